Source: an optimization exercise on an open RTL-to-GDS flow (aim: small area, a short achievable clock period and few clock cycles). Production flows keep margins and buffers that such runs may drop. Where RTL was checked, it was by simulation tests only, not by an equivalence proof against the original. The runs stand in the order in which they began. Some may have run side by side, so a run need not build on the results above it, and the first need not be the original design. Some runs may be left out. An edit can pass the tests and still lose a function that they never use. The RTL of runs 3 to 7, 9, 14, 15, 20, 25 and 26 was laid out without a check of its function. Power is estimated from default activity; no workload was simulated.

$ cat flow/run.sh
#!/bin/bash
# synth_recipe.tcl (not shown) runs the flow's synth.tcl, then flattens the netlist and writes it again
# the make line also repeats each setting of config.mk as NAME=value (left out here)
make -C /OpenROAD-flow-scripts/flow DESIGN_CONFIG=/design/flow/config.mk WORK_HOME=/design/flow/orfs CLKGATE_MAP_FILE= SYNTH_SCRIPT=/design/flow/synth_recipe.tcl finish
$ cat flow/config.mk
export PLATFORM = sky130hd
export DESIGN_NAME = fww_micro_cpu
export DESIGN_NICKNAME = fww_micro_cpu
export VERILOG_FILES = /design/flow/design.v
export SDC_FILE = /design/flow/constraint.sdc
export NUM_CORES = 4
export LEC_CHECK = 0
export CAP_MARGIN = 20
export CORE_MARGIN = 2
export CORE_UTILIZATION = 40
export SLEW_MARGIN = 20
$ cat flow/design.v
module fww_micro_cpu (
    input  wire        clk,
    input  wire        rst,             
    input  wire        start,           
    input  wire [7:0]  start_mpc,
    input  wire        lit_msb_first,   
    output wire        busy,
    output wire        done,
    output wire [15:0] reg_a,
    output wire [15:0] reg_b,
    output wire [15:0] reg_c,
    output wire [15:0] reg_d,
    output wire [15:0] mdr,
    output wire [11:0] mar,
    output wire [7:0]  mpc,
    output wire        cs_req,
    output wire [7:0]  cs_addr,
    input  wire        cs_ack,
    input  wire [21:0] cs_rdata,
    output reg         mem_req,
    output reg         mem_we,
    output reg  [11:0] mem_addr,
    output reg  [15:0] mem_wdata,
    input  wire        mem_ack,
    input  wire [15:0] mem_rdata
);
    localparam [2:0] S_IDLE  = 3'd0,
                     S_FETCH = 3'd1,
                     S_PH12  = 3'd2,
                     S_READ  = 3'd3,
                     S_WRITE = 3'd4,
                     S_PH45  = 3'd5,
                     S_DONE  = 3'd6;
    reg [2:0]  state;
    reg [15:0] a_r, b_r, c_r, d_r, mdr_r;
    reg [11:0] mar_r;
    reg [7:0]  mpc_r;
    reg [21:0] mir;
    reg        msb_r;
    wire [22:1] cb = mir;
    reg [15:0] v1a, v2a;
    always @(*) begin
        v2a = 16'd0;
        if (cb[1]) v2a = a_r;
        if (cb[2]) v2a = b_r;
        if (cb[3]) v2a = c_r;
        if (cb[4]) v2a = d_r;
        v1a = 16'd0;
        if (cb[5]) v1a = 16'd1;
        if (cb[6]) v1a = mdr_r;
    end
    wire [15:0] sum1 = (cb[7] ? (~v1a + 16'd1) : v1a) + v2a;
    wire [15:0] v3a  = cb[8] ? {sum1[14:0], 1'b0} : sum1;
    wire [7:0] lit8 = msb_r ? {cb[15], cb[16], cb[17], cb[18], cb[19], cb[20], cb[21], cb[22]}
                            : {cb[8], cb[7], cb[6], cb[5], cb[4], cb[3], cb[2], cb[1]};
    reg [15:0] v1b;
    always @(*) begin
        v1b = 16'd0;
        if (cb[17]) v1b = 16'd1;
        if (cb[18]) v1b = {8'd0, lit8};
        if (cb[19]) v1b = (a_r == 16'd0) ? 16'd1 : 16'd2;
        if (cb[20]) v1b = a_r[15] ? 16'd1 : 16'd2;
        if (cb[21]) v1b = {12'd0, mdr_r[15:12]};
    end
    wire [15:0] v2b = cb[22] ? {8'd0, mpc_r} : 16'd0;
    wire [15:0] v3b = v1b + v2b;
    assign busy  = (state != S_IDLE) && (state != S_DONE);
    assign done  = (state == S_DONE);
    assign reg_a = a_r;
    assign reg_b = b_r;
    assign reg_c = c_r;
    assign reg_d = d_r;
    assign mdr   = mdr_r;
    assign mar   = mar_r;
    assign mpc   = mpc_r;
    assign cs_req  = (state == S_FETCH);
    assign cs_addr = mpc_r;
    always @(*) begin
        mem_req   = 1'b0;
        mem_we    = 1'b0;
        mem_addr  = mar_r;
        mem_wdata = mdr_r;
        if (state == S_READ) begin
            mem_req = 1'b1;
        end else if (state == S_WRITE) begin
            mem_req = 1'b1;
            mem_we  = 1'b1;
        end
    end
    always @(posedge clk) begin
        if (rst) begin
            state <= S_IDLE;
            a_r   <= 16'd0;
            b_r   <= 16'd0;
            c_r   <= 16'd0;
            d_r   <= 16'd0;
            mdr_r <= 16'd0;
            mar_r <= 12'd0;
            mpc_r <= 8'd0;
            mir   <= 22'd0;
            msb_r <= 1'b0;
        end else begin
            case (state)
                S_IDLE, S_DONE: begin
                    if (start) begin
                        a_r   <= 16'd0;
                        b_r   <= 16'd0;
                        c_r   <= 16'd0;
                        d_r   <= 16'd0;
                        mdr_r <= 16'd0;
                        mar_r <= 12'd0;
                        mpc_r <= start_mpc;
                        msb_r <= lit_msb_first;
                        state <= S_FETCH;
                    end
                end
                S_FETCH: begin
                    if (cs_ack) begin
                        mir <= cs_rdata;
                        state <= (cs_rdata == 22'd0) ? S_DONE : S_PH12;
                    end
                end
                S_PH12: begin
                    if (cb[9])  a_r   <= v3a;
                    if (cb[10]) b_r   <= v3a;
                    if (cb[11]) c_r   <= v3a;
                    if (cb[12]) d_r   <= v3a;
                    if (cb[13]) mdr_r <= v3a;
                    if (cb[14]) mar_r <= v3a[11:0];
                    if (cb[15])      state <= S_READ;
                    else if (cb[16]) state <= S_WRITE;
                    else             state <= S_PH45;
                end
                S_READ: begin
                    if (mem_ack) begin
                        mdr_r <= mem_rdata;
                        state <= cb[16] ? S_WRITE : S_PH45;
                    end
                end
                S_WRITE: begin
                    if (mem_ack)
                        state <= S_PH45;
                end
                S_PH45: begin
                    mpc_r <= v3b[7:0];
                    state <= S_FETCH;
                end
                default: state <= S_IDLE;
            endcase
        end
    end
endmodule
$ cat flow/constraint.sdc
create_clock -name core_clock -period 8.0 [get_ports {clk}]
set_input_delay 1.6000 -clock core_clock [delete_from_list [all_inputs] [get_ports {clk}]]
set_output_delay 1.6000 -clock core_clock [all_outputs]
set_load 0.01 [all_outputs]
==> flow_summary.json, run 1 <==
{
  "swShare_pct": 34.6,
  "ioPinCount": 193,
  "total_power_uw": 2060,
  "via_count": 8238,
  "critPathLaunchType": "flop",
  "status": "timing/DRC/antenna clean",
  "reg2reg_slack_ps": 3860,
  "dieWidth_um": 143,
  "diodes": 0,
  "syn_inst": 1077,
  "finClkSkew_ps": 9.73,
  "cpPeakStageDelay_ps": 710,
  "p_int_uw": 1350,
  "track_usage_pct": 27.2,
  "synth-main-ff-cell": "dfxtp_1",
  "wl_per_cell_um": 19.1,
  "die_h_um": 143,
  "postCtsSetupBuffers": 0,
  "n_fill_cell": 1937,
  "end_kind": "output pin",
  "leakage_uw": 0.00355,
  "fmax_mhz": 216,
  "drv_slew": 0,
  "power_frac_clock_pct": 38.4,
  "power.switching_uw": 713,
  "drtIter0Drc": 685,
  "htreeDepth": 4,
  "path_max_fanout": 18,
  "ys_types": 70,
  "finalSetupViolCount": 0,
  "syn-num-nets": 1154,
  "critical_path_required_ps": 6400,
  "grt_overflow": 0,
  "power_frac_seq_pct": 36.3,
  "route.detailed.drc": 0,
  "instances_no_fill": 1463,
  "synth_area_leaders": "dfxtp_1 32%, nand2_1 11%, a21oi_1 10%, nor2_1 4.6%, o21ai_0 4.1%",
  "r2r_start": "mir[5]$_SDFFE_PP0P_",
  "cts.sinks": 126,
  "min_delay_path_depth": 2,
  "area_growth_pct": 30.4,
  "holdCritStartpoint": "mir[12]$_SDFFE_PP0P_",
  "ctsResizeCount": 0,
  "hold_viol": 0,
  "drive_above_1_share_pct": 4.92,
  "ys_warn_count": 1,
  "cp-startpoint": "state[1]$_SDFFE_PP0P_",
  "rows": 51,
  "arrival_ps": 3020,
  "grt_max_degree": 107,
  "clk_latency_ps": 430,
  "yosys_register_bits": 126,
  "avgSynthCellArea_um2": 7.22,
  "critical_path.top_delay_family": "simple AND/OR/NAND/NOR gates",
  "synthArstFlopShare_pct": 0,
  "comb_power_share_pct": 25.3,
  "yosys.area.top_type_share_pct": 32.4,
  "hp-class": "reg -> reg",
  "numCtsBuffers": 17,
  "cts_root_buf": "clkbuf_16",
  "path_clk_slew_ps": 60,
  "port-buffer-count": 192,
  "antenna_found_initial": 0,
  "maxCapViolations": 0,
  "dieArea_um2": 20600,
  "finalCriticalPeriod_ps": 4620,
  "hold_slack_ps": 460,
  "gp_congestion": 0.875,
  "initial_core_util_pct": 40.4,
  "cts_tree": "done",
  "ctsHoldBuffers": 0,
  "setup_tns_ps": 0,
  "final_nets": 1262,
  "peakVddDrop_mv": 0.152,
  "numPlacedInstances": 1431,
  "finalCritPeriodShare_pct": 57.8,
  "reg2reg_to": "mdr_r[10]$_SDFFE_PP0P_",
  "vias_per_cell": 5.63,
  "first_pass_iters": 6,
  "worst_slew_pin_slew_ps": 1060,
  "syn-cell-area_um2": 7780,
  "synth-seq-area-share_pct": 32.4,
  "dp_hpwl_mm": 20.4,
  "relSlewSlack_pct": 27.2,
  "grt_pass1_wl_mm": 42.5,
  "cts_buffer_depth": 2,
  "drtAntennaViolNets": 0,
  "yosys.area.top_type": "dfxtp_1",
  "r2r_cells": 12,
  "min_to": "mir[12]$_SDFFE_PP0P_",
  "grt_pass1_vias": 7411,
  "cp_slowest_cell": "and2_1",
  "crit_type": "reg -> out",
  "synth_edf_count": 0,
  "path_cells": "nor2b_1 -> and2_1 -> or2_2 -> clkdlybuf4s50_1",
  "routed_wl_mm": 28.0,
  "worst-path-buf-inv": 1,
  "power_density_nw_per_um2": 203,
  "core_area_um2": 19300,
  "rsz0062_at_grt": "no"
}
## cells in the mapped netlist (3+ instances only)
master,n
nor4_1,12
nand2_1,222
xnor2_1,11
a22oi_1,3
or4_1,7
nor2b_1,5
o22ai_1,3
nor3b_1,5
nor2_1,95
inv_1,12
o2111ai_1,3
a31oi_1,6
a21o_1,12
nand4_1,6
a211o_1,5
mux2i_1,12
nor3_1,10
o21a_1,5
a21oi_1,158
a311oi_1,15
o21ai_0,64
nand3b_1,16
o31ai_1,11
buf_2,4
or3_1,3
and3_1,7
nand3_1,14
a211oi_1,19
clkbuf_1,71
xor2_1,9
o21bai_1,7
and2_1,9
ha_1,23
o21ai_1,3
buf_4,36
dfxtp_1,126
o211ai_1,6
## area by class of cell
class | count | area (um2) | area share [%]
Inverter | 13 | 48.8 | 0.481
Clock inverter | 14 | 161 | 1.59
Sequential cell | 126 | 2520 | 24.9
Tap cell | 265 | 332 | 3.27
Multi-Input combinational cell | 825 | 4660 | 45.9
Timing Repair Buffer | 202 | 1990 | 19.7
Clock buffer | 18 | 429 | 4.23
## power groups by stage
| stage | Clock, uW | Combinational, uW | Sequential (uW) |
|---|---|---|---|
| 2_1_floorplan | 0 | 334 | 738 |
| 3_3_place_gp | 0 | 519 | 761 |
| 3_5_place_dp | 0 | 520 | 762 |
| 4_1_cts | 798 | 521 | 748 |
| 5_1_grt | 825 | 567 | 755 |
| 6_report | 790 | 522 | 748 |
## flip-flops by register name, indices dropped and copies added (netlist names), 8 cells and up
| register | cells |
|---|---|
| b_r | 16 |
| a_r | 16 |
| mar_r | 12 |
| c_r | 16 |
| mpc_r | 8 |
| d_r | 16 |
| mir | 22 |
| mdr_r | 16 |
## per-layer routing
layer | up-vias | global-route usage, % | part of all wire, %
met4 | 0 | 8.72 | 2.5
met1 | 3879 | 38.6 | 46
met3 | 36 | 5.63 | 7.4
met2 | 333 | 41.1 | 44
li1 | 3990 | - | -
met5 | - | 0 | 0
## logic make-up (layout without fill, tap and decap cells)
| kind of cell | after synthesis | in the layout | share of synthesized area, % |
|---|---|---|---|
| compound gates | 342 | 342 | 26.8 |
| xor+xnor | 21 | 21 | 2.54 |
| fa+ha+maj | 25 | 25 | 4.21 |
| buf+inv | 126 | 247 | 7.88 |
| flops | 126 | 126 | 32.4 |
| mux | 15 | 15 | 1.98 |
| simple gates | 422 | 422 | 24.2 |
## worst reg2reg max path: stages, from the launching register on
cell       delay (ps)
dfxtp_1           570
nor2b_1            90
a21oi_1           180
ha_1              260
nand2_1            60
o21ai_0           180
fa_1              520
a211o_1           380
a2111oi_2         430
o21a_1            250
nor3_1             70
o311ai_1          780
a311oi_1          190
## worst max-delay path by stage
stage / end / slack [ps] / cells past startpoint
finish: mem_req / 3380 / 4
detailed placement: mem_req / 3850 / 4
CTS: mem_req / 3400 / 4
global placement: mem_req / 3920 / 4
global route: mem_req / 3170 / 4
floorplan: mdr_r[10]$_SDFFE_PP0P_ / 4270 / 13
## layout by cell type, fill, tap and decap left out, types with 9 or more instances in the layout
master,instances
nand2_1,222
o21ai_0,64
mux2i_1,12
nor4_1,12
nor2_1,94
nand3_1,14
o31ai_1,11
inv_1,12
and2_1,10
buf_4,11
clkdlybuf4s50_1,191
nand3b_1,16
ha_1,23
dfxtp_1,126
clkbuf_16,17
a21o_1,12
a21oi_1,158
a311oi_1,15
nor3_1,10
xor2_1,9
a211oi_1,18
xnor2_1,11
## metrics by stage
stage / utilization, % / cell area (um2) / worst slack, ps
global route: 52.6 / 10100 / 3170
global placement: 49.6 / 9550 / 3920
detailed placement: 49.6 / 9550 / 3850
CTS: 52.6 / 10100 / 3400
floorplan: - / 7780 / 4270
finish: 52.6 / 10100 / 3380
Testbench counts, summed over its fixed seeds: cycles 93,134.
==> run 2, diff against run 1 <==
==> flow/design.v (replaced) <==
module fww_micro_cpu (
    input  wire        clk,
    input  wire        rst,             
    input  wire        start,           
    input  wire [7:0]  start_mpc,
    input  wire        lit_msb_first,   
    output wire        busy,
    output wire        done,
    output wire [15:0] reg_a,
    output wire [15:0] reg_b,
    output wire [15:0] reg_c,
    output wire [15:0] reg_d,
    output wire [15:0] mdr,
    output wire [11:0] mar,
    output wire [7:0]  mpc,
    output wire        cs_req,
    output wire [7:0]  cs_addr,
    input  wire        cs_ack,
    input  wire [21:0] cs_rdata,
    output wire        mem_req,
    output wire        mem_we,
    output wire [11:0] mem_addr,
    output wire [15:0] mem_wdata,
    input  wire        mem_ack,
    input  wire [15:0] mem_rdata
);
    reg        run_r, done_r;
    reg        cs_pend;            
    reg        mem_pend;           
    reg        we_r;               
    reg        wr_after;           
    reg        npc_pend;           
    reg [3:0]  lw;                 
    reg        lw15;               
    reg [15:0] a_r, b_r, c_r, d_r, mdr_r;
    reg [11:0] mar_r;
    reg [7:0]  mpc_r;
    reg        msb_r;
    wire [22:1] cb = cs_rdata;
    wire rd_ack   = mem_ack & ~we_r;
    wire mem_free = ~mem_pend | (mem_ack & (we_r | ~wr_after));
    wire [15:0] mdr_f = rd_ack ? mem_rdata : mdr_r;
    wire exec = run_r & cs_ack & mem_free;
    wire halt = (cs_rdata == 22'd0);
    reg [15:0] v2a;
    always @(*) begin
        v2a = 16'd0;
        if (cb[1]) v2a = a_r;
        if (cb[2]) v2a = b_r;
        if (cb[3]) v2a = c_r;
        if (cb[4]) v2a = d_r;
    end
    wire [15:0] v1a = cb[6] ? mdr_f : {15'd0, cb[5]};
    wire [15:0] sum1 = v2a + (v1a ^ {16{cb[7]}}) + {15'd0, cb[7]};
    wire [15:0] v3a  = cb[8] ? {sum1[14:0], 1'b0} : sum1;
    wire [7:0] lit8 = msb_r ? {cb[15], cb[16], cb[17], cb[18], cb[19], cb[20], cb[21], cb[22]}
                            : {cb[8], cb[7], cb[6], cb[5], cb[4], cb[3], cb[2], cb[1]};
    wire a_zero = (a_r == 16'd0);
    reg [7:0] v1b;
    always @(*) begin
        v1b = 8'd0;
        if (cb[17]) v1b = 8'd1;
        if (cb[18]) v1b = lit8;
        if (cb[19]) v1b = a_zero ? 8'd1 : 8'd2;
        if (cb[20]) v1b = a_r[15] ? 8'd1 : 8'd2;
        if (cb[21]) v1b = {4'd0, mdr_f[15:12]};
    end
    wire [7:0] npc_fast = v1b + (cb[22] ? mpc_r : 8'd0);
    wire late = cb[21] ? (cb[13] | cb[15]) : ((cb[19] | cb[20]) & cb[9]);
    reg [7:0] v1l;
    always @(*) begin
        v1l = a_zero ? 8'd1 : 8'd2;
        if (lw[1]) v1l = a_r[15] ? 8'd1 : 8'd2;
        if (lw[2]) v1l = {4'd0, mdr_f[15:12]};
    end
    wire [7:0] npc_late = v1l + (lw[3] ? mpc_r : 8'd0);
    wire late_go = npc_pend & (~(lw[2] & lw15 & mem_pend & ~we_r) | mem_ack);
    assign busy  = run_r;
    assign done  = done_r;
    assign reg_a = a_r;
    assign reg_b = b_r;
    assign reg_c = c_r;
    assign reg_d = d_r;
    assign mdr   = mdr_r;
    assign mar   = mar_r;
    assign mpc   = mpc_r;
    assign cs_req    = cs_pend;
    assign cs_addr   = mpc_r;
    assign mem_req   = mem_pend;
    assign mem_we    = we_r;
    assign mem_addr  = mar_r;
    assign mem_wdata = mdr_r;
    wire go = start & ~run_r;
    always @(posedge clk) begin
        if (rst) begin
            run_r    <= 1'b0;
            done_r   <= 1'b0;
            cs_pend  <= 1'b0;
            mem_pend <= 1'b0;
            npc_pend <= 1'b0;
        end else if (go) begin
            run_r    <= 1'b1;
            done_r   <= 1'b0;
            cs_pend  <= 1'b1;
            mem_pend <= 1'b0;
            npc_pend <= 1'b0;
        end else if (run_r) begin
            if (mem_ack) begin
                if (~we_r & wr_after) begin
                    we_r     <= 1'b1;
                    wr_after <= 1'b0;
                end else
                    mem_pend <= 1'b0;
            end
            if (exec) begin
                if (halt) begin
                    run_r   <= 1'b0;
                    done_r  <= 1'b1;
                    cs_pend <= 1'b0;
                end else begin
                    if (cb[15] | cb[16]) begin
                        mem_pend <= 1'b1;
                        we_r     <= ~cb[15];
                        wr_after <= cb[15] & cb[16];
                    end
                    cs_pend  <= ~late;
                    npc_pend <= late;
                end
            end else if (late_go) begin
                npc_pend <= 1'b0;
                cs_pend  <= 1'b1;
            end
        end
    end
    always @(posedge clk) begin
        if (go) begin
            a_r   <= 16'd0;
            b_r   <= 16'd0;
            c_r   <= 16'd0;
            d_r   <= 16'd0;
            mdr_r <= 16'd0;
            mar_r <= 12'd0;
            mpc_r <= start_mpc;
            msb_r <= lit_msb_first;
        end else begin
            if (exec & cb[9])  a_r <= v3a;
            if (exec & cb[10]) b_r <= v3a;
            if (exec & cb[11]) c_r <= v3a;
            if (exec & cb[12]) d_r <= v3a;
            if (exec & cb[13]) mdr_r <= v3a;
            else if (rd_ack)   mdr_r <= mem_rdata;
            if (exec & cb[14]) mar_r <= v3a[11:0];
            if (exec & ~halt & ~late) mpc_r <= npc_fast;
            else if (~exec & late_go) mpc_r <= npc_late;
            if (exec) begin
                lw   <= cb[22:19];
                lw15 <= cb[15];
            end
        end
    end
endmodule
==> run 2 against run 1 <==
  * Largest power group is now registers
  * Still clean on timing, DRC and antenna
  * Combinational power grew 18%
  * Sequential share of layout area up 1.2 points
  * Highest routed layer unchanged
  * Flip-flop and latch count decreased by 14
  * Hold slack better by 25 ps
  * Die area decreased by 8.6%
==> flow_summary.json, run 2 <==
{
  "relSlewSlack_pct": 31.2,
  "dr_wl_met3_mm": 1.45,
  "drtAntennaViolNets": 0,
  "die_h_um": 137,
  "maxCapViolations": 0,
  "dp_hpwl_mm": 17.6,
  "rows": 48,
  "area_growth_pct": 29.6,
  "clk_latency_ps": 380,
  "synth-xor-area-share_pct": 4.97,
  "met1Wirelength_mm": 11.7,
  "fmax_mhz": 186,
  "synthArstFlopShare_pct": 0,
  "finClkSkew_ps": 12.7,
  "synth_common_cells": "115 x a21oi_1, 97 x dfxtp_1, 95 x nand2_1",
  "ctsHoldBuffers": 0,
  "route.detailed.drc": 0,
  "drtIter0Drc": 563,
  "syn-cell-area_um2": 7090,
  "ys_types": 73,
  "cts_tree": "done",
  "synth_edf_count": 15,
  "synth_comb_area_leader": "compound AO/OA/AOI/OAI gates",
  "finalCriticalPeriod_ps": 5380,
  "grt_overflow": 0,
  "routed_wl_mm": 24.1,
  "syn_inst": 882,
  "ctsResizeCount": 0,
  "mostFrequentLayoutCells": "192 x clkdlybuf4s50_1, 115 x a21oi_1, 97 x dfxtp_1, 94 x nand2_1, 89 x nor2_1",
  "syn-num-nets": 962,
  "ioPinCount": 193,
  "synth_area_leaders": "dfxtp_1 27%, a21oi_1 8.1%, edfxtp_1 6.3%, o21ai_0 5.4%, nand2_1 5.0%",
  "synth-main-ff-cell": "dfxtp_1",
  "design_area_um2": 9190,
  "cts.sinks": 112,
  "vias_per_cell": 5.55,
  "yosys.area.top_type_share_pct": 27.4,
  "avgSynthCellArea_um2": 8.04,
  "power_density_nw_per_um2": 193,
  "via_count": 6843,
  "postCtsSetupBuffers": 0,
  "critical_path_required_ps": 8210,
  "status": "timing/DRC/antenna clean",
  "end_kind": "flop",
  "arrival_ps": 5600,
  "cts_root_buf": "clkbuf_16",
  "wl_per_cell_um": 19.5,
  "grt_pass1_vias": 6368,
  "core_area_um2": 17300,
  "yosysMostFrequentCell": "a21oi_1",
  "min_delay_path_depth": 2,
  "finalSetupViolCount": 0,
  "rsz0062_at_grt": "no",
  "setup_tns_ps": 0,
  "worst_slew_pin_slew_ps": 1030,
  "synth-simple-area-share_pct": 18.2,
  "leakage_uw": 0.00340,
  "dieWidth_um": 137,
  "drv_slew": 0,
  "cts_buffer_depth": 2,
  "synth-adder-area-share_pct": 5.26,
  "gp_congestion": 0.878,
  "grt_pass1_wl_mm": 36.9,
  "port-buffer-count": 192,
  "numCtsBuffers": 9,
  "dieArea_um2": 18800,
  "grt_max_degree": 70,
  "r2r_cells": 14,
  "finalCritPeriodShare_pct": 67.3,
  "yosys.area.top_type": "dfxtp_1",
  "hold_viol": 0,
  "synth_mux_area_share_pct": 5.06,
  "layout_commonest_cell": "clkdlybuf4s50_1",
  "path_clk_slew_ps": 80,
  "antenna_found_initial": 0,
  "diodes": 0,
  "track_usage_pct": 25.9,
  "wl_met2_mm": 10.6,
  "crit_type": "in -> reg",
  "final_nets": 1083,
  "peakVddDrop_mv": 0.121,
  "hp-class": "reg -> reg",
  "first_pass_iters": 5,
  "path_max_fanout": 17,
  "top_layer": "met4",
  "drive_above_1_share_pct": 6.94,
  "synth-seq-area-share_pct": 33.7,
  "htreeDepth": 3,
  "critPathLaunchType": "primary input",
  "place_area_um2": 8880,
  "yosys_register_bits": 112,
  "synth-compound-area-share_pct": 24.9,
  "initial_core_util_pct": 41.0,
  "ys_warn_count": 1
}
[run 2: cell types whose count changed in the layout (fill, tap and decap cells not counted), sizes merged, moves of 11 or more]
cell,change
nand3b,-15
a21oi,-43
nand2,-127
o31ai,-11
a311oi,-13
o21ai,+25
dfxtp,-29
xnor2,+16
edfxtp,+15
[run 2: metrics by stage]
stage	utilization, %	total power, uW	setup WS [ps]	std cells	hold slack [ps]
floorplan	-	1040	3340	882	456
global placement	51.4	1290	2380	1217	468
detailed placement	51.4	1290	2340	1217	466
CTS	53.1	1770	2710	1233	488
global route	53.1	1850	2420	1233	509
finish	53.1	1770	2620	1233	485
[run 2: kinds of logic after synthesis]
logic type | Yosys count
muxes | 31
xor gates and xnor gates | 36
and+or+nand+nor | 281
AOI/OAI and AO/OA | 283
DFF | 112
adders and majority gates | 28
buffers and inverters | 111
[run 2: worst max-delay path, stage by stage]
cell,delay (ps)
clkdlybuf4s50_1,670
nor2b_1,180
buf_4,280
mux2i_1,280
nand2b_1,150
xnor2_1,110
ha_1,410
a211oi_1,310
nor2_1,130
o41ai_4,400
a21o_1,220
a31oi_4,50
xor2_2,220
mux2i_2,460
a21oi_1,130
[run 2: power by group]
group	total (uW)	switching (uW)	leakage, uW	internal, uW
clock network	482	249	0.000152	233
logic	617	341	0.00231	276
registers	672	50.5	0.000937	621
[run 2: layout make-up]
class / instances / area [um2]
Clock buffer: 10 / 239
Clock inverter: 6 / 70.1
Fill cell: 1686 / 8110
Inverter: 19 / 71.3
Multi-Input combinational cell: 659 / 4140
Sequential cell: 112 / 2390
Tap cell: 225 / 282
Timing Repair Buffer: 202 / 2000
[run 2: path summary, 6_finish.rpt]
check	slack, ps	end	start
max	2620	b_r[13]$_SDFFE_PP0P_	mem_ack
min	490	mar_r[0]$_SDFFE_PP0P_	mar_r[0]$_SDFFE_PP0P_
max reg2reg	3970	b_r[13]$_SDFFE_PP0P_	we_r$_DFFE_PP_
min reg2reg	490	mar_r[0]$_SDFFE_PP0P_	mar_r[0]$_SDFFE_PP0P_
[run 2: routing by layer]
metal,up-vias,track usage (%)
met4,0,6.53
met1,3257,38.9
li1,3324,-
met3,28,4.67
met2,234,37.9
met5,-,0
Testbench counts for the RTL of run 2, summed over its fixed seeds: cycles 44,244.
==> run 3, diff against run 2 <==
--- a/flow/design.v
+++ b/flow/design.v
@@ -37,44 +37,41 @@
     reg [7:0]  mpc_r;
     reg        msb_r;
     wire [22:1] cb = cs_rdata;
+    wire rd_pend  = mem_pend & ~we_r;
     wire rd_ack   = mem_ack & ~we_r;
     wire mem_free = ~mem_pend | (mem_ack & (we_r | ~wr_after));
-    wire [15:0] mdr_f = rd_ack ? mem_rdata : mdr_r;
+    wire [15:0] mdr_f = rd_pend ? mem_rdata : mdr_r;
     wire exec = run_r & cs_ack & mem_free;
     wire halt = (cs_rdata == 22'd0);
+    wire [22:1] cr = run_r ? cb : 22'd0;
     reg [15:0] v2a;
     always @(*) begin
         v2a = 16'd0;
-        if (cb[1]) v2a = a_r;
-        if (cb[2]) v2a = b_r;
-        if (cb[3]) v2a = c_r;
-        if (cb[4]) v2a = d_r;
+        if (cr[1]) v2a = a_r;
+        if (cr[2]) v2a = b_r;
+        if (cr[3]) v2a = c_r;
+        if (cr[4]) v2a = d_r;
     end
-    wire [15:0] v1a = cb[6] ? mdr_f : {15'd0, cb[5]};
-    wire [15:0] sum1 = v2a + (v1a ^ {16{cb[7]}}) + {15'd0, cb[7]};
-    wire [15:0] v3a  = cb[8] ? {sum1[14:0], 1'b0} : sum1;
+    wire [15:0] v1a = cr[6] ? mdr_f : {15'd0, cr[5]};
+    wire [15:0] v2s = cr[8] ? {v2a[14:0], 1'b0} : v2a;
+    wire [15:0] v1s = cr[8] ? {v1a[14:0], 1'b0} : v1a;
+    wire [15:0] v3a = v2s + (v1s ^ {16{cr[7]}}) + {15'd0, cr[7]};
+    wire [22:17] sb = npc_pend ? {lw, 2'b00} : cb[22:17];
     wire [7:0] lit8 = msb_r ? {cb[15], cb[16], cb[17], cb[18], cb[19], cb[20], cb[21], cb[22]}
                             : {cb[8], cb[7], cb[6], cb[5], cb[4], cb[3], cb[2], cb[1]};
     wire a_zero = (a_r == 16'd0);
     reg [7:0] v1b;
     always @(*) begin
         v1b = 8'd0;
-        if (cb[17]) v1b = 8'd1;
-        if (cb[18]) v1b = lit8;
-        if (cb[19]) v1b = a_zero ? 8'd1 : 8'd2;
-        if (cb[20]) v1b = a_r[15] ? 8'd1 : 8'd2;
-        if (cb[21]) v1b = {4'd0, mdr_f[15:12]};
+        if (sb[17]) v1b = 8'd1;
+        if (sb[18]) v1b = lit8;
+        if (sb[19]) v1b = a_zero ? 8'd1 : 8'd2;
+        if (sb[20]) v1b = a_r[15] ? 8'd1 : 8'd2;
+        if (sb[21]) v1b = {4'd0, mdr_f[15:12]};
     end
-    wire [7:0] npc_fast = v1b + (cb[22] ? mpc_r : 8'd0);
+    wire [7:0] npc = v1b + (sb[22] ? mpc_r : 8'd0);
     wire late = cb[21] ? (cb[13] | cb[15]) : ((cb[19] | cb[20]) & cb[9]);
-    reg [7:0] v1l;
-    always @(*) begin
-        v1l = a_zero ? 8'd1 : 8'd2;
-        if (lw[1]) v1l = a_r[15] ? 8'd1 : 8'd2;
-        if (lw[2]) v1l = {4'd0, mdr_f[15:12]};
-    end
-    wire [7:0] npc_late = v1l + (lw[3] ? mpc_r : 8'd0);
-    wire late_go = npc_pend & (~(lw[2] & lw15 & mem_pend & ~we_r) | mem_ack);
+    wire late_go = npc_pend & (~(lw[2] & lw15 & rd_pend) | mem_ack);
     assign busy  = run_r;
     assign done  = done_r;
     assign reg_a = a_r;
@@ -132,30 +129,22 @@
             end
         end
     end
+    wire rd_only = rd_ack & ~(exec & cb[13]);
     always @(posedge clk) begin
+        if (go | (exec & cb[9]))  a_r <= v3a;
+        if (go | (exec & cb[10])) b_r <= v3a;
+        if (go | (exec & cb[11])) c_r <= v3a;
+        if (go | (exec & cb[12])) d_r <= v3a;
+        if (go | (exec & cb[13]) | rd_ack) mdr_r <= rd_only ? mem_rdata : v3a;
+        if (go | (exec & cb[14])) mar_r <= v3a[11:0];
         if (go) begin
-            a_r   <= 16'd0;
-            b_r   <= 16'd0;
-            c_r   <= 16'd0;
-            d_r   <= 16'd0;
-            mdr_r <= 16'd0;
-            mar_r <= 12'd0;
             mpc_r <= start_mpc;
             msb_r <= lit_msb_first;
-        end else begin
-            if (exec & cb[9])  a_r <= v3a;
-            if (exec & cb[10]) b_r <= v3a;
-            if (exec & cb[11]) c_r <= v3a;
-            if (exec & cb[12]) d_r <= v3a;
-            if (exec & cb[13]) mdr_r <= v3a;
-            else if (rd_ack)   mdr_r <= mem_rdata;
-            if (exec & cb[14]) mar_r <= v3a[11:0];
-            if (exec & ~halt & ~late) mpc_r <= npc_fast;
-            else if (~exec & late_go) mpc_r <= npc_late;
-            if (exec) begin
-                lw   <= cb[22:19];
-                lw15 <= cb[15];
-            end
+        end else if ((exec & ~halt & ~late) | late_go)
+            mpc_r <= npc;
+        if (exec) begin
+            lw   <= cb[22:19];
+            lw15 <= cb[15];
         end
     end
 endmodule
==> run 3 against run 2 <==
  * Still clean on timing, DRC and antenna
  * Synthesized cell count decreased by 23%
  * Hold slack better by 38 ps
  * Die area fell by 2.6%
  * Final area up 1.4%
  * Sequential share of layout area increased by 9.8 points
  * Largest cell class is now sequential cells
  * Largest power group unchanged
==> flow_summary.json, run 3 <==
{
  "worst_slew_pin_slew_ps": 1010,
  "dieWidth_um": 135,
  "ys_types": 59,
  "maxCapViolations": 0,
  "design_area_um2": 9320,
  "via_count": 5832,
  "synth-seq-area-share_pct": 48.4,
  "yosys.area.top_type_share_pct": 47.0,
  "power_density_nw_per_um2": 234,
  "clk_latency_ps": 420,
  "crit_type": "in -> reg",
  "hp-class": "reg -> reg",
  "yosysMostFrequentCell": "edfxtp_1",
  "first_pass_iters": 7,
  "finalCritPeriodShare_pct": 72.5,
  "area_growth_pct": 35.1,
  "reg2reg_slack_ps": 3500,
  "rows": 48,
  "min_delay_path_depth": 2,
  "grt_pass1_vias": 5591,
  "syn_inst": 680,
  "antenna_found_initial": 0,
  "relSlewSlack_pct": 32.1,
  "syn-cell-area_um2": 6900,
  "numCtsBuffers": 17,
  "synth_edf_count": 108,
  "yosys_register_bits": 113,
  "mostFrequentLayoutCells": "192 x clkdlybuf4s50_1, 108 x edfxtp_1, 105 x nand2_1, 71 x a21oi_1, 51 x nor2_1",
  "final_nets": 903,
  "dp_slack_ps": 1870,
  "synthArstFlopShare_pct": 0,
  "track_usage_pct": 23.8,
  "syn-num-nets": 755,
  "vias_per_cell": 5.47,
  "route.detailed.drc": 0,
  "cts_root_buf": "clkbuf_16",
  "min_to": "done_r$_SDFFE_PP0P_",
  "ctsResizeCount": 0,
  "holdCritStartpoint": "done_r$_SDFFE_PP0P_",
  "worst-path-buf-inv": 1,
  "die_h_um": 135,
  "synth_common_cells": "108 x edfxtp_1, 105 x nand2_1, 72 x a21oi_1",
  "finClkSkew_ps": 10.0,
  "peakVddDrop_mv": 0.130,
  "finalCriticalPeriod_ps": 5800,
  "drive_above_1_share_pct": 7.25,
  "drv_slew": 0,
  "setup_tns_ps": 0,
  "reg2reg_to": "mdr_r[14]$_DFFE_PP_",
  "core_area_um2": 17100,
  "place_area_um2": 8710,
  "r2r_cells": 15,
  "cp-startpoint": "cs_rdata[1]",
  "synth_area_leaders": "edfxtp_1 47%, nand2_1 5.7%, mux2i_1 5.7%, a21oi_1 5.2%, buf_4 4.1%",
  "grt_max_degree": 35,
  "grt_overflow": 0,
  "finalSetupViolCount": 0,
  "arrival_ps": 5970,
  "end_kind": "flop",
  "total_power_uw": 2180,
  "fin_ws_ps": 2200,
  "initial_core_util_pct": 40.5,
  "layout_commonest_cell": "clkdlybuf4s50_1",
  "dieArea_um2": 18300,
  "crit_top_cell": "a21oi_1",
  "avgSynthCellArea_um2": 10.1,
  "drtIter0Drc": 468,
  "path_cells": "clkdlybuf4s50_1 -> nor2_1 -> a21oi_1 -> nor2_1 -> a21oi_1 -> o21ai_0 -> nand2_1 -> mux2i_1 -> fa_1 -> a21o_1 -> a21oi_1 -> o211ai_1 -> a311oi_1 -> o21bai_1 -> a41oi_1 -> xnor2_1 -> mux2_2",
  "r2r_start": "run_r$_SDFF_PP0_",
  "cts.sinks": 113,
  "ys_warn_count": 1,
  "gp_congestion": 0.986,
  "drtAntennaViolNets": 0,
  "routed_wl_mm": 21.8,
  "ctsHoldBuffers": 0,
  "path_clk_slew_ps": 60,
  "cts_buffer_depth": 2,
  "critPathLaunchType": "primary input",
  "hold_viol": 0,
  "ioPinCount": 193,
  "utilization_pct": 54.7,
  "cpPeakStageDelay_ps": 1050,
  "postCtsSetupBuffers": 0,
  "fmax_mhz": 172,
  "port-buffer-count": 192,
  "dp_hpwl_mm": 16.6,
  "critical_path_required_ps": 8170,
  "synth-main-ff-cell": "edfxtp_1",
  "wl_per_cell_um": 20.4,
  "cp_slowest_cell": "clkdlybuf4s50_1",
  "leakage_uw": 0.00358,
  "critical_path.top_delay_family": "compound AO/OA/AOI/OAI gates",
  "status": "timing/DRC/antenna clean",
  "rsz0062_at_grt": "no",
  "diodes": 0,
  "yosys.area.top_type": "edfxtp_1",
  "grt_pass1_wl_mm": 32.4,
  "path_max_fanout": 25,
  "htreeDepth": 4,
  "cts_tree": "done"
}
## run 3: cell type report
type                            instances  area (um2)
Fill cell                            1494        7730
Sequential cell                       113        3340
Multi-Input combinational cell        481        3070
Timing Repair Buffer                  196        1950
Clock buffer                           18         429
Tap cell                              225         282
Clock inverter                         14         179
Inverter                               19        71.3
## run 3: cell families after synthesis
group	after synthesis	synth area share, %
AND/OR/NAND/NOR	208	13.3
AO/OA/AOI/OAI	161	13.8
flip-flops	113	48.4
buffers and inverters	86	7.27
multiplexers	54	8.27
XOR/XNOR	35	4.55
adder cells (fa/ha/maj)	23	4.39
## run 3: power breakdown
group          internal, uW  switching [uW]
Clock                   494             294
Combinational           279             289
Sequential              766            62.2
Total                  1540             644
## run 3: worst reg2reg max path, delay by kind of cell, from the launching register on
kind                     cells  cell delay, ps
AND/OR/NAND/NOR              2             450
flip-flops                   1             420
AO/OA/AOI/OAI                8            1930
buffers and inverters        1             290
XOR/XNOR                     1             210
multiplexers                 2             480
adder cells (fa/ha/maj)      1             460
## run 3: how the worst max path moves through the flow
| stage | end | slack [ps] | depth (start not counted) |
|---|---|---|---|
| floorplan | mdr_r[14]$_DFFE_PP_ | 2530 | 14 |
| global placement | mdr_r[14]$_DFFE_PP_ | 1940 | 17 |
| detailed placement | mdr_r[14]$_DFFE_PP_ | 1870 | 17 |
| CTS | mdr_r[14]$_DFFE_PP_ | 2270 | 17 |
| global route | mdr_r[12]$_DFFE_PP_ | 1850 | 17 |
| finish | mdr_r[14]$_DFFE_PP_ | 2200 | 17 |
## run 3: metal layers
layer	wire, um	track usage (%)	share of wire (%)
met5	0	0	0
met4	462	9.72	2.1
met3	1910	5.24	8.8
met2	9510	34.5	44
met1	9890	34.5	45
## run 3: stage by stage
step | cells | hold WS [ps]
global placement | 1034 | 517
global route | 1066 | 537
detailed placement | 1034 | 507
CTS | 1066 | 519
floorplan | 680 | 526
finish | 1066 | 524
==> run 4, diff against run 3 <==
--- a/flow/config.mk
+++ b/flow/config.mk
@@ -8,4 +8,5 @@
 export CAP_MARGIN = 20
 export CORE_MARGIN = 2
 export CORE_UTILIZATION = 40
+export SETUP_SLACK_MARGIN = 4.5
 export SLEW_MARGIN = 20
==> run 4 against run 3 <==
  * Sequential share of layout area fell by 5.1 points
  * Synthesized cell count did not move
  * Synthesized area did not move
  * Largest cell class is now multi-input gates
  * Final area rose by 16%
  * Clock-buffer cell count fell by 1
  * Maximum frequency rose by 31%
==> flow_summary.json, run 4 <==
{
  "status": "timing/DRC/antenna clean",
  "cts_root_buf": "clkbuf_16",
  "leakage_uw": 0.00420,
  "final_nets": 978,
  "dp_hpwl_mm": 17.3,
  "grt_max_degree": 27,
  "hp-class": "reg -> reg",
  "numCtsBuffers": 17,
  "finalSetupViolCount": 0,
  "track_usage_pct": 26.6,
  "grt_pass1_wl_mm": 36.2,
  "setup_tns_ps": 0,
  "cts_tree": "done",
  "rsz0062_at_grt": "yes",
  "relSlewSlack_pct": 44.1,
  "synth-main-ff-cell": "edfxtp_1",
  "yosys.area.top_type_share_pct": 47.0,
  "ys_warn_count": 1,
  "critPathLaunchType": "primary input",
  "peakVddDrop_mv": 0.151,
  "critical_path_required_ps": 8170,
  "drtIter0Drc": 523,
  "worst_slew_pin_slew_ps": 837,
  "power_density_nw_per_um2": 218,
  "hold_slack_ps": 535,
  "via_count": 6336,
  "die_h_um": 135,
  "route.detailed.drc": 0,
  "ioPinCount": 193,
  "port-buffer-count": 192,
  "cp_slowest_cell": "fa_2",
  "cpPeakStageDelay_ps": 400,
  "area_growth_pct": 57.4,
  "maxCapViolations": 0,
  "htreeDepth": 4,
  "first_pass_iters": 5,
  "drive_above_1_share_pct": 28.7,
  "path_cells": "buf_12 -> buf_8 -> o21ai_4 -> a311oi_4 -> a21o_2 -> nand2_1 -> fa_2 -> a21o_1 -> a21oi_2 -> o211ai_1 -> a311oi_2 -> o21bai_2 -> a41oi_2 -> xnor2_2 -> mux2_4",
  "avgSynthCellArea_um2": 10.1,
  "gp_congestion": 0.928,
  "syn-num-nets": 755,
  "core_area_um2": 17100,
  "arrival_ps": 4610,
  "path_clk_slew_ps": 60,
  "initial_core_util_pct": 40.5,
  "cts_buffer_depth": 2,
  "wl_per_cell_um": 21.7,
  "worst-path-buf-inv": 2,
  "drtAntennaViolNets": 0,
  "synth_edf_count": 108,
  "mostFrequentLayoutCells": "174 x clkdlybuf4s50_1, 108 x edfxtp_1, 93 x nand2_1, 61 x buf_4, 50 x a21oi_1",
  "regArea_um2": 3340,
  "crit_type": "in -> reg",
  "dieArea_um2": 18300,
  "grt_pass1_vias": 6099,
  "end_kind": "flop",
  "n_fill_cell": 1338,
  "reg2reg_slack_ps": 4070,
  "hold_viol": 0,
  "ys_types": 59,
  "diodes": 0,
  "yosys.area.top_type": "edfxtp_1",
  "routed_wl_mm": 24.7,
  "syn_inst": 680,
  "fmax_mhz": 225,
  "finClkSkew_ps": 14.5,
  "synthArstFlopShare_pct": 0,
  "critical_path.top_delay_family": "compound AO/OA/AOI/OAI gates",
  "synth-seq-area-share_pct": 48.4,
  "synth_common_cells": "108 x edfxtp_1, 105 x nand2_1, 72 x a21oi_1",
  "vias_per_cell": 5.55,
  "utilization_pct": 63.7,
  "path_max_fanout": 4,
  "cts.sinks": 113,
  "finalCriticalPeriod_ps": 4440,
  "drv_slew": 0,
  "dieWidth_um": 135,
  "finalCritPeriodShare_pct": 55.5,
  "synth_area_leaders": "edfxtp_1 47%, nand2_1 5.7%, mux2i_1 5.7%, a21oi_1 5.2%, buf_4 4.1%",
  "yosys_register_bits": 113,
  "multiInputGateArea_um2": 3800,
  "syn-cell-area_um2": 6900,
  "grt_overflow": 0,
  "yosysMostFrequentCell": "edfxtp_1",
  "layout_commonest_cell": "clkdlybuf4s50_1",
  "rows": 48,
  "clk_latency_ps": 430,
  "antenna_found_initial": 0
}
[run 4: cell counts after synthesis]
Identical to the previous run, type by type.
[run 4: cell families after synthesis]
| logic type | share of synthesized area (%) |
|---|---|
| and+or+nand+nor | 13.3 |
| AOI/OAI and AO/OA | 13.8 |
| DFF | 48.4 |
| buffers and inverters | 7.27 |
| muxes | 8.27 |
| xor gates and xnor gates | 4.55 |
| adders and majority gates | 4.39 |
[run 4: worst paths after layout]
path,start,to,cells after the start
max,cs_rdata[5],mdr_r[14]$_DFFE_PP_,15
min,done_r$_SDFFE_PP0P_,done_r$_SDFFE_PP0P_,2
max reg2reg,run_r$_SDFF_PP0_,mdr_r[14]$_DFFE_PP_,13
min reg2reg,done_r$_SDFFE_PP0P_,done_r$_SDFFE_PP0P_,2
[run 4: per-stage QoR]
stage	std cells	power [uW]	area, um2	setup slack (ps)
2_1_floorplan	680	1130	7120	3470
3_3_place_gp	1033	1420	8800	2020
3_5_place_dp	1033	1420	8800	1970
4_1_cts	1113	2340	10500	3520
5_1_grt	1141	2460	10900	3490
6_report	1141	2370	10900	3560
[run 4: timing repair]
item	in CTS	in global routing
pin swaps	43	45
gates resized for setup	175	59
setup buffers	43	27
hold buffers	0	0
gates cloned	5	1
endpoints found under the setup margin	205	153
[run 4: per-layer routing]
layer / up-vias / track usage (%) / part of all wire (%)
li1: 2885 / - / -
met1: 3097 / 38.3 / 44
met2: 325 / 41.1 / 46
met3: 29 / 5.72 / 8.6
met4: 0 / 6.37 / 1.4
met5: - / 0 / 0
[run 4: worst register-to-register path: cells and delay by family (launching register included)]
kind | cells | cell delay (ps)
compound gates | 9 | 2020
flops | 1 | 770
fa+ha+maj | 1 | 400
mux | 1 | 270
simple gates | 1 | 110
xor+xnor | 1 | 110
[run 4: report_power, final]
part,leakage (uW),internal (uW),switching (uW),total [uW]
clock network,0.000306,525,298,823
logic,0.00277,371,343,714
registers,0.00111,766,67.6,833
[run 4: cell type report]
cell class	instances	area share [%]
clock inverters	15	1.90
multi-input cells	482	35.0
clock buffers	17	3.92
repair inverters	1	0.0461
repair buffers	269	25.1
inverters	19	0.703
well taps	225	2.59
flip-flops and latches	113	30.8
==> run 5, diff against run 4 <==
==> flow/design.v (replaced) <==
module fww_micro_cpu (
    input  wire        clk,
    input  wire        rst,             
    input  wire        start,           
    input  wire [7:0]  start_mpc,
    input  wire        lit_msb_first,   
    output wire        busy,
    output wire        done,
    output wire [15:0] reg_a,
    output wire [15:0] reg_b,
    output wire [15:0] reg_c,
    output wire [15:0] reg_d,
    output wire [15:0] mdr,
    output wire [11:0] mar,
    output wire [7:0]  mpc,
    output wire        cs_req,
    output wire [7:0]  cs_addr,
    input  wire        cs_ack,
    input  wire [21:0] cs_rdata,
    output wire        mem_req,
    output wire        mem_we,
    output wire [11:0] mem_addr,
    output wire [15:0] mem_wdata,
    input  wire        mem_ack,
    input  wire [15:0] mem_rdata
);
    reg        run_r, done_r;
    reg        cs_pend;            
    reg        cs_dly;             
    reg        f_pend;             
    reg        mem_pend;           
    reg        we_r;               
    reg        wr_after;           
    reg        npc_pend;           
    reg        halt_pend;          
    reg [22:19] lw;                
    reg        l_needf;            
    reg [15:0] op2_r;              
    reg [16:5] fc;                 
    reg [15:0] a_r, b_r, c_r, d_r, mdr_r;
    reg [11:0] mar_r;
    reg [7:0]  mpc_r;
    reg        msb_r;
    wire [22:1] cb = cs_rdata;
    wire rd_pend  = mem_pend & ~we_r;
    wire rd_ack   = mem_ack & ~we_r;
    wire mem_done = ~mem_pend | (mem_ack & (we_r | ~wr_after));
    wire go     = start & ~run_r;
    wire e_go   = run_r & cs_ack & ~f_pend;
    wire halt   = (cs_rdata == 22'd0);
    wire f_go   = f_pend & mem_done & ~(fc[6] & rd_pend);
    wire [4:1] cr = run_r ? cb[4:1] : 4'd0;
    reg [15:0] v2a;
    always @(*) begin
        v2a = 16'd0;
        if (cr[1]) v2a = a_r;
        if (cr[2]) v2a = b_r;
        if (cr[3]) v2a = c_r;
        if (cr[4]) v2a = d_r;
    end
    wire [15:0] v2s = cb[8] ? {v2a[14:0], 1'b0} : v2a;
    wire [22:17] sb = npc_pend ? {lw, 2'b00} : cb[22:17];
    wire [7:0] lit8 = msb_r ? {cb[15], cb[16], cb[17], cb[18], cb[19], cb[20], cb[21], cb[22]}
                            : {cb[8], cb[7], cb[6], cb[5], cb[4], cb[3], cb[2], cb[1]};
    wire [15:0] mdr_f = rd_pend ? mem_rdata : mdr_r;
    wire a_zero = (a_r == 16'd0);
    reg [7:0] v1b;
    always @(*) begin
        v1b = 8'd0;
        if (sb[17]) v1b = 8'd1;
        if (sb[18]) v1b = lit8;
        if (sb[19]) v1b = a_zero ? 8'd1 : 8'd2;
        if (sb[20]) v1b = a_r[15] ? 8'd1 : 8'd2;
        if (sb[21]) v1b = {4'd0, mdr_f[15:12]};
    end
    wire [7:0] npc = v1b + (sb[22] ? mpc_r : 8'd0);
    wire late = cb[21] ? (cb[13] | cb[15] | rd_pend) : ((cb[19] | cb[20]) & cb[9]);
    wire late_go = npc_pend & (~l_needf | ~f_pend) & (~lw[21] | ~rd_pend | mem_ack);
    wire f_wait = cb[6] & rd_pend;
    wire [15:0] v1a = fc[6] ? mdr_r : {15'd0, fc[5]};
    wire [15:0] v1s = fc[8] ? {v1a[14:0], 1'b0} : v1a;
    wire [15:0] v3  = op2_r + (v1s ^ {16{fc[7]}}) + {15'd0, fc[7]};
    assign busy  = run_r;
    assign done  = done_r;
    assign reg_a = a_r;
    assign reg_b = b_r;
    assign reg_c = c_r;
    assign reg_d = d_r;
    assign mdr   = mdr_r;
    assign mar   = mar_r;
    assign mpc   = mpc_r;
    assign cs_req    = cs_pend;
    assign cs_addr   = mpc_r;
    assign mem_req   = mem_pend;
    assign mem_we    = we_r;
    assign mem_addr  = mar_r;
    assign mem_wdata = mdr_r;
    always @(posedge clk) begin
        if (rst) begin
            run_r     <= 1'b0;
            done_r    <= 1'b0;
            cs_pend   <= 1'b0;
            cs_dly    <= 1'b0;
            f_pend    <= 1'b0;
            mem_pend  <= 1'b0;
            npc_pend  <= 1'b0;
            halt_pend <= 1'b0;
        end else if (go) begin
            run_r     <= 1'b1;
            done_r    <= 1'b0;
            cs_pend   <= 1'b1;
            cs_dly    <= 1'b0;
            f_pend    <= 1'b1;
            mem_pend  <= 1'b0;
            npc_pend  <= 1'b0;
            halt_pend <= 1'b0;
        end else if (run_r) begin
            if (mem_ack) begin
                if (~we_r & wr_after) begin
                    we_r     <= 1'b1;
                    wr_after <= 1'b0;
                end else
                    mem_pend <= 1'b0;
            end
            if (f_go) begin
                f_pend <= 1'b0;
                if (fc[15] | fc[16]) begin
                    mem_pend <= 1'b1;
                    we_r     <= ~fc[15];
                    wr_after <= fc[15] & fc[16];
                end
            end
            if (cs_dly) begin
                cs_dly  <= 1'b0;
                cs_pend <= 1'b1;
            end
            if (late_go) begin
                npc_pend <= 1'b0;
                cs_pend  <= 1'b1;
            end
            if (halt_pend & mem_done) begin
                halt_pend <= 1'b0;
                run_r     <= 1'b0;
                done_r    <= 1'b1;
            end
            if (e_go) begin
                if (halt) begin
                    cs_pend <= 1'b0;
                    if (mem_done) begin
                        run_r  <= 1'b0;
                        done_r <= 1'b1;
                    end else
                        halt_pend <= 1'b1;
                end else begin
                    f_pend   <= 1'b1;
                    npc_pend <= late;
                    cs_pend  <= ~late & ~f_wait;
                    cs_dly   <= ~late & f_wait;
                end
            end
        end
    end
    wire rd_only = rd_ack & ~(f_go & fc[13]);
    always @(posedge clk) begin
        if (go | e_go) begin
            op2_r <= v2s;
            fc    <= run_r ? cb[16:5] : 12'b0011_1111_0000;
        end
        if (f_go & fc[9])  a_r <= v3;
        if (f_go & fc[10]) b_r <= v3;
        if (f_go & fc[11]) c_r <= v3;
        if (f_go & fc[12]) d_r <= v3;
        if ((f_go & fc[13]) | rd_ack) mdr_r <= rd_only ? mem_rdata : v3;
        if (f_go & fc[14]) mar_r <= v3[11:0];
        if (go) begin
            mpc_r <= start_mpc;
            msb_r <= lit_msb_first;
        end else if ((e_go & ~halt & ~late) | late_go)
            mpc_r <= npc;
        if (e_go) begin
            lw      <= cb[22:19];
            l_needf <= cb[9] | cb[13] | cb[15];
        end
    end
endmodule
--- a/flow/config.mk
+++ b/flow/config.mk
@@ -8,5 +8,5 @@
 export CAP_MARGIN = 20
 export CORE_MARGIN = 2
 export CORE_UTILIZATION = 40
-export SETUP_SLACK_MARGIN = 4.5
+export SETUP_SLACK_MARGIN = 5
 export SLEW_MARGIN = 20
==> run 5 against run 4 <==
  * Largest power group is now combinational logic
  * Synthesized cell count shrank 2.4%
  * Maximum frequency grew 23%
  * Flip-flop and latch count grew 31
  * Hold slack lost 62 ps
  * Synthesized area grew 12%
  * Highest routed layer unchanged
  * Largest cell class is now sequential cells
  * Cell count grew 1.4%
  * Utilization shrank 1.6 points
  * Critical path depth shrank 1
  * Clock skew is essentially flat
  * Via count grew 0.27%
==> flow_summary.json, run 5 <==
{
  "status": "timing/DRC/antenna clean",
  "cts_buffer_depth": 2,
  "htreeDepth": 4,
  "setup_tns_ps": 0,
  "dieArea_um2": 20400,
  "grt_max_degree": 43,
  "grt_pass1_vias": 6215,
  "clk_latency_ps": 420,
  "grt_pass1_wl_mm": 34.9,
  "layout_commonest_cell": "edfxtp_1",
  "dp_slack_ps": 3380,
  "cp-startpoint": "cs_rdata[19]",
  "drtIter0Drc": 463,
  "path_clk_slew_ps": 60,
  "mostFrequentLayoutCells": "136 x edfxtp_1, 116 x clkdlybuf4s50_1, 63 x buf_4, 51 x nand2_1, 46 x dlymetal6s2s_1",
  "hold_viol": 0,
  "synth-seq-area-share_pct": 55.0,
  "area_growth_pct": 51.3,
  "critical_path_required_ps": 8170,
  "final_nets": 960,
  "vias_per_cell": 5.49,
  "cts_tree": "done",
  "utilization_pct": 62.0,
  "synth_common_cells": "136 x edfxtp_1, 62 x nand2_1, 48 x nor2_1",
  "initial_core_util_pct": 41.0,
  "yosysMostFrequentCell": "edfxtp_1",
  "rsz0062_at_grt": "yes",
  "cts_root_buf": "clkbuf_16",
  "synth_area_leaders": "edfxtp_1 53%, buf_4 3.5%, mux2_2 3.5%, ha_1 3.4%, xnor2_1 3.3%",
  "leakage_uw": 0.00476,
  "yosys.area.top_type_share_pct": 52.9,
  "grt_overflow": 0,
  "instances_no_fill": 1157,
  "antenna_found_initial": 0,
  "track_usage_pct": 22.8,
  "power_density_nw_per_um2": 273,
  "drtAntennaViolNets": 0,
  "arrival_ps": 3780,
  "syn_inst": 664,
  "first_pass_iters": 5,
  "ys_types": 67,
  "yosys.area.top_type": "edfxtp_1",
  "hold_slack_ps": 473,
  "peakVddDrop_mv": 0.179,
  "crit_type": "in -> reg",
  "drv_slew": 0,
  "port-buffer-count": 192,
  "ioPinCount": 193,
  "critPathLaunchType": "primary input",
  "gp_congestion": 0.903,
  "worst_slew_pin_slew_ps": 701,
  "ys_warn_count": 1,
  "cts.sinks": 144,
  "path_max_fanout": 7,
  "via_count": 6353,
  "drive_above_1_share_pct": 28.7,
  "numCtsBuffers": 17,
  "syn-cell-area_um2": 7720,
  "hp-class": "reg -> reg",
  "dieWidth_um": 143,
  "end_kind": "flop",
  "synth_edf_count": 136,
  "relSlewSlack_pct": 52.9,
  "holdCritStartpoint": "cs_dly$_SDFFE_PP0P_",
  "finalCriticalPeriod_ps": 3620,
  "avgSynthCellArea_um2": 11.6,
  "die_h_um": 143,
  "routed_wl_mm": 24.3,
  "finalSetupViolCount": 0,
  "numPlacedInstances": 1056,
  "syn-num-nets": 739,
  "synthArstFlopShare_pct": 0,
  "r2r_start": "a_r[0]$_DFFE_PP_",
  "core_area_um2": 18800,
  "rows": 50,
  "ctsHoldBuffers": 0,
  "maxCapViolations": 0,
  "fin_ws_ps": 4380,
  "synth-main-ff-cell": "edfxtp_1",
  "yosys_register_bits": 144,
  "wl_per_cell_um": 21.0,
  "dp_hpwl_mm": 16.6,
  "finalCritPeriodShare_pct": 45.2,
  "diodes": 0,
  "route.detailed.drc": 0,
  "fmax_mhz": 277,
  "finClkSkew_ps": 14.0,
  "reg2reg_slack_ps": 4720
}
==> run 5: changes by cell type in the layout (fill, tap and decap cells not counted), sizes merged, moves of 12 or more <==
cell and delta:
mux2 +12, o21ai -24, nor3 +16, a21oi -26, dlymetal6s2s +44, a222oi +16, mux2i -12, nand2 -42
dlygate4sd2 +15, clkdlybuf4s50 -58, edfxtp +28
==> run 5: worst max-delay path: stages <==
cell,delay [ps]
buf_12,110
mux2_4,280
nand2_4,60
o21ai_4,60
a21oi_2,140
a21oi_2,80
ha_2,190
fa_2,390
a21o_1,190
a21oi_2,180
o21bai_1,100
a21oi_2,150
xor2_1,180
o21ai_1,80
==> run 5: timing repair <==
item / in CTS / in global routing
cloned: 1 / 0
gates resized for setup: 141 / 145
setup buffers: 43 / 26
pin swaps: 37 / 55
setup endpoints to repair: 252 / 247
==> run 5: cells by family (layout without fill, tap and decap cells) <==
group / count (synthesis) / count (layout) / share of synthesized area, %
buffers and inverters: 80 / 312 / 5.80
xor gates and xnor gates: 36 / 36 / 4.08
and+or+nand+nor: 204 / 205 / 12.9
muxes: 53 / 53 / 7.49
DFF: 144 / 144 / 55.0
AOI/OAI and AO/OA: 124 / 124 / 10.8
adders and majority gates: 23 / 23 / 3.92
==> run 5: path summary, 6_finish.rpt <==
path | endpoint | cells after the start
worst max-delay path | mpc_r[6]$_DFFE_PP_ | 14
worst max register to register | mpc_r[6]$_DFFE_PP_ | 13
worst min register to register | cs_dly$_SDFFE_PP0P_ | 2
worst min-delay path | cs_dly$_SDFFE_PP0P_ | 2
==> run 5: metrics by stage <==
stage / instance area [um2] / power (uW)
3_3_place_gp: 9700 / 2100
5_1_grt: 11700 / 3320
6_report: 11700 / 3190
3_5_place_dp: 9720 / 2120
4_1_cts: 10900 / 3020
2_1_floorplan: 7820 / 1680
==> run 5: cell type report <==
type / count / area, um2
Clock buffer: 18 / 429
Clock inverter: 13 / 138
Fill cell: 1464 / 7150
Inverter: 15 / 57.6
Multi-Input combinational cell: 441 / 3850
Sequential cell: 144 / 4250
Tap cell: 260 / 325
Timing Repair Buffer: 266 / 2630
==> run 5: metal layers <==
layer | GRT usage (%) | part of all wire, % | vias to the layer above | routed length [um]
met3 | 3.96 | 6.0 | 51 | 1450
met4 | 9.12 | 3.3 | 0 | 811
met1 | 27.4 | 38 | 3110 | 9350
li1 | - | - | 2900 | -
met2 | 40.5 | 52 | 292 | 12700
met5 | 0 | 0 | - | 0
==> run 5: report_power, final <==
part | leakage (uW) | switching (uW) | internal, uW | total (uW)
sequential | 0.00135 | 92.0 | 1050 | 1140
clock | 0.000276 | 315 | 458 | 772
combinational | 0.00314 | 645 | 632 | 1280
total | 0.00476 | 1050 | 2140 | 3190
==> run 6, diff against run 5 <==
--- a/flow/design.v
+++ b/flow/design.v
@@ -59,21 +59,47 @@
         if (cr[4]) v2a = d_r;
     end
     wire [15:0] v2s = cb[8] ? {v2a[14:0], 1'b0} : v2a;
-    wire [22:17] sb = npc_pend ? {lw, 2'b00} : cb[22:17];
     wire [7:0] lit8 = msb_r ? {cb[15], cb[16], cb[17], cb[18], cb[19], cb[20], cb[21], cb[22]}
                             : {cb[8], cb[7], cb[6], cb[5], cb[4], cb[3], cb[2], cb[1]};
     wire [15:0] mdr_f = rd_pend ? mem_rdata : mdr_r;
+    wire [7:0] mdr4  = {4'd0, mdr_f[15:12]};
     wire a_zero = (a_r == 16'd0);
-    reg [7:0] v1b;
+    wire [7:0] m1 = mpc_r + 8'd1;
+    wire [7:0] m2 = mpc_r + 8'd2;
+    wire [7:0] mm = mpc_r + mdr4;
+    wire [7:0] ml = mpc_r + lit8;
+    wire [7:0] a20 = a_r[15] ? 8'd1 : 8'd2;
+    wire [7:0] a19 = a_zero  ? 8'd1 : 8'd2;
+    wire [7:0] r20 = a_r[15] ? m1 : m2;
+    wire [7:0] r19 = a_zero  ? m1 : m2;
+    reg [7:0] npc_e, npc_l;
     always @(*) begin
-        v1b = 8'd0;
-        if (sb[17]) v1b = 8'd1;
-        if (sb[18]) v1b = lit8;
-        if (sb[19]) v1b = a_zero ? 8'd1 : 8'd2;
-        if (sb[20]) v1b = a_r[15] ? 8'd1 : 8'd2;
-        if (sb[21]) v1b = {4'd0, mdr_f[15:12]};
-    end
-    wire [7:0] npc = v1b + (sb[22] ? mpc_r : 8'd0);
+        if (cb[22]) begin
+            npc_e = mpc_r;
+            if (cb[17]) npc_e = m1;
+            if (cb[18]) npc_e = ml;
+            if (cb[19]) npc_e = r19;
+            if (cb[20]) npc_e = r20;
+            if (cb[21]) npc_e = mm;
+        end else begin
+            npc_e = 8'd0;
+            if (cb[17]) npc_e = 8'd1;
+            if (cb[18]) npc_e = lit8;
+            if (cb[19]) npc_e = a19;
+            if (cb[20]) npc_e = a20;
+            if (cb[21]) npc_e = mdr4;
+        end
+        if (lw[22]) begin
+            npc_l = r19;
+            if (lw[20]) npc_l = r20;
+            if (lw[21]) npc_l = mm;
+        end else begin
+            npc_l = a19;
+            if (lw[20]) npc_l = a20;
+            if (lw[21]) npc_l = mdr4;
+        end
+    end
+    wire [7:0] npc = npc_pend ? npc_l : npc_e;
     wire late = cb[21] ? (cb[13] | cb[15] | rd_pend) : ((cb[19] | cb[20]) & cb[9]);
     wire late_go = npc_pend & (~l_needf | ~f_pend) & (~lw[21] | ~rd_pend | mem_ack);
     wire f_wait = cb[6] & rd_pend;
==> flow/flow/run.sh (new file) <==
#!/bin/bash
# The standard layout, with the port buffers made of buf_1 cells instead of
# the delay-buffer cells buffer_ports picks by default. The output of the
# standard flow goes to standard.log; ORFS's per-step logs stay under orfs/logs.
set -euo pipefail
export BUFFER_PORTS_ARGS="-buffer_cell sky130_fd_sc_hd__buf_1"
bash standard.sh > standard.log 2>&1
==> flow/standard.sh (new file) <==
#!/bin/bash
# synth_recipe.tcl (not shown) runs the flow's synth.tcl, then flattens the netlist and writes it again
# the make line also repeats each setting of config.mk as NAME=value (left out here)
make -C /OpenROAD-flow-scripts/flow DESIGN_CONFIG=/design/flow/config.mk WORK_HOME=/design/flow/orfs CLKGATE_MAP_FILE= SYNTH_SCRIPT=/design/flow/synth_recipe.tcl "${@:-finish}"
removed: flow/run.sh
==> run 6 against run 5 <==
  * Combinational power grew 7%
  * Non-clock buffer count is 5 higher
  * Clock-buffer cell count down 1
  * Sequential share of layout area grew 0.64 points
  * Routed wire length rose by 19%
  * Cell count increased by 15%
  * Maximum frequency grew 1.3%
  * Synthesized area rose by 15%
  * Power is 4.2% higher
  * Final area decreased by 2.5%
==> flow_summary.json, run 6 <==
{
  "finalSetupViolCount": 0,
  "finalCriticalPeriod_ps": 3570,
  "reg2reg_to": "mdr_r[14]$_DFFE_PP_",
  "initial_core_util_pct": 40.7,
  "via_count": 7636,
  "reg2reg_slack_ps": 4430,
  "yosys.area.top_type": "edfxtp_1",
  "htreeDepth": 4,
  "dieWidth_um": 153,
  "maxCapViolations": 0,
  "cp-startpoint": "fc[6]$_SDFFCE_PN0P_",
  "r2r_cells": 13,
  "grt_pass1_vias": 7171,
  "leakage_uw": 0.00412,
  "synth-compound-area-share_pct": 14.7,
  "syn_inst": 833,
  "synth-simple-area-share_pct": 12.6,
  "diodes": 0,
  "synth_edf_count": 135,
  "dieArea_um2": 23400,
  "syn-num-nets": 915,
  "yosys.area.top_type_share_pct": 45.7,
  "arrival_ps": 3850,
  "synth-main-ff-cell": "edfxtp_1",
  "area_growth_pct": 28.3,
  "route.detailed.drc": 0,
  "finClkSkew_ps": 15.3,
  "numCtsBuffers": 17,
  "design_area_um2": 11400,
  "grt_max_degree": 43,
  "yosys_register_bits": 143,
  "cts_tree": "done",
  "place_area_um2": 9710,
  "p_int_uw": 2120,
  "path_max_fanout": 3,
  "utilization_pct": 52.2,
  "hold_viol": 0,
  "r2r_start": "fc[6]$_SDFFCE_PN0P_",
  "ioPinCount": 193,
  "comb_power_share_pct": 41.1,
  "synth_common_cells": "135 x edfxtp_1, 62 x a21oi_1, 62 x nand2_1",
  "power_frac_seq_pct": 34.7,
  "synth_area_leaders": "edfxtp_1 46%, mux2_2 5.3%, xnor2_1 3.9%, ha_1 3.8%, a21oi_1 3.5%",
  "critPathLaunchType": "flop",
  "core_area_um2": 21800,
  "dp_slack_ps": 3770,
  "drtAntennaViolNets": 0,
  "swShare_pct": 36.3,
  "drv_slew": 0,
  "antenna_found_initial": 0,
  "status": "timing/DRC/antenna clean",
  "critical_path_required_ps": 8280,
  "gp_congestion": 0.890,
  "ys_warn_count": 1,
  "dp_hpwl_mm": 19.4,
  "yosysMostFrequentCell": "edfxtp_1",
  "fmax_mhz": 280,
  "hold_slack_ps": 485,
  "synth-adder-area-share_pct": 4.48,
  "grt_overflow": 0,
  "first_pass_iters": 6,
  "worst_slew_pin_slew_ps": 884,
  "synthArstFlopShare_pct": 0,
  "path_cells": "mux2i_4 -> nor2_1 -> a31oi_1 -> xnor2_1 -> fa_2 -> a21o_1 -> a21o_1 -> a21oi_2 -> o21ai_2 -> a211o_1 -> o31a_1 -> or4b_1 -> nand3_1",
  "layout_commonest_cell": "buf_1",
  "peakVddDrop_mv": 0.145,
  "die_h_um": 153,
  "holdCritStartpoint": "done_r$_SDFFE_PP0P_",
  "path_clk_slew_ps": 60,
  "cpPeakStageDelay_ps": 510,
  "cts_buffer_depth": 2,
  "crit_top_cell": "a21o_1",
  "vias_per_cell": 5.76,
  "routed_wl_mm": 29.0,
  "wl_per_cell_um": 21.8,
  "power_density_nw_per_um2": 292,
  "relSlewSlack_pct": 40.6,
  "ctsHoldBuffers": 0,
  "cts.sinks": 143,
  "synth-xor-area-share_pct": 5.72,
  "finalCritPeriodShare_pct": 44.6,
  "rsz0062_at_grt": "yes",
  "fin_ws_ps": 4430,
  "clk_latency_ps": 430,
  "drive_above_1_share_pct": 24.2,
  "final_nets": 1114,
  "min_delay_path_depth": 1,
  "power.switching_uw": 1210,
  "setup_tns_ps": 0,
  "syn-cell-area_um2": 8870,
  "grt_pass1_wl_mm": 42.2,
  "mostFrequentLayoutCells": "188 x buf_1, 135 x edfxtp_1, 57 x buf_4, 54 x nand2_1, 54 x nor2_1",
  "port-buffer-count": 192,
  "synth-seq-area-share_pct": 47.5,
  "ys_types": 69,
  "track_usage_pct": 23.5,
  "crit_type": "reg -> reg",
  "rows": 54,
  "synth_comb_area_leader": "compound AO/OA/AOI/OAI gates",
  "min_to": "done_r$_SDFFE_PP0P_",
  "power_frac_clock_pct": 24.2,
  "end_kind": "flop",
  "cp_slowest_cell": "or4b_1",
  "cts_root_buf": "clkbuf_16",
  "drtIter0Drc": 711,
  "avgSynthCellArea_um2": 10.7,
  "synth_mux_area_share_pct": 8.67,
  "hp-class": "reg -> reg"
}
run 6: cell types whose count changed in the layout (fill, tap and decap cells not counted), sizes merged, moves of 8 or more:
cell / before / now
mux2: 26 / 42
xnor2: 29 / 40
dlygate4sd2: 18 / 0
dlymetal6s2s: 46 / 0
xor2: 7 / 18
buf: 83 / 271
clkdlybuf4s50: 116 / 0
nor3: 25 / 36
o21ai: 19 / 35
a21oi: 47 / 63
nor2: 48 / 56
inv: 17 / 29
run 6: worst max-delay path by stage:
stage,to,depth (start not counted)
final,mdr_r[14]$_DFFE_PP_,13
after global routing,mdr_r[14]$_DFFE_PP_,13
after CTS,mdr_r[14]$_DFFE_PP_,12
after detailed placement,mpc_r[4]$_DFFE_PP_,11
after global placement,mpc_r[6]$_DFFE_PP_,11
after floorplan,mpc_r[4]$_DFFE_PP_,13
run 6: cell families after synthesis:
logic type      after synthesis
compound gates              190
xor+xnor                     58
fa+ha+maj                    30
buf+inv                     111
flops                       143
mux                          70
simple gates                231
run 6: what timing repair did:
action | in CTS | in global routing
resized for setup | 51 | 57
endpoints found under the setup margin | 115 | 123
pin swaps | 42 | 43
setup buffers | 48 | 20
run 6: power by group through the flow:
stage / clock network (uW) / logic (uW) / registers (uW)
final: 805 / 1370 / 1150
after floorplan: 0 / 671 / 1180
after global placement: 0 / 946 / 1190
after CTS: 817 / 1170 / 1160
after detailed placement: 0 / 954 / 1190
after global routing: 848 / 1460 / 1170
run 6: metal layers:
layer,part of all wire [%],GRT usage [%]
met2,48,38.0
met5,0,0
met3,8.6,4.51
met1,40,31.2
met4,3.8,9.61
run 6: cell type report:
class | count | area [um2]
well taps | 280 | 350
clock buffers | 17 | 425
clock inverters | 15 | 166
repair buffers | 271 | 1470
fillers | 1924 | 10400
inverters | 20 | 75.1
multi-input cells | 579 | 4680
flip-flops and latches | 143 | 4210
run 6: critical path: cells and delay by family (launching register included):
kind / cells / cell delay, ps
fa+ha+maj: 1 / 370
mux: 1 / 330
compound gates: 7 / 1450
simple gates: 3 / 690
flops: 1 / 470
xor+xnor: 1 / 140
run 6: per-stage QoR:
stage	power, uW	cells
floorplan	1850	833
global placement	2130	1225
detailed placement	2140	1225
CTS	3150	1305
global route	3470	1325
finish	3330	1325
==> run 7, diff against run 6 <==
==> flow/run.sh (new file) <==
#!/bin/bash
# synth_recipe.tcl (not shown) runs the flow's synth.tcl, then flattens the netlist and writes it again
# the make line also repeats each setting of config.mk as NAME=value (left out here)
make -C /OpenROAD-flow-scripts/flow DESIGN_CONFIG=/design/flow/config.mk WORK_HOME=/design/flow/orfs CLKGATE_MAP_FILE= SYNTH_SCRIPT=/design/flow/synth_recipe.tcl finish
removed: flow/flow/run.sh
removed: flow/standard.sh
==> run 7 against run 6 <==
  * Still clean
  * Final area grew 17%
  * Synthesized area stayed put
  * Routed wire length is 6.0% higher
  * Worst setup slack better by 77 ps
  * Clock power is 3.1% lower
  * Critical path depth is 1 lower
  * Sequential share of layout area fell by 5.2 points
  * First-iteration DRC count up 2.1%
  * Synthesized cell count unchanged
==> flow_summary.json, run 7 <==
{
  "cts_tree": "done",
  "path_max_fanout": 3,
  "grt_overflow": 0,
  "hp-class": "reg -> reg",
  "peakVddDrop_mv": 0.148,
  "crit_end": "mdr_r[14]$_DFFE_PP_",
  "critical_path_required_ps": 8300,
  "synth_common_cells": "135 x edfxtp_1, 62 x a21oi_1, 62 x nand2_1",
  "antenna_found_initial": 1,
  "clk_latency_ps": 430,
  "finalSetupViolCount": 0,
  "synthArstFlopShare_pct": 0,
  "final_nets": 1162,
  "drive_above_1_share_pct": 30.8,
  "yosys.area.top_type_share_pct": 45.7,
  "power_frac_clock_pct": 22.0,
  "numCtsBuffers": 17,
  "ioPinCount": 193,
  "end_kind": "flop",
  "first_pass_iters": 5,
  "dieArea_um2": 23400,
  "relSlewSlack_pct": 37.1,
  "reg2reg_slack_ps": 4510,
  "yosys_register_bits": 143,
  "die_h_um": 153,
  "worst_slew_pin_slew_ps": 942,
  "leakage_uw": 0.00541,
  "htreeDepth": 4,
  "comb_power_share_pct": 45.8,
  "swShare_pct": 35.3,
  "rsz0062_at_grt": "yes",
  "core_area_um2": 21800,
  "power.switching_uw": 1250,
  "drv_slew": 0,
  "cp-startpoint": "fc[6]$_SDFFCE_PN0P_",
  "synth-main-ff-cell": "edfxtp_1",
  "syn_inst": 833,
  "yosysMostFrequentCell": "edfxtp_1",
  "power_frac_seq_pct": 32.2,
  "route.detailed.drc": 0,
  "cts.sinks": 143,
  "hold_viol": 0,
  "power_density_nw_per_um2": 267,
  "reg2reg_to": "mdr_r[14]$_DFFE_PP_",
  "dieWidth_um": 153,
  "cts_buffer_depth": 2,
  "synth_edf_count": 135,
  "crit_type": "reg -> reg",
  "grt_pass1_vias": 7655,
  "status": "timing/DRC/antenna clean",
  "track_usage_pct": 25.1,
  "mostFrequentLayoutCells": "135 x edfxtp_1, 99 x buf_4, 94 x clkdlybuf4s50_1, 55 x nand2_1, 50 x nor2_1",
  "r2r_cells": 12,
  "synth_area_leaders": "edfxtp_1 46%, mux2_2 5.3%, xnor2_1 3.9%, ha_1 3.8%, a21oi_1 3.5%",
  "cts_root_buf": "clkbuf_16",
  "ys_types": 69,
  "r2r_start": "fc[6]$_SDFFCE_PN0P_",
  "rows": 54,
  "maxCapViolations": 0,
  "finalCriticalPeriod_ps": 3490,
  "dp_hpwl_mm": 19.9,
  "synth-seq-area-share_pct": 47.5,
  "diodes": 0,
  "setup_tns_ps": 0,
  "drtIter0Drc": 726,
  "gp_congestion": 0.876,
  "syn-num-nets": 915,
  "p_int_uw": 2290,
  "initial_core_util_pct": 40.7,
  "finClkSkew_ps": 10.3,
  "routed_wl_mm": 30.7,
  "arrival_ps": 3790,
  "drtAntennaViolNets": 0,
  "finalCritPeriodShare_pct": 43.6,
  "area_growth_pct": 49.5,
  "port-buffer-count": 192,
  "utilization_pct": 60.8,
  "layout_commonest_cell": "edfxtp_1",
  "avgSynthCellArea_um2": 10.7,
  "fmax_mhz": 286,
  "grt_pass1_wl_mm": 45.0,
  "vias_per_cell": 5.74,
  "grt_max_degree": 42,
  "syn-cell-area_um2": 8870,
  "yosys.area.top_type": "edfxtp_1",
  "ys_warn_count": 1,
  "via_count": 7884,
  "path_clk_slew_ps": 70,
  "wl_per_cell_um": 22.4,
  "critPathLaunchType": "flop"
}
==> run 7: cell families after synthesis <==
| family | Yosys count | share of synthesized area, % |
|---|---|---|
| AND/OR/NAND/NOR | 231 | 12.6 |
| AO/OA/AOI/OAI | 190 | 14.7 |
| flip-flops | 143 | 47.5 |
| buffers and inverters | 111 | 6.33 |
| multiplexers | 70 | 8.67 |
| XOR/XNOR | 58 | 5.72 |
| adder cells (fa/ha/maj) | 30 | 4.48 |
==> run 7: timing repair <==
item                       in CTS  in global routing
hold buffers                    0                  0
gates cloned                    2                  0
setup endpoints to repair     285                189
resized for setup             203                115
pin swaps                      68                 63
hold endpoints to repair        0                  0
setup buffers                  93                 25
==> run 7: final cells by class <==
cell class / count / area (um2)
repair buffers: 318 / 3110
fillers: 1762 / 8560
flip-flops and latches: 143 / 4220
clock buffers: 17 / 425
clock inverters: 15 / 143
well taps: 280 / 350
inverters: 20 / 82.6
multi-input cells: 580 / 4950
==> run 7: through the flow <==
stage	hold WS [ps]	area, um2	setup slack, ps	instances	total power [uW]
2_1_floorplan	455	9090	4390	833	1850
5_1_grt	511	13300	4380	1373	3680
6_report	483	13300	4510	1373	3540
3_3_place_gp	464	10900	3470	1221	2320
3_5_place_dp	458	10900	3440	1221	2330
4_1_cts	486	12600	4500	1348	3380
==> run 7: worst min path at each step <==
| stage | start | to | slack [ps] | cells past startpoint |
|---|---|---|---|---|
| after floorplan | cs_dly$_SDFFE_PP0P_ | cs_dly$_SDFFE_PP0P_ | 450 | 2 |
| after global placement | done_r$_SDFFE_PP0P_ | done_r$_SDFFE_PP0P_ | 460 | 1 |
| after detailed placement | done_r$_SDFFE_PP0P_ | done_r$_SDFFE_PP0P_ | 460 | 1 |
| after CTS | done_r$_SDFFE_PP0P_ | done_r$_SDFFE_PP0P_ | 490 | 1 |
| after global routing | done_r$_SDFFE_PP0P_ | done_r$_SDFFE_PP0P_ | 510 | 1 |
| final | done_r$_SDFFE_PP0P_ | done_r$_SDFFE_PP0P_ | 480 | 1 |
==> run 7: critical path, stage by stage (launching register included) <==
cell and delay, ps:
edfxtp_1 480, mux2i_4 250, nor2_4 110, mux2_4 310
fa_2 370, a21o_1 200, a21o_1 200, a21oi_2 170
o21ai_2 80, a211o_1 290, o31a_1 290, or4b_1 530
nand3_1 100
==> run 7: routing by layer <==
layer | global-route usage, % | part of all wire (%) | wire [um] | vias up
li1 | - | - | - | 3569
met1 | 32.2 | 40 | 12400 | 3826
met2 | 42.2 | 48 | 14900 | 419
met3 | 4.56 | 8.0 | 2450 | 68
met4 | 9.79 | 3.3 | 1010 | 2
met5 | 0 | 0.033 | 10 | -
==> run 7: power by group through the flow <==
stage / registers [uW] / clock network [uW] / logic, uW
6_report: 1140 / 780 / 1620
5_1_grt: 1150 / 817 / 1720
4_1_cts: 1140 / 783 / 1460
3_5_place_dp: 1190 / 0 / 1140
3_3_place_gp: 1190 / 0 / 1130
2_1_floorplan: 1180 / 0 / 671
==> run 8, diff against run 7 <==
--- a/flow/design.v
+++ b/flow/design.v
@@ -36,6 +36,8 @@
     reg [22:19] lw;                
     reg        l_needf;            
     reg [15:0] op2_r;              
+    reg [15:0] op1_r;              
+    reg [7:0]  lr;                 
     reg [16:5] fc;                 
     reg [15:0] a_r, b_r, c_r, d_r, mdr_r;
     reg [11:0] mar_r;
@@ -67,7 +69,7 @@
     wire [7:0] m1 = mpc_r + 8'd1;
     wire [7:0] m2 = mpc_r + 8'd2;
     wire [7:0] mm = mpc_r + mdr4;
-    wire [7:0] ml = mpc_r + lit8;
+    wire [7:0] ml = mpc_r + lr;
     wire [7:0] a20 = a_r[15] ? 8'd1 : 8'd2;
     wire [7:0] a19 = a_zero  ? 8'd1 : 8'd2;
     wire [7:0] r20 = a_r[15] ? m1 : m2;
@@ -77,7 +79,7 @@
         if (cb[22]) begin
             npc_e = mpc_r;
             if (cb[17]) npc_e = m1;
-            if (cb[18]) npc_e = ml;
+            if (cb[18]) npc_e = mpc_r;    
             if (cb[19]) npc_e = r19;
             if (cb[20]) npc_e = r20;
             if (cb[21]) npc_e = mm;
@@ -90,7 +92,8 @@
             if (cb[21]) npc_e = mdr4;
         end
         if (lw[22]) begin
-            npc_l = r19;
+            npc_l = ml;
+            if (lw[19]) npc_l = r19;
             if (lw[20]) npc_l = r20;
             if (lw[21]) npc_l = mm;
         end else begin
@@ -100,12 +103,15 @@
         end
     end
     wire [7:0] npc = npc_pend ? npc_l : npc_e;
-    wire late = cb[21] ? (cb[13] | cb[15] | rd_pend) : ((cb[19] | cb[20]) & cb[9]);
+    wire late = cb[21] ? (cb[13] | cb[15] | rd_pend) :
+                (cb[19] | cb[20]) ? cb[9] : (cb[18] & cb[22]);
     wire late_go = npc_pend & (~l_needf | ~f_pend) & (~lw[21] | ~rd_pend | mem_ack);
     wire f_wait = cb[6] & rd_pend;
-    wire [15:0] v1a = fc[6] ? mdr_r : {15'd0, fc[5]};
-    wire [15:0] v1s = fc[8] ? {v1a[14:0], 1'b0} : v1a;
-    wire [15:0] v3  = op2_r + (v1s ^ {16{fc[7]}}) + {15'd0, fc[7]};
+    wire [8:5] oc = f_pend ? fc[8:5] : (run_r ? cb[8:5] : 4'd0);
+    wire [15:0] v1a = oc[6] ? mdr_f : {15'd0, oc[5]};
+    wire [15:0] v1s = oc[8] ? {v1a[14:0], 1'b0} : v1a;
+    wire [15:0] v1n = v1s ^ {16{oc[7]}};
+    wire [15:0] v3  = op2_r + op1_r + {15'd0, fc[7]};
     assign busy  = run_r;
     assign done  = done_r;
     assign reg_a = a_r;
@@ -188,6 +194,8 @@
     end
     wire rd_only = rd_ack & ~(f_go & fc[13]);
     always @(posedge clk) begin
+        if (go | e_go | (f_pend & fc[6] & rd_pend))
+            op1_r <= v1n;
         if (go | e_go) begin
             op2_r <= v2s;
             fc    <= run_r ? cb[16:5] : 12'b0011_1111_0000;
@@ -205,6 +213,7 @@
             mpc_r <= npc;
         if (e_go) begin
             lw      <= cb[22:19];
+            lr      <= lit8;
             l_needf <= cb[9] | cb[13] | cb[15];
         end
     end
==> flow/flow/run.sh (new file) <==
#!/bin/bash
# The standard layout, with the port buffers made of buf_1 cells instead of
# the delay-buffer cells buffer_ports picks by default. The output of the
# standard flow goes to standard.log; ORFS's per-step logs stay under orfs/logs.
set -euo pipefail
export BUFFER_PORTS_ARGS="-buffer_cell sky130_fd_sc_hd__buf_1"
bash standard.sh > standard.log 2>&1
==> flow/standard.sh (new file) <==
#!/bin/bash
# synth_recipe.tcl (not shown) runs the flow's synth.tcl, then flattens the netlist and writes it again
# the make line also repeats each setting of config.mk as NAME=value (left out here)
make -C /OpenROAD-flow-scripts/flow DESIGN_CONFIG=/design/flow/config.mk WORK_HOME=/design/flow/orfs CLKGATE_MAP_FILE= SYNTH_SCRIPT=/design/flow/synth_recipe.tcl "${@:-finish}"
--- a/flow/config.mk
+++ b/flow/config.mk
@@ -7,6 +7,6 @@
 export LEC_CHECK = 0
 export CAP_MARGIN = 20
 export CORE_MARGIN = 2
-export CORE_UTILIZATION = 40
+export CORE_UTILIZATION = 60
 export SETUP_SLACK_MARGIN = 5
 export SLEW_MARGIN = 20
removed: flow/run.sh
==> run 8 against run 7 <==
  * Clock-buffer cell count did not move
  * Via count rose by 4.0%
  * Synthesized area rose by 9.2%
  * Largest cell class is now sequential cells
==> flow_summary.json, run 8 <==
{
  "status": "timing/DRC/antenna clean",
  "diodes": 0,
  "hold_viol": 0,
  "initial_core_util_pct": 61.3,
  "syn_inst": 880,
  "comb_power_share_pct": 30.7,
  "arrival_ps": 3570,
  "drive_above_1_share_pct": 16.1,
  "r2r_cells": 13,
  "cts.sinks": 168,
  "finalSetupViolCount": 0,
  "htreeDepth": 4,
  "cts_buffer_depth": 2,
  "top_usage_layer": "met2",
  "path_clk_slew_ps": 70,
  "dieArea_um2": 17200,
  "routed_wl_mm": 29.2,
  "port-buffer-count": 192,
  "leakage_uw": 0.00412,
  "power_density_nw_per_um2": 257,
  "drv_slew": 0,
  "setup_tns_ps": 0,
  "ctsHoldBuffers": 0,
  "yosysMostFrequentCell": "edfxtp_1",
  "finalCritPeriodShare_pct": 42.4,
  "ys_warn_count": 1,
  "drtAntennaViolNets": 0,
  "met1_usage_pct": 42.1,
  "gp_congestion": 0.970,
  "dp_hpwl_mm": 20.7,
  "drtIter0Drc": 922,
  "grt_overflow": 0,
  "rsz0062_at_grt": "yes",
  "cts_root_buf": "clkbuf_16",
  "vias_per_cell": 6.37,
  "min_delay_path_depth": 1,
  "peakVddDrop_mv": 0.167,
  "yosys.area.top_type_share_pct": 49.6,
  "track_usage_pct": 33.1,
  "n_fill_cell": 1127,
  "hold_slack_ps": 491,
  "finClkSkew_ps": 9.33,
  "place_area_um2": 10400,
  "yosys_register_bits": 168,
  "power_frac_clock_pct": 27.2,
  "synth-seq-area-share_pct": 51.2,
  "synth_common_cells": "160 x edfxtp_1, 80 x nand2_1, 62 x nor2_1",
  "p_int_uw": 1930,
  "ys_types": 62,
  "end_kind": "flop",
  "die_h_um": 131,
  "grt_pass1_vias": 7775,
  "mostFrequentLayoutCells": "188 x buf_1, 160 x edfxtp_1, 74 x nand2_1, 60 x nor2_1, 47 x a21oi_1",
  "met3_usage_pct": 4.51,
  "grt_max_degree": 41,
  "core_area_um2": 15800,
  "grt_pass1_wl_mm": 44.1,
  "design_area_um2": 11600,
  "synth_area_leaders": "edfxtp_1 50%, ha_1 3.5%, mux2i_1 3.3%, mux2_2 3.1%, nand2_1 3.1%",
  "critical_path_required_ps": 8180,
  "wl_per_cell_um": 22.7,
  "crit_type": "in -> reg",
  "power.switching_uw": 1040,
  "path_max_fanout": 3,
  "swShare_pct": 35.0,
  "clk_latency_ps": 430,
  "syn-cell-area_um2": 9700,
  "synth-main-ff-cell": "edfxtp_1",
  "antenna_found_initial": 0,
  "ioPinCount": 193,
  "fmax_mhz": 295,
  "power_frac_seq_pct": 42.2,
  "critPathLaunchType": "primary input",
  "avgSynthCellArea_um2": 11.0,
  "syn-num-nets": 963,
  "use_met2_pct": 55.9,
  "finalCriticalPeriod_ps": 3400,
  "yosys.area.top_type": "edfxtp_1",
  "layout_commonest_cell": "buf_1",
  "relSlewSlack_pct": 44.0,
  "worst_slew_pin_slew_ps": 834,
  "numCtsBuffers": 17,
  "via_count": 8202,
  "maxCapViolations": 0,
  "synthArstFlopShare_pct": 0,
  "rows": 46,
  "final_nets": 1142,
  "synth_edf_count": 160,
  "route.detailed.drc": 0,
  "first_pass_iters": 6,
  "dieWidth_um": 131,
  "cts_tree": "done",
  "hp-class": "reg -> reg",
  "area_growth_pct": 19.4
}
## run 8: cell types whose count changed in the layout (fill, tap and decap cells not counted), sizes merged, moves of 9 or more
cell / previous run / this run
buf: 134 / 238
clkdlybuf4s50: 94 / 0
clkinv: 2 / 11
dlygate4sd2: 43 / 0
dlymetal6s2s: 43 / 0
edfxtp: 135 / 160
mux2: 42 / 27
nand2: 62 / 80
o211ai: 5 / 14
o21ai: 35 / 47
xnor2: 40 / 25
xor2: 18 / 28
## run 8: area by class of cell
class,count,area [um2],share of cell area [%]
clock buffers,17,425,3.67
clock inverters,15,161,1.39
inverters,19,72.6,0.627
multi-input cells,615,4580,39.6
flip-flops and latches,168,4960,42.9
well taps,216,270,2.33
repair buffers,238,1100,9.53
## run 8: final timing paths
kind	start	slack, ps	end
min	done_r$_SDFFE_PP0P_	490	done_r$_SDFFE_PP0P_
max	mem_rdata[12]	4600	mpc_r[4]$_DFFE_PP_
max reg2reg	we_r$_DFFE_PP_	4840	mpc_r[4]$_DFFE_PP_
min reg2reg	done_r$_SDFFE_PP0P_	490	done_r$_SDFFE_PP0P_
## run 8: cell families after synthesis
kind of cell	after synthesis	share of synthesized area, %
and+or+nand+nor	260	13.4
AOI/OAI and AO/OA	211	14.5
DFF	168	51.2
buffers and inverters	98	5.34
muxes	59	6.44
xor gates and xnor gates	53	4.79
adders and majority gates	31	4.31
## run 8: worst max-delay path: stages
cell      delay [ps]
buf_8            110
nand2_8           60
nand2_8           50
ha_4             170
fa_2             340
a21o_1           190
a21oi_4          240
buf_6            140
xnor2_2           60
o22ai_1          150
nor2_1            90
a222oi_1         280
o21ai_1          100
## run 8: power groups by stage
stage / clock [uW] / sequential (uW) / combinational (uW)
after floorplan: 0 / 1280 / 519
after global placement: 0 / 1270 / 755
after detailed placement: 0 / 1280 / 774
after CTS: 814 / 1260 / 841
after global routing: 847 / 1260 / 965
final: 809 / 1260 / 912
## run 8: what timing repair did
| item | 4_1_cts | 5_1_grt |
|---|---|---|
| endpoints found under the setup margin | 163 | 124 |
| pin swaps | 22 | 16 |
| setup buffers | 14 | 23 |
| gates resized for setup | 36 | 28 |
| gates cloned | 1 | 0 |
| hold endpoints to repair | 0 | 0 |
## run 8: per-layer routing
layer | up-vias | wire (um)
met3 | 91 | 2260
met1 | 3960 | 11100
li1 | 3656 | -
met2 | 495 | 14600
met5 | - | 0
met4 | 0 | 1220
## run 8: metrics by stage
step	power [uW]	util (%)	std cells	worst slack, ps
CTS	2910	71.2	1265	4570
global route	3080	73.2	1288	4560
floorplan	1800	-	880	4490
detailed placement	2060	65.8	1218	3900
finish	2980	73.2	1288	4600
global placement	2030	65.8	1218	4080
Testbench counts for the RTL of run 8, summed over its fixed seeds: cycles 46,948.
==> run 9, diff against run 8 <==
--- a/flow/design.v
+++ b/flow/design.v
@@ -37,7 +37,7 @@
     reg        l_needf;            
     reg [15:0] op2_r;              
     reg [15:0] op1_r;              
-    reg [7:0]  lr;                 
+    reg [3:0]  lr;                 
     reg [16:5] fc;                 
     reg [15:0] a_r, b_r, c_r, d_r, mdr_r;
     reg [11:0] mar_r;
@@ -64,12 +64,13 @@
     wire [7:0] lit8 = msb_r ? {cb[15], cb[16], cb[17], cb[18], cb[19], cb[20], cb[21], cb[22]}
                             : {cb[8], cb[7], cb[6], cb[5], cb[4], cb[3], cb[2], cb[1]};
     wire [15:0] mdr_f = rd_pend ? mem_rdata : mdr_r;
-    wire [7:0] mdr4  = {4'd0, mdr_f[15:12]};
+    wire [7:0] mdr4  = {4'd0, mdr_r[15:12]};
+    wire [7:0] lit_l = msb_r ? {fc[15], fc[16], lr[0], 5'b10001} : {fc[8:5], lr};
+    wire use_lit = npc_pend & ~lw[21] & ~lw[20] & ~lw[19];
     wire a_zero = (a_r == 16'd0);
     wire [7:0] m1 = mpc_r + 8'd1;
     wire [7:0] m2 = mpc_r + 8'd2;
-    wire [7:0] mm = mpc_r + mdr4;
-    wire [7:0] ml = mpc_r + lr;
+    wire [7:0] mm = mpc_r + (use_lit ? lit_l : mdr4);
     wire [7:0] a20 = a_r[15] ? 8'd1 : 8'd2;
     wire [7:0] a19 = a_zero  ? 8'd1 : 8'd2;
     wire [7:0] r20 = a_r[15] ? m1 : m2;
@@ -92,7 +93,7 @@
             if (cb[21]) npc_e = mdr4;
         end
         if (lw[22]) begin
-            npc_l = ml;
+            npc_l = mm;
             if (lw[19]) npc_l = r19;
             if (lw[20]) npc_l = r20;
             if (lw[21]) npc_l = mm;
@@ -105,7 +106,7 @@
     wire [7:0] npc = npc_pend ? npc_l : npc_e;
     wire late = cb[21] ? (cb[13] | cb[15] | rd_pend) :
                 (cb[19] | cb[20]) ? cb[9] : (cb[18] & cb[22]);
-    wire late_go = npc_pend & (~l_needf | ~f_pend) & (~lw[21] | ~rd_pend | mem_ack);
+    wire late_go = npc_pend & (~l_needf | ~f_pend) & (~lw[21] | ~rd_pend);
     wire f_wait = cb[6] & rd_pend;
     wire [8:5] oc = f_pend ? fc[8:5] : (run_r ? cb[8:5] : 4'd0);
     wire [15:0] v1a = oc[6] ? mdr_f : {15'd0, oc[5]};
@@ -213,7 +214,7 @@
             mpc_r <= npc;
         if (e_go) begin
             lw      <= cb[22:19];
-            lr      <= lit8;
+            lr      <= msb_r ? {3'd0, cb[17]} : cb[4:1];
             l_needf <= cb[9] | cb[13] | cb[15];
         end
     end
--- a/flow/config.mk
+++ b/flow/config.mk
@@ -7,6 +7,6 @@
 export LEC_CHECK = 0
 export CAP_MARGIN = 20
 export CORE_MARGIN = 2
-export CORE_UTILIZATION = 60
+export CORE_UTILIZATION = 40
 export SETUP_SLACK_MARGIN = 5
 export SLEW_MARGIN = 20
==> run 9 against run 8 <==
  * Still clean
  * Global-route usage decreased by 11 points
  * Worst setup slack better by 310 ps
  * Combinational power decreased by 11%
  * Maximum frequency increased by 9.9%
  * Critical path type is now reg -> reg
  * Critical endpoint is now mpc_r[7]$_DFFE_PP_
==> flow_summary.json, run 9 <==
{
  "status": "timing/DRC/antenna clean",
  "syn-num-nets": 940,
  "finalCritPeriodShare_pct": 38.6,
  "drtAntennaViolNets": 0,
  "hold_slack_ps": 486,
  "numPlacedInstances": 1301,
  "ys_types": 75,
  "antenna_found_initial": 0,
  "r2r_cells": 11,
  "path_max_fanout": 13,
  "crit_type": "reg -> reg",
  "rsz0062_at_grt": "yes",
  "routed_wl_mm": 28.3,
  "core_area_um2": 23300,
  "htreeDepth": 4,
  "synth_common_cells": "156 x edfxtp_1, 86 x nand2_1, 68 x nor2_1",
  "synth_area_leaders": "edfxtp_1 50%, nand2_1 3.4%, ha_1 3.2%, mux2i_1 3.2%, buf_4 3.0%",
  "port-buffer-count": 192,
  "cts_tree": "done",
  "finalCriticalPeriod_ps": 3090,
  "clk_latency_ps": 430,
  "relSlewSlack_pct": 45.0,
  "first_pass_iters": 8,
  "synthArstFlopShare_pct": 0,
  "via_count": 7552,
  "syn-cell-area_um2": 9420,
  "gp_congestion": 0.866,
  "dp_slack_ps": 4040,
  "cts_root_buf": "clkbuf_16",
  "end_kind": "flop",
  "setup_tns_ps": 0,
  "synth_edf_count": 156,
  "path_clk_slew_ps": 70,
  "dieArea_um2": 24800,
  "drv_slew": 0,
  "yosys.area.top_type_share_pct": 49.7,
  "grt_pass1_wl_mm": 41.7,
  "area_growth_pct": 21.0,
  "yosysMostFrequentCell": "edfxtp_1",
  "power_density_nw_per_um2": 251,
  "numCtsBuffers": 17,
  "final_nets": 1114,
  "dieWidth_um": 157,
  "leakage_uw": 0.00394,
  "fin_ws_ps": 4910,
  "cts_buffer_depth": 2,
  "layout_commonest_cell": "buf_1",
  "worst_slew_pin_slew_ps": 819,
  "mostFrequentLayoutCells": "190 x buf_1, 156 x edfxtp_1, 81 x nand2_1, 65 x nor2_1, 42 x a21oi_1",
  "n_fill_cell": 2201,
  "ioPinCount": 193,
  "fmax_mhz": 324,
  "maxCapViolations": 0,
  "route.detailed.drc": 0,
  "grt_max_degree": 43,
  "critPathLaunchType": "flop",
  "finClkSkew_ps": 12.2,
  "cts.sinks": 164,
  "yosys.area.top_type": "edfxtp_1",
  "peakVddDrop_mv": 0.181,
  "ctsHoldBuffers": 0,
  "grt_overflow": 0,
  "instances_no_fill": 1367,
  "synth-seq-area-share_pct": 51.4,
  "track_usage_pct": 22.5,
  "place_area_um2": 10200,
  "dp_hpwl_mm": 20.3,
  "wl_per_cell_um": 20.7,
  "avgSynthCellArea_um2": 10.9,
  "finalSetupViolCount": 0,
  "vias_per_cell": 5.52,
  "critical_path_required_ps": 8190,
  "design_area_um2": 11400,
  "rows": 56,
  "min_delay_path_depth": 1,
  "drive_above_1_share_pct": 15.8,
  "hp-class": "reg -> reg",
  "syn_inst": 861,
  "synth-main-ff-cell": "edfxtp_1",
  "hold_viol": 0,
  "die_h_um": 157,
  "ys_warn_count": 1,
  "arrival_ps": 3270,
  "yosys_register_bits": 164,
  "drtIter0Drc": 823,
  "grt_pass1_vias": 6978,
  "diodes": 0,
  "initial_core_util_pct": 40.4
}
-- run 9: routing by layer --
| metal | vias to the layer above | track usage, % | share of wire, % |
|---|---|---|---|
| met5 | - | 0 | 0 |
| met4 | 0 | 6.49 | 1.5 |
| met3 | 29 | 4.46 | 6.8 |
| met2 | 309 | 34.3 | 46 |
| met1 | 3662 | 32.6 | 46 |
| li1 | 3552 | - | - |
-- run 9: final timing paths --
| check | slack [ps] | to | startpoint |
|---|---|---|---|
| hold / removal | 490 | done_r$_SDFFE_PP0P_ | done_r$_SDFFE_PP0P_ |
| hold reg to reg | 490 | done_r$_SDFFE_PP0P_ | done_r$_SDFFE_PP0P_ |
| setup / recovery | 4910 | mpc_r[7]$_DFFE_PP_ | npc_pend$_SDFFE_PP0P_ |
| setup reg to reg | 4910 | mpc_r[7]$_DFFE_PP_ | npc_pend$_SDFFE_PP0P_ |
-- run 9: layout make-up --
cell class / instances / area [um2] / share of cell area, %
Sequential cell: 164 / 4850 / 42.5
Inverter: 20 / 76.3 / 0.670
Multi-Input combinational cell: 596 / 4430 / 38.8
Clock inverter: 14 / 140 / 1.23
Timing Repair Buffer: 236 / 1080 / 9.48
Clock buffer: 18 / 429 / 3.76
Tap cell: 319 / 399 / 3.50
-- run 9: stage by stage --
step	util, %	power, uW
floorplan	-	1710
global placement	43.8	1940
detailed placement	43.8	1950
CTS	47.2	2780
global route	48.9	2990
finish	48.9	2860
-- run 9: logic make-up after synthesis --
logic type / synth area share (%)
fa+ha+maj: 3.82
xor+xnor: 4.09
buf+inv: 5.63
flops: 51.4
mux: 5.70
simple gates: 15.1
compound gates: 14.3
-- run 9: power breakdown --
group	leakage, uW	internal [uW]	total, uW	switching [uW]
Combinational	0.00212	311	812	501
Clock	0.000282	440	817	377
Sequential	0.00154	1130	1230	104
Total	0.00394	1880	2860	982
-- run 9: critical path, cell delays in order, from the launching register on --
cell     delay (ps)
dfxtp_4         450
or4b_4          560
buf_6           160
o21ai_2         200
ha_2            310
nand3_1         120
a21oi_2          90
o41ai_2         320
xnor2_1         210
buf_4           160
a22oi_2          70
o22a_1          200
-- run 9: timing repair --
action | CTS | global route
gates resized for setup | 29 | 45
cloned | 1 | 0
pin swaps | 13 | 32
setup buffers | 13 | 20
endpoints found under the setup margin | 115 | 78
==> run 10, diff against run 9 <==
--- a/flow/design.v
+++ b/flow/design.v
@@ -37,7 +37,7 @@
     reg        l_needf;            
     reg [15:0] op2_r;              
     reg [15:0] op1_r;              
-    reg [3:0]  lr;                 
+    reg [7:0]  lr;                 
     reg [16:5] fc;                 
     reg [15:0] a_r, b_r, c_r, d_r, mdr_r;
     reg [11:0] mar_r;
@@ -64,13 +64,12 @@
     wire [7:0] lit8 = msb_r ? {cb[15], cb[16], cb[17], cb[18], cb[19], cb[20], cb[21], cb[22]}
                             : {cb[8], cb[7], cb[6], cb[5], cb[4], cb[3], cb[2], cb[1]};
     wire [15:0] mdr_f = rd_pend ? mem_rdata : mdr_r;
-    wire [7:0] mdr4  = {4'd0, mdr_r[15:12]};
-    wire [7:0] lit_l = msb_r ? {fc[15], fc[16], lr[0], 5'b10001} : {fc[8:5], lr};
-    wire use_lit = npc_pend & ~lw[21] & ~lw[20] & ~lw[19];
+    wire [7:0] mdr4  = {4'd0, mdr_f[15:12]};
     wire a_zero = (a_r == 16'd0);
     wire [7:0] m1 = mpc_r + 8'd1;
     wire [7:0] m2 = mpc_r + 8'd2;
-    wire [7:0] mm = mpc_r + (use_lit ? lit_l : mdr4);
+    wire [7:0] mm = mpc_r + mdr4;
+    wire [7:0] ml = mpc_r + lr;
     wire [7:0] a20 = a_r[15] ? 8'd1 : 8'd2;
     wire [7:0] a19 = a_zero  ? 8'd1 : 8'd2;
     wire [7:0] r20 = a_r[15] ? m1 : m2;
@@ -93,7 +92,7 @@
             if (cb[21]) npc_e = mdr4;
         end
         if (lw[22]) begin
-            npc_l = mm;
+            npc_l = ml;
             if (lw[19]) npc_l = r19;
             if (lw[20]) npc_l = r20;
             if (lw[21]) npc_l = mm;
@@ -106,7 +105,7 @@
     wire [7:0] npc = npc_pend ? npc_l : npc_e;
     wire late = cb[21] ? (cb[13] | cb[15] | rd_pend) :
                 (cb[19] | cb[20]) ? cb[9] : (cb[18] & cb[22]);
-    wire late_go = npc_pend & (~l_needf | ~f_pend) & (~lw[21] | ~rd_pend);
+    wire late_go = npc_pend & (~l_needf | ~f_pend) & (~lw[21] | ~rd_pend | mem_ack);
     wire f_wait = cb[6] & rd_pend;
     wire [8:5] oc = f_pend ? fc[8:5] : (run_r ? cb[8:5] : 4'd0);
     wire [15:0] v1a = oc[6] ? mdr_f : {15'd0, oc[5]};
@@ -214,7 +213,7 @@
             mpc_r <= npc;
         if (e_go) begin
             lw      <= cb[22:19];
-            lr      <= msb_r ? {3'd0, cb[17]} : cb[4:1];
+            lr      <= lit8;
             l_needf <= cb[9] | cb[13] | cb[15];
         end
     end
==> run 10 against run 9 <==
  * Register-to-register slack got worse by 140 ps
  * Worst setup slack lost 310 ps
  * Global-route usage increased by 0.49 points
  * Clock skew is essentially flat
  * Combinational power up about 10%
  * Still clean on timing, DRC and antenna
  * Largest cell class unchanged
  * Highest routed layer unchanged
  * Via count increased by 4.1%
  * Non-clock buffer count is 8 lower
  * Synthesized area increased by 2.9%
==> flow_summary.json, run 10 <==
{
  "numCtsBuffers": 17,
  "wl_per_cell_um": 21.6,
  "die_h_um": 160,
  "htreeDepth": 4,
  "vias_per_cell": 5.70,
  "hold_viol": 0,
  "fmax_mhz": 294,
  "ctsHoldBuffers": 0,
  "mostFrequentLayoutCells": "188 x buf_1, 160 x edfxtp_1, 73 x nand2_1, 60 x nor2_1, 46 x a21oi_1",
  "cts_tree": "done",
  "synth_common_cells": "160 x edfxtp_1, 80 x nand2_1, 62 x nor2_1",
  "cpPeakStageDelay_ps": 280,
  "grt_pass1_wl_mm": 45.0,
  "yosysMostFrequentCell": "edfxtp_1",
  "relSlewSlack_pct": 43.0,
  "hp-class": "reg -> reg",
  "hold_slack_ps": 468,
  "dieWidth_um": 160,
  "p_int_uw": 1940,
  "area_growth_pct": 20.2,
  "path_max_fanout": 3,
  "power.switching_uw": 1030,
  "grt_max_degree": 40,
  "route.detailed.drc": 0,
  "dp_hpwl_mm": 21.4,
  "finalCriticalPeriod_ps": 3400,
  "synth-main-ff-cell": "edfxtp_1",
  "comb_power_share_pct": 30.2,
  "cts_root_buf": "clkbuf_16",
  "synth_edf_count": 160,
  "synthArstFlopShare_pct": 0,
  "power_density_nw_per_um2": 255,
  "drtAntennaViolNets": 0,
  "cp_slowest_cell": "a221o_1",
  "ys_types": 62,
  "gp_congestion": 0.901,
  "arrival_ps": 3590,
  "port-buffer-count": 192,
  "core_area_um2": 23600,
  "syn_inst": 880,
  "grt_overflow": 0,
  "critPathLaunchType": "primary input",
  "peakVddDrop_mv": 0.189,
  "cts.sinks": 168,
  "final_nets": 1132,
  "finalSetupViolCount": 0,
  "worst_slew_pin_slew_ps": 849,
  "cts_buffer_depth": 2,
  "status": "timing/DRC/antenna clean",
  "grt_pass1_vias": 7374,
  "syn-num-nets": 963,
  "initial_core_util_pct": 41.1,
  "met3_usage_pct": 3.35,
  "power_frac_clock_pct": 27.4,
  "use_met2_pct": 36.5,
  "crit_type": "in -> reg",
  "synth-seq-area-share_pct": 51.2,
  "drv_slew": 0,
  "yosys.area.top_type_share_pct": 49.6,
  "top_usage_layer": "met2",
  "end_kind": "flop",
  "instances_no_fill": 1380,
  "ioPinCount": 193,
  "rows": 56,
  "syn-cell-area_um2": 9700,
  "antenna_found_initial": 0,
  "met1_usage_pct": 33.3,
  "path_cells": "buf_6 -> mux2i_4 -> inv_2 -> buf_4 -> ha_4 -> a211o_1 -> a21oi_2 -> nand2b_4 -> xnor2_1 -> o32ai_1 -> a211oi_1 -> a221o_1",
  "dieArea_um2": 25500,
  "track_usage_pct": 23.0,
  "avgSynthCellArea_um2": 11.0,
  "swShare_pct": 34.7,
  "numPlacedInstances": 1324,
  "layout_commonest_cell": "buf_1",
  "synth_area_leaders": "edfxtp_1 50%, ha_1 3.5%, mux2i_1 3.3%, mux2_2 3.1%, nand2_1 3.1%",
  "setup_tns_ps": 0,
  "drive_above_1_share_pct": 15.8,
  "via_count": 7862,
  "critical_path_required_ps": 8190,
  "leakage_uw": 0.00404,
  "power_frac_seq_pct": 42.4,
  "rsz0062_at_grt": "yes",
  "ys_warn_count": 1,
  "drtIter0Drc": 953,
  "path_clk_slew_ps": 70,
  "diodes": 0,
  "routed_wl_mm": 29.8,
  "finClkSkew_ps": 12.1,
  "yosys.area.top_type": "edfxtp_1",
  "finalCritPeriodShare_pct": 42.5,
  "maxCapViolations": 0,
  "first_pass_iters": 5,
  "yosys_register_bits": 168,
  "clk_latency_ps": 430
}
## run 10: changes by cell type after synthesis, moves of 5 or more
cell / before / now
mux2_2: 15 / 27
a21oi_1: 47 / 58
or4_1: 6 / 1
nor2_1: 68 / 62
xnor2_1: 17 / 25
buf_2: 4 / 9
a21o_1: 2 / 11
nand2_1: 86 / 80
o21ai_1: 13 / 4
o21ai_0: 27 / 41
## run 10: cell families after synthesis
family | Yosys count | synth area share [%]
flip-flops | 168 | 51.2
adder cells (fa/ha/maj) | 31 | 4.31
XOR/XNOR | 53 | 4.79
AND/OR/NAND/NOR | 260 | 13.4
AO/OA/AOI/OAI | 211 | 14.5
multiplexers | 59 | 6.44
buffers and inverters | 98 | 5.34
## run 10: repair_timing
| item | CTS | global route |
|---|---|---|
| setup buffers | 15 | 9 |
| resized for setup | 34 | 31 |
| setup endpoints to repair | 80 | 64 |
| pin swaps | 20 | 22 |
| cloned | 1 | 0 |
## run 10: power by group through the flow
stage / logic, uW / clock network (uW) / registers, uW
after global placement: 771 / 0 / 1290
after floorplan: 519 / 0 / 1280
after detailed placement: 777 / 0 / 1290
after global routing: 969 / 857 / 1270
after CTS: 844 / 823 / 1260
final: 897 / 813 / 1260
## run 10: area by class of cell
type,instances,area [um2]
inverter,19,76.3
clock buffer,18,429
tap,319,399
sequential,168,4960
multi-input combinational,615,4610
timing repair buffer,228,1040
clock inverter,13,139
fill,2170,12000
## run 10: layer usage
metal / part of all wire [%] / vias to the layer above
met4: 1.6 / 0
met3: 6.4 / 33
met5: 0 / -
met1: 46 / 3802
li1: - / 3635
met2: 46 / 392
## run 10: path summary, 6_finish.rpt
path	from	endpoint	slack, ps	cells past startpoint
worst max-delay path	mem_rdata[13]	mpc_r[5]$_DFFE_PP_	4600	12
worst min-delay path	done_r$_SDFFE_PP0P_	done_r$_SDFFE_PP0P_	470	1
worst max register to register	we_r$_DFFE_PP_	mpc_r[4]$_DFFE_PP_	4770	13
worst min register to register	done_r$_SDFFE_PP0P_	done_r$_SDFFE_PP0P_	470	1
## run 10: worst max-delay path, delay by kind of cell
| kind | cells | cell delay [ps] |
|---|---|---|
| buffers and inverters | 3 | 330 |
| multiplexers | 1 | 220 |
| AO/OA/AOI/OAI | 5 | 990 |
| XOR/XNOR | 1 | 60 |
| adder cells (fa/ha/maj) | 1 | 210 |
| AND/OR/NAND/NOR | 1 | 180 |
## run 10: through the flow
stage / worst slack, ps / util (%) / area, um2 / power [uW]
6_report: 4600 / 49.4 / 11700 / 2970
5_1_grt: 4530 / 49.4 / 11700 / 3100
4_1_cts: 4570 / 48.3 / 11400 / 2930
2_1_floorplan: 4490 / - / 9800 / 1800
3_5_place_dp: 3900 / 44.8 / 10600 / 2070
3_3_place_gp: 3930 / 44.8 / 10600 / 2060
Testbench counts for the RTL of run 10, summed over its fixed seeds: cycles 46,948.
==> run 11, diff against run 10 <==
--- a/flow/design.v
+++ b/flow/design.v
@@ -35,9 +35,10 @@
     reg        halt_pend;          
     reg [22:19] lw;                
     reg        l_needf;            
+    reg        use_lit;            
     reg [15:0] op2_r;              
     reg [15:0] op1_r;              
-    reg [7:0]  lr;                 
+    reg [3:0]  lr;                 
     reg [16:5] fc;                 
     reg [15:0] a_r, b_r, c_r, d_r, mdr_r;
     reg [11:0] mar_r;
@@ -64,12 +65,12 @@
     wire [7:0] lit8 = msb_r ? {cb[15], cb[16], cb[17], cb[18], cb[19], cb[20], cb[21], cb[22]}
                             : {cb[8], cb[7], cb[6], cb[5], cb[4], cb[3], cb[2], cb[1]};
     wire [15:0] mdr_f = rd_pend ? mem_rdata : mdr_r;
-    wire [7:0] mdr4  = {4'd0, mdr_f[15:12]};
+    wire [7:0] mdr4  = {4'd0, mdr_r[15:12]};
+    wire [7:0] lit_l = msb_r ? {fc[15], fc[16], lr[0], 5'b10001} : {fc[8:5], lr};
     wire a_zero = (a_r == 16'd0);
     wire [7:0] m1 = mpc_r + 8'd1;
     wire [7:0] m2 = mpc_r + 8'd2;
-    wire [7:0] mm = mpc_r + mdr4;
-    wire [7:0] ml = mpc_r + lr;
+    wire [7:0] mm = mpc_r + (use_lit ? lit_l : mdr4);
     wire [7:0] a20 = a_r[15] ? 8'd1 : 8'd2;
     wire [7:0] a19 = a_zero  ? 8'd1 : 8'd2;
     wire [7:0] r20 = a_r[15] ? m1 : m2;
@@ -92,7 +93,7 @@
             if (cb[21]) npc_e = mdr4;
         end
         if (lw[22]) begin
-            npc_l = ml;
+            npc_l = mm;
             if (lw[19]) npc_l = r19;
             if (lw[20]) npc_l = r20;
             if (lw[21]) npc_l = mm;
@@ -105,7 +106,7 @@
     wire [7:0] npc = npc_pend ? npc_l : npc_e;
     wire late = cb[21] ? (cb[13] | cb[15] | rd_pend) :
                 (cb[19] | cb[20]) ? cb[9] : (cb[18] & cb[22]);
-    wire late_go = npc_pend & (~l_needf | ~f_pend) & (~lw[21] | ~rd_pend | mem_ack);
+    wire late_go = npc_pend & (~l_needf | ~f_pend) & (~lw[21] | ~rd_pend);
     wire f_wait = cb[6] & rd_pend;
     wire [8:5] oc = f_pend ? fc[8:5] : (run_r ? cb[8:5] : 4'd0);
     wire [15:0] v1a = oc[6] ? mdr_f : {15'd0, oc[5]};
@@ -211,9 +212,11 @@
             msb_r <= lit_msb_first;
         end else if ((e_go & ~halt & ~late) | late_go)
             mpc_r <= npc;
+        if (e_go | late_go)
+            use_lit <= e_go & cb[18] & cb[22] & ~cb[19] & ~cb[20] & ~cb[21];
         if (e_go) begin
             lw      <= cb[22:19];
-            lr      <= lit8;
+            lr      <= msb_r ? {3'd0, cb[17]} : cb[4:1];
             l_needf <= cb[9] | cb[13] | cb[15];
         end
     end
==> run 11 against run 10 <==
  * Combinational power shrank 11%
  * First-iteration DRC count decreased by 19%
  * Non-clock buffer count grew 9
  * Critical path type unchanged
  * Critical endpoint is now run_r$_SDFF_PP0_
  * Largest cell class unchanged
  * Largest power group unchanged
  * Highest routed layer unchanged
==> flow_summary.json, run 11 <==
{
  "status": "timing/DRC/antenna clean",
  "area_growth_pct": 19.9,
  "syn_inst": 858,
  "dp_hpwl_mm": 20.2,
  "yosys.area.top_type_share_pct": 49.7,
  "end_kind": "flop",
  "routed_wl_mm": 28.3,
  "synth_common_cells": "157 x edfxtp_1, 83 x nand2_1, 53 x a21oi_1",
  "synth-xor-area-share_pct": 4.71,
  "initial_core_util_pct": 40.6,
  "synthArstFlopShare_pct": 0,
  "relSlewSlack_pct": 39.5,
  "dieWidth_um": 158,
  "route.detailed.drc": 0,
  "cts_tree": "done",
  "ys_warn_count": 1,
  "via_count": 7504,
  "yosys_register_bits": 165,
  "dieArea_um2": 25000,
  "drv_slew": 0,
  "rsz0062_at_grt": "yes",
  "power.switching_uw": 977,
  "synth_area_leaders": "edfxtp_1 50%, mux2i_1 3.4%, nand2_1 3.3%, ha_1 3.2%, buf_4 3.0%",
  "path_clk_slew_ps": 60,
  "power_density_nw_per_um2": 253,
  "yosysMostFrequentCell": "edfxtp_1",
  "die_h_um": 158,
  "first_pass_iters": 7,
  "cts_root_buf": "clkbuf_16",
  "ctsHoldBuffers": 0,
  "comb_power_share_pct": 27.7,
  "synth-seq-area-share_pct": 51.4,
  "gp_congestion": 0.889,
  "p_int_uw": 1910,
  "synth-main-ff-cell": "edfxtp_1",
  "final_nets": 1114,
  "setup_tns_ps": 0,
  "cts.sinks": 165,
  "hold_slack_ps": 476,
  "layout_commonest_cell": "buf_1",
  "place_area_um2": 10300,
  "rows": 56,
  "critPathLaunchType": "primary input",
  "cts_buffer_depth": 2,
  "antenna_found_initial": 0,
  "crit_type": "in -> reg",
  "synth_edf_count": 157,
  "wl_per_cell_um": 20.7,
  "numCtsBuffers": 17,
  "syn-cell-area_um2": 9490,
  "syn-num-nets": 937,
  "synth-simple-area-share_pct": 13.8,
  "path_max_fanout": 2,
  "track_usage_pct": 22.4,
  "ys_types": 77,
  "grt_pass1_wl_mm": 41.7,
  "port-buffer-count": 192,
  "grt_overflow": 0,
  "critical_path_required_ps": 8300,
  "finalSetupViolCount": 0,
  "maxCapViolations": 0,
  "min_delay_path_depth": 1,
  "clk_latency_ps": 440,
  "total_power_uw": 2880,
  "fmax_mhz": 337,
  "worst_slew_pin_slew_ps": 901,
  "yosys.area.top_type": "edfxtp_1",
  "finalCriticalPeriod_ps": 2970,
  "mostFrequentLayoutCells": "188 x buf_1, 157 x edfxtp_1, 79 x nand2_1, 49 x nor2_1, 49 x a21oi_1",
  "drtAntennaViolNets": 0,
  "vias_per_cell": 5.49,
  "power_frac_seq_pct": 43.1,
  "avgSynthCellArea_um2": 11.1,
  "peakVddDrop_mv": 0.159,
  "synth_comb_area_leader": "compound AO/OA/AOI/OAI gates",
  "grt_pass1_vias": 6944,
  "hold_viol": 0,
  "diodes": 0,
  "arrival_ps": 3270,
  "hp-class": "reg -> reg",
  "finalCritPeriodShare_pct": 37.1,
  "drive_above_1_share_pct": 15.3,
  "core_area_um2": 23400,
  "swShare_pct": 33.9,
  "htreeDepth": 4,
  "synth_mux_area_share_pct": 6.01,
  "ioPinCount": 193,
  "synth-compound-area-share_pct": 14.4,
  "grt_max_degree": 43,
  "power_frac_clock_pct": 29.3,
  "synth-adder-area-share_pct": 3.80,
  "r2r_cells": 11,
  "drtIter0Drc": 774,
  "design_area_um2": 11400,
  "leakage_uw": 0.00410,
  "finClkSkew_ps": 18.2
}
## run 11: cell types whose count changed in the layout (fill, tap and decap cells not counted), moves of 6 or more
cell	change
nor2_1	-11
mux2_2	-11
inv_1	+8
buf_4	+7
a21oi_2	-6
nand2_1	+6
## run 11: what timing repair did
action | 4_1_cts | 5_1_grt
setup buffers | 16 | 19
resized for setup | 20 | 21
endpoints found under the setup margin | 51 | 60
cloned | 2 | 1
pin swaps | 5 | 11
## run 11: worst max-delay path, cell delays in order
cell     delay, ps
buf_6          110
buf_12         120
or4_4          490
nor4_4         370
buf_4          170
buf_4          100
a21oi_1         90
nor2_1         160
nor3_1          60
## run 11: stage by stage
| stage | instances | utilization, % | worst slack [ps] |
|---|---|---|---|
| floorplan | 858 | - | 5000 |
| global placement | 1297 | 43.9 | 4060 |
| detailed placement | 1297 | 43.9 | 4030 |
| CTS | 1346 | 47.6 | 5010 |
| global route | 1366 | 48.6 | 4940 |
| finish | 1366 | 48.6 | 5030 |
## run 11: cell families (layout without fill, tap and decap cells)
| family | Yosys count | after routing |
|---|---|---|
| mux | 52 | 52 |
| compound gates | 197 | 198 |
| buf+inv | 107 | 295 |
| simple gates | 259 | 259 |
| flops | 165 | 165 |
| xor+xnor | 51 | 51 |
| fa+ha+maj | 27 | 27 |
## run 11: final cells by class
cell class,count,area [um2]
clock buffer,17,425
clock inverter,14,170
fill,2179,12000
inverter,26,101
multi-input combinational,587,4260
sequential,165,4870
tap,319,399
timing repair buffer,237,1140
timing repair inverter,1,5.00
## run 11: final timing paths
| path | from | endpoint | slack [ps] |
|---|---|---|---|
| worst min-delay path | done_r$_SDFFE_PP0P_ | done_r$_SDFFE_PP0P_ | 480 |
| worst min register to register | done_r$_SDFFE_PP0P_ | done_r$_SDFFE_PP0P_ | 480 |
| worst max-delay path | cs_rdata[7] | run_r$_SDFF_PP0_ | 5030 |
| worst max register to register | msb_r$_DFFE_PP_ | mpc_r[6]$_DFFE_PP_ | 5070 |
## run 11: power groups by stage
stage	Sequential, uW	Clock, uW	Combinational (uW)
final	1240	844	797
after global routing	1260	883	868
after CTS	1240	857	760
after detailed placement	1270	0	720
after global placement	1270	0	709
after floorplan	1260	0	484
## run 11: per-layer routing
metal / global-route usage (%) / share of wire [%] / up-vias
li1: - / - / 3526
met3: 4.27 / 6.0 / 36
met4: 6.18 / 1.9 / 0
met2: 35.3 / 46 / 298
met1: 31.6 / 46 / 3644
met5: 0 / 0 / -
Testbench counts for the RTL of run 11, summed over its fixed seeds: cycles 47,507.
==> run 12, diff against run 11 <==
--- a/flow/config.mk
+++ b/flow/config.mk
@@ -8,5 +8,6 @@
 export CAP_MARGIN = 20
 export CORE_MARGIN = 2
 export CORE_UTILIZATION = 40
+export CTS_BUF_LIST = sky130_fd_sc_hd__clkbuf_4 sky130_fd_sc_hd__clkbuf_8
 export SETUP_SLACK_MARGIN = 5
 export SLEW_MARGIN = 20
==> run 12 against run 11 <==
  * Clock-buffer cell count is the same
  * Routed wire length shrank 1.5%
  * Still clean on timing, DRC and antenna
  * Sequential power is essentially flat
  * Via count shrank 0.59%
  * Power shrank 7.3%
  * Highest routed layer unchanged
  * Worst setup slack gained 20 ps
  * Synthesized area is the same
  * Synthesized cell count is the same
  * Non-clock buffer count shrank 1
  * Combinational power grew 0.8%
  * Utilization shrank 1.1 points
  * Clock power shrank 25%
==> flow_summary.json, run 12 <==
{
  "route.detailed.drc": 0,
  "met1Wirelength_mm": 12.8,
  "power_density_nw_per_um2": 240,
  "cpPeakStageDelay_ps": 550,
  "hold_slack_ps": 480,
  "path_max_fanout": 17,
  "swShare_pct": 35.5,
  "synth_edf_count": 157,
  "drv_slew": 0,
  "routed_wl_mm": 27.9,
  "drive_above_1_share_pct": 15.1,
  "area_growth_pct": 17.2,
  "gp_congestion": 0.889,
  "status": "timing/DRC/antenna clean",
  "yosys.area.top_type": "edfxtp_1",
  "instances_no_fill": 1364,
  "cts_tree": "done",
  "min_delay_path_depth": 1,
  "die_h_um": 158,
  "critical_path_required_ps": 8190,
  "dr_wl_met3_mm": 1.78,
  "power_frac_seq_pct": 46.3,
  "rows": 56,
  "grt_pass1_vias": 6919,
  "power.switching_uw": 950,
  "cp_slowest_cell": "or4_1",
  "top_layer": "met4",
  "dp_slack_ps": 4030,
  "grt_max_degree": 43,
  "finClkSkew_ps": 21.5,
  "ioPinCount": 193,
  "end_kind": "flop",
  "final_nets": 1112,
  "maxCapViolations": 0,
  "n_fill_cell": 2215,
  "numPlacedInstances": 1297,
  "syn_inst": 858,
  "comb_power_share_pct": 30.0,
  "wl_met2_mm": 12.9,
  "drtAntennaViolNets": 0,
  "synth-seq-area-share_pct": 51.4,
  "mostFrequentLayoutCells": "189 x buf_1, 157 x edfxtp_1, 79 x nand2_1, 49 x nor2_1, 49 x a21oi_1",
  "via_count": 7460,
  "vias_per_cell": 5.47,
  "power_frac_clock_pct": 23.7,
  "finalSetupViolCount": 0,
  "synth_common_cells": "157 x edfxtp_1, 83 x nand2_1, 53 x a21oi_1",
  "hold_viol": 0,
  "dieArea_um2": 25000,
  "core_area_um2": 23400,
  "clk_latency_ps": 480,
  "ctsHoldBuffers": 0,
  "ys_types": 77,
  "port-buffer-count": 192,
  "worst_slew_pin_slew_ps": 888,
  "syn-num-nets": 937,
  "cts.sinks": 165,
  "avgSynthCellArea_um2": 11.1,
  "cts_root_buf": "clkbuf_8",
  "path_clk_slew_ps": 90,
  "arrival_ps": 3140,
  "relSlewSlack_pct": 40.3,
  "yosys.area.top_type_share_pct": 49.7,
  "finalCritPeriodShare_pct": 36.9,
  "syn-cell-area_um2": 9490,
  "critPathLaunchType": "primary input",
  "dp_hpwl_mm": 20.2,
  "layout_commonest_cell": "buf_1",
  "cts_buffer_depth": 2,
  "total_power_uw": 2670,
  "synth-main-ff-cell": "edfxtp_1",
  "path_cells": "buf_1 -> buf_4 -> inv_2 -> or4_1 -> o21ai_2 -> a21oi_2 -> o21ai_4 -> buf_12",
  "numCtsBuffers": 17,
  "grt_pass1_wl_mm": 41.3,
  "finalCriticalPeriod_ps": 2950,
  "cp.depth": 8,
  "wl_per_cell_um": 20.5,
  "grt_overflow": 0,
  "worst-path-buf-inv": 4,
  "initial_core_util_pct": 40.6,
  "rsz0062_at_grt": "yes",
  "leakage_uw": 0.00398,
  "peakVddDrop_mv": 0.0978,
  "diodes": 0,
  "p_int_uw": 1720,
  "critical_path.top_delay_family": "buffers and inverters",
  "first_pass_iters": 8,
  "fin_ws_ps": 5050,
  "drtIter0Drc": 720,
  "dieWidth_um": 158,
  "crit_type": "in -> reg",
  "track_usage_pct": 22.2,
  "yosys_register_bits": 165,
  "synthArstFlopShare_pct": 0,
  "ys_warn_count": 1,
  "r2r_cells": 12,
  "setup_tns_ps": 0,
  "hp-class": "reg -> reg",
  "yosysMostFrequentCell": "edfxtp_1",
  "htreeDepth": 4,
  "synth_area_leaders": "edfxtp_1 50%, mux2i_1 3.4%, nand2_1 3.3%, ha_1 3.2%, buf_4 3.0%",
  "fmax_mhz": 339,
  "antenna_found_initial": 0
}
run 12: cell counts after synthesis:
No cell type changed its count.
run 12: layer usage:
| metal | vias to the layer above | track usage [%] |
|---|---|---|
| li1 | 3518 | - |
| met1 | 3593 | 31.4 |
| met2 | 313 | 34.8 |
| met3 | 36 | 4.38 |
| met4 | 0 | 5.96 |
| met5 | - | 0 |
run 12: cell families after synthesis:
| family | share of synthesized area, % |
|---|---|
| AOI/OAI and AO/OA | 14.4 |
| adders and majority gates | 3.80 |
| DFF | 51.4 |
| buffers and inverters | 5.92 |
| muxes | 6.01 |
| xor gates and xnor gates | 4.71 |
| and+or+nand+nor | 13.8 |
run 12: cell type report:
| cell class | instances | area, um2 | share of cell area, % |
|---|---|---|---|
| clock buffer | 17 | 234 | 2.10 |
| multi-input combinational | 587 | 4270 | 38.4 |
| inverter | 26 | 101 | 0.911 |
| timing repair buffer | 236 | 1070 | 9.66 |
| clock inverter | 14 | 170 | 1.53 |
| sequential | 165 | 4870 | 43.8 |
| tap | 319 | 399 | 3.59 |
run 12: worst paths after layout:
check	slack, ps	from	to
setup / recovery	5050	cs_rdata[20]	mpc_r[0]$_DFFE_PP_
hold reg to reg	480	done_r$_SDFFE_PP0P_	done_r$_SDFFE_PP0P_
hold / removal	480	done_r$_SDFFE_PP0P_	done_r$_SDFFE_PP0P_
setup reg to reg	5070	msb_r$_DFFE_PP_	mpc_r[6]$_DFFE_PP_
run 12: worst register-to-register path, delay by kind of cell (launching register included):
| family | cells | cell delay (ps) |
|---|---|---|
| compound gates | 4 | 860 |
| fa+ha+maj | 1 | 250 |
| mux | 1 | 130 |
| flops | 1 | 510 |
| simple gates | 3 | 500 |
| buf+inv | 3 | 430 |
run 12: power groups by stage:
stage | Sequential [uW] | Combinational (uW) | Clock (uW)
6_report | 1240 | 803 | 634
5_1_grt | 1250 | 874 | 673
4_1_cts | 1240 | 766 | 647
3_5_place_dp | 1270 | 720 | 0
3_3_place_gp | 1270 | 709 | 0
2_1_floorplan | 1260 | 484 | 0
run 12: metrics by stage:
| step | utilization, % | instance area [um2] |
|---|---|---|
| after global routing | 47.5 | 11100 |
| final | 47.5 | 11100 |
| after floorplan | - | 9560 |
| after detailed placement | 43.9 | 10300 |
| after CTS | 46.6 | 10900 |
| after global placement | 43.9 | 10300 |
run 12: timing repair:
| action | 4_1_cts | 5_1_grt |
|---|---|---|
| cloned | 1 | 0 |
| endpoints found under the setup margin | 52 | 27 |
| resized for setup | 14 | 21 |
| pin swaps | 4 | 9 |
| setup buffers | 19 | 16 |
==> run 13, diff against run 12 <==
==> flow/flow/run.sh (replaced) <==
#!/bin/bash
# The standard layout, with two changes to how it is made:
#  - the port buffers are buf_1 cells instead of the delay-buffer cells
#    buffer_ports picks by default;
#  - timing repair aims for 5.5 ns of setup slack at the design's 8 ns clock.
# The output of the standard flow goes to standard.log; ORFS's per-step logs
# stay under orfs/logs.
set -euo pipefail
export BUFFER_PORTS_ARGS="-buffer_cell sky130_fd_sc_hd__buf_1"
export SETUP_SLACK_MARGIN=5.5
bash standard.sh > standard.log 2>&1
--- a/flow/config.mk
+++ b/flow/config.mk
@@ -9,5 +9,4 @@
 export CORE_MARGIN = 2
 export CORE_UTILIZATION = 40
 export CTS_BUF_LIST = sky130_fd_sc_hd__clkbuf_4 sky130_fd_sc_hd__clkbuf_8
-export SETUP_SLACK_MARGIN = 5
 export SLEW_MARGIN = 20
==> run 13 against run 12 <==
  * Still clean on timing, DRC and antenna
  * Non-clock buffer count up 139
  * Flip-flop and latch count is the same
  * Routed wire length is 14% higher
  * Critical path type is now reg -> out
  * Critical endpoint is now mem_wdata[14]
  * Largest cell class is now multi-input gates
==> flow_summary.json, run 13 <==
{
  "status": "timing/DRC/antenna clean",
  "multiInputGateArea_um2": 4950,
  "initial_core_util_pct": 40.6,
  "vias_per_cell": 5.44,
  "htreeDepth": 4,
  "finalCritPeriodShare_pct": 35.2,
  "hp-class": "reg -> reg",
  "routed_wl_mm": 31.8,
  "dr_wl_met3_mm": 2.26,
  "regArea_um2": 4880,
  "dp_hpwl_mm": 21.1,
  "finClkSkew_ps": 20.0,
  "top_layer": "met4",
  "cts_buffer_depth": 2,
  "ys_warn_count": 1,
  "end_kind": "output pin",
  "port-buffer-count": 192,
  "yosys.area.top_type_share_pct": 49.7,
  "mostFrequentLayoutCells": "157 x edfxtp_1, 142 x buf_4, 109 x clkbuf_2, 67 x nand2_1, 52 x buf_6",
  "core_area_um2": 23400,
  "path_clk_slew_ps": 110,
  "rsz0062_at_grt": "yes",
  "relSlewSlack_pct": 41.8,
  "drtIter0Drc": 835,
  "final_nets": 1251,
  "yosys_register_bits": 165,
  "min_to": "done_r$_SDFFE_PP0P_",
  "syn_inst": 858,
  "drv_slew": 0,
  "drtAntennaViolNets": 0,
  "synthArstFlopShare_pct": 0,
  "drive_above_1_share_pct": 44.8,
  "synth-simple-area-share_pct": 13.8,
  "dieWidth_um": 158,
  "grt_overflow": 0,
  "gp_congestion": 0.866,
  "power_density_nw_per_um2": 225,
  "holdCritStartpoint": "done_r$_SDFFE_PP0P_",
  "finalCriticalPeriod_ps": 2820,
  "ys_types": 77,
  "setup_tns_ps": 0,
  "cts_tree": "done",
  "r2r_start": "msb_r$_DFFE_PP_",
  "first_pass_iters": 7,
  "grt_pass1_vias": 7810,
  "via_count": 8186,
  "wl_per_cell_um": 21.2,
  "fmax_mhz": 355,
  "numCtsBuffers": 17,
  "cts_root_buf": "clkbuf_8",
  "diodes": 0,
  "n_fill_cell": 1991,
  "reg2reg_to": "mpc_r[6]$_DFFE_PP_",
  "track_usage_pct": 25.3,
  "syn-cell-area_um2": 9490,
  "grt_max_degree": 43,
  "synth-seq-area-share_pct": 51.4,
  "synth-compound-area-share_pct": 14.4,
  "clk_latency_ps": 480,
  "area_growth_pct": 42.7,
  "wl_met2_mm": 14.7,
  "cts.sinks": 165,
  "layout_commonest_cell": "edfxtp_1",
  "path_max_fanout": 4,
  "die_h_um": 158,
  "met1Wirelength_mm": 14.2,
  "hold_viol": 0,
  "synth_area_leaders": "edfxtp_1 50%, mux2i_1 3.4%, nand2_1 3.3%, ha_1 3.2%, buf_4 3.0%",
  "rows": 56,
  "worst_slew_pin_slew_ps": 872,
  "synth_common_cells": "157 x edfxtp_1, 83 x nand2_1, 53 x a21oi_1",
  "instances_no_fill": 1504,
  "yosys.area.top_type": "edfxtp_1",
  "finalSetupViolCount": 0,
  "synth_comb_area_leader": "compound AO/OA/AOI/OAI gates",
  "numPlacedInstances": 1293,
  "antenna_found_initial": 0,
  "critPathLaunchType": "flop",
  "utilization_pct": 57.9,
  "avgSynthCellArea_um2": 11.1,
  "ioPinCount": 193,
  "synth-main-ff-cell": "edfxtp_1",
  "r2r_cells": 12,
  "ctsHoldBuffers": 0,
  "yosysMostFrequentCell": "edfxtp_1",
  "maxCapViolations": 0,
  "peakVddDrop_mv": 0.111,
  "synth_mux_area_share_pct": 6.01,
  "grt_pass1_wl_mm": 46.8,
  "synth_edf_count": 157,
  "synth-adder-area-share_pct": 3.80,
  "min_delay_path_depth": 1,
  "crit_type": "reg -> out",
  "syn-num-nets": 937,
  "arrival_ps": 1220,
  "critical_path_required_ps": 6400,
  "dieArea_um2": 25000,
  "synth-xor-area-share_pct": 4.71,
  "route.detailed.drc": 0,
  "leakage_uw": 0.00546,
  "reg2reg_slack_ps": 5190
}
[run 13: area by class of cell]
| type | instances | area share (%) |
|---|---|---|
| timing repair buffer | 375 | 20.5 |
| inverter | 26 | 0.831 |
| multi-input combinational | 587 | 36.6 |
| sequential | 165 | 36.0 |
| clock inverter | 15 | 1.38 |
| clock buffer | 17 | 1.73 |
| tap | 319 | 2.95 |
[run 13: cells by family after synthesis]
family          after synthesis
buf+inv                     107
flops                       165
xor+xnor                     51
compound gates              197
simple gates                259
mux                          52
fa+ha+maj                    27
[run 13: worst max-delay path by stage]
stage	startpoint	to	slack [ps]	cells past startpoint
final	mdr_r[14]$_DFFE_PP_	mem_wdata[14]	5180	2
after global routing	msb_r$_DFFE_PP_	mpc_r[6]$_DFFE_PP_	5090	12
after CTS	mdr_r[14]$_DFFE_PP_	mem_wdata[14]	5170	2
after detailed placement	cs_rdata[20]	mpc_r[4]$_DFFE_PP_	4150	6
after global placement	cs_rdata[20]	mpc_r[4]$_DFFE_PP_	4180	6
after floorplan	cs_rdata[4]	mpc_r[0]$_DFFE_PP_	5030	5
[run 13: power breakdown]
group | total, uW | switching (uW) | internal [uW] | leakage (uW)
Clock | 636 | 396 | 240 | 0.000206
Combinational | 1190 | 642 | 550 | 0.00370
Sequential | 1220 | 76.8 | 1140 | 0.00155
Total | 3050 | 1110 | 1930 | 0.00546
[run 13: timing repair]
action                                  CTS  global route
setup buffers                           138            36
endpoints found under the setup margin  339           233
hold endpoints to repair                  0             0
gates resized for setup                 174           206
pin swaps                                60            53
cloned                                    4             1
[run 13: metrics by stage]
stage	hold WS (ps)	setup WS [ps]	power [uW]	instance area, um2
floorplan	452	5030	1780	9880
detailed placement	465	4150	2030	10500
CTS	486	5170	2890	12700
global route	513	5090	3180	13500
global placement	449	4180	2030	10500
finish	491	5180	3050	13500
[run 13: per-layer routing]
layer	GRT usage, %	vias to the layer above
met5	0	-
met4	7.12	0
met3	4.71	42
met2	39.4	372
met1	36.2	3969
li1	-	3803
[run 13: worst max-delay path, stage by stage, from the launching register on]
cell and delay (ps):
edfxtp_1 440, buf_12 170, buf_6 120
==> run 14, diff against run 13 <==
--- a/flow/design.v
+++ b/flow/design.v
@@ -36,6 +36,7 @@
     reg [22:19] lw;                
     reg        l_needf;            
     reg        use_lit;            
+    reg        lsgn;               
     reg [15:0] op2_r;              
     reg [15:0] op1_r;              
     reg [3:0]  lr;                 
@@ -103,7 +104,10 @@
             if (lw[21]) npc_l = mdr4;
         end
     end
-    wire [7:0] npc = npc_pend ? npc_l : npc_e;
+    wire [15:0] v3  = op2_r + op1_r + {15'd0, fc[7]};    
+    wire sgn_go = f_go & lsgn & npc_pend;
+    wire [7:0] npc_s = lw[22] ? (v3[15] ? m1 : m2) : (v3[15] ? 8'd1 : 8'd2);
+    wire [7:0] npc = sgn_go ? npc_s : npc_pend ? npc_l : npc_e;
     wire late = cb[21] ? (cb[13] | cb[15] | rd_pend) :
                 (cb[19] | cb[20]) ? cb[9] : (cb[18] & cb[22]);
     wire late_go = npc_pend & (~l_needf | ~f_pend) & (~lw[21] | ~rd_pend);
@@ -112,7 +116,6 @@
     wire [15:0] v1a = oc[6] ? mdr_f : {15'd0, oc[5]};
     wire [15:0] v1s = oc[8] ? {v1a[14:0], 1'b0} : v1a;
     wire [15:0] v1n = v1s ^ {16{oc[7]}};
-    wire [15:0] v3  = op2_r + op1_r + {15'd0, fc[7]};
     assign busy  = run_r;
     assign done  = done_r;
     assign reg_a = a_r;
@@ -167,7 +170,7 @@
                 cs_dly  <= 1'b0;
                 cs_pend <= 1'b1;
             end
-            if (late_go) begin
+            if (late_go | sgn_go) begin
                 npc_pend <= 1'b0;
                 cs_pend  <= 1'b1;
             end
@@ -210,12 +213,13 @@
         if (go) begin
             mpc_r <= start_mpc;
             msb_r <= lit_msb_first;
-        end else if ((e_go & ~halt & ~late) | late_go)
+        end else if ((e_go & ~halt & ~late) | late_go | sgn_go)
             mpc_r <= npc;
         if (e_go | late_go)
             use_lit <= e_go & cb[18] & cb[22] & ~cb[19] & ~cb[20] & ~cb[21];
         if (e_go) begin
             lw      <= cb[22:19];
+            lsgn    <= cb[20] & ~cb[21] & cb[9];
             lr      <= msb_r ? {3'd0, cb[17]} : cb[4:1];
             l_needf <= cb[9] | cb[13] | cb[15];
         end
==> flow/flow/run.sh (replaced) <==
#!/bin/bash
# The standard layout, with the port buffers made of buf_1 cells instead of
# the delay-buffer cells buffer_ports picks by default. The output of the
# standard flow goes to standard.log; ORFS's per-step logs stay under orfs/logs.
set -euo pipefail
export BUFFER_PORTS_ARGS="-buffer_cell sky130_fd_sc_hd__buf_1"
bash standard.sh > standard.log 2>&1
--- a/flow/config.mk
+++ b/flow/config.mk
@@ -9,4 +9,5 @@
 export CORE_MARGIN = 2
 export CORE_UTILIZATION = 40
 export CTS_BUF_LIST = sky130_fd_sc_hd__clkbuf_4 sky130_fd_sc_hd__clkbuf_8
+export SETUP_SLACK_MARGIN = 4.8
 export SLEW_MARGIN = 20
==> run 14 against run 13 <==
  * Sequential power increased by 5%
  * Clock skew decreased by 2.6 ps
  * Register-to-register slack got worse by 450 ps
  * Worst setup slack got worse by 450 ps
  * Clock-buffer cell count unchanged
  * Cell count decreased by 5.9%
  * Synthesized cell count increased by 8.5%
  * Via count decreased by 2.2%
  * Power decreased by 8.5%
  * Synthesized area increased by 2.0%
  * Largest power group unchanged
==> flow_summary.json, run 14 <==
{
  "ys_warn_count": 1,
  "drtIter0Drc": 929,
  "peakVddDrop_mv": 0.0937,
  "dieArea_um2": 25500,
  "finClkSkew_ps": 17.4,
  "path_cells": "inv_2 -> fa_2 -> inv_2 -> fa_2 -> a21o_1 -> a21o_1 -> a2111oi_4 -> o31ai_4 -> a2111oi_4 -> o21bai_2 -> xor2_2 -> mux2_4",
  "ys_types": 74,
  "status": "timing/DRC/antenna clean",
  "drv_slew": 0,
  "end_kind": "flop",
  "syn_inst": 931,
  "synthArstFlopShare_pct": 0,
  "worst-path-buf-inv": 2,
  "finalCritPeriodShare_pct": 40.8,
  "synth_common_cells": "158 x edfxtp_1, 120 x nand2_1, 65 x nor2_1",
  "hold_viol": 0,
  "cts_buffer_depth": 2,
  "rows": 56,
  "ioPinCount": 193,
  "synth_edf_count": 158,
  "cp_slowest_cell": "a2111oi_4",
  "worst_slew_pin_slew_ps": 1040,
  "dp_hpwl_mm": 21.6,
  "die_h_um": 160,
  "avgSynthCellArea_um2": 10.4,
  "via_count": 8009,
  "synth_area_leaders": "edfxtp_1 49%, nand2_1 4.7%, mux2i_1 3.3%, ha_1 3.1%, a21oi_1 3.0%",
  "track_usage_pct": 22.7,
  "yosys.area.top_type": "edfxtp_1",
  "cts.sinks": 166,
  "grt_overflow": 0,
  "critPathLaunchType": "flop",
  "maxCapViolations": 0,
  "power_density_nw_per_um2": 250,
  "syn-cell-area_um2": 9690,
  "drive_above_1_share_pct": 9.75,
  "antenna_found_initial": 0,
  "vias_per_cell": 5.66,
  "cts_tree": "done",
  "relSlewSlack_pct": 30.3,
  "htreeDepth": 4,
  "gp_congestion": 0.954,
  "dp_slack_ps": 4080,
  "critical_path.top_delay_family": "compound AO/OA/AOI/OAI gates",
  "routed_wl_mm": 29.7,
  "hp-class": "reg -> reg",
  "grt_pass1_vias": 7313,
  "diodes": 0,
  "leakage_uw": 0.00393,
  "ctsHoldBuffers": 0,
  "mostFrequentLayoutCells": "191 x buf_1, 158 x edfxtp_1, 118 x nand2_1, 63 x nor2_1, 55 x a21oi_1",
  "cpPeakStageDelay_ps": 460,
  "grt_pass1_wl_mm": 44.2,
  "hold_slack_ps": 458,
  "final_nets": 1163,
  "clk_latency_ps": 480,
  "crit_type": "reg -> reg",
  "yosys.area.top_type_share_pct": 49.0,
  "drtAntennaViolNets": 0,
  "yosys_register_bits": 166,
  "route.detailed.drc": 0,
  "grt_max_degree": 44,
  "critical_path_required_ps": 8230,
  "synth-seq-area-share_pct": 50.6,
  "setup_tns_ps": 0,
  "finalCriticalPeriod_ps": 3260,
  "rsz0062_at_grt": "yes",
  "syn-num-nets": 1010,
  "yosysMostFrequentCell": "edfxtp_1",
  "core_area_um2": 23600,
  "fin_ws_ps": 4740,
  "wl_per_cell_um": 21.0,
  "port-buffer-count": 192,
  "area_growth_pct": 15.3,
  "path_max_fanout": 3,
  "numCtsBuffers": 17,
  "initial_core_util_pct": 41.0,
  "finalSetupViolCount": 0,
  "synth-main-ff-cell": "edfxtp_1",
  "path_clk_slew_ps": 110,
  "fmax_mhz": 307,
  "cts_root_buf": "clkbuf_8",
  "dieWidth_um": 160,
  "first_pass_iters": 10,
  "layout_commonest_cell": "buf_1",
  "arrival_ps": 3490
}
==> run 14: changes by cell type in the layout (fill, tap and decap cells not counted), sizes merged, moves of 4 or more <==
cell and change:
xor2 +4, o21a +4, and3 -4, buf -42
nor2 +14, xnor2 -5, nand2 +37, mux2 -10
o21ai -4, clkbuf -110, a211oi +4, or2 -4
==> run 14: kinds of logic after synthesis <==
family	synth area share, %
AND/OR/NAND/NOR	15.1
buffers and inverters	5.94
AO/OA/AOI/OAI	15.5
adder cells (fa/ha/maj)	3.72
multiplexers	4.62
flip-flops	50.6
XOR/XNOR	4.52
==> run 14: where the power goes <==
part / switching [uW] / internal [uW] / leakage, uW
clock network: 408 / 252 / 0.000220
registers: 115 / 1170 / 0.00156
logic: 553 / 296 / 0.00215
total: 1080 / 1710 / 0.00393
==> run 14: final timing paths <==
path                                             start             endpoint  slack [ps]  depth (start not counted)
worst max register to register  op2_r[0]$_SDFFCE_PP0P_  mdr_r[14]$_DFFE_PP_        4740                         12
worst min register to register     cs_dly$_SDFFE_PP0P_  cs_dly$_SDFFE_PP0P_         460                          2
worst min-delay path               cs_dly$_SDFFE_PP0P_  cs_dly$_SDFFE_PP0P_         460                          2
worst max-delay path            op2_r[0]$_SDFFCE_PP0P_  mdr_r[14]$_DFFE_PP_        4740                         12
==> run 14: final cells by class <==
cell class / instances / area, um2
Sequential cell: 166 / 4900
Multi-Input combinational cell: 650 / 4360
Clock inverter: 15 / 221
Fill cell: 2244 / 12400
Clock buffer: 17 / 234
Inverter: 27 / 101
Tap cell: 319 / 399
Timing Repair Buffer: 222 / 947
==> run 14: through the flow <==
step	std cells	util [%]	power [uW]	cell area (um2)
floorplan	931	-	1810	9710
global placement	1365	44.2	2080	10400
detailed placement	1366	44.2	2090	10400
CTS	1402	46.6	2760	11000
global route	1416	47.3	2920	11200
finish	1416	47.3	2790	11200
==> run 14: layer usage <==
metal | global-route usage [%] | vias to the layer above | routed length, um
met5 | 0 | - | 0
met4 | 7.23 | 0 | 608
met3 | 4.56 | 43 | 2540
met2 | 32.0 | 426 | 12400
met1 | 34.7 | 3807 | 14100
li1 | - | 3733 | -
==> run 14: worst min-delay path: stages (launching register included) <==
cell	delay (ps)
dfxtp_1	320
nand2_1	50
a21oi_1	50
==> run 14: timing repair <==
action | 4_1_cts | 5_1_grt
setup buffers | 4 | 13
pin swaps | 4 | 10
endpoints found under the setup margin | 17 | 29
cloned | 0 | 1
hold endpoints to repair | 0 | 0
resized for setup | 11 | 20
==> run 15, diff against run 14 <==
--- a/flow/config.mk
+++ b/flow/config.mk
@@ -9,5 +9,5 @@
 export CORE_MARGIN = 2
 export CORE_UTILIZATION = 40
 export CTS_BUF_LIST = sky130_fd_sc_hd__clkbuf_4 sky130_fd_sc_hd__clkbuf_8
-export SETUP_SLACK_MARGIN = 4.8
+export SETUP_SLACK_MARGIN = 5
 export SLEW_MARGIN = 20
==> run 15 against run 14 <==
  * Hold slack better by 7.6 ps
  * Final area up 3.9%
  * Worst setup slack better by 72 ps
  * Clock-buffer cell count unchanged
  * Routed wire length up 3.5%
  * Highest routed layer unchanged
==> flow_summary.json, run 15 <==
{
  "grt_overflow": 0,
  "antenna_found_initial": 0,
  "relSlewSlack_pct": 25.9,
  "synthArstFlopShare_pct": 0,
  "synth-simple-area-share_pct": 15.1,
  "synth_common_cells": "158 x edfxtp_1, 120 x nand2_1, 65 x nor2_1",
  "yosys_register_bits": 166,
  "synth_edf_count": 158,
  "synth-main-ff-cell": "edfxtp_1",
  "ctsHoldBuffers": 0,
  "path_max_fanout": 3,
  "ys_types": 74,
  "drive_above_1_share_pct": 14.7,
  "routed_wl_mm": 30.7,
  "port-buffer-count": 192,
  "cts_root_buf": "clkbuf_8",
  "ys_warn_count": 1,
  "syn-num-nets": 1010,
  "crit_type": "reg -> reg",
  "path_clk_slew_ps": 100,
  "numCtsBuffers": 17,
  "yosys.area.top_type_share_pct": 49.0,
  "drtIter0Drc": 925,
  "synth_area_leaders": "edfxtp_1 49%, nand2_1 4.7%, mux2i_1 3.3%, ha_1 3.1%, a21oi_1 3.0%",
  "design_area_um2": 11600,
  "n_fill_cell": 2215,
  "status": "timing/DRC/antenna clean",
  "avgSynthCellArea_um2": 10.4,
  "power_density_nw_per_um2": 244,
  "grt_pass1_wl_mm": 45.3,
  "clk_latency_ps": 480,
  "diodes": 0,
  "ioPinCount": 193,
  "critical_path_required_ps": 8230,
  "track_usage_pct": 23.4,
  "gp_congestion": 0.947,
  "core_area_um2": 23600,
  "synth-xor-area-share_pct": 4.52,
  "vias_per_cell": 5.73,
  "finalCritPeriodShare_pct": 39.9,
  "first_pass_iters": 6,
  "maxCapViolations": 0,
  "drv_slew": 0,
  "hold_viol": 0,
  "finalSetupViolCount": 0,
  "finClkSkew_ps": 18.8,
  "final_nets": 1186,
  "total_power_uw": 2830,
  "syn_inst": 931,
  "drtAntennaViolNets": 0,
  "synth-adder-area-share_pct": 3.72,
  "initial_core_util_pct": 41.0,
  "synth-seq-area-share_pct": 50.6,
  "die_h_um": 160,
  "dieWidth_um": 160,
  "mostFrequentLayoutCells": "186 x buf_1, 158 x edfxtp_1, 115 x nand2_1, 63 x nor2_1, 52 x a21oi_1",
  "setup_tns_ps": 0,
  "yosysMostFrequentCell": "edfxtp_1",
  "dp_hpwl_mm": 21.8,
  "htreeDepth": 4,
  "wl_per_cell_um": 21.3,
  "synth_comb_area_leader": "compound AO/OA/AOI/OAI gates",
  "place_area_um2": 10500,
  "worst_slew_pin_slew_ps": 1110,
  "layout_commonest_cell": "buf_1",
  "critPathLaunchType": "flop",
  "syn-cell-area_um2": 9690,
  "grt_pass1_vias": 7488,
  "grt_max_degree": 44,
  "finalCriticalPeriod_ps": 3190,
  "fmax_mhz": 314,
  "yosys.area.top_type": "edfxtp_1",
  "arrival_ps": 3420,
  "peakVddDrop_mv": 0.122,
  "leakage_uw": 0.00410,
  "cts_buffer_depth": 2,
  "area_growth_pct": 19.9,
  "dieArea_um2": 25500,
  "rows": 56,
  "rsz0062_at_grt": "yes",
  "route.detailed.drc": 0,
  "cts.sinks": 166,
  "end_kind": "flop",
  "hp-class": "reg -> reg",
  "synth-compound-area-share_pct": 15.5,
  "reg2reg_slack_ps": 4810,
  "synth_mux_area_share_pct": 4.62,
  "via_count": 8241,
  "cts_tree": "done"
}
==> run 15: cell counts after synthesis <==
Identical to the previous run, type by type.
==> run 15: final timing paths <==
path	from	endpoint	depth (start not counted)
worst max-delay path	op2_r[0]$_SDFFCE_PP0P_	mdr_r[14]$_DFFE_PP_	12
worst min-delay path	cs_dly$_SDFFE_PP0P_	cs_dly$_SDFFE_PP0P_	2
worst max register to register	op2_r[0]$_SDFFCE_PP0P_	mdr_r[14]$_DFFE_PP_	12
worst min register to register	cs_dly$_SDFFE_PP0P_	cs_dly$_SDFFE_PP0P_	2
==> run 15: cell families after synthesis <==
| kind of cell | count (synthesis) |
|---|---|
| xor gates and xnor gates | 50 |
| AOI/OAI and AO/OA | 218 |
| adders and majority gates | 27 |
| muxes | 41 |
| DFF | 166 |
| and+or+nand+nor | 313 |
| buffers and inverters | 116 |
==> run 15: layout make-up <==
class	instances	area [um2]	share of cell area, %
Clock buffer	17	234	2.02
Timing Repair Buffer	245	1230	10.6
Sequential cell	166	4900	42.3
Inverter	27	109	0.938
Clock inverter	15	195	1.68
Tap cell	319	399	3.44
Multi-Input combinational cell	650	4540	39.1
==> run 15: metrics by stage <==
stage	std cells	util, %	worst slack [ps]	hold WS [ps]
global route	1439	49.2	4700	480
floorplan	931	-	4870	432
CTS	1416	47.4	4790	467
global placement	1363	44.3	4070	441
finish	1439	49.2	4810	466
detailed placement	1363	44.3	4040	452
==> run 15: what timing repair did <==
action,in CTS,in global routing
endpoints found under the setup margin,56,43
resized for setup,28,62
cloned,1,2
pin swaps,10,26
setup buffers,20,21
==> run 15: worst max-delay path: stages (launching register included) <==
cell and delay (ps):
edfxtp_1 410, inv_2 80, fa_2 210, inv_2 40, fa_2 330, a21o_1 170
a21o_1 210, a2111oi_4 430, o31ai_4 120, a2111oi_4 400, o21bai_2 120, xor2_2 170
mux2_4 260
==> run 15: layer usage <==
metal | track usage, % | up-vias | routed length (um)
met2 | 33.6 | 472 | 13000
met4 | 8.14 | 0 | 735
li1 | - | 3781 | -
met5 | 0 | - | 0
met3 | 3.70 | 41 | 2710
met1 | 35.5 | 3947 | 14300
==> run 15: power breakdown <==
| part | leakage, uW | switching (uW) | internal [uW] | total, uW |
|---|---|---|---|---|
| Sequential | 0.00156 | 104 | 1170 | 1270 |
| Clock | 0.000208 | 392 | 244 | 635 |
| Combinational | 0.00233 | 585 | 337 | 922 |
| Total | 0.00410 | 1080 | 1750 | 2830 |
==> run 16, diff against run 15 <==
--- a/flow/design.v
+++ b/flow/design.v
@@ -36,7 +36,6 @@
     reg [22:19] lw;                
     reg        l_needf;            
     reg        use_lit;            
-    reg        lsgn;               
     reg [15:0] op2_r;              
     reg [15:0] op1_r;              
     reg [3:0]  lr;                 
@@ -104,10 +103,7 @@
             if (lw[21]) npc_l = mdr4;
         end
     end
-    wire [15:0] v3  = op2_r + op1_r + {15'd0, fc[7]};    
-    wire sgn_go = f_go & lsgn & npc_pend;
-    wire [7:0] npc_s = lw[22] ? (v3[15] ? m1 : m2) : (v3[15] ? 8'd1 : 8'd2);
-    wire [7:0] npc = sgn_go ? npc_s : npc_pend ? npc_l : npc_e;
+    wire [7:0] npc = npc_pend ? npc_l : npc_e;
     wire late = cb[21] ? (cb[13] | cb[15] | rd_pend) :
                 (cb[19] | cb[20]) ? cb[9] : (cb[18] & cb[22]);
     wire late_go = npc_pend & (~l_needf | ~f_pend) & (~lw[21] | ~rd_pend);
@@ -116,6 +112,7 @@
     wire [15:0] v1a = oc[6] ? mdr_f : {15'd0, oc[5]};
     wire [15:0] v1s = oc[8] ? {v1a[14:0], 1'b0} : v1a;
     wire [15:0] v1n = v1s ^ {16{oc[7]}};
+    wire [15:0] v3  = op2_r + op1_r + {15'd0, fc[7]};
     assign busy  = run_r;
     assign done  = done_r;
     assign reg_a = a_r;
@@ -170,7 +167,7 @@
                 cs_dly  <= 1'b0;
                 cs_pend <= 1'b1;
             end
-            if (late_go | sgn_go) begin
+            if (late_go) begin
                 npc_pend <= 1'b0;
                 cs_pend  <= 1'b1;
             end
@@ -198,8 +195,7 @@
     end
     wire rd_only = rd_ack & ~(f_go & fc[13]);
     always @(posedge clk) begin
-        if (go | e_go | (f_pend & fc[6] & rd_pend))
-            op1_r <= v1n;
+        op1_r <= v1n;
         if (go | e_go) begin
             op2_r <= v2s;
             fc    <= run_r ? cb[16:5] : 12'b0011_1111_0000;
@@ -213,13 +209,12 @@
         if (go) begin
             mpc_r <= start_mpc;
             msb_r <= lit_msb_first;
-        end else if ((e_go & ~halt & ~late) | late_go | sgn_go)
+        end else if ((e_go & ~halt & ~late) | late_go)
             mpc_r <= npc;
         if (e_go | late_go)
             use_lit <= e_go & cb[18] & cb[22] & ~cb[19] & ~cb[20] & ~cb[21];
         if (e_go) begin
             lw      <= cb[22:19];
-            lsgn    <= cb[20] & ~cb[21] & cb[9];
             lr      <= msb_r ? {3'd0, cb[17]} : cb[4:1];
             l_needf <= cb[9] | cb[13] | cb[15];
         end
==> run 16 against run 15 <==
  * First-iteration DRC count down 19%
  * Clock skew up 0.64 ps
  * Flip-flop and latch count down 1
  * Critical path type unchanged
  * Still clean
  * Largest power group unchanged
  * Highest routed layer unchanged
==> flow_summary.json, run 16 <==
{
  "status": "timing/DRC/antenna clean",
  "ctsHoldBuffers": 0,
  "grt_pass1_wl_mm": 42.3,
  "critPathLaunchType": "flop",
  "antenna_found_initial": 0,
  "maxCapViolations": 0,
  "via_count": 7795,
  "dieWidth_um": 157,
  "cts_root_buf": "clkbuf_8",
  "dieArea_um2": 24600,
  "dp_hpwl_mm": 20.9,
  "crit_top_cell": "fa_2",
  "core_area_um2": 22800,
  "drv_slew": 0,
  "min_delay_path_depth": 1,
  "holdCritStartpoint": "done_r$_SDFFE_PP0P_",
  "synthArstFlopShare_pct": 0,
  "cpPeakStageDelay_ps": 490,
  "critical_path_required_ps": 8230,
  "ys_warn_count": 1,
  "port-buffer-count": 192,
  "r2r_start": "fc[7]$_SDFFCE_PN0P_",
  "finalCriticalPeriod_ps": 3130,
  "cp_slowest_cell": "a2111o_1",
  "routed_wl_mm": 29.1,
  "worst_slew_pin_slew_ps": 858,
  "yosys.area.top_type_share_pct": 45.3,
  "first_pass_iters": 5,
  "die_h_um": 157,
  "diodes": 0,
  "synth-main-ff-cell": "edfxtp_1",
  "grt_max_degree": 33,
  "synth_edf_count": 141,
  "r2r_cells": 11,
  "avgSynthCellArea_um2": 10.5,
  "hp-class": "reg -> reg",
  "synth-seq-area-share_pct": 50.4,
  "syn-cell-area_um2": 9350,
  "finalCritPeriodShare_pct": 39.1,
  "finalSetupViolCount": 0,
  "grt_overflow": 0,
  "path_max_fanout": 4,
  "final_nets": 1138,
  "worst-path-buf-inv": 2,
  "syn_inst": 887,
  "arrival_ps": 3360,
  "min_to": "done_r$_SDFFE_PP0P_",
  "reg2reg_slack_ps": 4870,
  "rows": 55,
  "yosysMostFrequentCell": "edfxtp_1",
  "synth_area_leaders": "edfxtp_1 45%, dfxtp_1 5.1%, nand2_1 3.8%, mux2i_1 3.7%, ha_1 3.2%",
  "clk_latency_ps": 480,
  "track_usage_pct": 23.0,
  "vias_per_cell": 5.63,
  "gp_congestion": 0.943,
  "fmax_mhz": 320,
  "crit_type": "reg -> reg",
  "drtAntennaViolNets": 0,
  "numCtsBuffers": 17,
  "peakVddDrop_mv": 0.128,
  "end_kind": "flop",
  "hold_viol": 0,
  "critical_path.top_delay_family": "compound AO/OA/AOI/OAI gates",
  "ioPinCount": 193,
  "ys_types": 67,
  "cts.sinks": 165,
  "rsz0062_at_grt": "yes",
  "initial_core_util_pct": 41.1,
  "syn-num-nets": 966,
  "drive_above_1_share_pct": 13.8,
  "design_area_um2": 11000,
  "path_clk_slew_ps": 100,
  "mostFrequentLayoutCells": "187 x buf_1, 141 x edfxtp_1, 91 x nand2_1, 60 x nor2_1, 48 x a21oi_1",
  "wl_per_cell_um": 21.0,
  "grt_pass1_vias": 7255,
  "yosys_register_bits": 165,
  "power_density_nw_per_um2": 251,
  "setup_tns_ps": 0,
  "synth_common_cells": "141 x edfxtp_1, 94 x nand2_1, 62 x nor2_1",
  "finClkSkew_ps": 19.5,
  "leakage_uw": 0.00401,
  "layout_commonest_cell": "buf_1",
  "yosys.area.top_type": "edfxtp_1",
  "cts_buffer_depth": 2,
  "cts_tree": "done",
  "place_area_um2": 10100,
  "reg2reg_to": "mdr_r[14]$_DFFE_PP_",
  "path_cells": "inv_1 -> fa_2 -> inv_2 -> fa_2 -> a21o_1 -> a211o_1 -> a2111o_1 -> a31oi_4 -> a2111o_2 -> o311ai_4 -> mux2_2",
  "relSlewSlack_pct": 42.8,
  "drtIter0Drc": 751,
  "area_growth_pct": 18.1,
  "route.detailed.drc": 0,
  "htreeDepth": 4
}
-- run 16: worst max path at each step --
stage	startpoint	endpoint	slack [ps]	cells past startpoint
6_report	fc[7]$_SDFFCE_PN0P_	mdr_r[14]$_DFFE_PP_	4870	11
5_1_grt	fc[7]$_SDFFCE_PN0P_	mdr_r[14]$_DFFE_PP_	4810	11
4_1_cts	fc[7]$_SDFFCE_PN0P_	mdr_r[14]$_DFFE_PP_	4880	11
3_5_place_dp	cs_rdata[7]	op1_r[14]$_DFF_P_	4170	7
3_3_place_gp	cs_rdata[7]	op1_r[14]$_DFF_P_	4180	7
2_1_floorplan	cs_rdata[4]	mpc_r[0]$_DFFE_PP_	4820	7
-- run 16: per-stage QoR --
stage,utilization [%],setup WS (ps),total power (uW),hold slack (ps),std cells
after floorplan,-,4820,1790,455,887
after global placement,44.5,4180,2060,473,1317
final,48.5,4870,2780,496,1385
after CTS,47.3,4880,2750,493,1367
after detailed placement,44.5,4170,2070,469,1317
after global routing,48.5,4810,2910,518,1385
-- run 16: what timing repair did --
item	4_1_cts	5_1_grt
cloned	1	2
gates resized for setup	14	32
pin swaps	7	10
setup buffers	17	16
endpoints found under the setup margin	61	77
-- run 16: logic make-up (layout without fill, tap and decap cells) --
| kind of cell | Yosys count | in the layout | synth area share, % |
|---|---|---|---|
| simple gates | 283 | 283 | 14.4 |
| compound gates | 202 | 204 | 15.1 |
| fa+ha+maj | 27 | 27 | 3.85 |
| flops | 165 | 165 | 50.4 |
| xor+xnor | 39 | 39 | 3.65 |
| buf+inv | 117 | 300 | 6.19 |
| mux | 54 | 54 | 6.39 |
-- run 16: cell type report --
| class | instances | area, um2 |
|---|---|---|
| Tap cell | 313 | 392 |
| Timing Repair Buffer | 236 | 1130 |
| Fill cell | 2152 | 11700 |
| Clock inverter | 15 | 199 |
| Inverter | 32 | 128 |
| Multi-Input combinational cell | 607 | 4250 |
| Sequential cell | 165 | 4710 |
| Clock buffer | 17 | 234 |
-- run 16: per-layer routing --
layer  up-vias  GRT usage, %  wire, um
met3        37          4.07      2310
met4         0          6.64       548
li1       3617             -         -
met1      3770          30.4     11800
met5         -             0         0
met2       371          38.9     14400
-- run 16: worst reg2reg max path, delay by kind of cell (launching register included) --
family | cells | cell delay (ps)
compound gates | 6 | 1520
fa+ha+maj | 2 | 550
flops | 1 | 420
mux | 1 | 280
buf+inv | 2 | 130
-- run 16: power breakdown --
| group | switching, uW | leakage, uW | internal (uW) |
|---|---|---|---|
| sequential | 101 | 0.00152 | 1150 |
| clock | 393 | 0.000214 | 246 |
| combinational | 551 | 0.00227 | 340 |
| total | 1040 | 0.00401 | 1730 |
Testbench counts for the RTL of run 16, summed over its fixed seeds: cycles 47,507.
==> run 17, diff against run 16 <==
--- a/flow/config.mk
+++ b/flow/config.mk
@@ -5,9 +5,9 @@
 export SDC_FILE = /design/flow/constraint.sdc
 export NUM_CORES = 4
 export LEC_CHECK = 0
-export CAP_MARGIN = 20
+export CAP_MARGIN = 5
 export CORE_MARGIN = 2
 export CORE_UTILIZATION = 40
 export CTS_BUF_LIST = sky130_fd_sc_hd__clkbuf_4 sky130_fd_sc_hd__clkbuf_8
 export SETUP_SLACK_MARGIN = 5
-export SLEW_MARGIN = 20
+export SLEW_MARGIN = 5
==> run 17 against run 16 <==
  * Combinational power barely moved
  * Clock skew unchanged
  * Clock-buffer cell count unchanged
  * Via count is the same
  * Register-to-register slack hardly changed
  * Die area unchanged
  * Final area unchanged
  * Synthesized area did not move
  * Sequential power about the same
  * Largest power group unchanged
  * Worst setup slack unchanged
  * Flip-flop and latch count stayed put
  * Synthesized cell count unchanged
==> flow_summary.json, run 17 <==
{
  "swShare_pct": 37.6,
  "crit_top_cell": "fa_2",
  "top_layer": "met4",
  "core_area_um2": 22800,
  "port-buffer-count": 192,
  "drv_slew": 0,
  "via_count": 7795,
  "worst_slew_pin_slew_ps": 858,
  "finalSetupViolCount": 0,
  "avgSynthCellArea_um2": 10.5,
  "dieArea_um2": 24600,
  "syn-num-nets": 966,
  "place_area_um2": 10100,
  "synth-main-ff-cell": "edfxtp_1",
  "finalCritPeriodShare_pct": 39.1,
  "finalCriticalPeriod_ps": 3130,
  "leakage_uw": 0.00401,
  "path_cells": "inv_1 -> fa_2 -> inv_2 -> fa_2 -> a21o_1 -> a211o_1 -> a2111o_1 -> a31oi_4 -> a2111o_2 -> o311ai_4 -> mux2_2",
  "grt_max_degree": 33,
  "met1Wirelength_mm": 11.8,
  "comb_power_share_pct": 32.1,
  "power.switching_uw": 1040,
  "peakVddDrop_mv": 0.128,
  "relSlewSlack_pct": 42.8,
  "hold_viol": 0,
  "fin_ws_ps": 4870,
  "rows": 55,
  "design_area_um2": 11000,
  "hold_slack_ps": 496,
  "path_clk_slew_ps": 100,
  "clk_latency_ps": 480,
  "synth_edf_count": 141,
  "gp_congestion": 0.943,
  "status": "timing/DRC/antenna clean",
  "power_frac_clock_pct": 23.0,
  "htreeDepth": 4,
  "setup_tns_ps": 0,
  "initial_core_util_pct": 41.1,
  "cp_slowest_cell": "a2111o_1",
  "total_power_uw": 2780,
  "critical_path_required_ps": 8230,
  "grt_pass1_vias": 7255,
  "mostFrequentLayoutCells": "187 x buf_1, 141 x edfxtp_1, 91 x nand2_1, 60 x nor2_1, 48 x a21oi_1",
  "drtAntennaViolNets": 0,
  "ys_warn_count": 1,
  "cpPeakStageDelay_ps": 490,
  "syn_inst": 887,
  "synth-seq-area-share_pct": 50.4,
  "ys_types": 67,
  "dieWidth_um": 157,
  "p_int_uw": 1730,
  "cts_root_buf": "clkbuf_8",
  "cts_tree": "done",
  "vias_per_cell": 5.63,
  "drive_above_1_share_pct": 13.8,
  "dr_wl_met3_mm": 2.31,
  "critPathLaunchType": "flop",
  "path_max_fanout": 4,
  "routed_wl_mm": 29.1,
  "maxCapViolations": 0,
  "power_frac_seq_pct": 44.9,
  "yosys.area.top_type_share_pct": 45.3,
  "cts.sinks": 165,
  "cts_buffer_depth": 2,
  "final_nets": 1138,
  "wl_per_cell_um": 21.0,
  "route.detailed.drc": 0,
  "fmax_mhz": 320,
  "ioPinCount": 193,
  "dp_slack_ps": 4170,
  "layout_commonest_cell": "buf_1",
  "area_growth_pct": 18.1,
  "hp-class": "reg -> reg",
  "finClkSkew_ps": 19.5,
  "dp_hpwl_mm": 20.9,
  "wl_met2_mm": 14.4,
  "end_kind": "flop",
  "track_usage_pct": 23.0,
  "rsz0062_at_grt": "yes",
  "synth_common_cells": "141 x edfxtp_1, 94 x nand2_1, 62 x nor2_1",
  "arrival_ps": 3360,
  "yosys.area.top_type": "edfxtp_1",
  "crit_type": "reg -> reg",
  "grt_overflow": 0,
  "drtIter0Drc": 751,
  "die_h_um": 157,
  "yosysMostFrequentCell": "edfxtp_1",
  "antenna_found_initial": 0,
  "power_density_nw_per_um2": 251,
  "diodes": 0,
  "synthArstFlopShare_pct": 0,
  "synth_area_leaders": "edfxtp_1 45%, dfxtp_1 5.1%, nand2_1 3.8%, mux2i_1 3.7%, ha_1 3.2%",
  "numCtsBuffers": 17,
  "grt_pass1_wl_mm": 42.3,
  "yosys_register_bits": 165,
  "syn-cell-area_um2": 9350,
  "first_pass_iters": 5
}
==> run 17: cell counts after synthesis <==
Identical to the previous run, type by type.
==> run 17: area by class of cell <==
cell class	count	area, um2
Clock buffer	17	234
Inverter	32	128
Multi-Input combinational cell	607	4250
Sequential cell	165	4710
Timing Repair Buffer	236	1130
Clock inverter	15	199
Fill cell	2152	11700
Tap cell	313	392
==> run 17: final timing paths <==
check,from,to,slack [ps],depth (start not counted)
max,fc[7]$_SDFFCE_PN0P_,mdr_r[14]$_DFFE_PP_,4870,11
min,done_r$_SDFFE_PP0P_,done_r$_SDFFE_PP0P_,500,1
max reg2reg,fc[7]$_SDFFCE_PN0P_,mdr_r[14]$_DFFE_PP_,4870,11
min reg2reg,done_r$_SDFFE_PP0P_,done_r$_SDFFE_PP0P_,500,1
==> run 17: routing by layer <==
| layer | GRT usage [%] | vias up |
|---|---|---|
| met4 | 6.64 | 0 |
| met5 | 0 | - |
| met1 | 30.4 | 3770 |
| met2 | 38.9 | 371 |
| li1 | - | 3617 |
| met3 | 4.07 | 37 |
==> run 17: worst max-delay path: cells and delay by family (launching register included) <==
kind,cells,cell delay [ps]
adder cells (fa/ha/maj),2,550
buffers and inverters,2,130
AO/OA/AOI/OAI,6,1520
flip-flops,1,420
multiplexers,1,280
==> run 17: through the flow <==
stage | instances | util, %
2_1_floorplan | 887 | -
4_1_cts | 1367 | 47.3
5_1_grt | 1385 | 48.5
6_report | 1385 | 48.5
3_3_place_gp | 1317 | 44.5
3_5_place_dp | 1317 | 44.5
==> run 17: logic make-up (layout without fill, tap and decap cells) <==
kind of cell / after synthesis / after routing / synth area share (%)
muxes: 54 / 54 / 6.39
AOI/OAI and AO/OA: 202 / 204 / 15.1
DFF: 165 / 165 / 50.4
buffers and inverters: 117 / 300 / 6.19
adders and majority gates: 27 / 27 / 3.85
and+or+nand+nor: 283 / 283 / 14.4
xor gates and xnor gates: 39 / 39 / 3.65
==> run 17: power groups by stage <==
stage	Combinational, uW	Clock (uW)	Sequential [uW]
4_1_cts	851	647	1250
5_1_grt	970	684	1260
2_1_floorplan	526	0	1270
6_report	891	639	1250
3_5_place_dp	787	0	1280
3_3_place_gp	781	0	1280
==> run 17: timing repair <==
item                       CTS  global route
hold buffers                 0             0
hold endpoints to repair     0             0
gates resized for setup     14            32
pin swaps                    7            10
setup endpoints to repair   61            77
setup buffers               17            16
cloned                       1             2
==> run 18, diff against run 17 <==
==> flow/config.mk (replaced) <==
export PLATFORM = sky130hd
export DESIGN_NAME = fww_micro_cpu
export DESIGN_NICKNAME = fww_micro_cpu
export VERILOG_FILES = /design/flow/design.v
export SDC_FILE = /design/flow/constraint.sdc
export NUM_CORES = 4
export LEC_CHECK = 0
export ABC_AREA = 1
export CAP_MARGIN = 20
export CORE_MARGIN = 2
export CORE_UTILIZATION = 40
export SETUP_SLACK_MARGIN = 5
export SLEW_MARGIN = 20
==> run 18 against run 17 <==
  * Register-to-register slack gained 330 ps
  * Clock skew fell by 0.55 ps
  * Maximum frequency is 8.5% higher
  * First-iteration DRC count fell by 25%
  * Die area up 4.5%
  * Via count increased by 8.2%
  * Power rose by 16%
  * Critical path depth is 10 lower
  * Sequential power rose by 6%
  * Sequential share of layout area decreased by 1.2 points
  * Still clean on timing, DRC and antenna
  * Utilization shrank 1.5 points
==> flow_summary.json, run 18 <==
{
  "critPathLaunchType": "flop",
  "layout_commonest_cell": "nand2_1",
  "drtAntennaViolNets": 0,
  "r2r_start": "fc[7]$_SDFFCE_PN0P_",
  "holdCritStartpoint": "done_r$_SDFFE_PP0P_",
  "avgSynthCellArea_um2": 8.51,
  "power_density_nw_per_um2": 283,
  "utilization_pct": 47.0,
  "synth-seq-area-share_pct": 48.2,
  "ctsHoldBuffers": 0,
  "port-buffer-count": 192,
  "reg2reg_slack_ps": 5200,
  "leakage_uw": 0.00478,
  "yosys.area.top_type": "edfxtp_1",
  "reg2reg_to": "mdr_r[14]$_DFFE_PP_",
  "dieArea_um2": 25700,
  "ioPinCount": 193,
  "track_usage_pct": 23.1,
  "grt_overflow": 0,
  "grt_pass1_vias": 8053,
  "synth_edf_count": 141,
  "path_max_fanout": 19,
  "ys_warn_count": 1,
  "htreeDepth": 4,
  "critical_path.top_delay_family": "flip-flops",
  "finalCriticalPeriod_ps": 2880,
  "min_delay_path_depth": 2,
  "arrival_ps": 1280,
  "routed_wl_mm": 30.3,
  "critical_path_required_ps": 6400,
  "drive_above_1_share_pct": 7.79,
  "finalSetupViolCount": 0,
  "synth-main-ff-cell": "edfxtp_1",
  "path_cells": "buf_1",
  "die_h_um": 160,
  "yosysMostFrequentCell": "nand2_1",
  "r2r_cells": 13,
  "area_growth_pct": 16.2,
  "mostFrequentLayoutCells": "297 x nand2_1, 187 x buf_1, 141 x edfxtp_1, 135 x inv_1, 83 x nand3_1",
  "syn_inst": 1150,
  "drv_slew": 0,
  "setup_tns_ps": 0,
  "drtIter0Drc": 566,
  "hold_viol": 0,
  "cp.depth": 1,
  "grt_pass1_wl_mm": 45.3,
  "cts_root_buf": "clkbuf_16",
  "ys_types": 50,
  "via_count": 8435,
  "cts.sinks": 165,
  "finalCritPeriodShare_pct": 36.0,
  "first_pass_iters": 7,
  "grt_max_degree": 33,
  "dp_hpwl_mm": 23.0,
  "gp_congestion": 0.899,
  "syn-cell-area_um2": 9790,
  "clk_latency_ps": 450,
  "yosys_register_bits": 165,
  "syn-num-nets": 1229,
  "cts_buffer_depth": 2,
  "rsz0062_at_grt": "yes",
  "numPlacedInstances": 1598,
  "peakVddDrop_mv": 0.167,
  "min_to": "done_r$_SDFFE_PP0P_",
  "initial_core_util_pct": 40.5,
  "worst-path-buf-inv": 1,
  "finClkSkew_ps": 18.9,
  "route.detailed.drc": 0,
  "final_nets": 1389,
  "antenna_found_initial": 2,
  "rows": 57,
  "worst_slew_pin_slew_ps": 897,
  "cts_tree": "done",
  "hp-class": "reg -> reg",
  "crit_type": "reg -> out",
  "numCtsBuffers": 17,
  "synth_common_cells": "299 x nand2_1, 141 x edfxtp_1, 138 x inv_1",
  "dieWidth_um": 160,
  "cpPeakStageDelay_ps": 630,
  "core_area_um2": 24200,
  "path_clk_slew_ps": 80,
  "cp_slowest_cell": "dfxtp_2",
  "synthArstFlopShare_pct": 0,
  "vias_per_cell": 5.12,
  "fmax_mhz": 347,
  "relSlewSlack_pct": 40.0,
  "status": "timing/DRC/antenna clean",
  "instances_no_fill": 1649,
  "wl_per_cell_um": 18.4,
  "end_kind": "output pin",
  "synth_area_leaders": "edfxtp_1 43%, nand2_1 11%, inv_1 5.3%, dfxtp_1 4.9%, nand3_1 4.3%",
  "yosys.area.top_type_share_pct": 43.3,
  "maxCapViolations": 0
}
## run 18: cell type report
type                    instances  area, um2
diodes                          2       5.00
clock buffers                  17        425
clock inverters                15        231
fillers                      2413      12800
inverters                     143        552
multi-input cells             770       4150
flip-flops and latches        165       4720
well taps                     324        405
repair buffers                212        885
repair inverters                1       5.00
## run 18: per-stage QoR
stage | total power (uW) | area, um2 | hold slack [ps] | worst slack, ps
global placement | 2310 | 10500 | 444 | 3890
floorplan | 1980 | 9790 | 445 | 4930
CTS | 3210 | 11200 | 467 | 4970
global route | 3380 | 11400 | 486 | 4990
detailed placement | 2320 | 10500 | 455 | 3820
finish | 3220 | 11400 | 463 | 5120
## run 18: kinds of logic (layout without fill, tap and decap cells)
family / Yosys count / count (layout) / synth area share, %
AND/OR/NAND/NOR: 489 / 489 / 21.0
multiplexers: 12 / 12 / 1.23
other: 0 / 2 / 0
adder cells (fa/ha/maj): 27 / 27 / 3.68
AO/OA/AOI/OAI: 200 / 200 / 11.5
XOR/XNOR: 42 / 42 / 3.76
flip-flops: 165 / 165 / 48.2
buffers and inverters: 215 / 388 / 10.6
## run 18: repair_timing
action,CTS,global route
cloned,0,1
gates resized for setup,15,19
pin swaps,2,0
setup buffers,2,14
endpoints found under the setup margin,77,63
## run 18: routing by layer
layer	track usage (%)	vias up	part of all wire (%)
met3	3.15	52	4.6
met4	7.29	0	2.1
met1	28.4	3975	41
met5	0	-	0
met2	41.9	272	52
li1	-	4136	-
## run 18: worst max path at each step
stage,slack [ps],end,from
global placement,3890,op1_r[15]$_DFF_P_,cs_rdata[7]
detailed placement,3820,op1_r[15]$_DFF_P_,cs_rdata[7]
floorplan,4930,a_r[0]$_DFFE_PP_,mem_ack
global route,4990,op2_r[12]$_DFFE_PP_,cs_rdata[3]
CTS,4970,cs_pend$_SDFFE_PP0P_,start
finish,5120,busy,run_r$_SDFF_PP0_
## run 18: report_power, final
part	switching, uW	internal (uW)
Sequential	122	1210
Combinational	695	307
Clock	447	443
Total	1260	1960
==> run 19, diff against run 18 <==
==> flow/flow/run.sh (replaced) <==
#!/bin/bash
# The standard layout, with two changes to how it is made:
#  - the port buffers are buf_1 cells instead of the delay-buffer cells
#    buffer_ports picks by default;
#  - timing repair aims for 5.25 ns of setup slack at the design's 8 ns clock.
# The output of the standard flow goes to standard.log; ORFS's per-step logs
# stay under orfs/logs.
set -euo pipefail
export BUFFER_PORTS_ARGS="-buffer_cell sky130_fd_sc_hd__buf_1"
export SETUP_SLACK_MARGIN=5.25
bash standard.sh > standard.log 2>&1
--- a/flow/config.mk
+++ b/flow/config.mk
@@ -8,6 +8,6 @@
 export ABC_AREA = 1
 export CAP_MARGIN = 20
 export CORE_MARGIN = 2
-export CORE_UTILIZATION = 40
-export SETUP_SLACK_MARGIN = 5
+export CORE_UTILIZATION = 60
+export CTS_BUF_LIST = sky130_fd_sc_hd__clkbuf_4 sky130_fd_sc_hd__clkbuf_8
 export SLEW_MARGIN = 20
==> run 19 against run 18 <==
  * Critical path depth up 1
  * Clock-buffer cell count did not move
  * Sequential power hardly changed
  * Die area is 33% lower
  * Clock skew shrank 5.0 ps
  * Utilization increased by 26 points
  * Critical endpoint is now mem_wdata[12]
==> flow_summary.json, run 19 <==
{
  "end_kind": "output pin",
  "gp_congestion": 0.975,
  "syn-num-nets": 1229,
  "port-buffer-count": 192,
  "syn-cell-area_um2": 9790,
  "hold_viol": 0,
  "synth_area_leaders": "edfxtp_1 43%, nand2_1 11%, inv_1 5.3%, dfxtp_1 4.9%, nand3_1 4.3%",
  "dp_hpwl_mm": 21.3,
  "worst_slew_pin_slew_ps": 1050,
  "grt_overflow": 0,
  "power_density_nw_per_um2": 265,
  "initial_core_util_pct": 61.6,
  "ys_types": 50,
  "yosys_register_bits": 165,
  "cts.sinks": 165,
  "cts_buffer_depth": 2,
  "die_h_um": 132,
  "avgSynthCellArea_um2": 8.51,
  "place_area_um2": 10400,
  "drtAntennaViolNets": 0,
  "rsz0062_at_grt": "yes",
  "instances_no_fill": 1571,
  "synth_edf_count": 141,
  "design_area_um2": 11500,
  "path_max_fanout": 4,
  "maxCapViolations": 0,
  "drtIter0Drc": 1102,
  "synthArstFlopShare_pct": 0,
  "finalCritPeriodShare_pct": 36.0,
  "numPlacedInstances": 1487,
  "area_growth_pct": 18.0,
  "yosys.area.top_type": "edfxtp_1",
  "layout_commonest_cell": "nand2_1",
  "routed_wl_mm": 29.0,
  "leakage_uw": 0.00492,
  "route.detailed.drc": 0,
  "fin_ws_ps": 5120,
  "hp-class": "reg -> reg",
  "grt_pass1_wl_mm": 43.8,
  "synth_common_cells": "299 x nand2_1, 141 x edfxtp_1, 138 x inv_1",
  "htreeDepth": 4,
  "path_clk_slew_ps": 100,
  "grt_pass1_vias": 7889,
  "setup_tns_ps": 0,
  "finalSetupViolCount": 0,
  "status": "timing/DRC/antenna clean",
  "cts_root_buf": "clkbuf_8",
  "drv_slew": 0,
  "total_power_uw": 3060,
  "dp_slack_ps": 3930,
  "first_pass_iters": 6,
  "ioPinCount": 193,
  "synth-seq-area-share_pct": 48.2,
  "cts_tree": "done",
  "drive_above_1_share_pct": 12.4,
  "fmax_mhz": 347,
  "rows": 46,
  "numCtsBuffers": 17,
  "peakVddDrop_mv": 0.165,
  "vias_per_cell": 5.67,
  "core_area_um2": 15900,
  "arrival_ps": 1280,
  "track_usage_pct": 32.8,
  "relSlewSlack_pct": 30.3,
  "critical_path_required_ps": 6400,
  "crit_type": "reg -> out",
  "ctsHoldBuffers": 0,
  "syn_inst": 1150,
  "finClkSkew_ps": 13.9,
  "mostFrequentLayoutCells": "292 x nand2_1, 180 x buf_1, 141 x edfxtp_1, 131 x inv_1, 82 x nand3_1",
  "finalCriticalPeriod_ps": 2880,
  "yosysMostFrequentCell": "nand2_1",
  "dieWidth_um": 132,
  "clk_latency_ps": 470,
  "diodes": 0,
  "antenna_found_initial": 0,
  "grt_max_degree": 33,
  "dieArea_um2": 17300,
  "synth-main-ff-cell": "edfxtp_1",
  "critPathLaunchType": "flop",
  "ys_warn_count": 1,
  "yosys.area.top_type_share_pct": 43.3,
  "final_nets": 1421,
  "via_count": 8909,
  "wl_per_cell_um": 18.5
}
==> run 19: final cells by class <==
| cell class | count | area (um2) |
|---|---|---|
| clock buffer | 17 | 234 |
| clock inverter | 15 | 213 |
| fill | 1258 | 4340 |
| inverter | 143 | 558 |
| multi-input combinational | 770 | 4290 |
| sequential | 165 | 4720 |
| tap | 216 | 270 |
| timing repair buffer | 245 | 1260 |
==> run 19: per-layer routing <==
metal	track usage (%)	part of all wire, %	up-vias
li1	-	-	4211
met5	0	0	-
met1	49.8	43	3993
met3	7.18	13	69
met2	48.4	43	636
met4	7.31	2.1	0
==> run 19: kinds of logic after synthesis <==
kind of cell	count (synthesis)	synth area share [%]
XOR/XNOR	42	3.76
AO/OA/AOI/OAI	200	11.5
AND/OR/NAND/NOR	489	21.0
flip-flops	165	48.2
buffers and inverters	215	10.6
adder cells (fa/ha/maj)	27	3.68
multiplexers	12	1.23
==> run 19: worst paths after layout <==
path / cells past startpoint / startpoint / slack, ps / endpoint
max: 2 / mdr_r[12]$_DFFE_PP_ / 5120 / mem_wdata[12]
max reg2reg: 17 / msb_r$_DFFE_PP_ / 5220 / mpc_r[6]$_DFFE_PP_
min: 2 / done_r$_SDFFE_PP0P_ / 450 / done_r$_SDFFE_PP0P_
min reg2reg: 2 / done_r$_SDFFE_PP0P_ / 450 / done_r$_SDFFE_PP0P_
==> run 19: critical path: stages (launching register included) <==
cell      delay [ps]
edfxtp_1         520
buf_4            190
buf_6            110
==> run 19: power breakdown <==
group	switching, uW	internal (uW)	total (uW)
sequential	105	1200	1310
clock	361	297	658
combinational	733	357	1090
==> run 19: repair_timing <==
| item | CTS | global route |
|---|---|---|
| endpoints found under the setup margin | 143 | 151 |
| pin swaps | 3 | 21 |
| setup buffers | 31 | 21 |
| gates resized for setup | 29 | 58 |
==> run 19: stage by stage <==
step / hold WS [ps] / util (%)
after detailed placement: 443 / 65.2
after global routing: 485 / 72.7
after CTS: 458 / 70.1
final: 453 / 72.7
after floorplan: 445 / -
after global placement: 439 / 65.2
==> run 20, diff against run 19 <==
--- a/flow/design.v
+++ b/flow/design.v
@@ -34,11 +34,9 @@
     reg        npc_pend;           
     reg        halt_pend;          
     reg [22:19] lw;                
-    reg        l_needf;            
     reg        use_lit;            
     reg [15:0] op2_r;              
     reg [15:0] op1_r;              
-    reg [3:0]  lr;                 
     reg [16:5] fc;                 
     reg [15:0] a_r, b_r, c_r, d_r, mdr_r;
     reg [11:0] mar_r;
@@ -66,7 +64,7 @@
                             : {cb[8], cb[7], cb[6], cb[5], cb[4], cb[3], cb[2], cb[1]};
     wire [15:0] mdr_f = rd_pend ? mem_rdata : mdr_r;
     wire [7:0] mdr4  = {4'd0, mdr_r[15:12]};
-    wire [7:0] lit_l = msb_r ? {fc[15], fc[16], lr[0], 5'b10001} : {fc[8:5], lr};
+    wire [7:0] lit_l = msb_r ? {fc[15], fc[16], lw[19], 5'b10001} : {fc[8:5], lw};
     wire a_zero = (a_r == 16'd0);
     wire [7:0] m1 = mpc_r + 8'd1;
     wire [7:0] m2 = mpc_r + 8'd2;
@@ -92,7 +90,9 @@
             if (cb[20]) npc_e = a20;
             if (cb[21]) npc_e = mdr4;
         end
-        if (lw[22]) begin
+        if (use_lit)
+            npc_l = mm;
+        else if (lw[22]) begin
             npc_l = mm;
             if (lw[19]) npc_l = r19;
             if (lw[20]) npc_l = r20;
@@ -106,7 +106,8 @@
     wire [7:0] npc = npc_pend ? npc_l : npc_e;
     wire late = cb[21] ? (cb[13] | cb[15] | rd_pend) :
                 (cb[19] | cb[20]) ? cb[9] : (cb[18] & cb[22]);
-    wire late_go = npc_pend & (~l_needf | ~f_pend) & (~lw[21] | ~rd_pend);
+    wire l_needf = fc[9] | fc[13] | fc[15];
+    wire late_go = npc_pend & (~l_needf | ~f_pend) & (~lw[21] | use_lit | ~rd_pend);
     wire f_wait = cb[6] & rd_pend;
     wire [8:5] oc = f_pend ? fc[8:5] : (run_r ? cb[8:5] : 4'd0);
     wire [15:0] v1a = oc[6] ? mdr_f : {15'd0, oc[5]};
@@ -214,9 +215,8 @@
         if (e_go | late_go)
             use_lit <= e_go & cb[18] & cb[22] & ~cb[19] & ~cb[20] & ~cb[21];
         if (e_go) begin
-            lw      <= cb[22:19];
-            lr      <= msb_r ? {3'd0, cb[17]} : cb[4:1];
-            l_needf <= cb[9] | cb[13] | cb[15];
+            lw      <= ~(cb[18] & cb[22] & ~cb[19] & ~cb[20] & ~cb[21]) ? cb[22:19] :
+                       msb_r ? {3'd0, cb[17]} : cb[4:1];
         end
     end
 endmodule
==> flow/flow/run.sh (replaced) <==
#!/bin/bash
# The standard layout, with the port buffers made of buf_1 cells instead of
# the delay-buffer cells buffer_ports picks by default. The output of the
# standard flow goes to standard.log; ORFS's per-step logs stay under orfs/logs.
set -euo pipefail
export BUFFER_PORTS_ARGS="-buffer_cell sky130_fd_sc_hd__buf_1"
bash standard.sh > standard.log 2>&1
--- a/flow/config.mk
+++ b/flow/config.mk
@@ -10,4 +10,5 @@
 export CORE_MARGIN = 2
 export CORE_UTILIZATION = 60
 export CTS_BUF_LIST = sky130_fd_sc_hd__clkbuf_4 sky130_fd_sc_hd__clkbuf_8
+export SETUP_SLACK_MARGIN = 5
 export SLEW_MARGIN = 20
==> run 20 against run 19 <==
  * Clock-buffer cell count unchanged
  * Via count decreased by 3.4%
  * Maximum frequency decreased by 6.9%
  * Register-to-register slack got worse by 60 ps
  * Non-clock buffer count decreased by 43
  * Global-route usage decreased by 1.8 points
  * Sequential power about the same
  * Critical endpoint is now fc[9]$_SDFFCE_PN1P_
==> flow_summary.json, run 20 <==
{
  "cp_slowest_cell": "clkinvlp_2",
  "numCtsBuffers": 17,
  "worst_slew_pin_slew_ps": 1040,
  "cts_tree": "done",
  "synth-seq-area-share_pct": 47.1,
  "power_frac_clock_pct": 20.5,
  "avgSynthCellArea_um2": 8.19,
  "cts_buffer_depth": 2,
  "instances_no_fill": 1566,
  "critical_path.top_delay_family": "buffers and inverters",
  "comb_power_share_pct": 34.1,
  "initial_core_util_pct": 61.2,
  "maxCapViolations": 0,
  "setup_tns_ps": 0,
  "ioPinCount": 193,
  "path_max_fanout": 14,
  "worst-path-buf-inv": 3,
  "route.detailed.drc": 0,
  "syn_inst": 1184,
  "synth-main-ff-cell": "edfxtp_1",
  "dp_hpwl_mm": 20.8,
  "clk_latency_ps": 450,
  "via_count": 8609,
  "arrival_ps": 3060,
  "drive_above_1_share_pct": 6.52,
  "drv_slew": 0,
  "end_kind": "flop",
  "hold_viol": 0,
  "synth_edf_count": 136,
  "grt_max_degree": 33,
  "rsz0062_at_grt": "yes",
  "relSlewSlack_pct": 30.7,
  "syn-num-nets": 1263,
  "p_int_uw": 1710,
  "yosys.area.top_type": "edfxtp_1",
  "layout_commonest_cell": "nand2_1",
  "drtIter0Drc": 935,
  "die_h_um": 131,
  "grt_pass1_vias": 7367,
  "crit_type": "in -> reg",
  "hp-class": "reg -> reg",
  "rows": 46,
  "critPathLaunchType": "primary input",
  "leakage_uw": 0.00470,
  "finClkSkew_ps": 16.3,
  "status": "timing/DRC/antenna clean",
  "wl_per_cell_um": 17.3,
  "finalCriticalPeriod_ps": 3100,
  "grt_pass1_wl_mm": 39.6,
  "power_frac_seq_pct": 45.5,
  "dieArea_um2": 17200,
  "use_met2_pct": 45.4,
  "gp_congestion": 0.917,
  "cpPeakStageDelay_ps": 770,
  "vias_per_cell": 5.50,
  "drtAntennaViolNets": 0,
  "dieWidth_um": 131,
  "cts_root_buf": "clkbuf_8",
  "track_usage_pct": 30.9,
  "antenna_found_initial": 0,
  "ys_types": 51,
  "yosys.area.top_type_share_pct": 42.1,
  "numPlacedInstances": 1528,
  "diodes": 0,
  "synth_area_leaders": "edfxtp_1 42%, nand2_1 12%, inv_1 6.0%, dfxtp_1 5.0%, o21ai_0 4.4%",
  "final_nets": 1416,
  "routed_wl_mm": 27.2,
  "ys_warn_count": 1,
  "syn-cell-area_um2": 9690,
  "grt_overflow": 0,
  "swShare_pct": 40.0,
  "fmax_mhz": 323,
  "path_cells": "buf_1 -> nand3_1 -> inv_2 -> nor2_1 -> clkinvlp_2",
  "area_growth_pct": 11.4,
  "top_usage_layer": "met1",
  "core_area_um2": 15800,
  "peakVddDrop_mv": 0.154,
  "yosysMostFrequentCell": "nand2_1",
  "port-buffer-count": 192,
  "synthArstFlopShare_pct": 0,
  "power.switching_uw": 1140,
  "power_density_nw_per_um2": 263,
  "yosys_register_bits": 160,
  "cts.sinks": 160,
  "first_pass_iters": 6,
  "finalSetupViolCount": 0,
  "critical_path_required_ps": 7960,
  "finalCritPeriodShare_pct": 38.7,
  "synth_common_cells": "314 x nand2_1, 154 x inv_1, 136 x edfxtp_1",
  "met1_usage_pct": 47.3,
  "path_clk_slew_ps": 90,
  "htreeDepth": 4,
  "met3_usage_pct": 5.56,
  "mostFrequentLayoutCells": "312 x nand2_1, 187 x buf_1, 152 x inv_1, 136 x edfxtp_1, 88 x nor2_1"
}
==> run 20: changes by cell type after synthesis, sizes merged, moves of 2 or more <==
cell and change:
edfxtp -5, a21boi +2, nand3 -7, xor2 -3, nand2 +16, buf -2, nand4 -4, xnor2 +2
inv +19, o22ai +4, o211ai -4, a21oi -3, nor2 +24
==> run 20: final cells by class <==
class                      count  area (um2)
fill                        1384        5030
inverter                     162         624
tap                          216         270
timing repair buffer         202         805
clock inverter                15         166
timing repair inverter         1        5.00
sequential                   160        4570
multi-input combinational    793        4130
clock buffer                  17         234
==> run 20: power groups by stage <==
stage	sequential, uW	clock (uW)	combinational [uW]
2_1_floorplan	1320	0	621
3_3_place_gp	1310	0	924
3_5_place_dp	1310	0	936
4_1_cts	1290	587	942
5_1_grt	1310	612	1070
6_report	1290	582	969
==> run 20: tightest hold or removal path: stages, from the launching register on <==
cell and delay [ps]:
dfxtp_1 330, inv_1 50, a21oi_1 50
==> run 20: worst paths after layout <==
kind | start | endpoint | slack [ps] | cells past startpoint
setup / recovery | cs_ack | fc[9]$_SDFFCE_PN1P_ | 4900 | 5
hold / removal | done_r$_SDFFE_PP0P_ | done_r$_SDFFE_PP0P_ | 470 | 2
setup reg to reg | fc[7]$_SDFFCE_PN0P_ | mdr_r[14]$_DFFE_PP_ | 5160 | 12
hold reg to reg | done_r$_SDFFE_PP0P_ | done_r$_SDFFE_PP0P_ | 470 | 2
==> run 20: cells by family after synthesis <==
family                     Yosys count  synth area share, %
and+or+nand+nor                    515                 21.8
buffers and inverters              231                 10.8
muxes                               12                 1.24
DFF                                160                 47.1
xor gates and xnor gates            41                 3.71
AOI/OAI and AO/OA                  198                 11.6
adders and majority gates           27                 3.72
==> run 20: repair_timing <==
item | in CTS | in global routing
setup buffers | 0 | 5
setup endpoints to repair | 51 | 93
hold buffers | 0 | 0
gates cloned | 0 | 1
resized for setup | 13 | 10
==> run 20: metal layers <==
layer	up-vias	part of all wire [%]
met5	-	0
met2	492	43
met3	33	11
met4	0	1.9
li1	4187	-
met1	3897	44
==> run 20: per-stage QoR <==
step	hold slack, ps	worst slack, ps	util, %	area (um2)	power, uW
2_1_floorplan	446	4930	-	9710	1940
3_3_place_gp	439	4100	65.1	10300	2230
3_5_place_dp	459	4030	65.1	10300	2250
4_1_cts	475	5020	67.8	10700	2820
5_1_grt	510	4830	68.2	10800	2990
6_report	470	4900	68.2	10800	2840
==> run 21, diff against run 20 <==
--- a/flow/design.v
+++ b/flow/design.v
@@ -34,9 +34,11 @@
     reg        npc_pend;           
     reg        halt_pend;          
     reg [22:19] lw;                
+    reg        l_needf;            
     reg        use_lit;            
     reg [15:0] op2_r;              
     reg [15:0] op1_r;              
+    reg [3:0]  lr;                 
     reg [16:5] fc;                 
     reg [15:0] a_r, b_r, c_r, d_r, mdr_r;
     reg [11:0] mar_r;
@@ -64,7 +66,7 @@
                             : {cb[8], cb[7], cb[6], cb[5], cb[4], cb[3], cb[2], cb[1]};
     wire [15:0] mdr_f = rd_pend ? mem_rdata : mdr_r;
     wire [7:0] mdr4  = {4'd0, mdr_r[15:12]};
-    wire [7:0] lit_l = msb_r ? {fc[15], fc[16], lw[19], 5'b10001} : {fc[8:5], lw};
+    wire [7:0] lit_l = msb_r ? {fc[15], fc[16], lr[0], 5'b10001} : {fc[8:5], lr};
     wire a_zero = (a_r == 16'd0);
     wire [7:0] m1 = mpc_r + 8'd1;
     wire [7:0] m2 = mpc_r + 8'd2;
@@ -90,9 +92,7 @@
             if (cb[20]) npc_e = a20;
             if (cb[21]) npc_e = mdr4;
         end
-        if (use_lit)
-            npc_l = mm;
-        else if (lw[22]) begin
+        if (lw[22]) begin
             npc_l = mm;
             if (lw[19]) npc_l = r19;
             if (lw[20]) npc_l = r20;
@@ -106,8 +106,7 @@
     wire [7:0] npc = npc_pend ? npc_l : npc_e;
     wire late = cb[21] ? (cb[13] | cb[15] | rd_pend) :
                 (cb[19] | cb[20]) ? cb[9] : (cb[18] & cb[22]);
-    wire l_needf = fc[9] | fc[13] | fc[15];
-    wire late_go = npc_pend & (~l_needf | ~f_pend) & (~lw[21] | use_lit | ~rd_pend);
+    wire late_go = npc_pend & (~l_needf | ~f_pend) & (~lw[21] | ~rd_pend);
     wire f_wait = cb[6] & rd_pend;
     wire [8:5] oc = f_pend ? fc[8:5] : (run_r ? cb[8:5] : 4'd0);
     wire [15:0] v1a = oc[6] ? mdr_f : {15'd0, oc[5]};
@@ -215,8 +214,9 @@
         if (e_go | late_go)
             use_lit <= e_go & cb[18] & cb[22] & ~cb[19] & ~cb[20] & ~cb[21];
         if (e_go) begin
-            lw      <= ~(cb[18] & cb[22] & ~cb[19] & ~cb[20] & ~cb[21]) ? cb[22:19] :
-                       msb_r ? {3'd0, cb[17]} : cb[4:1];
+            lw      <= cb[22:19];
+            lr      <= msb_r ? {3'd0, cb[17]} : cb[4:1];
+            l_needf <= cb[9] | cb[13] | cb[15];
         end
     end
 endmodule
==> run 21 against run 20 <==
  * Register-to-register slack improved by 50 ps
  * Power increased by 3.4%
  * Routed wire length up 4.9%
  * Flip-flop and latch count up 5
  * Combinational power about the same
  * First-iteration DRC count rose by 10%
  * Synthesized cell count is 2.9% lower
  * Clock-buffer cell count unchanged
  * Critical path depth is 4 lower
  * Non-clock buffer count increased by 9
  * Worst setup slack improved by 170 ps
  * Utilization up 0.77 points
==> flow_summary.json, run 21 <==
{
  "status": "timing/DRC/antenna clean",
  "cts.sinks": 165,
  "core_area_um2": 15900,
  "wl_per_cell_um": 18.5,
  "instances_no_fill": 1537,
  "r2r_start": "mdr_r[12]$_DFFE_PP_",
  "yosysMostFrequentCell": "nand2_1",
  "clk_latency_ps": 480,
  "cp-startpoint": "mpc_r[3]$_DFFE_PP_",
  "r2r_cells": 18,
  "routed_wl_mm": 28.5,
  "htreeDepth": 4,
  "arrival_ps": 1330,
  "area_growth_pct": 12.0,
  "finClkSkew_ps": 23.3,
  "top_usage_layer": "met1",
  "critical_path.top_delay_family": "flip-flops",
  "track_usage_pct": 32.2,
  "numCtsBuffers": 17,
  "ioPinCount": 193,
  "utilization_pct": 69.0,
  "worst_slew_pin_slew_ps": 1030,
  "cts_tree": "done",
  "relSlewSlack_pct": 31.2,
  "drive_above_1_share_pct": 7.57,
  "hp-class": "reg -> reg",
  "dp_slack_ps": 3890,
  "hold_viol": 0,
  "antenna_found_initial": 1,
  "synth-main-ff-cell": "edfxtp_1",
  "synth-seq-area-share_pct": 48.2,
  "power_density_nw_per_um2": 268,
  "cp_slowest_cell": "edfxtp_1",
  "syn-cell-area_um2": 9790,
  "cts_buffer_depth": 2,
  "synth_common_cells": "299 x nand2_1, 141 x edfxtp_1, 138 x inv_1",
  "place_area_um2": 10300,
  "reg2reg_to": "mpc_r[6]$_DFFE_PP_",
  "fmax_mhz": 341,
  "grt_pass1_wl_mm": 42.8,
  "use_met2_pct": 47.6,
  "crit_end": "mpc[3]",
  "syn_inst": 1150,
  "finalCritPeriodShare_pct": 36.7,
  "cts_root_buf": "clkbuf_8",
  "gp_congestion": 1.02,
  "drv_slew": 0,
  "port-buffer-count": 192,
  "path_clk_slew_ps": 100,
  "dieArea_um2": 17300,
  "yosys.area.top_type": "edfxtp_1",
  "reg2reg_slack_ps": 5210,
  "vias_per_cell": 5.64,
  "peakVddDrop_mv": 0.162,
  "critPathLaunchType": "flop",
  "design_area_um2": 11000,
  "maxCapViolations": 0,
  "grt_pass1_vias": 7677,
  "synth_edf_count": 141,
  "first_pass_iters": 6,
  "drtIter0Drc": 1031,
  "finalCriticalPeriod_ps": 2930,
  "layout_commonest_cell": "nand2_1",
  "numPlacedInstances": 1491,
  "grt_max_degree": 33,
  "dp_hpwl_mm": 21.4,
  "dieWidth_um": 132,
  "route.detailed.drc": 0,
  "avgSynthCellArea_um2": 8.51,
  "rows": 46,
  "ys_warn_count": 1,
  "final_nets": 1387,
  "synthArstFlopShare_pct": 0,
  "setup_tns_ps": 0,
  "path_cells": "buf_1",
  "diodes": 0,
  "mostFrequentLayoutCells": "295 x nand2_1, 187 x buf_1, 141 x edfxtp_1, 135 x inv_1, 83 x nand3_1",
  "worst-path-buf-inv": 1,
  "grt_overflow": 0,
  "cpPeakStageDelay_ps": 660,
  "die_h_um": 132,
  "syn-num-nets": 1229,
  "initial_core_util_pct": 61.6,
  "drtAntennaViolNets": 0,
  "yosys_register_bits": 165,
  "end_kind": "output pin",
  "synth_area_leaders": "edfxtp_1 43%, nand2_1 11%, inv_1 5.3%, dfxtp_1 4.9%, nand3_1 4.3%",
  "critical_path_required_ps": 6400,
  "via_count": 8670,
  "met3_usage_pct": 7.68,
  "met1_usage_pct": 48.3,
  "crit_type": "reg -> out",
  "rsz0062_at_grt": "no",
  "ys_types": 50,
  "path_max_fanout": 9,
  "yosys.area.top_type_share_pct": 43.3,
  "finalSetupViolCount": 0,
  "leakage_uw": 0.00466,
  "cp.depth": 1,
  "fin_ws_ps": 5070
}
-- run 21: changes by cell type after synthesis, moves of 4 or more --
| cell | previous run | this run |
|---|---|---|
| o21ai_1 | 6 | 16 |
| o21ai_0 | 85 | 76 |
| nand3_1 | 79 | 85 |
| nand4_1 | 2 | 6 |
| o22ai_1 | 19 | 15 |
| nor2_1 | 90 | 65 |
| inv_1 | 154 | 138 |
| nand2_1 | 314 | 299 |
| edfxtp_1 | 136 | 141 |
| o211ai_1 | 5 | 9 |
-- run 21: cell families after synthesis --
family	share of synthesized area (%)
AND/OR/NAND/NOR	21.0
buffers and inverters	10.6
AO/OA/AOI/OAI	11.5
flip-flops	48.2
XOR/XNOR	3.76
adder cells (fa/ha/maj)	3.68
multiplexers	1.23
-- run 21: worst min path at each step --
stage	from	endpoint	slack [ps]	depth (start not counted)
2_1_floorplan	cs_dly$_SDFFE_PP0P_	cs_dly$_SDFFE_PP0P_	450	2
3_3_place_gp	done_r$_SDFFE_PP0P_	done_r$_SDFFE_PP0P_	440	2
3_5_place_dp	done_r$_SDFFE_PP0P_	done_r$_SDFFE_PP0P_	450	2
4_1_cts	done_r$_SDFFE_PP0P_	done_r$_SDFFE_PP0P_	460	2
5_1_grt	done_r$_SDFFE_PP0P_	done_r$_SDFFE_PP0P_	490	2
6_report	done_r$_SDFFE_PP0P_	done_r$_SDFFE_PP0P_	460	2
-- run 21: cell type report --
| cell class | instances | area (um2) |
|---|---|---|
| tap | 216 | 270 |
| timing repair buffer | 211 | 875 |
| clock buffer | 17 | 234 |
| multi-input combinational | 770 | 4130 |
| clock inverter | 15 | 184 |
| fill | 1353 | 4930 |
| inverter | 143 | 552 |
| sequential | 165 | 4720 |
-- run 21: repair_timing --
action                                  in CTS  in global routing
resized for setup                           16                 18
setup buffers                                3                 11
endpoints found under the hold margin        0                  0
endpoints found under the setup margin      74                 26
pin swaps                                    0                  2
hold buffers                                 0                  0
-- run 21: metrics by stage --
stage | total power (uW) | hold WS (ps)
global placement | 2290 | 438
global route | 3090 | 489
finish | 2940 | 458
detailed placement | 2300 | 447
CTS | 2910 | 461
floorplan | 1980 | 445
-- run 21: per-layer routing --
metal | vias up | wire length, um | share of wire [%]
met2 | 502 | 12300 | 43
met4 | 2 | 500 | 1.8
li1 | 4133 | - | -
met1 | 3986 | 12400 | 43
met5 | - | 13 | 0.046
met3 | 47 | 3270 | 11
-- run 21: report_power, final --
part	total (uW)	internal (uW)	switching (uW)
clock	612	240	373
combinational	1000	306	694
sequential	1330	1210	122
total	2940	1750	1190
-- run 21: worst reg2reg max path, delay by kind of cell (launching register included) --
family / cells / cell delay, ps
DFF: 1 / 580
adders and majority gates: 2 / 670
AOI/OAI and AO/OA: 2 / 150
and+or+nand+nor: 14 / 1140
Testbench counts for the RTL of run 21, summed over its fixed seeds: cycles 47,507.
==> run 22, diff against run 21 <==
--- a/flow/design.v
+++ b/flow/design.v
@@ -34,11 +34,9 @@
     reg        npc_pend;           
     reg        halt_pend;          
     reg [22:19] lw;                
-    reg        l_needf;            
     reg        use_lit;            
     reg [15:0] op2_r;              
     reg [15:0] op1_r;              
-    reg [3:0]  lr;                 
     reg [16:5] fc;                 
     reg [15:0] a_r, b_r, c_r, d_r, mdr_r;
     reg [11:0] mar_r;
@@ -66,7 +64,7 @@
                             : {cb[8], cb[7], cb[6], cb[5], cb[4], cb[3], cb[2], cb[1]};
     wire [15:0] mdr_f = rd_pend ? mem_rdata : mdr_r;
     wire [7:0] mdr4  = {4'd0, mdr_r[15:12]};
-    wire [7:0] lit_l = msb_r ? {fc[15], fc[16], lr[0], 5'b10001} : {fc[8:5], lr};
+    wire [7:0] lit_l = msb_r ? {fc[15], fc[16], lw[19], 5'b10001} : {fc[8:5], lw};
     wire a_zero = (a_r == 16'd0);
     wire [7:0] m1 = mpc_r + 8'd1;
     wire [7:0] m2 = mpc_r + 8'd2;
@@ -92,7 +90,9 @@
             if (cb[20]) npc_e = a20;
             if (cb[21]) npc_e = mdr4;
         end
-        if (lw[22]) begin
+        if (use_lit)
+            npc_l = mm;
+        else if (lw[22]) begin
             npc_l = mm;
             if (lw[19]) npc_l = r19;
             if (lw[20]) npc_l = r20;
@@ -106,7 +106,8 @@
     wire [7:0] npc = npc_pend ? npc_l : npc_e;
     wire late = cb[21] ? (cb[13] | cb[15] | rd_pend) :
                 (cb[19] | cb[20]) ? cb[9] : (cb[18] & cb[22]);
-    wire late_go = npc_pend & (~l_needf | ~f_pend) & (~lw[21] | ~rd_pend);
+    wire l_needf = fc[9] | fc[13] | fc[15];
+    wire late_go = npc_pend & (~l_needf | ~f_pend) & (~lw[21] | use_lit | ~rd_pend);
     wire f_wait = cb[6] & rd_pend;
     wire [8:5] oc = f_pend ? fc[8:5] : (run_r ? cb[8:5] : 4'd0);
     wire [15:0] v1a = oc[6] ? mdr_f : {15'd0, oc[5]};
@@ -196,9 +197,11 @@
     wire rd_only = rd_ack & ~(f_go & fc[13]);
     always @(posedge clk) begin
         op1_r <= v1n;
-        if (go | e_go) begin
+        if (go | (~f_pend & ~npc_pend)) begin
             op2_r <= v2s;
             fc    <= run_r ? cb[16:5] : 12'b0011_1111_0000;
+            lw    <= ~(cb[18] & cb[22] & ~cb[19] & ~cb[20] & ~cb[21]) ? cb[22:19] :
+                     msb_r ? {3'd0, cb[17]} : cb[4:1];
         end
         if (f_go & fc[9])  a_r <= v3;
         if (f_go & fc[10]) b_r <= v3;
@@ -213,10 +216,5 @@
             mpc_r <= npc;
         if (e_go | late_go)
             use_lit <= e_go & cb[18] & cb[22] & ~cb[19] & ~cb[20] & ~cb[21];
-        if (e_go) begin
-            lw      <= cb[22:19];
-            lr      <= msb_r ? {3'd0, cb[17]} : cb[4:1];
-            l_needf <= cb[9] | cb[13] | cb[15];
-        end
     end
 endmodule
==> run 22 against run 21 <==
  * Largest power group unchanged
  * Combinational power grew 4%
  * Power grew 2.6%
  * Synthesized cell count barely moved
  * Global-route usage fell by 0.84 points
  * Flip-flop and latch count fell by 5
  * Final area decreased by 2.1%
  * Maximum frequency is 0.58% lower
  * Hold slack worse by 6.1 ps
==> flow_summary.json, run 22 <==
{
  "finalCritPeriodShare_pct": 36.9,
  "met1Wirelength_mm": 11.9,
  "hp-class": "reg -> reg",
  "fmax_mhz": 339,
  "peakVddDrop_mv": 0.160,
  "dieArea_um2": 17000,
  "r2r_start": "msb_r$_DFFE_PP_",
  "syn-num-nets": 1228,
  "core_area_um2": 15800,
  "syn-cell-area_um2": 9580,
  "port-buffer-count": 192,
  "antenna_found_initial": 0,
  "end_kind": "flop",
  "holdCritStartpoint": "done_r$_SDFFE_PP0P_",
  "utilization_pct": 68.0,
  "yosys.area.top_type": "edfxtp_1",
  "synthArstFlopShare_pct": 0,
  "path_clk_slew_ps": 90,
  "grt_max_degree": 33,
  "ys_warn_count": 1,
  "grt_pass1_vias": 7434,
  "cts_tree": "done",
  "grt_overflow": 0,
  "cp_slowest_cell": "or2_2",
  "finalSetupViolCount": 0,
  "synth_mux_area_share_pct": 1.25,
  "syn_inst": 1149,
  "ys_types": 49,
  "synth-compound-area-share_pct": 12.1,
  "cts.sinks": 160,
  "routed_wl_mm": 26.6,
  "avgSynthCellArea_um2": 8.34,
  "drtAntennaViolNets": 0,
  "setup_tns_ps": 0,
  "dieWidth_um": 130,
  "via_count": 8506,
  "cpPeakStageDelay_ps": 320,
  "synth_common_cells": "286 x nand2_1, 144 x inv_1, 136 x edfxtp_1",
  "leakage_uw": 0.00466,
  "synth-seq-area-share_pct": 47.6,
  "synth-xor-area-share_pct": 3.75,
  "first_pass_iters": 5,
  "critical_path.top_delay_family": "simple AND/OR/NAND/NOR gates",
  "finalCriticalPeriod_ps": 2950,
  "synth-simple-area-share_pct": 21.1,
  "worst_slew_pin_slew_ps": 1050,
  "power_density_nw_per_um2": 281,
  "initial_core_util_pct": 60.8,
  "track_usage_pct": 31.3,
  "synth-main-ff-cell": "edfxtp_1",
  "ctsHoldBuffers": 0,
  "synth_comb_area_leader": "simple AND/OR/NAND/NOR gates",
  "rsz0062_at_grt": "no",
  "cts_root_buf": "clkbuf_8",
  "numCtsBuffers": 17,
  "drive_above_1_share_pct": 6.90,
  "yosys.area.top_type_share_pct": 42.6,
  "drtIter0Drc": 913,
  "wl_met2_mm": 11.6,
  "yosys_register_bits": 160,
  "yosysMostFrequentCell": "nand2_1",
  "dp_hpwl_mm": 20.3,
  "critical_path_required_ps": 8180,
  "gp_congestion": 0.962,
  "final_nets": 1384,
  "dr_wl_met3_mm": 2.70,
  "area_growth_pct": 12.0,
  "die_h_um": 130,
  "drv_slew": 0,
  "path_cells": "buf_1 -> or2_2 -> nor4_1 -> nand3_1 -> nand2_1 -> o21ai_2 -> o31ai_1 -> nand2_2",
  "route.detailed.drc": 0,
  "crit_type": "in -> reg",
  "cts_buffer_depth": 2,
  "synth-adder-area-share_pct": 3.76,
  "maxCapViolations": 0,
  "clk_latency_ps": 470,
  "mostFrequentLayoutCells": "282 x nand2_1, 188 x buf_1, 143 x inv_1, 136 x edfxtp_1, 86 x nor2_1",
  "htreeDepth": 4,
  "critPathLaunchType": "primary input",
  "hold_viol": 0,
  "vias_per_cell": 5.54,
  "grt_pass1_wl_mm": 39.9,
  "rows": 46,
  "synth_edf_count": 136,
  "arrival_ps": 3130,
  "layout_commonest_cell": "nand2_1",
  "top_layer": "met4",
  "path_max_fanout": 8,
  "relSlewSlack_pct": 30.1,
  "finClkSkew_ps": 13.8,
  "cp-startpoint": "cs_rdata[14]",
  "ioPinCount": 193,
  "worst-path-buf-inv": 1,
  "synth_area_leaders": "edfxtp_1 43%, nand2_1 11%, inv_1 5.6%, dfxtp_1 5.0%, o21ai_0 4.5%",
  "status": "timing/DRC/antenna clean",
  "wl_per_cell_um": 17.3,
  "diodes": 0
}
run 22: logic make-up after synthesis:
family | after synthesis
buffers and inverters | 219
multiplexers | 12
flip-flops | 160
AND/OR/NAND/NOR | 483
XOR/XNOR | 41
adder cells (fa/ha/maj) | 27
AO/OA/AOI/OAI | 207
run 22: cell type report:
cell class	instances	area [um2]
fillers	1384	5040
flip-flops and latches	160	4570
multi-input cells	770	4070
repair buffers	206	833
inverters	150	568
well taps	216	270
clock buffers	17	234
clock inverters	15	191
run 22: path summary, 6_finish.rpt:
path | end | slack [ps] | cells after the start
max | mpc_r[2]$_DFFE_PP_ | 5050 | 8
min | done_r$_SDFFE_PP0P_ | 450 | 2
max reg2reg | mpc_r[5]$_DFFE_PP_ | 5190 | 14
min reg2reg | done_r$_SDFFE_PP0P_ | 450 | 2
run 22: tightest hold or removal path, stage by stage, from the launching register on:
cell	delay, ps
dfxtp_1	320
inv_1	40
a21oi_1	50
run 22: stage by stage:
stage	instances	worst slack [ps]	total power [uW]	hold slack [ps]	area, um2
floorplan	1149	4950	2040	446	9590
global placement	1494	4130	2360	441	10200
detailed placement	1494	4060	2370	442	10200
CTS	1529	5020	3000	457	10700
global route	1534	4980	3190	498	10700
finish	1534	5050	3020	452	10700
run 22: what timing repair did:
action                                  CTS  global route
resized for setup                        13            10
endpoints found under the hold margin     0             0
endpoints found under the setup margin   71            61
setup buffers                             3             5
pin swaps                                 0             1
run 22: where the power goes:
group	total, uW	internal [uW]	switching (uW)
clock network	624	266	358
registers	1350	1210	138
logic	1040	323	721
total	3020	1800	1220
run 22: metal layers:
metal / GRT usage, % / vias up
li1: - / 4107
met1: 47.3 / 3904
met2: 46.5 / 455
met3: 7.13 / 40
met4: 7.07 / 0
met5: 0 / -
Testbench counts for the RTL of run 22, summed over its fixed seeds: cycles 47,507.
==> run 23, diff against run 22 <==
==> flow/flow/run.sh (replaced) <==
#!/bin/bash
# The standard layout, with two changes to how it is made:
#  - the port buffers are buf_1 cells instead of the delay-buffer cells
#    buffer_ports picks by default;
#  - timing repair aims for 5.1 ns of setup slack at the design's 8 ns clock.
# The output of the standard flow goes to standard.log; ORFS's per-step logs
# stay under orfs/logs.
set -euo pipefail
export BUFFER_PORTS_ARGS="-buffer_cell sky130_fd_sc_hd__buf_1"
export SETUP_SLACK_MARGIN=5.1
bash standard.sh > standard.log 2>&1
--- a/flow/config.mk
+++ b/flow/config.mk
@@ -10,5 +10,4 @@
 export CORE_MARGIN = 2
 export CORE_UTILIZATION = 60
 export CTS_BUF_LIST = sky130_fd_sc_hd__clkbuf_4 sky130_fd_sc_hd__clkbuf_8
-export SETUP_SLACK_MARGIN = 5
 export SLEW_MARGIN = 20
==> run 23 against run 22 <==
  * Still clean on timing, DRC and antenna
  * Die area unchanged
  * Via count increased by 0.22%
  * Maximum frequency increased by 3.2%
  * Largest power group unchanged
==> flow_summary.json, run 23 <==
{
  "cts_root_buf": "clkbuf_8",
  "grt_pass1_vias": 7278,
  "grt_pass1_wl_mm": 39.5,
  "dieWidth_um": 130,
  "relSlewSlack_pct": 29.5,
  "cpPeakStageDelay_ps": 590,
  "leakage_uw": 0.00472,
  "top_layer": "met4",
  "finClkSkew_ps": 17.4,
  "yosys.area.top_type": "edfxtp_1",
  "syn_inst": 1149,
  "crit_type": "reg -> out",
  "yosys_register_bits": 160,
  "core_area_um2": 15800,
  "fmax_mhz": 350,
  "numCtsBuffers": 17,
  "dr_wl_met3_mm": 2.90,
  "dp_hpwl_mm": 20.2,
  "end_kind": "output pin",
  "area_growth_pct": 13.4,
  "hold_slack_ps": 453,
  "cts.sinks": 160,
  "die_h_um": 130,
  "cp_slowest_cell": "edfxtp_1",
  "hp-class": "reg -> reg",
  "syn-num-nets": 1228,
  "wl_per_cell_um": 17.3,
  "yosys.area.top_type_share_pct": 42.6,
  "maxCapViolations": 0,
  "vias_per_cell": 5.52,
  "worst_slew_pin_slew_ps": 1060,
  "dieArea_um2": 17000,
  "avgSynthCellArea_um2": 8.34,
  "setup_tns_ps": 0,
  "synth-main-ff-cell": "edfxtp_1",
  "status": "timing/DRC/antenna clean",
  "min_delay_path_depth": 2,
  "worst-path-buf-inv": 1,
  "met1Wirelength_mm": 11.8,
  "synthArstFlopShare_pct": 0,
  "routed_wl_mm": 26.7,
  "path_cells": "buf_1",
  "design_area_um2": 10900,
  "track_usage_pct": 31.2,
  "drv_slew": 0,
  "finalSetupViolCount": 0,
  "gp_congestion": 0.958,
  "place_area_um2": 10200,
  "r2r_start": "fc[7]$_SDFFCE_PN0P_",
  "diodes": 0,
  "hold_viol": 0,
  "via_count": 8525,
  "wl_met2_mm": 11.4,
  "grt_overflow": 0,
  "numPlacedInstances": 1494,
  "instances_no_fill": 1544,
  "ys_warn_count": 1,
  "ioPinCount": 193,
  "antenna_found_initial": 0,
  "finalCritPeriodShare_pct": 35.7,
  "initial_core_util_pct": 60.8,
  "critical_path.top_delay_family": "flip-flops",
  "grt_max_degree": 33,
  "finalCriticalPeriod_ps": 2860,
  "rows": 46,
  "drtAntennaViolNets": 0,
  "syn-cell-area_um2": 9580,
  "r2r_cells": 12,
  "synth-seq-area-share_pct": 47.6,
  "drtIter0Drc": 940,
  "ys_types": 49,
  "holdCritStartpoint": "done_r$_SDFFE_PP0P_",
  "mostFrequentLayoutCells": "280 x nand2_1, 187 x buf_1, 141 x inv_1, 136 x edfxtp_1, 86 x nor2_1",
  "cts_buffer_depth": 2,
  "synth_edf_count": 136,
  "synth_common_cells": "286 x nand2_1, 144 x inv_1, 136 x edfxtp_1",
  "critPathLaunchType": "flop",
  "synth_area_leaders": "edfxtp_1 43%, nand2_1 11%, inv_1 5.6%, dfxtp_1 5.0%, o21ai_0 4.5%",
  "first_pass_iters": 6,
  "route.detailed.drc": 0,
  "htreeDepth": 4,
  "ctsHoldBuffers": 0,
  "peakVddDrop_mv": 0.188,
  "path_max_fanout": 9,
  "drive_above_1_share_pct": 8.13,
  "path_clk_slew_ps": 100,
  "arrival_ps": 1260,
  "cts_tree": "done",
  "yosysMostFrequentCell": "nand2_1",
  "final_nets": 1394,
  "critical_path_required_ps": 6400,
  "min_to": "done_r$_SDFFE_PP0P_",
  "rsz0062_at_grt": "yes",
  "reg2reg_to": "mdr_r[10]$_DFFE_PP_",
  "layout_commonest_cell": "nand2_1",
  "port-buffer-count": 192,
  "reg2reg_slack_ps": 5320,
  "power_density_nw_per_um2": 281,
  "clk_latency_ps": 480
}
run 23: cell counts after synthesis:
Identical to the previous run, type by type.
run 23: per-layer routing:
metal  GRT usage [%]  vias up
li1                -     4126
met1            46.9     3866
met2            45.1      478
met3            6.84       55
met4            10.4        0
met5               0        -
run 23: area by class of cell:
cell class              count  area [um2]
repair buffers            216         916
clock buffers              17         234
multi-input cells         770        4090
fillers                  1353        4910
clock inverters            15         211
flip-flops and latches    160        4570
well taps                 216         270
inverters                 150         572
run 23: cell families (layout without fill, tap and decap cells):
family	count (synthesis)	after routing	synth area share (%)
simple gates	483	483	21.1
buf+inv	219	398	10.5
compound gates	207	207	12.1
flops	160	160	47.6
xor+xnor	41	41	3.75
fa+ha+maj	27	27	3.76
mux	12	12	1.25
run 23: repair_timing:
action | 4_1_cts | 5_1_grt
resized for setup | 18 | 17
setup endpoints to repair | 96 | 59
setup buffers | 9 | 9
pin swaps | 1 | 2
cloned | 0 | 0
run 23: how the worst max path moves through the flow:
| stage | startpoint | to | slack [ps] | cells after the start |
|---|---|---|---|---|
| 3_5_place_dp | cs_rdata[20] | mpc_r[7]$_DFFE_PP_ | 4050 | 11 |
| 4_1_cts | mpc_r[2]$_DFFE_PP_ | cs_addr[2] | 5100 | 1 |
| 6_report | mpc_r[5]$_DFFE_PP_ | cs_addr[5] | 5140 | 1 |
| 3_3_place_gp | cs_rdata[20] | mpc_r[5]$_DFFE_PP_ | 4150 | 11 |
| 2_1_floorplan | mem_ack | b_r[0]$_DFFE_PP_ | 4950 | 4 |
| 5_1_grt | cs_rdata[18] | mpc_r[1]$_DFFE_PP_ | 5060 | 9 |
run 23: through the flow:
| stage | util (%) | worst slack (ps) | total power, uW |
|---|---|---|---|
| 4_1_cts | 68.1 | 5100 | 3030 |
| 2_1_floorplan | - | 4950 | 2040 |
| 3_5_place_dp | 64.6 | 4050 | 2370 |
| 5_1_grt | 68.9 | 5060 | 3220 |
| 3_3_place_gp | 64.6 | 4150 | 2360 |
| 6_report | 68.9 | 5140 | 3050 |
run 23: where the power goes:
part           switching (uW)  total, uW  leakage (uW)  internal [uW]
combinational             723       1050       0.00299            329
sequential                134       1350       0.00152           1210
clock                     356        651      0.000214            296
total                    1210       3050       0.00472           1840
==> run 24, diff against run 23 <==
==> flow/flow/run.sh (replaced) <==
#!/bin/bash
# The standard layout, with two changes to how it is made:
#  - the port buffers are buf_1 cells instead of the delay-buffer cells
#    buffer_ports picks by default;
#  - timing repair aims for 5.2 ns of setup slack at the design's 8 ns clock.
# The output of the standard flow goes to standard.log; ORFS's per-step logs
# stay under orfs/logs.
set -euo pipefail
export BUFFER_PORTS_ARGS="-buffer_cell sky130_fd_sc_hd__buf_1"
export SETUP_SLACK_MARGIN=5.2
bash standard.sh > standard.log 2>&1
==> run 24 against run 23 <==
  * Critical endpoint is now mem_wdata[15]
  * Cell count up 0.91%
  * Critical path type unchanged
  * Largest power group unchanged
  * Global-route usage increased by 1.2 points
  * Power is 0.24% lower
  * Critical path depth stayed put
  * Clock power decreased by 8.9%
==> flow_summary.json, run 24 <==
{
  "wl_per_cell_um": 17.8,
  "yosys_register_bits": 160,
  "finalCritPeriodShare_pct": 35.6,
  "via_count": 8704,
  "power_frac_seq_pct": 44.0,
  "worst-path-buf-inv": 1,
  "ys_types": 49,
  "numCtsBuffers": 17,
  "maxCapViolations": 0,
  "p_int_uw": 1800,
  "ioPinCount": 193,
  "grt_pass1_wl_mm": 41.0,
  "first_pass_iters": 5,
  "n_fill_cell": 1341,
  "drv_slew": 0,
  "synth_edf_count": 136,
  "fmax_mhz": 352,
  "synth_common_cells": "286 x nand2_1, 144 x inv_1, 136 x edfxtp_1",
  "clk_latency_ps": 470,
  "setup_tns_ps": 0,
  "drive_above_1_share_pct": 9.99,
  "numPlacedInstances": 1493,
  "die_h_um": 130,
  "yosys.area.top_type": "edfxtp_1",
  "grt_pass1_vias": 7598,
  "cts_root_buf": "clkbuf_8",
  "area_growth_pct": 15.0,
  "comb_power_share_pct": 36.5,
  "leakage_uw": 0.00482,
  "power_density_nw_per_um2": 276,
  "drtAntennaViolNets": 0,
  "drtIter0Drc": 1004,
  "syn_inst": 1149,
  "track_usage_pct": 32.3,
  "path_clk_slew_ps": 100,
  "dieArea_um2": 17000,
  "dp_slack_ps": 4060,
  "total_power_uw": 3040,
  "initial_core_util_pct": 60.8,
  "end_kind": "output pin",
  "port-buffer-count": 192,
  "relSlewSlack_pct": 29.2,
  "yosys.area.top_type_share_pct": 42.6,
  "path_cells": "clkbuf_2",
  "critical_path_required_ps": 6400,
  "diodes": 0,
  "finClkSkew_ps": 15.3,
  "yosysMostFrequentCell": "nand2_1",
  "gp_congestion": 1.01,
  "antenna_found_initial": 0,
  "hp-class": "reg -> reg",
  "final_nets": 1408,
  "finalCriticalPeriod_ps": 2840,
  "regArea_um2": 4570,
  "finalSetupViolCount": 0,
  "critical_path.top_delay_family": "flip-flops",
  "power_frac_clock_pct": 19.5,
  "hold_slack_ps": 451,
  "multiInputGateArea_um2": 4170,
  "hold_viol": 0,
  "synth-seq-area-share_pct": 47.6,
  "power.switching_uw": 1240,
  "cts_buffer_depth": 2,
  "ys_warn_count": 1,
  "path_max_fanout": 5,
  "layout_commonest_cell": "nand2_1",
  "swShare_pct": 40.9,
  "cp_slowest_cell": "edfxtp_1",
  "rsz0062_at_grt": "yes",
  "cts.sinks": 160,
  "grt_overflow": 0,
  "cts_tree": "done",
  "critPathLaunchType": "flop",
  "htreeDepth": 4,
  "core_area_um2": 15800,
  "mostFrequentLayoutCells": "280 x nand2_1, 181 x buf_1, 140 x inv_1, 136 x edfxtp_1, 85 x nor2_1",
  "synth_area_leaders": "edfxtp_1 43%, nand2_1 11%, inv_1 5.6%, dfxtp_1 5.0%, o21ai_0 4.5%",
  "arrival_ps": 1240,
  "crit_type": "reg -> out",
  "rows": 46,
  "routed_wl_mm": 27.7,
  "instances_no_fill": 1558,
  "synth-main-ff-cell": "edfxtp_1",
  "grt_max_degree": 33,
  "worst_slew_pin_slew_ps": 1060,
  "syn-num-nets": 1228,
  "fin_ws_ps": 5160,
  "peakVddDrop_mv": 0.198,
  "route.detailed.drc": 0,
  "dieWidth_um": 130,
  "syn-cell-area_um2": 9580,
  "status": "timing/DRC/antenna clean",
  "vias_per_cell": 5.59,
  "dp_hpwl_mm": 20.4,
  "avgSynthCellArea_um2": 8.34,
  "cpPeakStageDelay_ps": 570,
  "synthArstFlopShare_pct": 0
}
==> run 24: cell counts after synthesis <==
Identical to the previous run, type by type.
==> run 24: stage by stage <==
stage | utilization (%) | cell area [um2]
after floorplan | - | 9600
after global placement | 64.6 | 10200
after detailed placement | 64.6 | 10200
after CTS | 68.6 | 10800
after global routing | 69.9 | 11000
final | 69.9 | 11000
==> run 24: metal layers <==
layer  routed length [um]  GRT usage (%)
met1                12100           48.0
met2                11900           47.9
met3                 2930           7.21
met4                  771           9.95
met5                    0              0
==> run 24: cell type report <==
class / instances / area share [%]
Clock inverter: 15 / 1.48
Clock buffer: 17 / 2.12
Sequential cell: 160 / 41.4
Multi-Input combinational cell: 771 / 37.8
Tap cell: 216 / 2.45
Inverter: 150 / 5.23
Timing Repair Buffer: 229 / 9.44
==> run 24: final timing paths <==
kind / from / to / cells after the start / slack [ps]
worst min-delay path: done_r$_SDFFE_PP0P_ / done_r$_SDFFE_PP0P_ / 2 / 450
worst max-delay path: mdr_r[15]$_DFFE_PP_ / mem_wdata[15] / 1 / 5160
worst min register to register: done_r$_SDFFE_PP0P_ / done_r$_SDFFE_PP0P_ / 2 / 450
worst max register to register: use_lit$_DFFE_PN_ / mpc_r[5]$_DFFE_PP_ / 15 / 5350
==> run 24: cells by family after synthesis <==
family	synth area share, %
AOI/OAI and AO/OA	12.1
xor gates and xnor gates	3.75
adders and majority gates	3.76
buffers and inverters	10.5
DFF	47.6
muxes	1.25
and+or+nand+nor	21.1
==> run 24: power by group through the flow <==
| stage | Clock, uW | Combinational, uW | Sequential, uW |
|---|---|---|---|
| 2_1_floorplan | 0 | 662 | 1380 |
| 3_3_place_gp | 0 | 989 | 1370 |
| 3_5_place_dp | 0 | 1010 | 1370 |
| 4_1_cts | 595 | 1060 | 1340 |
| 5_1_grt | 627 | 1220 | 1360 |
| 6_report | 593 | 1110 | 1340 |
==> run 24: repair_timing <==
action                     4_1_cts  5_1_grt
hold buffers                     0        0
setup endpoints to repair      110       88
pin swaps                        1        9
gates resized for setup         26       36
gates cloned                     1        0
setup buffers                   19       13
==> run 25, diff against run 24 <==
--- a/flow/design.v
+++ b/flow/design.v
@@ -103,11 +103,14 @@
             if (lw[21]) npc_l = mdr4;
         end
     end
-    wire [7:0] npc = npc_pend ? npc_l : npc_e;
+    wire fwd21 = lw[21] & ~use_lit & rd_pend;
+    wire [7:0] mmf = mpc_r + {4'd0, mem_rdata[15:12]};
+    wire [7:0] npc_f = lw[22] ? mmf : {4'd0, mem_rdata[15:12]};
+    wire [7:0] npc = npc_pend ? (fwd21 ? npc_f : npc_l) : npc_e;
     wire late = cb[21] ? (cb[13] | cb[15] | rd_pend) :
                 (cb[19] | cb[20]) ? cb[9] : (cb[18] & cb[22]);
     wire l_needf = fc[9] | fc[13] | fc[15];
-    wire late_go = npc_pend & (~l_needf | ~f_pend) & (~lw[21] | use_lit | ~rd_pend);
+    wire late_go = npc_pend & (~l_needf | ~f_pend) & (~lw[21] | use_lit | ~rd_pend | mem_ack);
     wire f_wait = cb[6] & rd_pend;
     wire [8:5] oc = f_pend ? fc[8:5] : (run_r ? cb[8:5] : 4'd0);
     wire [15:0] v1a = oc[6] ? mdr_f : {15'd0, oc[5]};
==> flow/flow/run.sh (replaced) <==
#!/bin/bash
# The standard layout, with two changes to how it is made:
#  - the port buffers are buf_1 cells instead of the delay-buffer cells
#    buffer_ports picks by default;
#  - timing repair aims for 5.1 ns of setup slack at the design's 8 ns clock.
# The output of the standard flow goes to standard.log; ORFS's per-step logs
# stay under orfs/logs.
set -euo pipefail
export BUFFER_PORTS_ARGS="-buffer_cell sky130_fd_sc_hd__buf_1"
export SETUP_SLACK_MARGIN=5.1
bash standard.sh > standard.log 2>&1
==> run 25 against run 24 <==
  * Still clean on timing, DRC and antenna
  * Die area up 4.6%
  * Final area up 3.7%
  * Flip-flop and latch count unchanged
  * Register-to-register slack worse by 200 ps
  * Critical path type unchanged
  * Highest routed layer unchanged
==> flow_summary.json, run 25 <==
{
  "reg2reg_to": "mpc_r[4]$_DFFE_PP_",
  "design_area_um2": 11400,
  "relSlewSlack_pct": 41.2,
  "power_frac_clock_pct": 20.1,
  "synth_edf_count": 136,
  "htreeDepth": 4,
  "yosys.area.top_type_share_pct": 40.7,
  "syn-cell-area_um2": 10000,
  "power_density_nw_per_um2": 271,
  "setup_tns_ps": 0,
  "initial_core_util_pct": 60.9,
  "die_h_um": 133,
  "critical_path.top_delay_family": "flip-flops",
  "finClkSkew_ps": 21.5,
  "multiInputGateArea_um2": 4520,
  "rows": 47,
  "track_usage_pct": 33.2,
  "path_clk_slew_ps": 110,
  "vias_per_cell": 5.67,
  "finalSetupViolCount": 0,
  "fmax_mhz": 348,
  "ys_warn_count": 1,
  "layout_commonest_cell": "nand2_1",
  "rsz0062_at_grt": "yes",
  "yosysMostFrequentCell": "nand2_1",
  "status": "timing/DRC/antenna clean",
  "grt_max_degree": 33,
  "first_pass_iters": 5,
  "peakVddDrop_mv": 0.237,
  "instances_no_fill": 1636,
  "area_growth_pct": 13.9,
  "n_fill_cell": 1411,
  "regArea_um2": 4570,
  "mostFrequentLayoutCells": "316 x nand2_1, 187 x buf_1, 144 x inv_1, 136 x edfxtp_1, 88 x o21ai_0",
  "route.detailed.drc": 0,
  "via_count": 9276,
  "antenna_found_initial": 0,
  "ioPinCount": 193,
  "r2r_start": "msb_r$_DFFE_PP_",
  "arrival_ps": 1270,
  "cts_root_buf": "clkbuf_8",
  "gp_congestion": 1.01,
  "path_max_fanout": 6,
  "place_area_um2": 10600,
  "numPlacedInstances": 1574,
  "yosys_register_bits": 160,
  "swShare_pct": 41.6,
  "reg2reg_slack_ps": 5150,
  "cts_buffer_depth": 2,
  "numCtsBuffers": 17,
  "drtIter0Drc": 997,
  "dp_slack_ps": 4240,
  "p_int_uw": 1810,
  "yosys.area.top_type": "edfxtp_1",
  "finalCritPeriodShare_pct": 35.9,
  "port-buffer-count": 192,
  "drv_slew": 0,
  "hp-class": "reg -> reg",
  "crit_type": "reg -> out",
  "fin_ws_ps": 5130,
  "diodes": 0,
  "routed_wl_mm": 29.5,
  "ys_types": 53,
  "worst_slew_pin_slew_ps": 881,
  "avgSynthCellArea_um2": 8.17,
  "leakage_uw": 0.00501,
  "end_kind": "output pin",
  "grt_pass1_wl_mm": 44.8,
  "power.switching_uw": 1290,
  "maxCapViolations": 0,
  "path_cells": "buf_1",
  "drtAntennaViolNets": 0,
  "r2r_cells": 14,
  "min_delay_path_depth": 2,
  "dp_hpwl_mm": 22.1,
  "final_nets": 1487,
  "syn-num-nets": 1312,
  "critPathLaunchType": "flop",
  "power_frac_seq_pct": 43.0,
  "cp_slowest_cell": "edfxtp_1",
  "clk_latency_ps": 470,
  "hold_viol": 0,
  "finalCriticalPeriod_ps": 2870,
  "crit_end": "mdr[12]",
  "grt_pass1_vias": 8126,
  "dieWidth_um": 133,
  "utilization_pct": 69.4,
  "drive_above_1_share_pct": 10.2,
  "synth-main-ff-cell": "edfxtp_1",
  "synth_area_leaders": "edfxtp_1 41%, nand2_1 12%, inv_1 5.6%, dfxtp_1 4.8%, o21ai_0 4.6%",
  "ctsHoldBuffers": 0,
  "cp.depth": 1,
  "synth_common_cells": "319 x nand2_1, 150 x inv_1, 136 x edfxtp_1",
  "cp-startpoint": "mdr_r[12]$_DFFE_PP_",
  "comb_power_share_pct": 36.9,
  "grt_overflow": 0,
  "syn_inst": 1228,
  "cpPeakStageDelay_ps": 600,
  "synthArstFlopShare_pct": 0,
  "cts_tree": "done",
  "cts.sinks": 160,
  "wl_per_cell_um": 18.0,
  "critical_path_required_ps": 6400,
  "dieArea_um2": 17800,
  "core_area_um2": 16500,
  "worst-path-buf-inv": 1,
  "synth-seq-area-share_pct": 45.5
}
## run 25: worst register-to-register path, delay by kind of cell (launching register included)
kind,cells,cell delay (ps)
compound gates,1,90
flops,1,500
simple gates,9,870
fa+ha+maj,2,690
buf+inv,1,210
xor+xnor,1,220
## run 25: area by class of cell
type	instances	share of cell area (%)
Sequential cell	160	40.0
Multi-Input combinational cell	835	39.6
Timing Repair Buffer	227	8.86
Inverter	162	5.46
Tap cell	220	2.41
Clock buffer	17	2.05
Clock inverter	15	1.63
## run 25: cell families after synthesis
family / count (synthesis) / synth area share [%]
and+or+nand+nor: 535 / 22.5
adders and majority gates: 32 / 4.29
buffers and inverters: 233 / 11.0
DFF: 160 / 45.5
AOI/OAI and AO/OA: 222 / 12.5
muxes: 12 / 1.20
xor gates and xnor gates: 34 / 2.97
## run 25: metrics by stage
stage	total power [uW]	hold WS [ps]
global placement	2390	455
floorplan	2070	446
detailed placement	2410	471
finish	3100	491
global route	3260	531
CTS	3040	487
## run 25: worst min path at each step
stage / start / endpoint
2_1_floorplan: cs_dly$_SDFFE_PP0P_ / cs_dly$_SDFFE_PP0P_
5_1_grt: cs_dly$_SDFFE_PP0P_ / cs_dly$_SDFFE_PP0P_
3_5_place_dp: cs_dly$_SDFFE_PP0P_ / cs_dly$_SDFFE_PP0P_
4_1_cts: cs_dly$_SDFFE_PP0P_ / cs_dly$_SDFFE_PP0P_
3_3_place_gp: cs_dly$_SDFFE_PP0P_ / cs_dly$_SDFFE_PP0P_
6_report: cs_dly$_SDFFE_PP0P_ / cs_dly$_SDFFE_PP0P_
## run 25: what timing repair did
| action | in CTS | in global routing |
|---|---|---|
| resized for setup | 11 | 25 |
| endpoints found under the setup margin | 77 | 79 |
| pin swaps | 0 | 1 |
| setup buffers | 10 | 20 |
## run 25: power groups by stage
stage	clock network (uW)	logic (uW)	registers (uW)
floorplan	0	703	1360
global placement	0	1040	1360
detailed placement	0	1050	1360
CTS	624	1090	1330
global route	657	1250	1350
finish	622	1140	1330
## run 25: layer usage
metal	vias to the layer above	GRT usage (%)	share of wire, %
met5	-	0	0
met4	0	7.51	1.6
met3	44	7.46	12
met2	514	46.4	42
met1	4306	52.7	45
li1	4412	-	-
==> run 26, diff against run 25 <==
--- a/flow/design.v
+++ b/flow/design.v
@@ -35,6 +35,7 @@
     reg        halt_pend;          
     reg [22:19] lw;                
     reg        use_lit;            
+    reg        lsgn;               
     reg [15:0] op2_r;              
     reg [15:0] op1_r;              
     reg [16:5] fc;                 
@@ -106,7 +107,10 @@
     wire fwd21 = lw[21] & ~use_lit & rd_pend;
     wire [7:0] mmf = mpc_r + {4'd0, mem_rdata[15:12]};
     wire [7:0] npc_f = lw[22] ? mmf : {4'd0, mem_rdata[15:12]};
-    wire [7:0] npc = npc_pend ? (fwd21 ? npc_f : npc_l) : npc_e;
+    wire [15:0] v3  = op2_r + op1_r + {15'd0, fc[7]};    
+    wire sgn_go = f_go & lsgn & npc_pend;
+    wire [7:0] npc_s = lw[22] ? (v3[15] ? m1 : m2) : (v3[15] ? 8'd1 : 8'd2);
+    wire [7:0] npc = sgn_go ? npc_s : npc_pend ? (fwd21 ? npc_f : npc_l) : npc_e;
     wire late = cb[21] ? (cb[13] | cb[15] | rd_pend) :
                 (cb[19] | cb[20]) ? cb[9] : (cb[18] & cb[22]);
     wire l_needf = fc[9] | fc[13] | fc[15];
@@ -116,7 +120,6 @@
     wire [15:0] v1a = oc[6] ? mdr_f : {15'd0, oc[5]};
     wire [15:0] v1s = oc[8] ? {v1a[14:0], 1'b0} : v1a;
     wire [15:0] v1n = v1s ^ {16{oc[7]}};
-    wire [15:0] v3  = op2_r + op1_r + {15'd0, fc[7]};
     assign busy  = run_r;
     assign done  = done_r;
     assign reg_a = a_r;
@@ -171,7 +174,7 @@
                 cs_dly  <= 1'b0;
                 cs_pend <= 1'b1;
             end
-            if (late_go) begin
+            if (late_go | sgn_go) begin
                 npc_pend <= 1'b0;
                 cs_pend  <= 1'b1;
             end
@@ -215,9 +218,11 @@
         if (go) begin
             mpc_r <= start_mpc;
             msb_r <= lit_msb_first;
-        end else if ((e_go & ~halt & ~late) | late_go)
+        end else if ((e_go & ~halt & ~late) | late_go | sgn_go)
             mpc_r <= npc;
         if (e_go | late_go)
             use_lit <= e_go & cb[18] & cb[22] & ~cb[19] & ~cb[20] & ~cb[21];
+        if (e_go)
+            lsgn <= cb[20] & ~cb[21] & cb[9];
     end
 endmodule
==> run 26 against run 25 <==
  * Routed wire length up 14%
  * Highest routed layer is now met5
  * Clock power about the same
  * Power up 8.0%
  * Via count is 6.4% higher
  * Maximum frequency decreased by 1.9%
  * Utilization increased by 3.4 points
  * Critical path depth increased by 13
  * Cell count increased by 3.9%
==> flow_summary.json, run 26 <==
{
  "status": "timing/DRC/antenna clean",
  "path_max_fanout": 4,
  "maxCapViolations": 0,
  "dp_slack_ps": 3630,
  "finalCriticalPeriod_ps": 2920,
  "rows": 47,
  "worst-path-buf-inv": 2,
  "ys_warn_count": 1,
  "rsz0062_at_grt": "yes",
  "drv_slew": 0,
  "dp_hpwl_mm": 24.1,
  "relSlewSlack_pct": 35.1,
  "layout_commonest_cell": "nand2_1",
  "hold_viol": 0,
  "worst_slew_pin_slew_ps": 966,
  "synth_area_leaders": "edfxtp_1 40%, nand2_1 13%, inv_1 5.8%, dfxtp_1 4.7%, o21ai_0 4.5%",
  "finalCritPeriodShare_pct": 36.6,
  "arrival_ps": 3150,
  "die_h_um": 135,
  "yosys.area.top_type": "edfxtp_1",
  "grt_pass1_vias": 8449,
  "numCtsBuffers": 17,
  "ctsHoldBuffers": 0,
  "path_cells": "buf_2 -> ha_4 -> a21oi_1 -> inv_1 -> o21ai_4 -> o21ai_2 -> o211ai_1 -> nand2_1 -> nand2_1 -> nand2_1 -> nand2_1 -> nand2_2 -> nand2_2 -> nand2_1",
  "yosys.area.top_type_share_pct": 40.2,
  "diodes": 0,
  "critPathLaunchType": "primary input",
  "wl_per_cell_um": 19.9,
  "critical_path.top_delay_family": "compound AO/OA/AOI/OAI gates",
  "r2r_start": "use_lit$_DFFE_PP_",
  "track_usage_pct": 35.8,
  "finClkSkew_ps": 15.9,
  "reg2reg_slack_ps": 5210,
  "yosys_register_bits": 161,
  "port-buffer-count": 192,
  "route.detailed.drc": 0,
  "cts_root_buf": "clkbuf_8",
  "crit_type": "in -> reg",
  "cp_slowest_cell": "ha_4",
  "power_density_nw_per_um2": 276,
  "antenna_found_initial": 1,
  "drtAntennaViolNets": 0,
  "instances_no_fill": 1699,
  "synth-main-ff-cell": "edfxtp_1",
  "final_nets": 1552,
  "initial_core_util_pct": 61.4,
  "hold_slack_ps": 471,
  "synthArstFlopShare_pct": 0,
  "min_to": "cs_dly$_SDFFE_PP0P_",
  "setup_tns_ps": 0,
  "path_clk_slew_ps": 90,
  "cpPeakStageDelay_ps": 230,
  "min_delay_path_depth": 2,
  "core_area_um2": 16600,
  "end_kind": "flop",
  "drive_above_1_share_pct": 14.3,
  "synth_edf_count": 137,
  "avgSynthCellArea_um2": 8.02,
  "hp-class": "reg -> reg",
  "numPlacedInstances": 1619,
  "area_growth_pct": 18.5,
  "cts_tree": "done",
  "dieWidth_um": 135,
  "ioPinCount": 193,
  "leakage_uw": 0.00529,
  "htreeDepth": 4,
  "utilization_pct": 72.8,
  "fmax_mhz": 342,
  "grt_max_degree": 33,
  "routed_wl_mm": 33.7,
  "syn-num-nets": 1359,
  "mostFrequentLayoutCells": "338 x nand2_1, 183 x buf_1, 146 x inv_1, 137 x edfxtp_1, 83 x o21ai_0",
  "peakVddDrop_mv": 0.187,
  "crit_top_cell": "nand2_1",
  "r2r_cells": 17,
  "first_pass_iters": 7,
  "finalSetupViolCount": 0,
  "syn_inst": 1275,
  "clk_latency_ps": 460,
  "fin_ws_ps": 5080,
  "ys_types": 55,
  "yosysMostFrequentCell": "nand2_1",
  "dieArea_um2": 18100,
  "synth_common_cells": "355 x nand2_1, 157 x inv_1, 137 x edfxtp_1",
  "cts.sinks": 161,
  "vias_per_cell": 5.81,
  "grt_pass1_wl_mm": 48.3,
  "syn-cell-area_um2": 10200,
  "gp_congestion": 0.976,
  "synth-seq-area-share_pct": 44.9,
  "cts_buffer_depth": 2,
  "via_count": 9869,
  "reg2reg_to": "mpc_r[4]$_DFFE_PP_",
  "grt_overflow": 0,
  "holdCritStartpoint": "cs_dly$_SDFFE_PP0P_",
  "drtIter0Drc": 1252,
  "critical_path_required_ps": 8230
}
-- run 26: cell count changes after synthesis, sizes merged, moves of 7 or more --
cell and delta:
nand2 +36, clkbuf +9, xor2 +15, xnor2 -7, or2 -8
-- run 26: repair_timing --
action	in CTS	in global routing
hold endpoints to repair	0	0
resized for setup	33	75
pin swaps	10	25
setup buffers	19	31
setup endpoints to repair	116	110
gates cloned	0	0
-- run 26: worst reg2reg max path, delay by kind of cell (launching register included) --
| family | cells | cell delay (ps) |
|---|---|---|
| DFF | 1 | 480 |
| buffers and inverters | 2 | 180 |
| AOI/OAI and AO/OA | 2 | 150 |
| xor gates and xnor gates | 1 | 200 |
| and+or+nand+nor | 10 | 890 |
| adders and majority gates | 2 | 670 |
-- run 26: cells by family (layout without fill, tap and decap cells) --
kind of cell	count (synthesis)	count (layout)	synth area share [%]
flops	161	161	44.9
fa+ha+maj	32	32	4.21
compound gates	217	217	11.8
buf+inv	245	449	10.9
simple gates	566	566	23.3
mux	12	12	1.17
xor+xnor	42	42	3.60
-- run 26: worst max path at each step --
| stage | start | to | slack (ps) | depth (start not counted) |
|---|---|---|---|---|
| 6_report | mem_rdata[15] | mpc_r[6]$_DFFE_PP_ | 5080 | 14 |
| 5_1_grt | mem_rdata[15] | mpc_r[6]$_DFFE_PP_ | 5030 | 14 |
| 4_1_cts | cs_rdata[2] | op2_r[7]$_DFFE_PP_ | 4970 | 7 |
| 3_5_place_dp | cs_rdata[7] | op1_r[15]$_DFF_P_ | 3630 | 7 |
| 3_3_place_gp | cs_rdata[7] | op1_r[15]$_DFF_P_ | 3800 | 7 |
| 2_1_floorplan | mem_ack | b_r[0]$_DFFE_PP_ | 4890 | 4 |
-- run 26: where the power goes --
group / internal, uW / switching (uW) / total, uW
Combinational: 421 / 944 / 1360
Clock: 311 / 309 / 620
Sequential: 1230 / 134 / 1360
-- run 26: layer usage --
layer  routed length, um  vias up  track usage, %  part of all wire [%]
met1               14100     4533            54.5                    42
met5                  13        -               0                 0.039
li1                    -     4589               -                     -
met3                4830       55            11.7                    14
met2               14100      690            49.1                    42
met4                 683        2            9.24                   2.0
-- run 26: area by class of cell --
type	instances	area (um2)
clock buffers	18	241
clock inverters	12	158
fillers	1362	4530
inverters	171	664
multi-input cells	869	4970
flip-flops and latches	161	4600
well taps	220	275
repair buffers	248	1210
-- run 26: stage by stage --
stage               power, uW  cell area, um2
floorplan                2170           10400
global placement         2550           10900
detailed placement       2570           10900
CTS                      3220           11600
global route             3500           12100
finish                   3340           12100
==> run 27, diff against run 26 <==
--- a/flow/design.v
+++ b/flow/design.v
@@ -35,7 +35,6 @@
     reg        halt_pend;          
     reg [22:19] lw;                
     reg        use_lit;            
-    reg        lsgn;               
     reg [15:0] op2_r;              
     reg [15:0] op1_r;              
     reg [16:5] fc;                 
@@ -104,22 +103,17 @@
             if (lw[21]) npc_l = mdr4;
         end
     end
-    wire fwd21 = lw[21] & ~use_lit & rd_pend;
-    wire [7:0] mmf = mpc_r + {4'd0, mem_rdata[15:12]};
-    wire [7:0] npc_f = lw[22] ? mmf : {4'd0, mem_rdata[15:12]};
-    wire [15:0] v3  = op2_r + op1_r + {15'd0, fc[7]};    
-    wire sgn_go = f_go & lsgn & npc_pend;
-    wire [7:0] npc_s = lw[22] ? (v3[15] ? m1 : m2) : (v3[15] ? 8'd1 : 8'd2);
-    wire [7:0] npc = sgn_go ? npc_s : npc_pend ? (fwd21 ? npc_f : npc_l) : npc_e;
+    wire [7:0] npc = npc_pend ? npc_l : npc_e;
     wire late = cb[21] ? (cb[13] | cb[15] | rd_pend) :
                 (cb[19] | cb[20]) ? cb[9] : (cb[18] & cb[22]);
     wire l_needf = fc[9] | fc[13] | fc[15];
-    wire late_go = npc_pend & (~l_needf | ~f_pend) & (~lw[21] | use_lit | ~rd_pend | mem_ack);
+    wire late_go = npc_pend & (~l_needf | ~f_pend) & (~lw[21] | use_lit | ~rd_pend);
     wire f_wait = cb[6] & rd_pend;
     wire [8:5] oc = f_pend ? fc[8:5] : (run_r ? cb[8:5] : 4'd0);
     wire [15:0] v1a = oc[6] ? mdr_f : {15'd0, oc[5]};
     wire [15:0] v1s = oc[8] ? {v1a[14:0], 1'b0} : v1a;
     wire [15:0] v1n = v1s ^ {16{oc[7]}};
+    wire [15:0] v3  = op2_r + op1_r + {15'd0, fc[7]};
     assign busy  = run_r;
     assign done  = done_r;
     assign reg_a = a_r;
@@ -174,7 +168,7 @@
                 cs_dly  <= 1'b0;
                 cs_pend <= 1'b1;
             end
-            if (late_go | sgn_go) begin
+            if (late_go) begin
                 npc_pend <= 1'b0;
                 cs_pend  <= 1'b1;
             end
@@ -218,11 +212,9 @@
         if (go) begin
             mpc_r <= start_mpc;
             msb_r <= lit_msb_first;
-        end else if ((e_go & ~halt & ~late) | late_go | sgn_go)
+        end else if ((e_go & ~halt & ~late) | late_go)
             mpc_r <= npc;
         if (e_go | late_go)
             use_lit <= e_go & cb[18] & cb[22] & ~cb[19] & ~cb[20] & ~cb[21];
-        if (e_go)
-            lsgn <= cb[20] & ~cb[21] & cb[9];
     end
 endmodule
--- a/flow/config.mk
+++ b/flow/config.mk
@@ -8,6 +8,6 @@
 export ABC_AREA = 1
 export CAP_MARGIN = 20
 export CORE_MARGIN = 2
-export CORE_UTILIZATION = 60
+export CORE_UTILIZATION = 50
 export CTS_BUF_LIST = sky130_fd_sc_hd__clkbuf_4 sky130_fd_sc_hd__clkbuf_8
 export SLEW_MARGIN = 20
==> run 27 against run 26 <==
  * Still clean
  * Synthesized area decreased by 6.3%
  * Die area increased by 12%
  * Synthesized cell count decreased by 9.9%
  * Utilization decreased by 15 points
  * First-iteration DRC count decreased by 37%
  * Hold slack got worse by 14 ps
  * Non-clock buffer count decreased by 28
  * Combinational power decreased by 21%
  * Register-to-register slack improved by 30 ps
  * Critical endpoint is now mpc_r[2]$_DFFE_PP_
==> flow_summary.json, run 27 <==
{
  "cts_buffer_depth": 2,
  "synth_area_leaders": "edfxtp_1 43%, nand2_1 11%, inv_1 5.6%, dfxtp_1 5.0%, o21ai_0 4.5%",
  "vias_per_cell": 5.45,
  "met3_usage_pct": 4.00,
  "hp-class": "reg -> reg",
  "yosys_register_bits": 160,
  "cts_tree": "done",
  "htreeDepth": 4,
  "avgSynthCellArea_um2": 8.34,
  "use_met2_pct": 40.7,
  "finalCriticalPeriod_ps": 2870,
  "status": "timing/DRC/antenna clean",
  "route.detailed.drc": 0,
  "maxCapViolations": 0,
  "rows": 50,
  "arrival_ps": 3040,
  "antenna_found_initial": 0,
  "end_kind": "flop",
  "finalCritPeriodShare_pct": 35.9,
  "peakVddDrop_mv": 0.152,
  "critical_path_required_ps": 8160,
  "synth_edf_count": 136,
  "mostFrequentLayoutCells": "282 x nand2_1, 187 x buf_1, 141 x inv_1, 136 x edfxtp_1, 86 x nor2_1",
  "hold_slack_ps": 457,
  "first_pass_iters": 5,
  "place_area_um2": 10200,
  "synth_common_cells": "286 x nand2_1, 144 x inv_1, 136 x edfxtp_1",
  "synth-main-ff-cell": "edfxtp_1",
  "ioPinCount": 193,
  "leakage_uw": 0.00473,
  "area_growth_pct": 13.5,
  "finalSetupViolCount": 0,
  "power_frac_seq_pct": 44.6,
  "diodes": 0,
  "ys_warn_count": 1,
  "p_int_uw": 1780,
  "top_usage_layer": "met1",
  "ys_types": 49,
  "dieWidth_um": 142,
  "power.switching_uw": 1240,
  "numCtsBuffers": 17,
  "ctsHoldBuffers": 0,
  "syn-cell-area_um2": 9580,
  "drtAntennaViolNets": 0,
  "fin_ws_ps": 5130,
  "port-buffer-count": 192,
  "track_usage_pct": 27.4,
  "design_area_um2": 10900,
  "dp_slack_ps": 3990,
  "dp_hpwl_mm": 21.5,
  "comb_power_share_pct": 35.4,
  "syn-num-nets": 1228,
  "syn_inst": 1149,
  "crit_type": "in -> reg",
  "grt_overflow": 0,
  "grt_pass1_wl_mm": 41.7,
  "synth-seq-area-share_pct": 47.6,
  "finClkSkew_ps": 15.4,
  "rsz0062_at_grt": "no",
  "via_count": 8541,
  "core_area_um2": 18800,
  "yosys.area.top_type": "edfxtp_1",
  "synthArstFlopShare_pct": 0,
  "path_clk_slew_ps": 100,
  "min_delay_path_depth": 2,
  "drive_above_1_share_pct": 8.26,
  "swShare_pct": 41.0,
  "yosys.area.top_type_share_pct": 42.6,
  "critPathLaunchType": "primary input",
  "final_nets": 1398,
  "cts.sinks": 160,
  "wl_per_cell_um": 18.0,
  "setup_tns_ps": 0,
  "clk_latency_ps": 470,
  "initial_core_util_pct": 51.1,
  "hold_viol": 0,
  "met1_usage_pct": 42.2,
  "fmax_mhz": 348,
  "drtIter0Drc": 792,
  "grt_max_degree": 33,
  "grt_pass1_vias": 7482,
  "yosysMostFrequentCell": "nand2_1",
  "dieArea_um2": 20300,
  "die_h_um": 142,
  "gp_congestion": 0.994,
  "layout_commonest_cell": "nand2_1",
  "path_max_fanout": 8,
  "drv_slew": 0,
  "worst_slew_pin_slew_ps": 1020,
  "routed_wl_mm": 28.2,
  "r2r_cells": 14,
  "cts_root_buf": "clkbuf_8",
  "relSlewSlack_pct": 31.9,
  "power_density_nw_per_um2": 277,
  "power_frac_clock_pct": 19.9,
  "n_fill_cell": 1793
}
[run 27: changes by cell type in the layout (fill, tap and decap cells not counted), moves of 6 or more]
cell / before / now
a21oi_2: 10 / 1
inv_2: 16 / 6
nand2_2: 19 / 9
nand3_1: 81 / 75
xnor2_1: 14 / 21
ha_4: 6 / 0
nor2_2: 6 / 0
buf_4: 56 / 27
nand2_1: 338 / 282
nor2_1: 70 / 86
[run 27: path summary, 6_finish.rpt]
check	from	end	slack, ps
setup / recovery	cs_rdata[18]	mpc_r[2]$_DFFE_PP_	5130
hold / removal	done_r$_SDFFE_PP0P_	done_r$_SDFFE_PP0P_	460
setup reg to reg	msb_r$_DFFE_PP_	mpc_r[5]$_DFFE_PP_	5240
hold reg to reg	done_r$_SDFFE_PP0P_	done_r$_SDFFE_PP0P_	460
[run 27: layer usage]
layer | part of all wire (%) | vias up | routed length [um]
met2 | 44 | 390 | 12300
met3 | 7.6 | 32 | 2150
met4 | 1.2 | 0 | 345
met5 | 0 | - | 0
li1 | - | 4133 | -
met1 | 47 | 3986 | 13400
[run 27: layout make-up]
class | instances | area [um2] | share of cell area (%)
timing repair buffer | 220 | 958 | 8.81
tap | 234 | 293 | 2.69
multi-input combinational | 770 | 4090 | 37.6
inverter | 150 | 572 | 5.26
clock inverter | 15 | 160 | 1.47
clock buffer | 17 | 234 | 2.15
sequential | 160 | 4570 | 42.0
[run 27: critical path: stages]
cell     delay (ps)
buf_2           160
nor2_1          250
inv_1           180
a31oi_2         250
inv_1           100
o21ai_2         150
o31ai_1         110
nand2_2         240
[run 27: cells by family after synthesis]
| family | count (synthesis) | share of synthesized area (%) |
|---|---|---|
| AND/OR/NAND/NOR | 483 | 21.1 |
| multiplexers | 12 | 1.25 |
| AO/OA/AOI/OAI | 207 | 12.1 |
| XOR/XNOR | 41 | 3.75 |
| adder cells (fa/ha/maj) | 27 | 3.76 |
| buffers and inverters | 219 | 10.5 |
| flip-flops | 160 | 47.6 |
[run 27: power groups by stage]
stage | sequential (uW) | combinational (uW) | clock [uW]
CTS | 1340 | 1050 | 609
floorplan | 1380 | 661 | 0
detailed placement | 1370 | 1020 | 0
global route | 1370 | 1190 | 634
finish | 1340 | 1070 | 601
global placement | 1370 | 1010 | 0
[run 27: metrics by stage]
stage / total power (uW) / instances / util [%]
final: 3010 / 1566 / 57.9
after floorplan: 2040 / 1149 / -
after global routing: 3180 / 1566 / 57.9
after CTS: 3000 / 1555 / 57.2
after global placement: 2390 / 1512 / 54.4
after detailed placement: 2390 / 1512 / 54.4
[run 27: repair_timing]
item / 4_1_cts / 5_1_grt
pin swaps: 1 / 2
endpoints found under the hold margin: 0 / 0
setup endpoints to repair: 98 / 33
resized for setup: 18 / 12
setup buffers: 11 / 11
Testbench counts for the RTL of run 27, summed over its fixed seeds: cycles 47,507.

[port drivers added, routing unchanged]
Ports are ideal in the flow. The routed layouts listed here were re-timed in OpenROAD. Step 1 (the two cells are an assumption about what drives the block):
set clk [get_ports {clk}]
set_driving_cell -lib_cell sky130_fd_sc_hd__clkbuf_16 $clk
set_driving_cell -lib_cell sky130_fd_sc_hd__buf_2 [delete_from_list [all_inputs] $clk]
Step 2 also shifts input and output timing later by t, the mid clock arrival at the registers, as if the neighbouring blocks saw the same clock. Slacks: ideal ports / drivers / drivers and shift; pairs: ideal ports / drivers.
run	shift t [ns]	setup slack, ns	clock arrival spread, ns	cell pins on the clock port's net
run 1	0.470	3.379 / 3.332 / 3.802	0.010 / 0.010	1
run 2	0.414	2.618 / 2.636 / 2.221	0.013 / 0.013	1
run 3	0.461	2.197 / 2.210 / 1.749	0.010 / 0.010	1
run 4	0.465	3.560 / 3.530 / 3.065	0.014 / 0.014	1
run 5	0.458	4.385 / 4.383 / 3.925	0.014 / 0.014	1
run 6	0.462	4.432 / 4.432 / 4.138	0.015 / 0.015	1
run 7	0.472	4.509 / 4.509 / 4.111	0.010 / 0.010	1
run 8	0.468	4.605 / 4.607 / 4.139	0.010 / 0.010	1
run 9	0.472	4.911 / 4.911 / 4.534	0.014 / 0.013	1
run 10	0.469	4.600 / 4.608 / 4.139	0.012 / 0.012	1
run 11	0.474	5.029 / 5.028 / 4.569	0.019 / 0.019	1
run 12	0.508	5.049 / 5.023 / 4.560	0.022 / 0.023	1
run 13	0.515	5.184 / 5.143 / 4.765	0.023 / 0.022	1
run 14	0.516	4.738 / 4.738 / 4.362	0.017 / 0.018	1
run 15	0.512	4.810 / 4.810 / 4.500	0.020 / 0.021	1
run 16	0.507	4.871 / 4.871 / 4.506	0.020 / 0.020	1
run 17	0.507	4.871 / 4.871 / 4.506	0.020 / 0.020	1
run 18	0.482	5.116 / 5.070 / 4.666	0.021 / 0.022	1
run 19	0.506	5.116 / 5.077 / 4.757	0.014 / 0.014	1
run 20	0.487	4.902 / 4.921 / 4.434	0.017 / 0.017	1
run 21	0.514	5.068 / 5.025 / 4.588	0.024 / 0.025	1
run 22	0.500	5.051 / 5.066 / 4.570	0.014 / 0.013	1
run 23	0.509	5.141 / 5.102 / 4.696	0.018 / 0.018	1
run 24	0.500	5.156 / 5.118 / 4.710	0.016 / 0.016	1
run 25	0.506	5.130 / 5.089 / 4.676	0.024 / 0.023	1
run 26	0.492	5.075 / 5.083 / 4.599	0.016 / 0.016	1
run 27	0.510	5.128 / 5.095 / 4.641	0.016 / 0.015	1
After both steps every run listed still meets setup and hold. For run 4, which loses most, drivers alone change the setup slack by -0.030 ns; drivers and shift together by -0.495 ns.
